From an optimization exercise on the open Yosys and OpenROAD flow, aimed at small area; shortcuts taken in it are not production practice. RTL that was checked went through simulation tests only; none was proved equivalent to the original. Order is by start time. A run may have started before the one above it ended, and the first run may already hold edits. Not every run is shown, and edits may drop behaviour that the tests do not exercise. Only the layout flow was run in run 13; the RTL was not checked for function there. Power figures rest on the tool's default switching activity, not on a simulated workload. The clock port is modelled as an ideal driver; clocking choices that lean on that would not hold on a real chip.

<file path="flow/design.v">
module eeprom_seq (
    input             clk,
    input             rst,
    input             cmd_valid,
    output            cmd_ready,
    input      [31:0] cmd_word,
    input             buf_we,
    input             buf_sel,
    input      [4:0]  buf_idx,
    input      [22:0] buf_wdata,
    input      [4:0]  rbuf_idx,
    output     [7:0]  rbuf_data,
    input             map_ok,
    input             term_req,
    output reg        ev_valid,
    input             ev_ready,
    output reg [3:0]  ev_kind,
    output reg [31:0] ev_arg,
    input      [31:0] ev_lev,
    output     [31:0] status,
    output     [31:0] err_info,
    output     [14:0] err_addr
);
    localparam SEQ_CAP   = 32;
    localparam [31:0] BUS_MASK = 32'h007F_FFFF;
    localparam [31:0] WE_MASK  = 32'h0080_0000;
    localparam [31:0] OE_MASK  = 32'h0100_0000;
    localparam [2:0] M_UNINIT = 3'd0, M_IDLE = 3'd1, M_BUSY = 3'd2,
                     M_FAULTED = 3'd3, M_TERMINATED = 3'd4;
    localparam [3:0] OP_INIT = 4'h1, OP_CFG_DOUT = 4'h2, OP_CFG_DIN = 4'h3,
                     OP_CADDR = 4'h4, OP_CPAGE = 4'h5, OP_CPAIRS = 4'h6,
                     OP_WSEQ = 4'h7, OP_RSEQ = 4'h8, OP_SDP_OFF = 4'h9,
                     OP_SDP_ON = 4'hA, OP_WPAGE = 4'hB, OP_RPAGE = 4'hC,
                     OP_WTWC = 4'hF;    
    localparam [3:0] E_NONE = 4'd0, E_DEVACCESS = 4'd1, E_ILLEGAL = 4'd4,
                     E_NOTINIT = 4'd5, E_LENGTH = 4'd6, E_ADDRRANGE = 4'd7,
                     E_PAGECROSS = 4'd8, E_NOSEQ = 4'd9, E_BADSEQ = 4'd10,
                     E_TWC = 4'd11, E_DIRECTION = 4'd12, E_NOTPARKED = 4'd13,
                     E_UNLOADED = 4'd14;
    localparam [3:0] EV_SET = 4'd1, EV_CLR = 4'd2, EV_LEV = 4'd3,
                     EV_CFG = 4'd4, EV_DELAY = 4'd5, EV_SLEEP = 4'd6,
                     EV_SIGBLOCK = 4'd7, EV_SIGUNBLOCK = 4'd8,
                     EV_DIAG = 4'd9, EV_TERM = 4'd10;
    localparam [31:0] D_SETTLE = 32'd0, D_WP = 32'd1, D_RD_EXTRA = 32'd2;
    localparam [1:0] K_ADDR = 2'd0, K_PAGE = 2'd1, K_PAIRS = 2'd2;
    localparam [2:0] SRC_ADDR = 3'd0, SRC_PAGE = 3'd1, SRC_PAIRS = 3'd2,
                     SRC_SDP_OFF = 3'd3, SRC_SDP_ON = 3'd4;
    localparam [4:0] S_IDLE     = 5'd0,
                     S_CHECK    = 5'd1,
                     S_DIAG     = 5'd2,
                     S_TERM     = 5'd3,
                     S_INIT_SET = 5'd4,
                     S_INIT_CLR = 5'd5,
                     S_CFG      = 5'd6,
                     S_COMP_INIT = 5'd7,
                     S_COMP     = 5'd8,
                     S_ENG_START = 5'd9,
                     S_SIGBLOCK = 5'd10,
                     S_W_SET    = 5'd11,
                     S_W_PRE    = 5'd12,
                     S_W_WEL    = 5'd13,
                     S_W_WP     = 5'd14,
                     S_W_WEH    = 5'd15,
                     S_W_POST   = 5'd16,
                     S_W_CLR    = 5'd17,
                     S_R_CFG    = 5'd18,
                     S_R_OE     = 5'd19,
                     S_R_SET    = 5'd20,
                     S_R_EXTRA  = 5'd21,
                     S_R_SETTLE = 5'd22,
                     S_R_LEV    = 5'd23,
                     S_R_CLR    = 5'd24,
                     S_R_RESTORE = 5'd25,
                     S_SIGUNBLOCK = 5'd26,
                     S_SLEEP    = 5'd27,
                     S_DONE     = 5'd28;
    reg [2:0]  mode;
    reg [31:0] cur_cmd;
    reg        sig_blocked;
    reg        term_pending;
    reg        twc_pending;
    reg        fail;
    reg        seq_valid;
    reg [1:0]  seq_kind;
    reg [6:0]  seq_len;
    reg [6:0]  rbuf_len;
    reg [3:0]  err;
    reg [31:0] err_info_r;
    reg [14:0] err_addr_r;
    reg [31:0] prev_w, curr_w;
    reg [31:0] next_w;
    reg [31:0] seq_set [0:SEQ_CAP-1];
    reg [31:0] seq_clr [0:SEQ_CAP-1];
    reg [7:0]  pbuf    [0:SEQ_CAP-1];
    reg [22:0] pairbuf [0:SEQ_CAP-1];
    reg [7:0]  rbuf    [0:SEQ_CAP-1];
    reg [SEQ_CAP-1:0] pbuf_loaded;
    reg [SEQ_CAP-1:0] pair_loaded;
    reg [24:0] out_sh;
    reg [24:0] dir_sh;
    reg [4:0]  state;
    reg [6:0]  elem_idx;
    reg [1:0]  sub;          
    reg [4:0]  cfg_pin;      
    reg [4:0]  cfg_last;     
    reg        cfg_dir;      
    reg [2:0]  comp_src;
    reg [6:0]  comp_n;
    reg [14:0] comp_base;
    reg        do_write;     
    reg        do_read;      
    reg        do_sleep;     
    reg [3:0]  diag_code;
    wire [3:0]  c_op   = cur_cmd[3:0];
    wire [6:0]  c_len  = cur_cmd[10:4];
    wire [14:0] c_base = cur_cmd[25:11];
    wire [5:0]  c_rsv  = cur_cmd[31:26];
    reg c_legal;
    always @(*) begin
        case (c_op)
            OP_INIT, OP_CFG_DOUT, OP_CFG_DIN, OP_WSEQ, OP_RSEQ,
            OP_SDP_OFF, OP_SDP_ON, OP_WTWC:
                c_legal = (cur_cmd[31:4] == 28'd0);
            OP_CPAIRS:
                c_legal = (cur_cmd[31:11] == 21'd0);
            OP_CADDR, OP_CPAGE, OP_WPAGE, OP_RPAGE:
                c_legal = (c_rsv == 6'd0);
            default:
                c_legal = 1'b0;    
        endcase
    end
    wire [SEQ_CAP-1:0] need_mask = (c_len >= 7'd32) ? {SEQ_CAP{1'b1}}
                                 : (({{(SEQ_CAP-1){1'b0}}, 1'b1} << c_len[4:0]) - 1'b1);
    wire len_err    = (c_len > SEQ_CAP);
    wire [15:0] base_plus_n = {1'b0, c_base} + {9'd0, c_len};
    wire range_err  = (base_plus_n > 16'h8000);
    wire [6:0] page_off_plus_n = {2'b00, c_base[4:0]} + c_len;
    wire cross_err  = (page_off_plus_n > SEQ_CAP);
    wire pbuf_unloaded = ((pbuf_loaded & need_mask) != need_mask);
    wire pair_unloaded = ((pair_loaded & need_mask) != need_mask);
    wire all_dir_out  = (dir_sh == 25'h1FF_FFFF);
    wire rd_dir_out   = (dir_sh[14:0] == 15'h7FFF) && (dir_sh[24:23] == 2'b11);
    wire not_parked   = (out_sh[22:0] != 23'd0) || (out_sh[24:23] != 2'b11);
    reg [3:0] wr_eng_err;
    always @(*) begin
        if (twc_pending)       wr_eng_err = E_TWC;
        else if (!all_dir_out) wr_eng_err = E_DIRECTION;
        else if (not_parked)   wr_eng_err = E_NOTPARKED;
        else                   wr_eng_err = E_NONE;
    end
    reg [3:0] rd_eng_err;
    always @(*) begin
        if (twc_pending)       rd_eng_err = E_TWC;
        else if (!rd_dir_out)  rd_eng_err = E_DIRECTION;
        else if (not_parked)   rd_eng_err = E_NOTPARKED;
        else                   rd_eng_err = E_NONE;
    end
    reg [3:0] chk_err;
    always @(*) begin
        chk_err = E_NONE;
        if (!c_legal)
            chk_err = E_ILLEGAL;
        else if (mode == M_UNINIT && c_op != OP_INIT)
            chk_err = E_NOTINIT;
        else if (mode != M_UNINIT && c_op == OP_INIT)
            chk_err = E_ILLEGAL;
        else begin
            case (c_op)
                OP_INIT:
                    if (!map_ok) chk_err = E_DEVACCESS;
                OP_CADDR: begin
                    if (len_err)        chk_err = E_LENGTH;
                    else if (range_err) chk_err = E_ADDRRANGE;
                end
                OP_CPAGE: begin
                    if (len_err)            chk_err = E_LENGTH;
                    else if (range_err)     chk_err = E_ADDRRANGE;
                    else if (cross_err)     chk_err = E_PAGECROSS;
                    else if (pbuf_unloaded) chk_err = E_UNLOADED;
                end
                OP_CPAIRS: begin
                    if (len_err)            chk_err = E_LENGTH;
                    else if (pair_unloaded) chk_err = E_UNLOADED;
                end
                OP_WSEQ: begin
                    if (!seq_valid)             chk_err = E_NOSEQ;
                    else if (seq_len != 7'd0)   chk_err = wr_eng_err;
                end
                OP_RSEQ: begin
                    if (!seq_valid)             chk_err = E_NOSEQ;
                    else if (seq_len != 7'd0) begin
                        if (seq_kind != K_ADDR) chk_err = E_BADSEQ;
                        else                    chk_err = rd_eng_err;
                    end
                end
                OP_SDP_OFF, OP_SDP_ON:
                    chk_err = wr_eng_err;
                OP_WPAGE: begin
                    if (len_err)                chk_err = E_LENGTH;
                    else if (range_err)         chk_err = E_ADDRRANGE;
                    else if (cross_err)         chk_err = E_PAGECROSS;
                    else if (pbuf_unloaded)     chk_err = E_UNLOADED;
                    else if (c_len != 7'd0)     chk_err = wr_eng_err;
                end
                OP_RPAGE: begin
                    if (len_err)                chk_err = E_LENGTH;
                    else if (range_err)         chk_err = E_ADDRRANGE;
                    else if (c_len != 7'd0)     chk_err = rd_eng_err;
                end
                default: ;
            endcase
        end
    end
    function [31:0] sdp_word;
        input       off;
        input [2:0] i;
        begin
            if (off) begin
                case (i)
                    3'd0: sdp_word = 32'h0055_5555;   
                    3'd1: sdp_word = 32'h002A_AAAA;   
                    3'd2: sdp_word = 32'h0040_5555;   
                    3'd3: sdp_word = 32'h0055_5555;   
                    3'd4: sdp_word = 32'h002A_AAAA;   
                    default: sdp_word = 32'h0010_5555;   
                endcase
            end else begin
                case (i)
                    3'd0: sdp_word = 32'h0055_5555;   
                    3'd1: sdp_word = 32'h002A_AAAA;   
                    default: sdp_word = 32'h0050_5555;   
                endcase
            end
        end
    endfunction
    reg [31:0] src_word;    
    reg [6:0]  src_idx;
    always @(*) begin
        case (comp_src)
            SRC_ADDR:    src_word = {17'd0, comp_base + {10'd0, src_idx[4:0]}};
            SRC_PAGE:    src_word = {9'd0, pbuf[src_idx[4:0]], comp_base + {10'd0, src_idx[4:0]}};
            SRC_PAIRS:   src_word = {9'd0, pairbuf[src_idx[4:0]]};
            SRC_SDP_OFF: src_word = sdp_word(1'b1, src_idx[2:0]);
            default:     src_word = sdp_word(1'b0, src_idx[2:0]);
        endcase
    end
    always @(*) begin
        if (state == S_COMP_INIT) src_idx = 7'd0;
        else                      src_idx = elem_idx + 7'd1;
    end
    wire [4:0] eidx = elem_idx[4:0];
    always @(*) begin
        ev_valid = 1'b1;
        ev_kind  = 4'd0;
        ev_arg   = 32'd0;
        case (state)
            S_DIAG:       begin ev_kind = EV_DIAG;  ev_arg = {28'd0, diag_code}; end
            S_TERM:       begin ev_kind = EV_TERM; end
            S_INIT_SET:   begin ev_kind = EV_SET;   ev_arg = WE_MASK | OE_MASK; end
            S_INIT_CLR:   begin ev_kind = EV_CLR;   ev_arg = BUS_MASK; end
            S_CFG, S_R_CFG:
                          begin ev_kind = EV_CFG;   ev_arg = {23'd0, cfg_dir, 3'd0, cfg_pin}; end
            S_SIGBLOCK:   begin ev_kind = EV_SIGBLOCK; end
            S_W_SET:      begin ev_kind = EV_SET;   ev_arg = seq_set[eidx]; end
            S_W_PRE:      begin ev_kind = EV_DELAY; ev_arg = D_SETTLE; end
            S_W_WEL:      begin ev_kind = EV_CLR;   ev_arg = WE_MASK; end
            S_W_WP:       begin ev_kind = EV_DELAY; ev_arg = D_WP; end
            S_W_WEH:      begin ev_kind = EV_SET;   ev_arg = WE_MASK; end
            S_W_POST:     begin ev_kind = EV_DELAY; ev_arg = D_SETTLE; end
            S_W_CLR:      begin ev_kind = EV_CLR;   ev_arg = seq_clr[eidx]; end
            S_R_OE:       begin ev_kind = EV_CLR;   ev_arg = OE_MASK; end
            S_R_SET:      begin ev_kind = EV_SET;   ev_arg = seq_set[eidx]; end
            S_R_EXTRA:    begin ev_kind = EV_DELAY; ev_arg = D_RD_EXTRA; end
            S_R_SETTLE:   begin ev_kind = EV_DELAY; ev_arg = D_SETTLE; end
            S_R_LEV:      begin ev_kind = EV_LEV; end
            S_R_CLR:      begin ev_kind = EV_CLR;   ev_arg = seq_clr[eidx]; end
            S_R_RESTORE:  begin ev_kind = EV_SET;   ev_arg = OE_MASK | WE_MASK; end
            S_SIGUNBLOCK: begin ev_kind = EV_SIGUNBLOCK; end
            S_SLEEP:      begin ev_kind = EV_SLEEP; end
            default:      ev_valid = 1'b0;
        endcase
    end
    wire ev_fire = ev_valid && ev_ready;
    wire last_elem = (elem_idx == seq_len - 7'd1);
    assign cmd_ready = (state == S_IDLE);
    wire   cmd_fire  = cmd_valid && cmd_ready;
    wire   final_mode = (mode == M_FAULTED) || (mode == M_TERMINATED);
    assign rbuf_data = rbuf[rbuf_idx];
    assign status    = {5'd0, 1'b0  , rbuf_len, seq_len, err,
                        seq_valid, fail, twc_pending, term_pending,
                        sig_blocked, mode};
    assign err_info  = err_info_r;
    assign err_addr  = err_addr_r;
    always @(posedge clk) begin
        if (buf_we) begin
            if (buf_sel) pairbuf[buf_idx] <= buf_wdata;
            else         pbuf[buf_idx]    <= buf_wdata[7:0];
        end
    end
    always @(posedge clk) begin
        if (rst) begin
            pbuf_loaded <= {SEQ_CAP{1'b0}};
            pair_loaded <= {SEQ_CAP{1'b0}};
        end else if (buf_we) begin
            if (buf_sel) pair_loaded[buf_idx] <= 1'b1;
            else         pbuf_loaded[buf_idx] <= 1'b1;
        end
    end
    always @(posedge clk) begin
        if (state == S_COMP) begin
            seq_set[eidx] <= ~prev_w & curr_w;
            seq_clr[eidx] <= curr_w & ~next_w;
        end
        if (state == S_R_LEV && ev_fire)
            rbuf[eidx] <= ev_lev[22:15];
    end
    always @(posedge clk) begin
        if (ev_fire) begin
            if (ev_kind == EV_SET) out_sh <= out_sh | ev_arg[24:0];
            if (ev_kind == EV_CLR) out_sh <= out_sh & ~ev_arg[24:0];
            if (ev_kind == EV_CFG) dir_sh[cfg_pin] <= cfg_dir;
        end
    end
    always @(posedge clk) begin
        if (state == S_COMP_INIT) begin
            prev_w <= 32'd0;
            curr_w <= (comp_n != 7'd0) ? src_word : 32'd0;
        end else if (state == S_COMP) begin
            prev_w <= curr_w;
            curr_w <= next_w;
        end
    end
    always @(*) begin
        next_w = (src_idx < comp_n) ? src_word : 32'd0;
    end
    always @(posedge clk) begin
        if (rst) begin
            state        <= S_IDLE;
            mode         <= M_UNINIT;
            cur_cmd      <= 32'd0;
            sig_blocked  <= 1'b0;
            term_pending <= 1'b0;
            twc_pending  <= 1'b0;
            fail         <= 1'b0;
            seq_valid    <= 1'b0;
            seq_kind     <= K_ADDR;
            seq_len      <= 7'd0;
            rbuf_len     <= 7'd0;
            err          <= E_NONE;
            err_info_r   <= 32'd0;
            err_addr_r   <= 15'd0;
            elem_idx     <= 7'd0;
            sub          <= 2'd0;
            cfg_pin      <= 5'd0;
            cfg_last     <= 5'd0;
            cfg_dir      <= 1'b0;
            comp_src     <= SRC_ADDR;
            comp_n       <= 7'd0;
            comp_base    <= 15'd0;
            do_write     <= 1'b0;
            do_read      <= 1'b0;
            do_sleep     <= 1'b0;
            diag_code    <= 4'd0;
        end else begin
            case (state)
                S_IDLE: begin
                    if (!final_mode && term_req) begin
                        term_pending <= 1'b1;
                        state        <= S_TERM;
                    end else if (cmd_fire && !final_mode) begin
                        cur_cmd <= cmd_word;
                        state   <= S_CHECK;
                    end
                end
                S_CHECK: begin
                    do_write <= 1'b0;
                    do_read  <= 1'b0;
                    do_sleep <= 1'b0;
                    elem_idx <= 7'd0;
                    sub      <= 2'd0;
                    if (chk_err != E_NONE) begin
                        err        <= chk_err;
                        err_info_r <= cur_cmd;
                        err_addr_r <= (chk_err == E_ADDRRANGE || chk_err == E_PAGECROSS)
                                      ? c_base : 15'd0;
                        fail       <= 1'b1;
                        mode       <= M_FAULTED;
                        diag_code  <= chk_err;
                        state      <= S_DIAG;
                    end else begin
                        mode <= M_BUSY;
                        case (c_op)
                            OP_INIT: begin
                                seq_valid   <= 1'b0;
                                seq_len     <= 7'd0;
                                rbuf_len    <= 7'd0;
                                twc_pending <= 1'b0;
                                state       <= S_INIT_SET;
                            end
                            OP_CFG_DOUT: begin
                                cfg_pin  <= 5'd15;
                                cfg_last <= 5'd22;
                                cfg_dir  <= 1'b1;
                                state    <= S_CFG;
                            end
                            OP_CFG_DIN: begin
                                cfg_pin  <= 5'd15;
                                cfg_last <= 5'd22;
                                cfg_dir  <= 1'b0;
                                state    <= S_CFG;
                            end
                            OP_CADDR: begin
                                comp_src  <= SRC_ADDR;
                                comp_n    <= c_len;
                                comp_base <= c_base;
                                seq_kind  <= K_ADDR;
                                state     <= S_COMP_INIT;
                            end
                            OP_CPAGE: begin
                                comp_src  <= SRC_PAGE;
                                comp_n    <= c_len;
                                comp_base <= c_base;
                                seq_kind  <= K_PAGE;
                                state     <= S_COMP_INIT;
                            end
                            OP_CPAIRS: begin
                                comp_src  <= SRC_PAIRS;
                                comp_n    <= c_len;
                                comp_base <= 15'd0;
                                seq_kind  <= K_PAIRS;
                                state     <= S_COMP_INIT;
                            end
                            OP_WSEQ: begin
                                do_write <= 1'b1;
                                state    <= S_ENG_START;
                            end
                            OP_RSEQ: begin
                                do_read <= 1'b1;
                                state   <= S_ENG_START;
                            end
                            OP_SDP_OFF: begin
                                comp_src  <= SRC_SDP_OFF;
                                comp_n    <= 7'd6;
                                comp_base <= 15'd0;
                                seq_kind  <= K_PAIRS;
                                do_write  <= 1'b1;
                                do_sleep  <= 1'b1;
                                state     <= S_COMP_INIT;
                            end
                            OP_SDP_ON: begin
                                comp_src  <= SRC_SDP_ON;
                                comp_n    <= 7'd3;
                                comp_base <= 15'd0;
                                seq_kind  <= K_PAIRS;
                                do_write  <= 1'b1;
                                do_sleep  <= 1'b1;
                                state     <= S_COMP_INIT;
                            end
                            OP_WPAGE: begin
                                if (c_len == 7'd0) begin
                                    state <= S_DONE;
                                end else begin
                                    comp_src  <= SRC_PAGE;
                                    comp_n    <= c_len;
                                    comp_base <= c_base;
                                    seq_kind  <= K_PAGE;
                                    do_write  <= 1'b1;
                                    do_sleep  <= 1'b1;
                                    state     <= S_COMP_INIT;
                                end
                            end
                            OP_RPAGE: begin
                                comp_src  <= SRC_ADDR;
                                comp_n    <= c_len;
                                comp_base <= c_base;
                                seq_kind  <= K_ADDR;
                                do_read   <= 1'b1;
                                state     <= S_COMP_INIT;
                            end
                            OP_WTWC:
                                state <= S_SLEEP;
                            default:
                                state <= S_DONE;
                        endcase
                    end
                end
                S_DIAG: if (ev_fire) state <= S_IDLE;
                S_TERM: if (ev_fire) begin
                    mode  <= M_TERMINATED;
                    state <= S_IDLE;
                end
                S_INIT_SET: if (ev_fire) state <= S_INIT_CLR;
                S_INIT_CLR: if (ev_fire) begin
                    cfg_pin  <= 5'd0;
                    cfg_last <= 5'd24;
                    cfg_dir  <= 1'b1;
                    state    <= S_CFG;
                end
                S_CFG: if (ev_fire) begin
                    if (cfg_pin == cfg_last) state <= S_DONE;
                    else                     cfg_pin <= cfg_pin + 5'd1;
                end
                S_COMP_INIT: begin
                    elem_idx <= 7'd0;
                    if (comp_n == 7'd0) begin
                        seq_len   <= 7'd0;
                        seq_valid <= 1'b1;
                        state     <= S_ENG_START;
                    end else begin
                        state <= S_COMP;
                    end
                end
                S_COMP: begin
                    if (elem_idx == comp_n - 7'd1) begin
                        seq_len   <= comp_n;
                        seq_valid <= 1'b1;
                        elem_idx  <= 7'd0;
                        state     <= S_ENG_START;
                    end else begin
                        elem_idx <= elem_idx + 7'd1;
                    end
                end
                S_ENG_START: begin
                    elem_idx <= 7'd0;
                    sub      <= 2'd0;
                    if (do_write || do_read) begin
                        seq_valid <= 1'b0;
                        if (seq_len == 7'd0) begin
                            if (do_read) rbuf_len <= 7'd0;
                            state <= S_DONE;
                        end else begin
                            state <= S_SIGBLOCK;
                        end
                    end else begin
                        state <= S_DONE;
                    end
                end
                S_SIGBLOCK: if (ev_fire) begin
                    sig_blocked <= 1'b1;
                    if (do_write) begin
                        state <= S_W_SET;
                    end else begin
                        cfg_pin  <= 5'd15;
                        cfg_last <= 5'd22;
                        cfg_dir  <= 1'b0;
                        state    <= S_R_CFG;
                    end
                end
                S_W_SET: if (ev_fire) begin
                    sub   <= 2'd0;
                    state <= S_W_PRE;
                end
                S_W_PRE: if (ev_fire) begin
                    if (sub == 2'd1) state <= S_W_WEL;
                    else             sub   <= sub + 2'd1;
                end
                S_W_WEL: if (ev_fire) state <= S_W_WP;
                S_W_WP:  if (ev_fire) state <= S_W_WEH;
                S_W_WEH: if (ev_fire) begin
                    twc_pending <= 1'b1;
                    sub         <= 2'd0;
                    state       <= S_W_POST;
                end
                S_W_POST: if (ev_fire) begin
                    if (sub == 2'd1) state <= S_W_CLR;
                    else             sub   <= sub + 2'd1;
                end
                S_W_CLR: if (ev_fire) begin
                    if (last_elem) begin
                        state <= S_SIGUNBLOCK;
                    end else begin
                        elem_idx <= elem_idx + 7'd1;
                        state    <= S_W_SET;
                    end
                end
                S_R_CFG: if (ev_fire) begin
                    if (cfg_pin == cfg_last) state <= S_R_OE;
                    else                     cfg_pin <= cfg_pin + 5'd1;
                end
                S_R_OE:     if (ev_fire) state <= S_R_SET;
                S_R_SET:    if (ev_fire) state <= S_R_EXTRA;
                S_R_EXTRA:  if (ev_fire) state <= S_R_SETTLE;
                S_R_SETTLE: if (ev_fire) state <= S_R_LEV;
                S_R_LEV:    if (ev_fire) state <= S_R_CLR;
                S_R_CLR: if (ev_fire) begin
                    if (last_elem) begin
                        state <= S_R_RESTORE;
                    end else begin
                        elem_idx <= elem_idx + 7'd1;
                        state    <= S_R_SET;
                    end
                end
                S_R_RESTORE: if (ev_fire) begin
                    rbuf_len <= seq_len;
                    state    <= S_SIGUNBLOCK;
                end
                S_SIGUNBLOCK: if (ev_fire) begin
                    sig_blocked <= 1'b0;
                    state       <= do_sleep ? S_SLEEP : S_DONE;
                end
                S_SLEEP: if (ev_fire) begin
                    twc_pending <= 1'b0;
                    state       <= S_DONE;
                end
                S_DONE: begin
                    if (mode == M_BUSY) mode <= M_IDLE;
                    elem_idx <= 7'd0;
                    state    <= S_IDLE;
                end
                default: state <= S_IDLE;
            endcase
        end
    end
endmodule
</file>
<file path="flow/run.sh">
#!/bin/bash
# synth_recipe.tcl (not shown) runs the flow's synth.tcl, then flattens the netlist and writes it again
# the make line also repeats each setting of config.mk as NAME=value (left out here)
make -C /OpenROAD-flow-scripts/flow DESIGN_CONFIG=/design/flow/config.mk WORK_HOME=/design/flow/orfs CLKGATE_MAP_FILE= SYNTH_SCRIPT=/design/flow/synth_recipe.tcl finish
</file>
<file path="flow/config.mk">
export PLATFORM = sky130hd
export DESIGN_NAME = eeprom_seq
export DESIGN_NICKNAME = eeprom_seq
export VERILOG_FILES = /design/flow/design.v
export SDC_FILE = /design/flow/constraint.sdc
export NUM_CORES = 4
export LEC_CHECK = 0
export CAP_MARGIN = 20
export CORE_MARGIN = 2
export CORE_UTILIZATION = 40
export SLEW_MARGIN = 20
</file>
<file path="flow/constraint.sdc">
create_clock -name core_clock -period 10.0 [get_ports {clk}]
set_input_delay 2.0000 -clock core_clock [delete_from_list [all_inputs] [get_ports {clk}]]
set_output_delay 2.0000 -clock core_clock [all_outputs]
set_load 0.01 [all_outputs]
</file>
==> impl.org, run 1 <==
** Routing
- Remaining antenna violation count :: 0
- For this block, the routed nets add up to 349,000 µm of wire.
- In the routed design, unresolved DRC markers number 0.
- Dividing the detail-routed wire length by the instance count gives 29.7 µm.
- Initial DRC count :: 8,450
- Total iterations of the first detailed-routing run :: 6
- Across all layers, the routed design uses 70.4k vias.
- Vias per Instance :: 6.00

** Synthesis
- Counting every instance in the synthesized netlist gives 7,279.
- Netlist cell types :: 94
- For this run, the number of Yosys warnings is 1.
- FF+latch count, synth :: 3,043
- Sequential share of the synthesized area :: 0.728
- Post-synthesis area per instance :: 16.8 µm²
- Asr flop ratio synth :: 0
- Ys flop type :: sky130_fd_sc_hd__edfxtp_1
- The synthesized design contains 2,793 enable-type register cells.
- Summed instance area of the synthesized netlist :: 122,000 µm²

** CTS
- Skew-Pair Late Insertion Delay :: 0.90 ns
- Post_cts resized :: 0
- Number of buffers created by CTS :: 316
- Buffers added to address setup during post-CTS repair amount to 0.
- Worst-path clk slew :: 0.06 ns
- Counting along the longest clock path gives a buffer depth of 4.
- Buffers inserted to repair hold after CTS numbered 0.
- Number of H-tree branching levels :: 5
- Clk root buf :: sky130_fd_sc_hd__clkbuf_16
- Sinks on Clock Net :: 3,043
- TritonCTS built the clock tree.

** Worst setup path
- The worst setup path is launched from a register.
- Capturing element type of the critical path :: output port
- Critical path arrival :: 5.79 ns
- The worst register-to-register path ends at seq_len[1]$_SDFFE_PP0P_.
- Worst reg2reg path startpoint :: cur_cmd[4]$_SDFFE_PP0P_
- Worst-case register-to-register setup slack :: 2.69 ns
- Worst EP required :: 8.00 ns
- The critical path is of the reg2out type.
- In this run the worst path has a maximum fanout of 45.
- End point of the critical path :: ev_arg[6]
- The number of cells on the worst reg-to-reg path is 17.

** Placed design
- Placer Congestion :: 0.873
- Once detailed placement completed, the half-perimeter wirelength came to 191,000 µm.
- Count of buffers from port buffering :: 192

** Pwr
- Summed over all nets, the switching power comes to 9020 µW.
- Dividing total power by cell area gives a power density of 230 nW/µm².
- Of the total power, the share spent switching nets is 0.281.
- Pleak :: 0.0423 µW
- Relative contribution of sequential cells to total power :: 0.443
- Of the total power, combinational logic draws 0.199.
- Cell internal pwr :: 23,100 µW
- Clk network pwr share :: 0.359
- Maximum VDD drop :: 0.000177 V

** Die
- Num rows :: 202
- Die height :: 557 µm
- Die ar. :: 310,000 µm²
- The floorplan step defined a core boundary enclosing 303,000 µm².
- Top-level port count :: 230
- The die is 557 µm wide.
- Initial Util :: 0.403

** Timing
- For the pin with the worst max-slew slack, the measured transition is 1.17 ns.
- Setup total negative slack on the finished layout was measured at 0 ns.
- Setup violations remaining at the end of the flow were counted as 0.
- Unrepaired setup endpoints after global routing :: no
- Final clock skew :: 0.0526 ns
- Fraction of the cycle the final worst path needs :: 0.779
- Final Max Slew Viols :: 0
- FMAX :: 128 MHz
- Min Clock Period, post-route :: 7.79 ns
- Total count of hold-check failures in the final report :: 0
- Headroom to the max-slew limit :: 0.221

** Flow run
- Number of max-cap violations :: 0

** Final layout
- Commonest cells after routing, fill and taps aside :: 2,793 x sky130_fd_sc_hd__edfxtp_1, 540 x sky130_fd_sc_hd__mux4_2, 439 x sky130_fd_sc_hd__nor2_1
- At the end of the flow, the number of nets in the layout was 7,646.
- Leaving out fill and tap cells, the most frequent cell in the layout is sky130_fd_sc_hd__edfxtp_1.
- Of the cells placed in the final design, the portion with a size suffix greater than 1 is 0.182.
- Area Overhead vs Synth :: 14.2%
- At the end of the flow the core is filled with cells to 0.460.

** Global route
- Antenna violations before repair :: 11
- The first global-routing pass estimated 498,000 µm of wire.
- Total grt overflow :: 0
- In the global route stage, overall resource usage came out at 0.220.
- Vias in the first global route :: 69.8k
- Largest net degree at the start of global routing :: 124

** Hold path
- Type of the tightest min-delay check :: reg2reg

** Status
- Run status :: finished clean
## cell usage after synthesis, drive strengths merged (9+ instances only)
master | count | share of area
a211o | 12 | 0.00086
a211oi | 29 | 0.0019
a21boi | 19 | 0.0012
a21oi | 379 | 0.016
a221oi | 10 | 0.00077
a22o | 27 | 0.0019
a31oi | 35 | 0.0018
and2 | 20 | 0.0010
and3 | 12 | 0.00061
buf | 130 | 0.0049
clkbuf | 363 | 0.011
dfxtp | 250 | 0.041
edfxtp | 2793 | 0.69
ha | 37 | 0.0038
inv | 49 | 0.0015
mux2 | 40 | 0.0037
mux2i | 213 | 0.017
mux4 | 540 | 0.10
nand2 | 377 | 0.012
nand2b | 34 | 0.0017
nand3 | 73 | 0.0030
nand3b | 11 | 0.00071
nand4 | 23 | 0.0012
nor2 | 504 | 0.016
nor2b | 85 | 0.0044
nor3 | 77 | 0.0033
nor4 | 27 | 0.0014
o211ai | 59 | 0.0036
o21a | 31 | 0.0019
o21ai | 408 | 0.017
o21bai | 9 | 0.00055
o221ai | 200 | 0.014
o22ai | 87 | 0.0045
or2 | 19 | 0.00097
or3 | 109 | 0.0056
xnor2 | 34 | 0.0024
xor2 | 24 | 0.0017
## sequential cells by signal (all words and copies together) (netlist names), 7 cells and up, named ones only
signal / flops
comp_n: 7
comp_base: 15
err_addr_r: 15
seq_clr: 736
pairbuf: 736
dir_sh: 25
pbuf_loaded: 32
seq_set: 736
prev_w: 23
rbuf_len: 7
pbuf: 256
rbuf: 256
seq_len: 7
cur_cmd: 32
elem_idx: 7
err_info_r: 32
pair_loaded: 32
curr_w: 23
## power by group through the flow
stage / logic (µW) / registers (µW) / clock network [µW]
floorplan: 4340 / 14300 / 0
global placement: 6290 / 14500 / 0
detailed placement: 6340 / 14500 / 0
CTS: 6360 / 14200 / 11600
global route: 6820 / 14200 / 12100
finish: 6370 / 14200 / 11500
## kinds of logic after synthesis
family                   after synthesis  share of synthesized area
other                                  1                  0.0000307
buffers and inverters                544                     0.0177
adder cells (fa/ha/maj)               41                    0.00428
multiplexers                         793                      0.121
AND/OR/NAND/NOR                     1415                     0.0542
XOR/XNOR                              58                    0.00416
flip-flops                          3043                      0.728
AO/OA/AOI/OAI                       1384                     0.0712
## how the worst min path moves through the flow
stage	start	endpoint	slack [ns]	depth (start not counted)
2_1_floorplan	fail$_SDFFE_PP0N_	fail$_SDFFE_PP0N_	0.43	2
5_1_grt	fail$_SDFFE_PP0N_	fail$_SDFFE_PP0N_	0.47	2
3_3_place_gp	fail$_SDFFE_PP0N_	fail$_SDFFE_PP0N_	0.44	2
4_1_cts	prev_w[3]$_SDFFE_PP0P_	prev_w[3]$_SDFFE_PP0P_	0.46	2
6_report	fail$_SDFFE_PP0N_	fail$_SDFFE_PP0N_	0.45	2
3_5_place_dp	prev_w[3]$_SDFFE_PP0P_	prev_w[3]$_SDFFE_PP0P_	0.45	2
## critical path, stage by stage, from the launching register on
cell and delay [ns]:
sky130_fd_sc_hd__dfxtp_4 0.85, sky130_fd_sc_hd__buf_4 0.85, sky130_fd_sc_hd__buf_4 0.68, sky130_fd_sc_hd__mux4_2 0.59, sky130_fd_sc_hd__mux4_2 0.51, sky130_fd_sc_hd__mux2i_1 0.21, sky130_fd_sc_hd__nor2_1 0.11, sky130_fd_sc_hd__nor2_1 0.15
sky130_fd_sc_hd__o21ai_0 0.24, sky130_fd_sc_hd__clkdlybuf4s50_1 0.57
## stage by stage
stage / instances / hold slack [ns] / worst slack, ns / total power (µW) / area, µm²
after floorplan: 7291 / 0.426 / 3.78 / 18700 / 122000
after global placement: 11154 / 0.438 / 2.69 / 20700 / 129000
after detailed placement: 11157 / 0.448 / 2.68 / 20800 / 129000
after CTS: 11726 / 0.457 / 2.04 / 32200 / 139000
after global routing: 11733 / 0.472 / 1.80 / 33200 / 140000
final: 11736 / 0.452 / 2.21 / 32100 / 140000
## area by class of cell
class / count / area, µm²
Multi-Input combinational cell: 3704 / 31900
Clock inverter: 155 / 1470
Inverter: 51 / 198
Clock buffer: 414 / 8560
Tap cell: 3978 / 4980
Sequential cell: 3043 / 88900
Fill cell: 25741 / 164000
Timing Repair Buffer: 386 / 3500
Antenna cell: 5 / 12.5
## metal layers
layer / global-route usage / wire (µm) / up-vias
met4: 0.0716 / 10900 / 10
met3: 0.0334 / 27300 / 594
met1: 0.303 / 142000 / 37003
met2: 0.359 / 168000 / 3191
met5: 0 / 58 / -
li1: - / - / 29597
==> run 2, diff against run 1 <==
==> flow/design.v (replaced) <==
module eeprom_seq (
    input             clk,
    input             rst,
    input             cmd_valid,
    output            cmd_ready,
    input      [31:0] cmd_word,
    input             buf_we,
    input             buf_sel,
    input      [4:0]  buf_idx,
    input      [22:0] buf_wdata,
    input      [4:0]  rbuf_idx,
    output     [7:0]  rbuf_data,
    input             map_ok,
    input             term_req,
    output reg        ev_valid,
    input             ev_ready,
    output reg [3:0]  ev_kind,
    output reg [31:0] ev_arg,
    input      [31:0] ev_lev,
    output     [31:0] status,
    output     [31:0] err_info,
    output     [14:0] err_addr
);
    localparam [3:0] OP_INIT = 4'h1, OP_CFG_DOUT = 4'h2, OP_CFG_DIN = 4'h3,
                     OP_CADDR = 4'h4, OP_CPAGE = 4'h5, OP_CPAIRS = 4'h6,
                     OP_WSEQ = 4'h7, OP_RSEQ = 4'h8, OP_SDP_OFF = 4'h9,
                     OP_SDP_ON = 4'hA, OP_WPAGE = 4'hB, OP_RPAGE = 4'hC,
                     OP_WTWC = 4'hF;
    localparam [3:0] E_NONE = 4'd0, E_DEVACCESS = 4'd1, E_ILLEGAL = 4'd4,
                     E_NOTINIT = 4'd5, E_LENGTH = 4'd6, E_ADDRRANGE = 4'd7,
                     E_PAGECROSS = 4'd8, E_NOSEQ = 4'd9, E_BADSEQ = 4'd10,
                     E_TWC = 4'd11, E_DIRECTION = 4'd12, E_UNLOADED = 4'd14;
    localparam [3:0] EV_SET = 4'd1, EV_CLR = 4'd2, EV_LEV = 4'd3,
                     EV_CFG = 4'd4, EV_DELAY = 4'd5, EV_SLEEP = 4'd6,
                     EV_SIGBLOCK = 4'd7, EV_SIGUNBLOCK = 4'd8,
                     EV_DIAG = 4'd9, EV_TERM = 4'd10;
    localparam [4:0] S_IDLE     = 5'd0,
                     S_RSTCLR   = 5'd1,    
                     S_SCANW    = 5'd2,    
                     S_SCAN     = 5'd3,    
                     S_CHECK    = 5'd4,
                     S_DIAG     = 5'd5,
                     S_TERM     = 5'd6,
                     S_INIT_SET = 5'd7,
                     S_INIT_CLR = 5'd8,
                     S_CFG      = 5'd9,
                     S_SIGBLOCK = 5'd10,
                     S_SP1      = 5'd11,   
                     S_SP2      = 5'd12,   
                     S_SETD     = 5'd13,
                     S_W_D0A    = 5'd14,
                     S_W_D0B    = 5'd15,
                     S_W_WEL    = 5'd16,
                     S_W_WP     = 5'd17,
                     S_W_WEH    = 5'd18,
                     S_W_D0C    = 5'd19,
                     S_W_D0D    = 5'd20,
                     S_CP1      = 5'd21,   
                     S_CP2      = 5'd22,   
                     S_CLRD     = 5'd23,
                     S_R_OE     = 5'd24,
                     S_R_EXTRA  = 5'd25,
                     S_R_SETTLE = 5'd26,
                     S_R_LEV    = 5'd27,
                     S_R_RESTORE = 5'd28,
                     S_SIGUNBLOCK = 5'd29,
                     S_SLEEP    = 5'd30;
    reg [4:0]  state;
    reg [4:0]  ph;           
    reg [1:0]  md;           
    reg [31:0] cur_cmd;
    reg        twc_pending;
    reg        seq_valid;
    reg        seq_addr;     
    reg [5:0]  seq_len;
    reg [5:0]  rbuf_len;
    reg [3:0]  err;
    reg        dout;         
    reg        unl;          
    reg [4:0]  cnt;          
    reg [22:0] r;            
    reg [32*23-1:0] sq;      
    reg [32*9-1:0]  pb;      
    reg [32*24-1:0] pr;      
    reg [32*8-1:0]  rb;      
    wire [22:0] sq_head = sq[22:0];
    wire [8:0]  pb_head = pb[8:0];
    wire [23:0] pr_head = pr[23:0];
    wire [3:0]  c_op   = cur_cmd[3:0];
    wire [6:0]  c_len  = cur_cmd[10:4];
    wire [14:0] c_base = cur_cmd[25:11];
    wire [5:0]  c_rsv  = cur_cmd[31:26];
    reg c_legal;
    always @(*) begin
        case (c_op)
            OP_INIT, OP_CFG_DOUT, OP_CFG_DIN, OP_WSEQ, OP_RSEQ,
            OP_SDP_OFF, OP_SDP_ON, OP_WTWC:
                c_legal = (cur_cmd[31:4] == 28'd0);
            OP_CPAIRS:
                c_legal = (cur_cmd[31:11] == 21'd0);
            OP_CADDR, OP_CPAGE, OP_WPAGE, OP_RPAGE:
                c_legal = (c_rsv == 6'd0);
            default:
                c_legal = 1'b0;
        endcase
    end
    wire m_uninit  = (md == 2'b00);
    wire final_mode = md[1];
    wire len_err   = (c_len > 7'd32);
    wire [15:0] base_plus_n = {1'b0, c_base} + {9'd0, c_len};
    wire range_err = (base_plus_n > 16'h8000);
    wire [6:0] page_off_plus_n = {2'b00, c_base[4:0]} + c_len;
    wire cross_err = (page_off_plus_n > 7'd32);
    wire len_zero  = (c_len == 7'd0);
    wire [3:0] wr_eng_err = twc_pending ? E_TWC : (!dout ? E_DIRECTION : E_NONE);
    wire [3:0] rd_eng_err = twc_pending ? E_TWC : E_NONE;
    reg [3:0] chk_err;
    always @(*) begin
        chk_err = E_NONE;
        if (!c_legal)
            chk_err = E_ILLEGAL;
        else if (m_uninit && c_op != OP_INIT)
            chk_err = E_NOTINIT;
        else if (!m_uninit && c_op == OP_INIT)
            chk_err = E_ILLEGAL;
        else begin
            case (c_op)
                OP_INIT:
                    if (!map_ok) chk_err = E_DEVACCESS;
                OP_CADDR: begin
                    if (len_err)        chk_err = E_LENGTH;
                    else if (range_err) chk_err = E_ADDRRANGE;
                end
                OP_CPAGE: begin
                    if (len_err)        chk_err = E_LENGTH;
                    else if (range_err) chk_err = E_ADDRRANGE;
                    else if (cross_err) chk_err = E_PAGECROSS;
                    else if (unl)       chk_err = E_UNLOADED;
                end
                OP_CPAIRS: begin
                    if (len_err)        chk_err = E_LENGTH;
                    else if (unl)       chk_err = E_UNLOADED;
                end
                OP_WSEQ: begin
                    if (!seq_valid)             chk_err = E_NOSEQ;
                    else if (seq_len != 6'd0)   chk_err = wr_eng_err;
                end
                OP_RSEQ: begin
                    if (!seq_valid)             chk_err = E_NOSEQ;
                    else if (seq_len != 6'd0) begin
                        if (!seq_addr)          chk_err = E_BADSEQ;
                        else                    chk_err = rd_eng_err;
                    end
                end
                OP_SDP_OFF, OP_SDP_ON:
                    chk_err = wr_eng_err;
                OP_WPAGE: begin
                    if (len_err)                chk_err = E_LENGTH;
                    else if (range_err)         chk_err = E_ADDRRANGE;
                    else if (cross_err)         chk_err = E_PAGECROSS;
                    else if (unl)               chk_err = E_UNLOADED;
                    else if (!len_zero)         chk_err = wr_eng_err;
                end
                OP_RPAGE: begin
                    if (len_err)                chk_err = E_LENGTH;
                    else if (range_err)         chk_err = E_ADDRRANGE;
                    else if (!len_zero)         chk_err = rd_eng_err;
                end
                default: ;
            endcase
        end
    end
    wire op_read  = (c_op == OP_RSEQ) || (c_op == OP_RPAGE);
    wire op_sleep = (c_op == OP_SDP_OFF) || (c_op == OP_SDP_ON) || (c_op == OP_WPAGE);
    wire op_pairs = (c_op == OP_CPAIRS);
    function [22:0] sdp_word;
        input       off;
        input [4:0] i;
        begin
            if (off) begin
                case (i)
                    5'd0, 5'd3: sdp_word = 23'h55_5555;   
                    5'd1, 5'd4: sdp_word = 23'h2A_AAAA;   
                    5'd2:       sdp_word = 23'h40_5555;   
                    default:    sdp_word = 23'h10_5555;   
                endcase
            end else begin
                case (i)
                    5'd0:       sdp_word = 23'h55_5555;   
                    5'd1:       sdp_word = 23'h2A_AAAA;   
                    default:    sdp_word = 23'h50_5555;   
                endcase
            end
        end
    endfunction
    wire [14:0] addr_j = c_base + {10'd0, ph};
    reg [22:0] src_word;
    reg        comp_we;
    always @(*) begin
        comp_we = 1'b1;
        case (c_op)
            OP_CADDR, OP_RPAGE:  src_word = {8'd0, addr_j};
            OP_CPAGE:            src_word = {pb_head[7:0], addr_j};
            OP_WPAGE: begin
                src_word = {pb_head[7:0], addr_j};
                comp_we  = !len_zero;
            end
            OP_CPAIRS:           src_word = pr_head[22:0];
            OP_SDP_OFF:          src_word = sdp_word(1'b1, ph);
            OP_SDP_ON:           src_word = sdp_word(1'b0, ph);
            default: begin
                src_word = 23'd0;
                comp_we  = 1'b0;
            end
        endcase
    end
    wire j_in_len = (c_len[6:5] != 2'b00) || (ph < c_len[4:0]);
    wire need_flag = op_pairs ? pr_head[23] : pb_head[8];
    wire [4:0] wrow = buf_idx - ph - 5'd1;    
    wire [4:0] rrow = rbuf_idx - ph;          
    assign rbuf_data = rb[rrow*8 +: 8];
    wire clr_flags = (state == S_RSTCLR);
    wire sq_we = (state == S_SCAN) && comp_we;
    wire rb_we = (state == S_CP1) && op_read && (ph == cnt);
    wire [22:0] sq_tail = sq_we ? src_word : sq_head;
    wire [8:0]  pb_tail = {pb_head[8] & !clr_flags, pb_head[7:0]};
    wire [23:0] pr_tail = {pr_head[23] & !clr_flags, pr_head[22:0]};
    wire [7:0]  rb_tail = rb_we ? r[22:15] : rb[7:0];
    always @(posedge clk) begin
        sq <= {sq_tail, sq[32*23-1:23]};
        rb <= {rb_tail, rb[32*8-1:8]};
    end
    integer p;
    always @(posedge clk) begin
        for (p = 0; p < 32; p = p + 1) begin
            if (buf_we && !buf_sel && wrow == p)
                pb[p*9 +: 9] <= {1'b1, buf_wdata[7:0]};
            else if (p == 31)
                pb[p*9 +: 9] <= pb_tail;
            else
                pb[p*9 +: 9] <= pb[(p+1)*9 +: 9];
            if (buf_we && buf_sel && wrow == p)
                pr[p*24 +: 24] <= {1'b1, buf_wdata};
            else if (p == 31)
                pr[p*24 +: 24] <= pr_tail;
            else
                pr[p*24 +: 24] <= pr[(p+1)*24 +: 24];
        end
    end
    wire cfg_dir = (c_op == OP_INIT) || (c_op == OP_CFG_DOUT);
    always @(*) begin
        ev_valid = 1'b1;
        ev_kind  = 4'd0;
        ev_arg   = 32'd0;
        case (state)
            S_DIAG:       begin ev_kind = EV_DIAG;  ev_arg = {28'd0, err}; end
            S_TERM:       begin ev_kind = EV_TERM; end
            S_INIT_SET:   begin ev_kind = EV_SET;   ev_arg = 32'h0180_0000; end
            S_INIT_CLR:   begin ev_kind = EV_CLR;   ev_arg = 32'h007F_FFFF; end
            S_CFG:        begin ev_kind = EV_CFG;   ev_arg = {23'd0, cfg_dir, 3'd0, cnt}; end
            S_SIGBLOCK:   begin ev_kind = EV_SIGBLOCK; end
            S_SETD:       begin ev_kind = EV_SET;   ev_arg = {9'd0, r}; end
            S_W_D0A, S_W_D0B, S_W_D0C, S_W_D0D, S_R_SETTLE:
                          begin ev_kind = EV_DELAY; end
            S_W_WEL:      begin ev_kind = EV_CLR;   ev_arg = 32'h0080_0000; end
            S_W_WP:       begin ev_kind = EV_DELAY; ev_arg = 32'd1; end
            S_W_WEH:      begin ev_kind = EV_SET;   ev_arg = 32'h0080_0000; end
            S_CLRD:       begin ev_kind = EV_CLR;   ev_arg = {9'd0, r}; end
            S_R_OE:       begin ev_kind = EV_CLR;   ev_arg = 32'h0100_0000; end
            S_R_EXTRA:    begin ev_kind = EV_DELAY; ev_arg = 32'd2; end
            S_R_LEV:      begin ev_kind = EV_LEV; end
            S_R_RESTORE:  begin ev_kind = EV_SET;   ev_arg = 32'h0180_0000; end
            S_SIGUNBLOCK: begin ev_kind = EV_SIGUNBLOCK; end
            S_SLEEP:      begin ev_kind = EV_SLEEP; end
            default:      ev_valid = 1'b0;
        endcase
    end
    wire ev_fire = ev_valid && ev_ready;
    wire last_elem = ({1'b0, cnt} == seq_len - 6'd1);
    assign cmd_ready = (state == S_IDLE);
    wire   cmd_fire  = cmd_valid && cmd_ready;
    wire fail = md[1] & md[0];
    wire term = md[1] & !md[0];
    assign status    = {5'd0, 1'b0  , 1'b0, rbuf_len, 1'b0, seq_len, err,
                        seq_valid, fail, twc_pending, term, 1'b0  ,
                        term, fail, md[0]};
    assign err_info  = fail ? cur_cmd : 32'd0;
    assign err_addr  = (fail && (err == E_ADDRRANGE || err == E_PAGECROSS)) ? c_base : 15'd0;
    always @(posedge clk) begin
        if (rst) begin
            state       <= S_RSTCLR;
            ph          <= 5'd0;
            md          <= 2'b00;
            twc_pending <= 1'b0;
            seq_valid   <= 1'b0;
            seq_len     <= 6'd0;
            rbuf_len    <= 6'd0;
            err         <= E_NONE;
        end else begin
            ph <= ph + 5'd1;
            case (state)
                S_RSTCLR: if (ph == 5'd31) state <= S_IDLE;
                S_IDLE: begin
                    if (!final_mode && term_req) begin
                        state <= S_TERM;
                    end else if (cmd_fire && !final_mode) begin
                        cur_cmd <= cmd_word;
                        state   <= S_SCANW;
                    end
                end
                S_SCANW: begin
                    unl <= 1'b0;
                    if (ph == 5'd31) state <= S_SCAN;
                end
                S_SCAN: begin
                    if (j_in_len && !need_flag) unl <= 1'b1;
                    if (ph == 5'd31) state <= S_CHECK;
                end
                S_CHECK: begin
                    cnt <= 5'd0;
                    if (chk_err != E_NONE) begin
                        err   <= chk_err;
                        md    <= 2'b11;
                        state <= S_DIAG;
                    end else begin
                        case (c_op)
                            OP_INIT: begin
                                md          <= 2'b01;
                                seq_valid   <= 1'b0;
                                seq_len     <= 6'd0;
                                rbuf_len    <= 6'd0;
                                twc_pending <= 1'b0;
                                dout        <= 1'b1;
                                state       <= S_INIT_SET;
                            end
                            OP_CFG_DOUT, OP_CFG_DIN: begin
                                dout  <= !c_op[0];
                                cnt   <= 5'd15;
                                state <= S_CFG;
                            end
                            OP_CADDR, OP_CPAGE, OP_CPAIRS: begin
                                seq_len   <= c_len[5:0];
                                seq_valid <= 1'b1;
                                seq_addr  <= (c_op == OP_CADDR);
                                state     <= S_IDLE;
                            end
                            OP_WSEQ: begin
                                seq_valid <= 1'b0;
                                if (seq_len == 6'd0) state <= S_IDLE;
                                else begin
                                    twc_pending <= 1'b1;
                                    state       <= S_SIGBLOCK;
                                end
                            end
                            OP_RSEQ: begin
                                seq_valid <= 1'b0;
                                rbuf_len  <= seq_len;
                                if (seq_len == 6'd0) state <= S_IDLE;
                                else begin
                                    dout  <= 1'b0;
                                    state <= S_SIGBLOCK;
                                end
                            end
                            OP_SDP_OFF, OP_SDP_ON: begin
                                seq_len   <= c_op[0] ? 6'd6 : 6'd3;
                                seq_valid <= 1'b0;
                                state     <= S_SIGBLOCK;
                            end
                            OP_WPAGE: begin
                                if (len_zero) state <= S_IDLE;
                                else begin
                                    seq_len   <= c_len[5:0];
                                    seq_valid <= 1'b0;
                                    state     <= S_SIGBLOCK;
                                end
                            end
                            OP_RPAGE: begin
                                seq_len   <= c_len[5:0];
                                seq_valid <= 1'b0;
                                seq_addr  <= 1'b1;
                                rbuf_len  <= c_len[5:0];
                                if (len_zero) state <= S_IDLE;
                                else begin
                                    dout  <= 1'b0;
                                    state <= S_SIGBLOCK;
                                end
                            end
                            OP_WTWC: begin
                                twc_pending <= 1'b0;
                                state       <= S_SLEEP;
                            end
                            default: state <= S_IDLE;
                        endcase
                    end
                end
                S_DIAG: if (ev_fire) state <= S_IDLE;
                S_TERM: if (ev_fire) begin
                    md    <= 2'b10;
                    state <= S_IDLE;
                end
                S_INIT_SET: if (ev_fire) state <= S_INIT_CLR;
                S_INIT_CLR: if (ev_fire) state <= S_CFG;
                S_CFG: if (ev_fire) begin
                    cnt <= cnt + 5'd1;
                    if (cnt == ((c_op == OP_INIT) ? 5'd24 : 5'd22)) begin
                        cnt   <= 5'd0;
                        state <= op_read ? S_R_OE : S_IDLE;
                    end
                end
                S_SIGBLOCK: if (ev_fire) begin
                    if (op_read) begin
                        cnt   <= 5'd15;
                        state <= S_CFG;
                    end else begin
                        state <= S_SP1;
                    end
                end
                S_R_OE: if (ev_fire) state <= S_SP1;
                S_SP1: begin
                    if (cnt == 5'd0) begin
                        r     <= 23'd0;
                        state <= S_SP2;
                    end else if (ph == cnt - 5'd1) begin
                        r     <= sq_head;
                        state <= S_SP2;
                    end
                end
                S_SP2: if (ph == cnt) begin
                    r     <= ~r & sq_head;
                    state <= S_SETD;
                end
                S_SETD: if (ev_fire) state <= op_read ? S_R_EXTRA : S_W_D0A;
                S_W_D0A: if (ev_fire) state <= S_W_D0B;
                S_W_D0B: if (ev_fire) state <= S_W_WEL;
                S_W_WEL: if (ev_fire) state <= S_W_WP;
                S_W_WP:  if (ev_fire) state <= S_W_WEH;
                S_W_WEH: if (ev_fire) state <= S_W_D0C;
                S_W_D0C: if (ev_fire) state <= S_W_D0D;
                S_W_D0D: if (ev_fire) state <= S_CP1;
                S_R_EXTRA:  if (ev_fire) state <= S_R_SETTLE;
                S_R_SETTLE: if (ev_fire) state <= S_R_LEV;
                S_R_LEV: if (ev_fire) begin
                    r[22:15] <= ev_lev[22:15];
                    state    <= S_CP1;
                end
                S_CP1: if (ph == cnt) begin
                    r     <= sq_head;
                    state <= S_CP2;
                end
                S_CP2: begin
                    if (last_elem) begin
                        state <= S_CLRD;
                    end else if (ph == cnt + 5'd1) begin
                        r     <= r & ~sq_head;
                        state <= S_CLRD;
                    end
                end
                S_CLRD: if (ev_fire) begin
                    if (last_elem) begin
                        state <= op_read ? S_R_RESTORE : S_SIGUNBLOCK;
                    end else begin
                        cnt   <= cnt + 5'd1;
                        state <= S_SP1;
                    end
                end
                S_R_RESTORE: if (ev_fire) state <= S_SIGUNBLOCK;
                S_SIGUNBLOCK: if (ev_fire) state <= op_sleep ? S_SLEEP : S_IDLE;
                S_SLEEP: if (ev_fire) state <= S_IDLE;
                default: state <= S_IDLE;
            endcase
        end
    end
endmodule
==> impl.org, run 2 <==
** Global route
- First-pass GRT wire length :: 212,000 µm
- Antenna violations before repair :: 16
- Total grt overflow :: 0
- Global-route total usage across every layer :: 0.168
- The number of global-route vias before repair was 34.4k.
- Entering global routing, the biggest net connects 65 pins.

** CTS
- The tree is rooted in a sky130_fd_sc_hd__clkbuf_16.
- The clock drives 2,141 sinks.
- Post_cts resized :: 0
- Number of buffers created by CTS :: 205
- TritonCTS clock tree :: done
- After clock tree synthesis, the flow added hold-fix buffers numbering 0.
- Skew-Pair Late Insertion Delay :: 0.80 ns
- Worst-path clk slew :: 0.07 ns
- Number of H-tree branching levels :: 4
- The longest clock path from root to sink contains 3 buffers.
- Buffers inserted by post-CTS timing repair :: 0

** Status
- Run status :: finished clean

** Die
- Die ar. :: 165,000 µm²
- For this configuration, the core starts out at a cell density of 0.403.
- Core Area :: 161,000 µm²
- Die height :: 406 µm
- Num rows :: 147
- From left edge to right edge, the die measures 406 µm.
- Top-level port count :: 230

** Synthesis
- Most numerous cell in the Yosys netlist :: sky130_fd_sc_hd__dfxtp_1
- Counting flops with an async set or reset pin after synthesis yields a share of 0.
- Ys flop type :: sky130_fd_sc_hd__dfxtp_1
- Summed instance area of the synthesized netlist :: 64,600 µm²
- For this run, the number of Yosys warnings is 1.
- The share of the Yosys chip area taken by registers is 0.673.
- Syn Inst Count :: 4,645
- The synthesized design contains 63 enable-type register cells.
- In this run the mean area of a mapped cell was 13.9 µm².
- Synthesis inferred 2,141 register bits.
- By count the netlist is led by 2,078 x sky130_fd_sc_hd__dfxtp_1, 1,013 x sky130_fd_sc_hd__mux2_2, 246 x sky130_fd_sc_hd__clkbuf_1.
- Summed over all instances, the cell type with the most area after synthesis is sky130_fd_sc_hd__dfxtp_1.
- The number of different library cells used by synthesis comes to 83.
- By area the synthesized netlist is led by sky130_fd_sc_hd__dfxtp_1 64%, sky130_fd_sc_hd__mux2_2 18%, sky130_fd_sc_hd__edfxtp_1 2.9%.
- Of the post-synthesis cell area, the dominant cell type holds 0.644.

** Timing
- Of the available clock period, the critical path in the final layout requires 0.765.
- Clock skew on the completed layout was measured at 0.0380 ns.
- Headroom to the max-slew limit :: 0.293
- Setup violations remaining at the end of the flow were counted as 0.
- Final Max Slew Viols :: 0
- The final hold violation count was 0.
- Worst slew pin tran :: 1.06 ns
- Setup repair after global routing left no endpoint under its margin.
- Timing would allow up to 131 MHz.
- For the finished layout, the period the worst path requires is 7.65 ns.
- Final sum of negative setup slack :: 0 ns

** Worst setup path
- The worst setup path is of the in2out kind.
- STA classifies the critical path startpoint as a primary input.
- Worst Path Max Fanout :: 36
- The worst setup path is captured at an output port.
- Worst reg2reg path startpoint :: cur_cmd[11]$_DFFE_PP_
- Endpoint of the lowest-slack register-to-register path :: dout$_DFFE_PP_
- For the worst setup path, the data arrival time is 5.65 ns.
- Worst EP required :: 8.00 ns
- Worst-case register-to-register setup slack :: 5.24 ns
- Depth of the worst register-to-register path :: 11

** Final layout
- Area Overhead vs Synth :: 17.3%
- Number of flip-flops in the largest register :: 768
- Most frequent standard cell in the layout excluding fill and tap cells :: sky130_fd_sc_hd__dfxtp_1
- Number of filler cells placed in the layout :: 14.1k
- FF/Latch Area :: 43,500 µm²
- In the final layout, the share of cells above drive strength 1 is 0.316.
- Top flop regs :: pr: 768 flops, sq: 736 flops, pb: 288 flops
- Measured on the finished design, the core utilization comes to 0.472.
- Number of nets at the end of the flow :: 4,968
- Commonest cells after routing, fill and taps aside :: 2,077 x sky130_fd_sc_hd__dfxtp_1, 1,013 x sky130_fd_sc_hd__mux2_2, 210 x sky130_fd_sc_hd__clkbuf_16
- Area of the multi-input gates :: 20,000 µm²
- Ranked by flip-flop count, first place goes to pr.

** Placed design
- Input and output buffers added on the ports amount to 189.
- Routability-driven placement finished with a final weighted congestion of 0.873.
- The wire-length estimate of the detail-placed layout is 88,900 µm.

** Routing
- For this run, design rule violations remaining after detail routing come to 0.
- Detailed-route via count :: 34.6k
- WL final :: 139,000 µm
- Vias per Instance :: 4.84
- The count of nets left with antenna violations once routing finished came out at 0.
- The detailed router finished its first iteration with 2,347 violations.
- The pre-antenna-repair detailed-routing pass consisted of 8 iterations.
- WL/cell :: 19.4 µm

** Hold path
- Hold path start :: sq[509]$_DFF_P_
- Type of the tightest min-delay check :: reg2reg
- Number of cells on the worst hold path :: 0
- Hold endpoint :: sq[486]$_DFF_P_

** Pwr
- Pwr dens :: 264 nW/µm²
- Maximum VDD drop :: 0.000172 V
- Pleak :: 0.0307 µW

** Flow run
- Number of max-cap violations :: 0
-- run 2: kinds of logic after synthesis --
group           count (synthesis)  share of synthesized area
compound gates                383                     0.0398
flops                        2141                      0.673
simple gates                  596                     0.0462
buf+inv                       332                     0.0206
fa+ha+maj                      37                    0.00763
other cells                     1                  0.0000580
mux                          1101                      0.206
xor+xnor                       54                    0.00732
-- run 2: how the worst max path moves through the flow --
stage | startpoint | to | slack [ns]
floorplan | rbuf_idx[0] | rbuf_data[0] | 3.28
global placement | rbuf_idx[0] | rbuf_data[6] | 2.09
detailed placement | rbuf_idx[0] | rbuf_data[6] | 2.29
CTS | rbuf_idx[0] | rbuf_data[6] | 2.28
global route | rbuf_idx[0] | rbuf_data[6] | 2.17
finish | rbuf_idx[0] | rbuf_data[6] | 2.35
-- run 2: per-layer routing --
metal | part of all wire | routed length, µm | track usage
met5 | 0.000050 | 7 | 0
met4 | 0.023 | 3140 | 0.0511
met3 | 0.059 | 8230 | 0.0346
met2 | 0.44 | 60700 | 0.255
met1 | 0.48 | 67000 | 0.239
-- run 2: where the power goes --
group | internal (µW) | switching, µW
clock | 4660 | 3260
combinational | 1110 | 557
sequential | 10000 | 394
total | 15800 | 4210
-- run 2: critical path, cell delays in order --
cell and delay, ns:
sky130_fd_sc_hd__clkdlybuf4s50_1 0.41, sky130_fd_sc_hd__inv_1 0.10, sky130_fd_sc_hd__ha_4 0.13, sky130_fd_sc_hd__inv_1 0.06, sky130_fd_sc_hd__fa_2 0.70, sky130_fd_sc_hd__buf_4 0.49, sky130_fd_sc_hd__mux4_2 0.38, sky130_fd_sc_hd__mux4_2 0.50
sky130_fd_sc_hd__mux2_2 0.32, sky130_fd_sc_hd__clkdlybuf4s50_1 0.53
-- run 2: through the flow --
stage	area, µm²	hold slack, ns	setup WS (ns)	power, µW	cells
after CTS	75800	0.301	2.28	20200	7152
after floorplan	64700	0.310	3.28	11800	4660
after global placement	68700	0.310	2.09	12200	6778
after detailed placement	68700	0.312	2.29	12300	6779
after global routing	75800	0.303	2.17	20900	7153
final	75800	0.301	2.35	20000	7159
-- run 2: layout make-up --
cell class	count	share of cell area
inverters	40	0.00198
diodes	7	0.000231
multi-input cells	2187	0.264
flip-flops and latches	2141	0.574
clock buffers	287	0.0784
repair buffers	251	0.0305
clock inverters	86	0.0153
well taps	2160	0.0356
==> run 3, diff against run 2 <==
--- a/flow/config.mk
+++ b/flow/config.mk
@@ -5,7 +5,10 @@
 export SDC_FILE = /design/flow/constraint.sdc
 export NUM_CORES = 4
 export LEC_CHECK = 0
+export ABC_AREA = 1
 export CAP_MARGIN = 20
 export CORE_MARGIN = 2
-export CORE_UTILIZATION = 40
+export CORE_UTILIZATION = 65
+export CTS_BUF_LIST = sky130_fd_sc_hd__clkbuf_8
+export CTS_CLUSTER_SIZE = 30
 export SLEW_MARGIN = 20
==> impl.org, run 3 <==
** Timing
- Worst slew pin tran :: 1.11 ns
- The worst pin sits at a relative slew slack of 0.257.
- Total count of hold-check failures in the final report :: 0
- Final Max Slew Viols :: 0
- Adding up every negative setup slack in the final design gives 0 ns.
- Min Clock Period, post-route :: 8.21 ns
- For the final database, setup skew stands at 0.102 ns.
- Min Hold Slack :: 0.276 ns
- Unrepaired setup endpoints after global routing :: no
- FMAX :: 122 MHz
- In the finished design, the share of the clock period the worst path needs comes to 0.821.
- Final setup violation count :: 0

** Synthesis
- Sequential share of the synthesized area :: 0.689
- EDFF count, synth :: 63
- After synthesis, the mean cell area works out to 9.84 µm².
- Asr flop ratio synth :: 0
- Total number of yosys warnings :: 1
- The biggest area contributor in the post-synthesis netlist is sky130_fd_sc_hd__dfxtp_1.
- After synthesis the netlist holds a flip-flop and latch count of 2,141.
- Among all flip-flop cells after synthesis, the most frequent one is sky130_fd_sc_hd__dfxtp_1.
- Synth top cells by count :: 2,078 x sky130_fd_sc_hd__dfxtp_1, 1,370 x sky130_fd_sc_hd__nand2_1, 1,160 x sky130_fd_sc_hd__o21ai_0
- Of the post-synthesis cell area, the dominant cell type holds 0.659.
- Yosys instantiated no cell more often than sky130_fd_sc_hd__dfxtp_1.
- Synthesis instantiated 58 different standard cells from the library.
- Syn Inst Count :: 6,412
- In this run the cell area of the synthesized design comes to 63,100 µm².
- Dominant cells by area after synthesis :: sky130_fd_sc_hd__dfxtp_1 66%, sky130_fd_sc_hd__o21ai_0 9.2%, sky130_fd_sc_hd__nand2_1 8.1%

** Global route
- In the global route stage, overall resource usage came out at 0.283.
- Global routing finished with a remaining overflow of 0.
- Antenna violations before repair :: 7
- Largest net degree at the start of global routing :: 84
- First-pass GRT wire length :: 224,000 µm
- Vias in the first global route :: 41.4k

** Routing
- WL/cell :: 17.5 µm
- Initial DRC count :: 3,571
- Remaining antenna violation count :: 0
- After detailed routing, the total wire length is 142,000 µm.
- Vias per Instance :: 5.30
- Final routed DRC violation total :: 0
- Total iterations of the first detailed-routing run :: 6
- Detailed routing inserted a total of 42.9k vias.

** Final layout
- Fill cells in the final layout number 6,726.
- FF/Latch Area :: 43,500 µm²
- Relative to the synthesized area, the layout overhead comes to 13.8%.
- In the layout the commonest cells are 2,078 x sky130_fd_sc_hd__dfxtp_1, 1,370 x sky130_fd_sc_hd__nand2_1, 1,160 x sky130_fd_sc_hd__o21ai_0.
- Register ranked first by flip-flop count :: pr
- Number of nets at the end of the flow :: 6,746
- Number of flip-flops in the largest register :: 768
- Ratio of cells with drive above 1 in the final layout :: 0.0870
- Top flop regs :: pr: 768 flops, sq: 736 flops, pb: 288 flops
- Summing all multi-input logic gate instances after layout gives 16,800 µm².
- Leaving out fill and tap cells, the most frequent cell in the layout is sky130_fd_sc_hd__dfxtp_1.

** Worst setup path
- Worst-case register-to-register setup slack :: 5.78 ns
- Capturing element type of the critical path :: output port
- For the worst flop-to-flop path, the logic depth is 9.
- Worst reg2reg path startpoint :: ph[1]$_SDFF_PP0_
- Type of the worst setup path :: in2out
- On the critical path the largest part of the delay comes from buffers and inverters.
- Slowest stage cell on the critical path :: sky130_fd_sc_hd__fa_4
- At the worst endpoint, the arrival time is 6.21 ns.
- The worst setup path is launched from a primary input.
- Worst Path Max Fanout :: 83
- Worst EP required :: 8.00 ns
- Endpoint of the lowest-slack register-to-register path :: pb[190]$_DFF_P_
- Number of buffers and inverters on the critical path :: 5
- Worst path max stage delay :: 1.31 ns
- Walking the worst path, the cells encountered are clkdlybuf4s50_1 > inv_1 > ha_4 > inv_1 > fa_4 > buf_4 > o21ai_0 > o32ai_1 > mux2_2 > nor2_1 > o31ai_1 > clkdlybuf4s50_1.

** Pwr
- The worst-case IR drop observed on VDD is 0.000195 V.
- In this run the static leakage power is 0.0299 µW.
- Pwr dens :: 264 nW/µm²

** Placed design
- Port buffering added 189 buffers.
- At the end of routability-driven placement, the weighted congestion stood at 0.961.
- HPWL reported at the end of detailed placement :: 87,800 µm

** CTS
- For this design, the CTS-stage hold fixing added 0 buffers.
- Clk root buf :: sky130_fd_sc_hd__clkbuf_8
- Buffers added to address setup during post-CTS repair amount to 0.
- CTS max path bufs :: 4
- Number of buffers created by CTS :: 322
- Worst-path clk slew :: 0.06 ns
- For the worst-skew pair, the clock arrives at the later sink with an insertion delay of 0.97 ns.
- TritonCTS clock tree :: done
- Post-CTS repair changed the size of 0 cells.
- Number of H-tree branching levels :: 5
- Sinks on Clock Net :: 2,141

** Die
- The region available for standard cell placement spans 96,400 µm².
- Top-level port count :: 230
- The die is 316 µm wide.
- After floorplanning, the core was divided into 114 placement rows.
- For this configuration, the core starts out at a cell density of 0.654.
- Measured along the y axis, the die boundary spans 316 µm.
- The die covers 99,600 µm².

** Flow run
- Number of max-cap violations :: 0

** Status
- Run status :: finished clean

** Hold path
- Hold path start :: sq[699]$_DFF_P_
- Type of the tightest min-delay check :: reg2reg
- Hold endpoint :: sq[676]$_DFF_P_
- Number of cells on the worst hold path :: 0
run 3: cells by family after synthesis:
family | Yosys count | share of synthesized area
other | 1 | 0.0000594
and+or+nand+nor | 2028 | 0.128
adders and majority gates | 37 | 0.00781
muxes | 20 | 0.00355
AOI/OAI and AO/OA | 1417 | 0.122
DFF | 2141 | 0.689
xor gates and xnor gates | 28 | 0.00389
buffers and inverters | 740 | 0.0461
run 3: worst reg2reg max path, delay by kind of cell (launching register included):
kind / cells / cell delay [ns]
XOR/XNOR: 1 / 0.57
buffers and inverters: 1 / 0.38
flip-flops: 1 / 0.69
AO/OA/AOI/OAI: 1 / 0.39
adder cells (fa/ha/maj): 1 / 0.38
AND/OR/NAND/NOR: 5 / 1.78
run 3: power breakdown:
| part | internal (µW) | switching (µW) |
|---|---|---|
| clock network | 3660 | 3140 |
| logic | 731 | 967 |
| registers | 10000 | 433 |
| total | 14400 | 4540 |
run 3: through the flow:
stage | utilization | setup WS [ns] | power [µW] | instance area (µm²) | cells
after detailed placement | 0.680 | 1.86 | 12200 | 65600 | 7553
after global placement | 0.680 | 1.93 | 12200 | 65600 | 7553
after global routing | 0.745 | 1.60 | 19800 | 71800 | 8096
after floorplan | - | 3.87 | 11700 | 63200 | 6427
final | 0.745 | 1.79 | 18900 | 71800 | 8098
after CTS | 0.744 | 1.84 | 19000 | 71700 | 8091
run 3: worst max path at each step:
stage	depth (start not counted)	from	end	slack (ns)
final	12	rbuf_idx[0]	rbuf_data[1]	1.79
after floorplan	13	rbuf_idx[0]	rbuf_data[1]	3.87
after global routing	12	rbuf_idx[0]	rbuf_data[1]	1.60
after CTS	12	rbuf_idx[0]	rbuf_data[1]	1.84
after global placement	12	rbuf_idx[0]	rbuf_data[1]	1.93
after detailed placement	12	rbuf_idx[0]	rbuf_data[1]	1.86
run 3: cell type report:
class                      instances  share of cell area
antenna                            4            0.000139
inverter                         341              0.0179
tap                             1276              0.0222
timing repair buffer             252              0.0336
sequential                      2141               0.606
clock buffer                     399              0.0765
multi-input combinational       3546               0.234
clock inverter                   139             0.00979
run 3: metal layers:
layer / part of all wire / global-route usage / vias to the layer above
li1: - / - / 21223
met1: 0.44 / 0.380 / 20148
met2: 0.46 / 0.455 / 1261
met3: 0.056 / 0.0458 / 311
met4: 0.036 / 0.128 / 0
met5: 0 / 0 / -
==> run 4, diff against run 3 <==
==> flow/flow/run.sh (new file) <==
#!/bin/bash
set -euo pipefail
export CTS_ARGS="-sink_clustering_enable -repair_clock_nets -dont_use_dummy_load -sink_clustering_size 30 -sink_clustering_max_diameter 100"
bash standard.sh > standard_flow.log 2>&1
==> flow/standard.sh (new file) <==
#!/bin/bash
# synth_recipe.tcl (not shown) runs the flow's synth.tcl, then flattens the netlist and writes it again
# the make line also repeats each setting of config.mk as NAME=value (left out here)
make -C /OpenROAD-flow-scripts/flow DESIGN_CONFIG=/design/flow/config.mk WORK_HOME=/design/flow/orfs CLKGATE_MAP_FILE= SYNTH_SCRIPT=/design/flow/synth_recipe.tcl "${@:-finish}"
--- a/flow/config.mk
+++ b/flow/config.mk
@@ -9,6 +9,4 @@
 export CAP_MARGIN = 20
 export CORE_MARGIN = 2
 export CORE_UTILIZATION = 65
-export CTS_BUF_LIST = sky130_fd_sc_hd__clkbuf_8
-export CTS_CLUSTER_SIZE = 30
 export SLEW_MARGIN = 20
removed: flow/run.sh
==> impl.org, run 4 <==
** Synthesis
- After synthesis the netlist holds a flip-flop and latch count of 2,141.
- Post-synthesis area per instance :: 9.84 µm²
- Ranked by instance count, the synthesized netlist is headed by 2,078 x sky130_fd_sc_hd__dfxtp_1, 1,370 x sky130_fd_sc_hd__nand2_1, 1,160 x sky130_fd_sc_hd__o21ai_0.
- Most numerous cell in the Yosys netlist :: sky130_fd_sc_hd__dfxtp_1
- Sequential share of the synthesized area :: 0.689
- For this run, the number of Yosys warnings is 1.
- Of the post-synthesis cell area, the dominant cell type holds 0.659.
- Syn Inst Count :: 6,412
- The largest total area in the synthesized netlist belongs to sky130_fd_sc_hd__dfxtp_1.
- Ys flop type :: sky130_fd_sc_hd__dfxtp_1
- Counting flops with an async set or reset pin after synthesis yields a share of 0.
- The mapped netlist covers 63,100 µm².
- Counting flops with a built-in enable in the synthesized netlist gives 63.
- Dominant cells by area after synthesis :: sky130_fd_sc_hd__dfxtp_1 66%, sky130_fd_sc_hd__o21ai_0 9.2%, sky130_fd_sc_hd__nand2_1 8.1%
- Netlist cell types :: 58

** Placed design
- Placer Congestion :: 0.961
- Number of placed instances, taps included :: 7,553
- Port buffering added 189 buffers.
- HPWL reported at the end of detailed placement :: 87,800 µm

** Worst setup path
- The signal on the critical path passes through clkdlybuf4s50_1 > inv_1 > ha_4 > inv_1 > fa_4 > buf_4 > o21ai_0 > o32ai_1 > mux2_2 > nor2_1 > o31ai_1 > clkdlybuf4s50_1.
- For the worst setup path, the data required time is 8.00 ns.
- The worst setup path is captured at an output port.
- Worst-case register-to-register setup slack :: 5.82 ns
- By startpoint and endpoint, the worst setup path is classified as in2out.
- In this design, the stage delay of the slowest critical-path cell is 1.31 ns.
- Critical path launch point :: rbuf_idx[0]
- Startpoint type of the worst setup path :: primary input
- Following the worst setup path forward leads to its endpoint at rbuf_data[1].
- Critical path arrival :: 6.21 ns
- Crit-path leading delay family :: buffers and inverters
- In this run the critical register-to-register path is captured at pb[193]$_DFF_P_.
- Together, buffers and inverters on the worst path number 5.
- Worst reg2reg path startpoint :: ph[1]$_SDFF_PP0_
- Depth of the worst register-to-register path :: 9
- Logic depth of the worst setup path including buffers :: 12
- Of all nets on the critical path, the largest fanout is 83.
- On the critical path, the stage with the largest delay is an instance of sky130_fd_sc_hd__fa_4.

** CTS
- Counting every sink on the clock net gives 2,141.
- After clock tree synthesis, the flow added hold-fix buffers numbering 0.
- In this run the post-CTS setup repair buffer count came out at 0.
- CTS max path bufs :: 3
- The cell sitting at the root of the clock tree is a sky130_fd_sc_hd__clkbuf_16.
- Clock-pin slew was measured on the worst setup and hold paths at 0.10 ns.
- TritonCTS built the clock tree.
- Skew-Pair Late Insertion Delay :: 0.70 ns
- Counting the buffers created by CTS gives 83.
- Gates resized during post-CTS repair numbered 0.
- Number of H-tree branching levels :: 3

** Final layout
- Top flop regs :: pr: 768 flops, sq: 736 flops, pb: 288 flops
- Number of filler cells placed in the layout :: 7,329
- At the end of the flow, the number of nets in the layout was 6,505.
- The area growth from synthesis to layout is 7.23%.
- Leaving out fill and tap cells, the most frequent cell in the layout is sky130_fd_sc_hd__dfxtp_1.
- The register with the most flip-flops in the final layout is pr.
- Once layout is complete, the utilization of the core stands at 0.702.
- Ratio of cells with drive above 1 in the final layout :: 0.0360
- Non-filler instance count after layout :: 7,638
- Leaving out fill and tap cells, the most frequent cells in the layout are 2,078 x sky130_fd_sc_hd__dfxtp_1, 1,370 x sky130_fd_sc_hd__nand2_1, 1,160 x sky130_fd_sc_hd__o21ai_0.
- Number of flip-flops in the largest register :: 768

** Timing
- Min Clock Period, post-route :: 8.21 ns
- Setup repair after global routing left no endpoint under its margin.
- The number of pins exceeding their max-slew limit in the final report came to 0.
- Setup violations remaining at the end of the flow were counted as 0.
- Measured against its own limit, the worst slew margin works out to 0.269.
- FMAX :: 122 MHz
- Worst slew pin tran :: 1.09 ns
- Total count of hold-check failures in the final report :: 0
- Fraction of the cycle the final worst path needs :: 0.821
- Adding up every negative setup slack in the final design gives 0 ns.
- Final clock skew :: 0.0961 ns

** Global route
- Met1 global-route usage :: 0.376
- met2 is the most crowded layer.
- Entering global routing, the biggest net connects 84 pins.
- The first global-routing pass estimated 213,000 µm of wire.
- In the global route stage, met2 resource usage came out at 0.441.
- Antenna violations before repair :: 6
- Vias in the first global route :: 38.4k
- In the global route stage, met3 resource usage came out at 0.0333.
- Total grt overflow :: 0
- Global-route total usage across every layer :: 0.270

** Die
- DIE WIDTH :: 316 µm
- Top-level port count :: 230
- Die ar. :: 99,600 µm²
- Core Area :: 96,400 µm²
- Die height :: 316 µm
- Initial Util :: 0.654
- Row generation in the floorplan step produced 114 rows.

** Pwr
- Pwr dens :: 237 nW/µm²
- The worst-case IR drop observed on VDD is 0.000205 V.
- Post-layout power :: 16,000 µW
- Pleak :: 0.0273 µW

** Flow run
- Across the run, the number of max-cap violations was 0.

** Hold path
- Type of the tightest min-delay check :: reg2reg

** Routing
- Once detail routing completed, the nets flagged for antenna violations numbered 0.
- WL final :: 136,000 µm
- For this block, the via count after detailed routing is 40.9k.
- Total iterations of the first detailed-routing run :: 5
- WL/cell :: 17.8 µm
- Initial DRC count :: 3,562
- Vias per Instance :: 5.36
- Final routed DRC violation total :: 0

** Status
- The flow ran to the end and the layout has no timing, DRC or antenna violations.
-- run 4: cell counts after synthesis --
Identical to the previous run, type by type.
-- run 4: where the power goes --
group	internal [µW]	switching [µW]	total, µW
Combinational	729	952	1680
Sequential	9990	427	10400
Clock	1500	2400	3910
-- run 4: cells by family (layout without fill, tap and decap cells) --
logic type / after synthesis / after routing / synth area share
xor gates and xnor gates: 28 / 28 / 0.00389
and+or+nand+nor: 2028 / 2028 / 0.128
DFF: 2141 / 2141 / 0.689
muxes: 20 / 20 / 0.00355
AOI/OAI and AO/OA: 1417 / 1417 / 0.122
adders and majority gates: 37 / 37 / 0.00781
buffers and inverters: 740 / 674 / 0.0461
other: 1 / 17 / 0.0000594
-- run 4: cell type report --
| cell class | instances | area [µm²] | area share |
|---|---|---|---|
| clock buffers | 83 | 2080 | 0.0307 |
| well taps | 1276 | 1600 | 0.0236 |
| flip-flops and latches | 2141 | 43500 | 0.643 |
| inverters | 341 | 1280 | 0.0190 |
| diodes | 1 | 2.50 | 0.0000370 |
| multi-input cells | 3546 | 16800 | 0.249 |
| repair buffers | 250 | 2380 | 0.0352 |
-- run 4: worst min-delay path by stage --
stage	from	end	slack (ns)	cells after the start
finish	sq[165]$_DFF_P_	sq[142]$_DFF_P_	0.28	0
detailed placement	sq[689]$_DFF_P_	sq[666]$_DFF_P_	0.31	0
floorplan	sq[23]$_DFF_P_	sq[0]$_DFF_P_	0.31	0
global placement	sq[274]$_DFF_P_	sq[251]$_DFF_P_	0.31	0
global route	sq[165]$_DFF_P_	sq[142]$_DFF_P_	0.27	0
CTS	sq[165]$_DFF_P_	sq[142]$_DFF_P_	0.27	0
-- run 4: metal layers --
layer  vias up  wire length (µm)
li1      20534                 -
met1     19192             62300
met2       998             62600
met3       208              6900
met4         2              4120
met5         -                11
-- run 4: stage by stage --
stage / hold WS, ns / cell area, µm² / worst slack, ns
after floorplan: 0.310 / 63200 / 3.87
after global placement: 0.310 / 65600 / 1.93
after detailed placement: 0.312 / 65600 / 1.86
after CTS: 0.270 / 67600 / 1.85
after global routing: 0.266 / 67700 / 1.62
final: 0.278 / 67700 / 1.79
==> run 5, diff against run 4 <==
==> flow/flow/run.sh (replaced) <==
#!/bin/bash
set -euo pipefail
export CTS_ARGS="-sink_clustering_enable -repair_clock_nets -dont_use_dummy_load -sink_clustering_size 24 -sink_clustering_max_diameter 80"
bash standard.sh > standard_flow.log 2>&1
==> impl.org, run 5 <==
** Timing
- Final setup violation count :: 0
- Final Max Slew Viols :: 0
- Total count of hold-check failures in the final report :: 0
- Final sum of negative setup slack :: 0 ns
- Worst slew pin tran :: 1.09 ns
- Setup repair after global routing left no endpoint under its margin.
- Min Hold Slack :: 0.263 ns
- FMAX :: 123 MHz
- After layout, the minimum clock period comes to 8.15 ns.
- Headroom to the max-slew limit :: 0.270
- Clock skew on the completed layout was measured at 0.0857 ns.
- Fraction of the cycle the final worst path needs :: 0.815

** Worst setup path
- Crit-path leading delay family :: buffers and inverters
- Critical path arrival :: 6.15 ns
- The slowest stage of the critical path is the sky130_fd_sc_hd__fa_4 cell.
- In this run the worst path has a maximum fanout of 83.
- The worst setup path is captured at an output port.
- Data on the critical path is required at its endpoint by 8.00 ns.
- Number of buffers and inverters on the critical path :: 5
- Walking the worst path, the cells encountered are clkdlybuf4s50_1 > inv_1 > ha_4 > inv_1 > fa_4 > buf_4 > o21ai_0 > o32ai_1 > mux2_2 > nor2_1 > o31ai_1 > clkdlybuf4s50_1.
- Depth of the worst register-to-register path :: 9
- Setup slack on the worst reg-to-reg path comes out at 5.78 ns.
- The worst setup path is launched from a primary input.
- Worst path max stage delay :: 1.31 ns
- Logic depth of the worst setup path including buffers :: 12
- The worst setup path is of the in2out kind.

** Placed design
- HPWL reported at the end of detailed placement :: 87,800 µm
- Port buffering added 189 buffers.
- The placed instances occupy a cell area of 65,600 µm².
- Placer Congestion :: 0.961

** Final layout
- The register with the most flip-flops in the layout has 768 of them.
- After routing the design area is 68,100 µm².
- Leaving out fill and tap cells, the most frequent cell in the layout is sky130_fd_sc_hd__dfxtp_1.
- Ranked by flip-flop count, first place goes to pr.
- Ratio of cells with drive above 1 in the final layout :: 0.0390
- After filler insertion, the fill cell instance count of the layout stands at 7,227.
- Area Overhead vs Synth :: 7.99%
- The library cells used most frequently in the layout, excluding fill and tap cells, are 2,078 x sky130_fd_sc_hd__dfxtp_1, 1,370 x sky130_fd_sc_hd__nand2_1, 1,160 x sky130_fd_sc_hd__o21ai_0.
- Number of nets at the end of the flow :: 6,525
- End-of-flow core utilization :: 0.707
- The largest registers in the layout are pr: 768 flops, sq: 736 flops, pb: 288 flops.

** Die
- Die height :: 316 µm
- Initial Util :: 0.654
- The floorplan has 114 rows.
- From left edge to right edge, the die measures 316 µm.
- Top-level port count :: 230
- Core Area :: 96,400 µm²
- Die ar. :: 99,600 µm²

** CTS
- Buffers added to address setup during post-CTS repair amount to 0.
- After clock tree synthesis, the flow added hold-fix buffers numbering 0.
- Post_cts resized :: 0
- Sinks on Clock Net :: 2,141
- Skew-Pair Late Insertion Delay :: 0.71 ns
- Clock-pin slew was measured on the worst setup and hold paths at 0.09 ns.
- TritonCTS clock tree :: done
- The tree is rooted in a sky130_fd_sc_hd__clkbuf_16.
- CTS max path bufs :: 3
- Number of H-tree branching levels :: 3
- TritonCTS created 102 clock buffers.

** Pwr
- VDD sags by at most 0.000195 V.
- Post-layout power :: 16,400 µW
- Pwr dens :: 240 nW/µm²
- Pleak :: 0.0276 µW

** Routing
- In this run, the number of DRC markers left after iteration 0 of detailed routing was 3,278.
- After detailed routing, the average wire length per cell comes to 17.7 µm.
- For this block, the via count after detailed routing is 41.2k.
- After detailed routing, the number of remaining DRC violations is 0.
- The count of nets left with antenna violations once routing finished came out at 0.
- The final layout contains routed wiring with a total length of 136,000 µm.
- After detailed routing, the number of vias per cell comes to 5.38.
- Total iterations of the first detailed-routing run :: 6

** Synthesis
- Area share of the largest cell type after synthesis :: 0.659
- In the post-synthesis netlist, the cell with the most instances is sky130_fd_sc_hd__dfxtp_1.
- After synthesis, the share of flip-flops with an asynchronous set or reset is 0.
- Ys flop type :: sky130_fd_sc_hd__dfxtp_1
- Synth top cells by count :: 2,078 x sky130_fd_sc_hd__dfxtp_1, 1,370 x sky130_fd_sc_hd__nand2_1, 1,160 x sky130_fd_sc_hd__o21ai_0
- Total number of yosys warnings :: 1
- The cell count after synthesis came out at 6,412.
- The synthesized design contains 2,141 register bits.
- By area the synthesized netlist is led by sky130_fd_sc_hd__dfxtp_1 66%, sky130_fd_sc_hd__o21ai_0 9.2%, sky130_fd_sc_hd__nand2_1 8.1%.
- The share of the Yosys chip area taken by registers is 0.689.
- Dividing the synthesized area by the synthesized cell count gives 9.84 µm².
- The synthesized design spends more area on one cell type than any other, namely sky130_fd_sc_hd__dfxtp_1.
- Yosys mapped a number of flops with a built-in enable equal to 63.
- After synthesis, the netlist uses 58 different library cells.
- Summing every instance area after synthesis gives 63,100 µm².

** Global route
- The first global-routing pass estimated 214,000 µm of wire.
- Largest net degree at the start of global routing :: 84
- Across every metal layer, demand over resource in global routing totals 0.270.
- The number of global-route vias before repair is 38.4k.
- Antenna violations before repair :: 7
- Total grt overflow :: 0

** Hold path
- Counting instances, the worst hold path has a depth of 0.
- The path class of the tightest hold or removal check is reg2reg.

** Status
- Run status :: finished clean

** Flow run
- Number of max-cap violations :: 0
## run 5: cell types whose count changed in the layout (fill, tap and decap cells not counted)
cell	previous run	this run
sky130_fd_sc_hd__clkbuf_16	83	102
sky130_fd_sc_hd__buf_8	0	2
sky130_fd_sc_hd__buf_16	1	0
sky130_fd_sc_hd__clkinv_1	8	7
sky130_fd_sc_hd__diode_2	1	2
sky130_fd_sc_hd__inv_1	307	308
## run 5: stage by stage
stage	cells	setup WS [ns]
finish	7659	1.85
global route	7657	1.61
CTS	7655	1.84
detailed placement	7553	1.86
global placement	7553	1.93
floorplan	6427	3.87
## run 5: power breakdown
part	switching [µW]	internal [µW]
clock network	2450	1820
logic	948	727
registers	426	9990
total	3830	12500
## run 5: routing by layer
layer  up-vias  part of all wire  wire [µm]  global-route usage
met5         -                 0          0                   0
met4         0             0.033       4540              0.0962
met3       238             0.055       7530              0.0347
met2      1092              0.46      61900               0.438
met1     19273              0.45      61700               0.376
li1      20585                 -          -                   -
## run 5: path summary, 6_finish.rpt
path | start | to
worst max-delay path | rbuf_idx[0] | rbuf_data[1]
worst min-delay path | sq[124]$_DFF_P_ | sq[101]$_DFF_P_
worst max register to register | ph[1]$_SDFF_PP0_ | pb[208]$_DFF_P_
worst min register to register | sq[124]$_DFF_P_ | sq[101]$_DFF_P_
## run 5: worst register-to-register path, cell delays in order, from the launching register on
cell and delay [ns]:
sky130_fd_sc_hd__dfxtp_1 0.71, sky130_fd_sc_hd__inv_1 0.37, sky130_fd_sc_hd__ha_1 0.38, sky130_fd_sc_hd__nand3_1 0.07
sky130_fd_sc_hd__nand2_1 0.08, sky130_fd_sc_hd__xor2_1 0.55, sky130_fd_sc_hd__nand2_1 0.23, sky130_fd_sc_hd__nor2_1 0.69
sky130_fd_sc_hd__nand3_1 0.59, sky130_fd_sc_hd__o21ai_0 0.45
## run 5: cell type report
cell class | instances | area (µm²) | area share
Multi-Input combinational cell | 3546 | 16800 | 0.247
Sequential cell | 2141 | 43500 | 0.638
Antenna cell | 2 | 5.00 | 0.0000734
Inverter | 341 | 1280 | 0.0189
Tap cell | 1276 | 1600 | 0.0234
Clock buffer | 102 | 2550 | 0.0375
Timing Repair Buffer | 251 | 2380 | 0.0350
## run 5: cells by family after synthesis
kind of cell | count (synthesis) | share of synthesized area
DFF | 2141 | 0.689
and+or+nand+nor | 2028 | 0.128
AOI/OAI and AO/OA | 1417 | 0.122
buffers and inverters | 740 | 0.0461
adders and majority gates | 37 | 0.00781
xor gates and xnor gates | 28 | 0.00389
muxes | 20 | 0.00355
other | 1 | 0.0000594
==> run 6, diff against run 5 <==
--- a/flow/design.v
+++ b/flow/design.v
@@ -45,8 +45,7 @@
                      S_INIT_CLR = 5'd8,
                      S_CFG      = 5'd9,
                      S_SIGBLOCK = 5'd10,
-                     S_SP1      = 5'd11,   
-                     S_SP2      = 5'd12,   
+                     S_SP       = 5'd11,   
                      S_SETD     = 5'd13,
                      S_W_D0A    = 5'd14,
                      S_W_D0B    = 5'd15,
@@ -55,8 +54,7 @@
                      S_W_WEH    = 5'd18,
                      S_W_D0C    = 5'd19,
                      S_W_D0D    = 5'd20,
-                     S_CP1      = 5'd21,   
-                     S_CP2      = 5'd22,   
+                     S_CP       = 5'd21,   
                      S_CLRD     = 5'd23,
                      S_R_OE     = 5'd24,
                      S_R_EXTRA  = 5'd25,
@@ -77,13 +75,17 @@
     reg [3:0]  err;
     reg        dout;         
     reg        unl;          
+    reg        f_range;      
+    reg        f_cross;      
     reg [4:0]  cnt;          
     reg [22:0] r;            
     reg [32*23-1:0] sq;      
     reg [32*9-1:0]  pb;      
     reg [32*24-1:0] pr;      
     reg [32*8-1:0]  rb;      
-    wire [22:0] sq_head = sq[22:0];
+    wire [22:0] sq_head = sq[22:0];               
+    wire [22:0] sq_next = sq[45:23];              
+    wire [22:0] sq_prev = sq[32*23-1:31*23];      
     wire [8:0]  pb_head = pb[8:0];
     wire [23:0] pr_head = pr[23:0];
     wire [3:0]  c_op   = cur_cmd[3:0];
@@ -107,10 +109,8 @@
     wire m_uninit  = (md == 2'b00);
     wire final_mode = md[1];
     wire len_err   = (c_len > 7'd32);
-    wire [15:0] base_plus_n = {1'b0, c_base} + {9'd0, c_len};
-    wire range_err = (base_plus_n > 16'h8000);
-    wire [6:0] page_off_plus_n = {2'b00, c_base[4:0]} + c_len;
-    wire cross_err = (page_off_plus_n > 7'd32);
+    wire range_err = f_range;
+    wire cross_err = f_cross;
     wire len_zero  = (c_len == 7'd0);
     wire [3:0] wr_eng_err = twc_pending ? E_TWC : (!dout ? E_DIRECTION : E_NONE);
     wire [3:0] rd_eng_err = twc_pending ? E_TWC : E_NONE;
@@ -193,7 +193,9 @@
             end
         end
     endfunction
-    wire [14:0] addr_j = c_base + {10'd0, ph};
+    wire [5:0]  addr_lo = {1'b0, c_base[4:0]} + {1'b0, ph};
+    wire [10:0] addr_hi = {1'b0, c_base[14:5]} + {10'd0, addr_lo[5]};
+    wire [14:0] addr_j  = {addr_hi[9:0], addr_lo[4:0]};
     reg [22:0] src_word;
     reg        comp_we;
     always @(*) begin
@@ -218,10 +220,14 @@
     wire need_flag = op_pairs ? pr_head[23] : pb_head[8];
     wire [4:0] wrow = buf_idx - ph - 5'd1;    
     wire [4:0] rrow = rbuf_idx - ph;          
-    assign rbuf_data = rb[rrow*8 +: 8];
+    reg [7:0] rb_row [0:31];
+    integer q;
+    always @(*) for (q = 0; q < 32; q = q + 1) rb_row[q] = rb[q*8 +: 8];
+    assign rbuf_data = rb_row[rrow];
     wire clr_flags = (state == S_RSTCLR);
     wire sq_we = (state == S_SCAN) && comp_we;
-    wire rb_we = (state == S_CP1) && op_read && (ph == cnt);
+    wire at_i  = (ph == cnt);
+    wire rb_we = (state == S_CP) && op_read && at_i;
     wire [22:0] sq_tail = sq_we ? src_word : sq_head;
     wire [8:0]  pb_tail = {pb_head[8] & !clr_flags, pb_head[7:0]};
     wire [23:0] pr_tail = {pr_head[23] & !clr_flags, pr_head[22:0]};
@@ -309,11 +315,17 @@
                     end
                 end
                 S_SCANW: begin
-                    unl <= 1'b0;
+                    unl     <= 1'b0;
+                    f_range <= 1'b0;
+                    f_cross <= 1'b0;
                     if (ph == 5'd31) state <= S_SCAN;
                 end
                 S_SCAN: begin
-                    if (j_in_len && !need_flag) unl <= 1'b1;
+                    if (j_in_len) begin
+                        if (!need_flag) unl     <= 1'b1;
+                        if (addr_hi[10]) f_range <= 1'b1;
+                        if (addr_lo[5])  f_cross <= 1'b1;
+                    end
                     if (ph == 5'd31) state <= S_CHECK;
                 end
                 S_CHECK: begin
@@ -412,21 +424,12 @@
                         cnt   <= 5'd15;
                         state <= S_CFG;
                     end else begin
-                        state <= S_SP1;
-                    end
-                end
-                S_R_OE: if (ev_fire) state <= S_SP1;
-                S_SP1: begin
-                    if (cnt == 5'd0) begin
-                        r     <= 23'd0;
-                        state <= S_SP2;
-                    end else if (ph == cnt - 5'd1) begin
-                        r     <= sq_head;
-                        state <= S_SP2;
+                        state <= S_SP;
                     end
                 end
-                S_SP2: if (ph == cnt) begin
-                    r     <= ~r & sq_head;
+                S_R_OE: if (ev_fire) state <= S_SP;
+                S_SP: if (at_i) begin
+                    r     <= ~(sq_prev & {23{cnt != 5'd0}}) & sq_head;
                     state <= S_SETD;
                 end
                 S_SETD: if (ev_fire) state <= op_read ? S_R_EXTRA : S_W_D0A;
@@ -436,31 +439,23 @@
                 S_W_WP:  if (ev_fire) state <= S_W_WEH;
                 S_W_WEH: if (ev_fire) state <= S_W_D0C;
                 S_W_D0C: if (ev_fire) state <= S_W_D0D;
-                S_W_D0D: if (ev_fire) state <= S_CP1;
+                S_W_D0D: if (ev_fire) state <= S_CP;
                 S_R_EXTRA:  if (ev_fire) state <= S_R_SETTLE;
                 S_R_SETTLE: if (ev_fire) state <= S_R_LEV;
                 S_R_LEV: if (ev_fire) begin
                     r[22:15] <= ev_lev[22:15];
-                    state    <= S_CP1;
+                    state    <= S_CP;
                 end
-                S_CP1: if (ph == cnt) begin
-                    r     <= sq_head;
-                    state <= S_CP2;
-                end
-                S_CP2: begin
-                    if (last_elem) begin
-                        state <= S_CLRD;
-                    end else if (ph == cnt + 5'd1) begin
-                        r     <= r & ~sq_head;
-                        state <= S_CLRD;
-                    end
+                S_CP: if (at_i) begin
+                    r     <= sq_head & ~(sq_next & {23{!last_elem}});
+                    state <= S_CLRD;
                 end
                 S_CLRD: if (ev_fire) begin
                     if (last_elem) begin
                         state <= op_read ? S_R_RESTORE : S_SIGUNBLOCK;
                     end else begin
                         cnt   <= cnt + 5'd1;
-                        state <= S_SP1;
+                        state <= S_SP;
                     end
                 end
                 S_R_RESTORE: if (ev_fire) state <= S_SIGUNBLOCK;
==> flow/flow/run.sh (replaced) <==
#!/bin/bash
set -euo pipefail
export CTS_ARGS="-sink_clustering_enable -repair_clock_nets -dont_use_dummy_load -sink_clustering_size 20 -sink_clustering_max_diameter 80 -buf_list {sky130_fd_sc_hd__clkbuf_8 sky130_fd_sc_hd__clkbuf_16}"
export BUFFER_PORTS_ARGS="-inputs -outputs -buffer_cell sky130_fd_sc_hd__buf_1"
bash standard.sh > standard_flow.log 2>&1
==> impl.org, run 6 <==
** Synthesis
- Dominant cells by area after synthesis :: sky130_fd_sc_hd__dfxtp_1 67%, sky130_fd_sc_hd__nand2_1 9.4%, sky130_fd_sc_hd__o21ai_0 9.0%
- Fraction of the mapped netlist area in compound gates :: 0.107
- Simple-gate share of the synthesized area :: 0.136
- FF+latch count, synth :: 2,143
- Post-synthesis share of cell area spent on full adders, half adders and majority gates :: 0.00642
- Area share of the largest cell type after synthesis :: 0.671
- Summed instance area of the synthesized netlist :: 62,000 µm²
- Sequential share of the synthesized area :: 0.702
- Each instance of the synthesized netlist takes up on average 9.92 µm².
- Total number of yosys warnings :: 2
- By area, the combinational part of the netlist is dominated by simple AND/OR/NAND/NOR gates.
- EDFF count, synth :: 65
- The most common cell in the synthesized netlist is sky130_fd_sc_hd__dfxtp_1.
- Asr flop ratio synth :: 0
- Syn Inst Count :: 6,249
- Synth top cells by count :: 2,078 x sky130_fd_sc_hd__dfxtp_1, 1,554 x sky130_fd_sc_hd__nand2_1, 1,119 x sky130_fd_sc_hd__o21ai_0
- After synthesis, the netlist uses 46 different library cells.
- Cell taking the most area after synthesis :: sky130_fd_sc_hd__dfxtp_1
- XOR/XNOR share of the synthesized area :: 0.00474
- Mux contribution to synthesized area :: 0.00145
- The most used flip-flop cell after synthesis is sky130_fd_sc_hd__dfxtp_1.

** CTS
- CTS placed an instance of sky130_fd_sc_hd__clkbuf_16 at the clock tree root.
- For this design, the CTS-stage hold fixing added 0 buffers.
- The H-tree was split into 3 levels.
- Post_cts resized :: 0
- Skew-Pair Late Insertion Delay :: 0.71 ns
- CTS max path bufs :: 3
- Sinks on Clock Net :: 2,143
- TritonCTS built the clock tree.
- Post-CTS timing repair inserted 0 buffers for setup.
- Number of buffers created by CTS :: 117
- Clock-pin slew was measured on the worst setup and hold paths at 0.08 ns.

** Final layout
- Register ranked first by flip-flop count :: pr
- 0 antenna diodes ended up in the layout.
- Most frequent standard cell in the layout excluding fill and tap cells :: sky130_fd_sc_hd__dfxtp_1
- Of the cells placed in the final design, the portion with a size suffix greater than 1 is 0.0375.
- The register with the most flip-flops in the layout has 768 of them.
- In the layout the commonest cells are 2,078 x sky130_fd_sc_hd__dfxtp_1, 1,553 x sky130_fd_sc_hd__nand2_1, 1,119 x sky130_fd_sc_hd__o21ai_0.
- Top flop regs :: pr: 768 flops, sq: 736 flops, pb: 288 flops
- Relative to the synthesized area, the layout overhead comes to 6.96%.
- After filler insertion, the fill cell instance count of the layout stands at 7,240.
- Number of nets at the end of the flow :: 6,399

** Routing
- WL final :: 131,000 µm
- In this run, the number of DRC markers left after iteration 0 of detailed routing was 3,344.
- Once detail routing completed, the nets flagged for antenna violations numbered 0.
- Using the TritonRoute via totals, the vias-per-cell ratio works out to 5.30.
- The pre-antenna-repair detailed-routing pass consisted of 6 iterations.
- After detailed routing, the average wire length per cell comes to 17.4 µm.
- Final routed DRC violation total :: 0
- Detailed-route via count :: 39.9k

** Timing
- At the pin with the least slew margin, the transition time is 1.09 ns.
- Summed over all failing endpoints, the final setup total negative slack is 0 ns.
- Total count of hold-check failures in the final report :: 0
- Final Max Slew Viols :: 0
- Final setup violation count :: 0
- In this run the tightest slew margin relative to its limit is 0.275.
- FMAX :: 140 MHz
- Final clock skew :: 0.0515 ns
- The smallest clock period supported by the final layout is computed as 7.15 ns.
- Dividing the final minimum period by the clock period gives 0.715.
- Unrepaired setup endpoints after global routing :: no

** Global route
- Largest net degree at the start of global routing :: 65
- Total grt overflow :: 0
- First-pass GRT wire length :: 208,000 µm
- In the global route stage, overall resource usage came out at 0.266.
- The initial antenna violation count came to 4.
- Global routing's busiest layer :: met2
- For met2 alone, demand over resource in global routing was 0.416.
- The number of global-route vias before repair is 37.1k.
- In the global route stage, met3 resource usage came out at 0.0355.
- Met1 global-route usage :: 0.393

** Worst setup path
- List of cells traversed by the critical path :: buf_1 > inv_1 > ha_1 > inv_1 > fa_1 > nand3_1 > nand2_1 > xnor2_2 > nor2_2 > nand2_1 > inv_1 > nand2_1 > nand2_1 > nor2_1 > nand4_1 > nor3_1 > nand3_1 > buf_1
- Critical path arrival :: 5.15 ns
- Worst EP required :: 8.00 ns
- In this run the worst path has a maximum fanout of 17.
- The most numerous cell type found on the critical path is sky130_fd_sc_hd__nand2_1.
- The largest single stage delay on the critical path is 0.46 ns.
- Type of the worst setup path :: in2out
- The worst setup path is launched from a primary input.
- On the critical path, the stage with the largest delay is an instance of sky130_fd_sc_hd__xnor2_2.
- Capturing element type of the critical path :: output port

** Status
- Run status :: finished clean

** Die
- The die is 313 µm wide.
- Die ar. :: 97,900 µm²
- Core Area :: 94,700 µm²
- Top-level port count :: 230
- The initialized floorplan defines 113 standard-cell rows.
- Measured along the y axis, the die boundary spans 313 µm.
- For this configuration, the core starts out at a cell density of 0.655.

** Placed design
- Placer Congestion :: 0.916
- Summed over all nets, the half-perimeter wirelength after detailed placement is 84,900 µm.
- Count of buffers from port buffering :: 189

** Pwr
- IR analysis of the VDD net gives a maximum drop of 0.000192 V.
- Overall power consumption after layout is estimated at 16,900 µW.
- For this design the static power due to leakage is 0.0272 µW.
- Pwr dens :: 254 nW/µm²

** Hold path
- The path class of the tightest hold or removal check is reg2reg.

** Flow run
- Number of max-cap violations :: 0
[run 6: final timing paths]
kind	startpoint	slack (ns)	to	depth (start not counted)
setup / recovery	rbuf_idx[0]	2.85	rbuf_data[5]	18
setup reg to reg	ph[1]$_SDFF_PP0_	5.43	pr[422]$_DFF_P_	10
hold reg to reg	sq[623]$_DFF_P_	0.29	sq[600]$_DFF_P_	0
hold / removal	sq[623]$_DFF_P_	0.29	sq[600]$_DFF_P_	0
[run 6: metrics by stage]
stage                     hold slack [ns]  utilization  worst slack [ns]  area, µm²  cells
after detailed placement            0.312        0.668              2.87      63300   7406
after global routing                0.307        0.700              2.59      66300   7527
after floorplan                     0.310            -              3.86      62100   6264
after CTS                           0.292        0.699              2.87      66200   7523
after global placement              0.310        0.668              2.96      63300   7406
final                               0.292        0.700              2.85      66300   7527
[run 6: final cells by class]
type | instances | area [µm²] | area share
flip-flops and latches | 2143 | 43600 | 0.657
clock buffers | 117 | 2930 | 0.0441
repair buffers | 245 | 1180 | 0.0179
well taps | 1265 | 1580 | 0.0239
inverters | 295 | 1110 | 0.0167
multi-input cells | 3462 | 16000 | 0.241
[run 6: logic make-up after synthesis]
group / after synthesis
and+or+nand+nor: 2103
AOI/OAI and AO/OA: 1277
DFF: 2143
buffers and inverters: 659
other: 1
xor gates and xnor gates: 28
muxes: 8
adders and majority gates: 30
[run 6: power by group]
part | leakage [µW] | switching, µW | total (µW) | internal, µW
Sequential | 0.0176 | 504 | 10700 | 10200
Combinational | 0.00822 | 949 | 1590 | 641
Clock | 0.00144 | 2490 | 4560 | 2070
Total | 0.0272 | 3950 | 16900 | 12900
[run 6: per-layer routing]
layer,up-vias,part of all wire
met5,-,0.000069
met4,2,0.025
met3,222,0.052
met2,1080,0.44
met1,18554,0.48
li1,20024,-
[run 6: worst max-delay path, delay by kind of cell]
family | cells | cell delay, ns
xor gates and xnor gates | 1 | 0.46
adders and majority gates | 2 | 0.54
and+or+nand+nor | 10 | 1.62
buffers and inverters | 5 | 0.52
==> run 7, diff against run 6 <==
==> flow/flow/run.sh (replaced) <==
#!/bin/bash
set -euo pipefail
export CTS_ARGS="-sink_clustering_enable -repair_clock_nets -dont_use_dummy_load -sink_clustering_size 30 -sink_clustering_max_diameter 100"
export BUFFER_PORTS_ARGS="-inputs -outputs -buffer_cell sky130_fd_sc_hd__buf_1"
bash standard.sh > standard_flow.log 2>&1
==> impl.org, run 7 <==
** Die
- Initial Util :: 0.655
- The initialized floorplan defines 113 standard-cell rows.
- Die height :: 313 µm
- The floorplan step defined a die boundary enclosing 97,900 µm².
- DIE WIDTH :: 313 µm
- After floorplanning, the core was sized to cover 94,700 µm².
- 230 I/O pins were placed.

** Routing
- WL/cell :: 17.4 µm
- For this run, the detailed router's first-pass iteration total came to 8.
- Using the TritonRoute via totals, the vias-per-cell ratio works out to 5.29.
- Final routed DRC violation total :: 0
- WL final :: 130,000 µm
- Initial DRC count :: 3,250
- Across all layers, the routed design uses 39.6k vias.
- Remaining antenna violation count :: 0

** Synthesis
- Counting flops with an async set or reset pin after synthesis yields a share of 0.
- Cell taking the most area after synthesis :: sky130_fd_sc_hd__dfxtp_1
- Dominant cells by area after synthesis :: sky130_fd_sc_hd__dfxtp_1 67%, sky130_fd_sc_hd__nand2_1 9.4%, sky130_fd_sc_hd__o21ai_0 9.0%
- FF+latch count, synth :: 2,143
- Summed instance area of the synthesized netlist :: 62,000 µm²
- The synthesized design contains 65 enable-type register cells.
- After technology mapping, the gate count stands at 6,249.
- For this run, the register share of the synthesized area comes to 0.702.
- Yosys mapped the design onto 46 distinct sky130hd cell types.
- sky130_fd_sc_hd__dfxtp_1 is the most common cell in the netlist.
- Among all flip-flop cells after synthesis, the most frequent one is sky130_fd_sc_hd__dfxtp_1.
- For this run, the number of Yosys warnings is 2.
- Counting instances in the post-synthesis netlist gives the leading cell types as 2,078 x sky130_fd_sc_hd__dfxtp_1, 1,554 x sky130_fd_sc_hd__nand2_1, 1,119 x sky130_fd_sc_hd__o21ai_0.
- Of the post-synthesis cell area, the dominant cell type holds 0.671.
- Post-synthesis area per instance :: 9.92 µm²

** Placed design
- Count of buffers from port buffering :: 189
- The number of placed instances, taps included, is 7,406.
- Placer Congestion :: 0.916
- HPWL reported at the end of detailed placement :: 84,900 µm

** Timing
- Setup violations remaining at the end of the flow were counted as 0.
- Unrepaired setup endpoints after global routing :: no
- On the final layout, the worst hold slack is 0.299 ns.
- Min Clock Period, post-route :: 7.14 ns
- Worst slew pin tran :: 1.07 ns
- The final hold violation count came to 0.
- Setup total negative slack on the finished layout was measured at 0 ns.
- FMAX :: 140 MHz
- The clock arrives with 0.0548 ns of skew.
- The worst pin sits at a relative slew slack of 0.286.
- Fraction of the cycle the final worst path needs :: 0.714
- The number of pins exceeding their max-slew limit in the final report was 0.

** Pwr
- Maximum VDD drop :: 0.000185 V
- In this run the static leakage power is 0.0268 µW.
- In this run the power density over the cells is 247 nW/µm².

** Worst setup path
- Critical path arrival :: 5.14 ns
- The worst setup path is launched from a primary input.
- In this run the worst path has a maximum fanout of 17.
- STA classifies the critical path endpoint as an output port.
- Worst EP required :: 8.00 ns
- Type of the worst setup path :: in2out

** Global route
- Vias in the first global route :: 36.6k
- In the global route stage, overall resource usage came out at 0.263.
- For this run, global-route usage on met1 was measured as 0.394.
- Met2 Track Usage GR :: 0.410
- Global routing's busiest layer :: met2
- The initial antenna violation count is 1.
- First-pass GRT wire length :: 206,000 µm
- Total grt overflow :: 0
- GR Util met3 :: 0.0322
- Entering global routing, the biggest net connects 65 pins.

** Final layout
- The register with the most flip-flops in the layout has 768 of them.
- Of the cells placed in the final design, the portion with a size suffix greater than 1 is 0.0320.
- Most frequent standard cell in the layout excluding fill and tap cells :: sky130_fd_sc_hd__dfxtp_1
- Once layout is complete, the cells apart from fillers number 7,491.
- In the final layout, the registers with the most flip-flops are pr: 768 flops, sq: 736 flops, pb: 288 flops.
- Commonest cells after routing, fill and taps aside :: 2,078 x sky130_fd_sc_hd__dfxtp_1, 1,553 x sky130_fd_sc_hd__nand2_1, 1,119 x sky130_fd_sc_hd__o21ai_0
- For this run, the post-layout net count is 6,363.
- Register ranked first by flip-flop count :: pr
- The repair_antennas step left the layout with diodes totalling 0.
- Number of filler cells placed in the layout :: 7,361
- Area Overhead vs Synth :: 5.50%

** CTS
- The number of hold buffers added after CTS was 0.
- CTS max path bufs :: 3
- Clock latency on the worst-skew pair, taken at its later pin, is 0.70 ns.
- Clk root buf :: sky130_fd_sc_hd__clkbuf_16
- The H-tree was split into 3 levels.
- Worst-path clk slew :: 0.11 ns
- Once the clock tree was built, the resizer swapped 0 gates to a different size.
- Clock tree synthesis inserted a total of 81 buffers.
- Buffers inserted by post-CTS timing repair :: 0
- Sinks on Clock Net :: 2,143
- TritonCTS clock tree :: done

** Status
- The flow ran to the end and the layout has no timing, DRC or antenna violations.

** Flow run
- Number of max-cap violations :: 0

** Hold path
- Type of the tightest min-delay check :: reg2reg
==> run 7: cell counts after synthesis <==
Identical to the previous run, type by type.
==> run 7: through the flow <==
stage          cell area [µm²]   util  power, µW  setup slack, ns
2_1_floorplan            62100      -      11900             3.86
3_3_place_gp             63300  0.668      12400             2.96
3_5_place_dp             63300  0.668      12500             2.87
4_1_cts                  65300  0.690      16200             2.87
5_1_grt                  65400  0.691      17000             2.58
6_report                 65400  0.691      16200             2.86
==> run 7: metal layers <==
layer / up-vias / wire (µm)
met5: - / 10
met4: 2 / 3170
met3: 194 / 6480
met2: 977 / 57200
met1: 18485 / 63400
li1: 19948 / -
==> run 7: kinds of logic after synthesis <==
kind of cell	Yosys count	share of synthesized area
adders and majority gates	30	0.00642
DFF	2143	0.702
and+or+nand+nor	2103	0.136
buffers and inverters	659	0.0417
other	1	0.0000605
AOI/OAI and AO/OA	1277	0.107
muxes	8	0.00145
xor gates and xnor gates	28	0.00474
==> run 7: final cells by class <==
| cell class | instances | area, µm² | share of cell area |
|---|---|---|---|
| sequential | 2143 | 43600 | 0.666 |
| multi-input combinational | 3462 | 16000 | 0.244 |
| clock buffer | 81 | 2030 | 0.0310 |
| tap | 1265 | 1580 | 0.0242 |
| timing repair buffer | 245 | 1180 | 0.0181 |
| inverter | 295 | 1110 | 0.0169 |
==> run 7: path summary, 6_finish.rpt <==
kind	from	endpoint	slack [ns]	cells past startpoint
max	rbuf_idx[0]	rbuf_data[5]	2.86	18
min	sq[623]$_DFF_P_	sq[600]$_DFF_P_	0.30	0
max reg2reg	ph[1]$_SDFF_PP0_	pr[422]$_DFF_P_	5.48	10
min reg2reg	sq[623]$_DFF_P_	sq[600]$_DFF_P_	0.30	0
==> run 7: power breakdown <==
part,switching (µW),internal [µW],leakage [µW]
registers,504,10200,0.0176
logic,946,641,0.00823
clock network,2380,1470,0.000998
==> run 7: worst max-delay path, cell delays in order <==
cell and delay [ns]:
sky130_fd_sc_hd__buf_1 0.07, sky130_fd_sc_hd__inv_1 0.07, sky130_fd_sc_hd__ha_1 0.14, sky130_fd_sc_hd__inv_1 0.06, sky130_fd_sc_hd__fa_1 0.40, sky130_fd_sc_hd__nand3_1 0.10
sky130_fd_sc_hd__nand2_1 0.19, sky130_fd_sc_hd__xnor2_2 0.46, sky130_fd_sc_hd__nor2_2 0.28, sky130_fd_sc_hd__nand2_1 0.11, sky130_fd_sc_hd__inv_1 0.15, sky130_fd_sc_hd__nand2_1 0.10
sky130_fd_sc_hd__nand2_1 0.05, sky130_fd_sc_hd__nor2_1 0.09, sky130_fd_sc_hd__nand4_1 0.12, sky130_fd_sc_hd__nor3_1 0.37, sky130_fd_sc_hd__nand3_1 0.19, sky130_fd_sc_hd__buf_1 0.17
==> run 8, diff against run 7 <==
==> flow/flow/run.sh (replaced) <==
#!/bin/bash
set -euo pipefail
export CTS_ARGS="-sink_clustering_enable -repair_clock_nets -dont_use_dummy_load -sink_clustering_size 26 -sink_clustering_max_diameter 90"
export BUFFER_PORTS_ARGS="-inputs -outputs -buffer_cell sky130_fd_sc_hd__buf_1"
bash standard.sh > standard_flow.log 2>&1
--- a/flow/config.mk
+++ b/flow/config.mk
@@ -6,7 +6,8 @@
 export NUM_CORES = 4
 export LEC_CHECK = 0
 export ABC_AREA = 1
-export CAP_MARGIN = 20
+export CAP_MARGIN = 5
 export CORE_MARGIN = 2
-export CORE_UTILIZATION = 65
-export SLEW_MARGIN = 20
+export CORE_UTILIZATION = 70
+export GPL_TIMING_DRIVEN = 0
+export SLEW_MARGIN = 5
==> impl.org, run 8 <==
** Worst setup path
- The worst setup path is of the in2out kind.
- Capturing element type of the critical path :: output port
- Counting stages on the worst path, the most repeated cell is sky130_fd_sc_hd__nand2_1.
- In this design, the stage delay of the slowest critical-path cell is 0.62 ns.
- STA classifies the critical path startpoint as a primary input.
- The number of buffers and inverters on the critical path is 4.
- Critical path arrival :: 5.12 ns
- Slowest stage cell on the critical path :: sky130_fd_sc_hd__nor2_1
- Traced cell by cell, the critical path runs through buf_1 > inv_1 > ha_1 > inv_1 > fa_1 > nand3_1 > nand2_1 > xnor2_2 > nand2_1 > nor2_1 > nand2_1 > nand2_1 > nor2_1 > nand4_1 > nor2_1 > nand3_1 > buf_1.
- Worst EP required :: 8.00 ns
- In this run the worst path has a maximum fanout of 8.
- Crit-path leading delay family :: simple AND/OR/NAND/NOR gates

** Synthesis
- In this run the mean area of a mapped cell was 9.92 µm².
- The cell area that synthesis handed to floorplanning was 62,000 µm².
- Synthesis produced 6,249 cells.
- The most used flip-flop cell after synthesis is sky130_fd_sc_hd__dfxtp_1.
- Cell taking the most area after synthesis :: sky130_fd_sc_hd__dfxtp_1
- For this run, the register share of the synthesized area comes to 0.702.
- sky130_fd_sc_hd__dfxtp_1 is the most common cell in the netlist.
- The netlist uses 46 different library cells.
- Asr flop ratio synth :: 0
- Area share of the largest cell type after synthesis :: 0.671
- In the synthesized netlist, the cells that appear most often are 2,078 x sky130_fd_sc_hd__dfxtp_1, 1,554 x sky130_fd_sc_hd__nand2_1, 1,119 x sky130_fd_sc_hd__o21ai_0.
- Yosys attributes the largest share of cell area to sky130_fd_sc_hd__dfxtp_1 67%, sky130_fd_sc_hd__nand2_1 9.4%, sky130_fd_sc_hd__o21ai_0 9.0%.
- EDFF count, synth :: 65
- Total number of yosys warnings :: 2
- FF+latch count, synth :: 2,143

** Final layout
- The register with the most flip-flops in the layout has 768 of them.
- Compared with the post-synthesis result, the final layout area differs by 7.39%.
- Top flop regs :: pr: 768 flops, sq: 736 flops, pb: 288 flops
- In the final layout, the share of cells above drive strength 1 is 0.0290.
- Number of filler cells placed in the layout :: 6,097
- The register with the most flip-flops in the final layout is pr.
- At the end of the flow, the number of nets in the layout was 6,687.
- End-of-flow core utilization :: 0.756
- Commonest cells after routing, fill and taps aside :: 2,078 x sky130_fd_sc_hd__dfxtp_1, 1,554 x sky130_fd_sc_hd__nand2_1, 1,119 x sky130_fd_sc_hd__o21ai_0
- The library cell used most frequently in the layout, excluding fill and tap cells, is sky130_fd_sc_hd__dfxtp_1.
- Area of the multi-input gates :: 15,900 µm²
- FF/Latch Area :: 43,600 µm²

** CTS
- In this run, post-CTS hold repair placed 0 buffers.
- The H-tree generated during clock tree synthesis spans 3 levels.
- TritonCTS clock tree :: done
- Post_cts resized :: 0
- At the later pin of the worst-skew pair, clock insertion delay measures 0.70 ns.
- Clk root buf :: sky130_fd_sc_hd__clkbuf_16
- Buffers inserted by post-CTS timing repair :: 0
- Worst-path clk slew :: 0.09 ns
- TritonCTS created 92 clock buffers.
- CTS max path bufs :: 3
- Clock tree synthesis found a total of 2,143 sinks.

** Timing
- Setup repair after global routing left no endpoint under its margin.
- Headroom to the max-slew limit :: 0.345
- Final Max Slew Viols :: 0
- The smallest clock period supported by the final layout is computed as 7.12 ns.
- Final setup violation count :: 0
- Fraction of the cycle the final worst path needs :: 0.712
- Final clock skew :: 0.0713 ns
- At the pin with the least slew margin, the transition time is 0.975 ns.
- Total count of hold-check failures in the final report :: 0
- Adding up every negative setup slack in the final design gives 0 ns.
- FMAX :: 140 MHz

** Die
- Initial Util :: 0.704
- Die height :: 302 µm
- The floorplan has 109 rows.
- The floorplan step defined a die boundary enclosing 91,000 µm².
- The floorplan step set the die width to 302 µm.
- The core region is 88,100 µm².
- For this design the top-level I/O count stands at 230.

** Global route
- The first global-routing pass estimated 229,000 µm of wire.
- Antenna violations before repair :: 4
- Largest net degree at the start of global routing :: 27
- The total overflow left after global routing is 0.
- The number of global-route vias before repair was 40.8k.
- Across every metal layer, demand over resource in global routing totals 0.326.

** Routing
- In this run the remaining antenna-violating nets after routing total 0.
- Detailed route wirelength on metal3 :: 10,700 µm
- Initial DRC count :: 3,997
- Detailed routing placed a total of 70,800 µm of wire on met2.
- After detailed routing, the average wire length per cell comes to 19.4 µm.
- Uppermost signal routing layer after detailed routing :: met5
- Met1 Routed Length :: 62,100 µm
- The first detailed-routing pass took 6 iterations.
- Vias per Instance :: 5.53
- Detailed-route via count :: 42.7k
- WL final :: 150,000 µm
- For this run, design rule violations remaining after detail routing come to 0.

** Pwr
- Pleak :: 0.0272 µW
- Maximum VDD drop :: 0.000232 V
- In this run the power density over the cells is 249 nW/µm².

** Status
- Run status :: finished clean

** Placed design
- The wire-length estimate of the detail-placed layout is 107,000 µm.
- Buffers placed on the I/O ports in this run total 189.
- Placer Congestion :: 0.973

** Flow run
- Max-cap violations in this run came to 0.

** Hold path
- The worst hold path belongs to the class reg2reg.
## run 8: cell counts after synthesis
No cell type changed its count.
## run 8: cells by family after synthesis
| logic type | synth area share |
|---|---|
| flops | 0.702 |
| simple gates | 0.136 |
| compound gates | 0.107 |
| buf+inv | 0.0417 |
| fa+ha+maj | 0.00642 |
| xor+xnor | 0.00474 |
| mux | 0.00145 |
| other cells | 0.0000605 |
## run 8: layer usage
metal | vias up | GRT usage
li1 | 20654 | -
met1 | 20040 | 0.425
met2 | 1645 | 0.548
met3 | 337 | 0.0492
met4 | 6 | 0.132
met5 | - | 0
## run 8: final timing paths
path                                       start              end  slack, ns  cells after the start
worst max-delay path                 rbuf_idx[0]     rbuf_data[3]       2.88                     17
worst min-delay path             sq[646]$_DFF_P_  sq[623]$_DFF_P_       0.30                      0
worst max register to register  ph[1]$_SDFF_PP0_  pr[488]$_DFF_P_       5.88                     11
worst min register to register   sq[646]$_DFF_P_  sq[623]$_DFF_P_       0.30                      0
## run 8: layout make-up
cell class | instances | area share
diodes | 1 | 0.0000376
plain buffers | 364 | 0.0222
clock buffers | 92 | 0.0346
inverters | 295 | 0.0166
multi-input cells | 3462 | 0.239
flip-flops and latches | 2143 | 0.654
well taps | 1165 | 0.0219
repair buffers | 194 | 0.0113
## run 8: metrics by stage
stage | hold slack (ns) | std cells | setup WS (ns) | total power, µW | instance area [µm²]
2_1_floorplan | 0.310 | 6264 | 3.86 | 11900 | 62100
3_3_place_gp | 0.310 | 7618 | 2.94 | 12600 | 64200
3_5_place_dp | 0.312 | 7623 | 2.95 | 12600 | 64300
4_1_cts | 0.294 | 7715 | 2.94 | 16600 | 66600
5_1_grt | 0.292 | 7715 | 2.70 | 17300 | 66600
6_report | 0.298 | 7716 | 2.88 | 16600 | 66600
## run 8: where the power goes
| group | internal (µW) | leakage, µW | switching, µW |
|---|---|---|---|
| sequential | 10200 | 0.0176 | 569 |
| clock | 1650 | 0.00113 | 2430 |
| combinational | 655 | 0.00854 | 1070 |
==> run 9, diff against run 8 <==
==> flow/flow/run.sh (replaced) <==
#!/bin/bash
# The standard layout (standard.sh) with three changes:
#  - synthesis is synth_recipe.tcl with only the abc technology-mapping
#    script swapped for an area-recovery one (flow/area.abc); registers
#    are mapped before abc, so they come out exactly as in the standard
#    synthesis;
#  - clock tree synthesis adds no dummy balancing loads and builds leaf
#    clusters of up to 26 registers within 90 um;
#  - every input and output port still gets its own buffer, but buf_1
#    instead of clkdlybuf4s50_1.
set -euo pipefail
HERE=$(pwd)
export CUSTOM_ABC_SCRIPT="$HERE/flow/area.abc"
export CTS_ARGS="-sink_clustering_enable -repair_clock_nets -dont_use_dummy_load -sink_clustering_size 26 -sink_clustering_max_diameter 90"
export BUFFER_PORTS_ARGS="-inputs -outputs -buffer_cell sky130_fd_sc_hd__buf_1"
sed "s|SYNTH_SCRIPT=[^ ]*|SYNTH_SCRIPT=$HERE/flow/area_synth.tcl|" standard.sh > area_standard.sh
grep -q "SYNTH_SCRIPT=$HERE/flow/area_synth.tcl" area_standard.sh
bash area_standard.sh > standard_flow.log 2>&1
==> flow/flow/area.abc (new file) <==
strash
dch
map -a
strash
dch
map -a
strash
dch
map -a
topo
==> flow/flow/area_synth.tcl (new file) <==
proc synth {args} { yosys synth -nofsm -noshare {*}$args }
proc abc {args} {
  set i [lsearch -exact $args -script]
  if {$i >= 0 && [info exists ::env(CUSTOM_ABC_SCRIPT)]} {
    set args [lreplace $args [expr {$i+1}] [expr {$i+1}] $::env(CUSTOM_ABC_SCRIPT)]
  }
  yosys abc {*}$args
}
source $::env(SCRIPTS_DIR)/synth.tcl
# left out here: clear keep_hierarchy, flatten, clean up, hide names made inside functions, write 1_2_yosys.v
--- a/flow/config.mk
+++ b/flow/config.mk
@@ -6,8 +6,7 @@
 export NUM_CORES = 4
 export LEC_CHECK = 0
 export ABC_AREA = 1
-export CAP_MARGIN = 5
+export CAP_MARGIN = 20
 export CORE_MARGIN = 2
-export CORE_UTILIZATION = 70
-export GPL_TIMING_DRIVEN = 0
-export SLEW_MARGIN = 5
+export CORE_UTILIZATION = 65
+export SLEW_MARGIN = 20
==> impl.org, run 9 <==
** Synthesis
- By area the synthesized netlist is led by sky130_fd_sc_hd__dfxtp_1 70%, sky130_fd_sc_hd__a21oi_1 9.0%, sky130_fd_sc_hd__nor2_1 8.0%.
- In this run, synthesis produced a sequential element count of 2,143.
- After synthesis, the netlist uses 40 different library cells.
- Summed instance area of the synthesized netlist :: 59,300 µm²
- Yosys mapped a number of flops with a built-in enable equal to 65.
- The largest total area in the synthesized netlist belongs to sky130_fd_sc_hd__dfxtp_1.
- Sequential share of the synthesized area :: 0.735
- Asr flop ratio synth :: 0
- Area share of the largest cell type after synthesis :: 0.702
- After technology mapping, the gate count stands at 5,479.
- Synth top cells by count :: 2,078 x sky130_fd_sc_hd__dfxtp_1, 1,259 x sky130_fd_sc_hd__nor2_1, 1,061 x sky130_fd_sc_hd__a21oi_1
- Most numerous cell in the Yosys netlist :: sky130_fd_sc_hd__dfxtp_1
- Among all flip-flop cells after synthesis, the most frequent one is sky130_fd_sc_hd__dfxtp_1.
- Post-synthesis area per instance :: 10.8 µm²
- Total number of yosys warnings :: 2

** Pwr
- The analysis attributes to cell leakage a power of 0.0254 µW.
- Clk network pwr share :: 0.218
- Power spread over the standard cell area amounts to 293 nW/µm².
- Maximum VDD drop :: 0.000211 V
- Cell internal pwr :: 14,100 µW
- Switching share of power :: 0.252
- For this design the total switching power over the nets is 4750 µW.
- Relative contribution of sequential cells to total power :: 0.639
- Combinational fraction of design power :: 0.144

** CTS
- After clock tree synthesis, the clock-pin slew on the worst setup and hold paths is 0.10 ns.
- In this run, CTS created clock tree buffers numbering 94.
- Clk root buf :: sky130_fd_sc_hd__clkbuf_16
- Sinks on Clock Net :: 2,143
- Number of H-tree branching levels :: 3
- Post_cts resized :: 0
- Buffers inserted by post-CTS timing repair :: 0
- TritonCTS built the clock tree.
- Skew-Pair Late Insertion Delay :: 0.70 ns
- In this run the deepest clock path goes through 3 buffers.
- For this design, the CTS-stage hold fixing added 0 buffers.

** Global route
- Entering global routing, the biggest net connects 65 pins.
- Vias in the first global route :: 35.2k
- Met2 Track Usage GR :: 0.431
- Total grt overflow :: 0
- For this run, the total global-route usage over all layers was measured as 0.271.
- For this run, global-route usage on met3 was measured as 0.0348.
- Met1 global-route usage :: 0.391
- The first global-routing pass estimated 201,000 µm of wire.
- Global routing's busiest layer :: met2
- The initial antenna violation count came to 2.

** Worst setup path
- Depth of the worst register-to-register path :: 22
- Critical path arrival :: 5.70 ns
- Critical path launch point :: rbuf_idx[0]
- The worst setup path is launched from a primary input.
- The slowest stage of the critical path is the sky130_fd_sc_hd__a221oi_1 cell.
- List of cells traversed by the critical path :: buf_1 > clkinv_1 > ha_1 > clkinv_1 > fa_1 > a21oi_1 > o21bai_1 > xnor2_1 > nand2_1 > nor2_1 > a22oi_1 > nand3_1 > a221oi_1 > nand4_1 > a221oi_1 > nand4_1 > a221oi_1 > nand3_1 > buf_1
- Crit-path most repeated cell :: sky130_fd_sc_hd__a221oi_1
- Logic depth of the worst setup path including buffers :: 19
- The worst setup path is captured at an output port.
- The critical path ends at rbuf_data[2].
- The worst register-to-register path ends at seq_len[3]$_SDFFE_PP0P_.
- Worst-case register-to-register setup slack :: 4.01 ns
- Worst EP required :: 8.00 ns
- Worst Path Max Fanout :: 8
- The critical path in this run is classified as in2out.
- Worst reg2reg path startpoint :: cur_cmd[3]$_DFFE_PP_
- Together, buffers and inverters on the worst path number 4.
- The largest single stage delay on the critical path is 0.60 ns.
- Among cell families on the critical path, the largest total delay comes from compound AO/OA/AOI/OAI gates.

** Final layout
- In the final design database the tool counted 5,944 nets.
- The filler cells instantiated in the layout total 6,695.
- Area of the multi-input gates :: 15,000 µm²
- FF/Latch Area :: 43,600 µm²
- Most frequent standard cell in the layout excluding fill and tap cells :: sky130_fd_sc_hd__dfxtp_1
- Register ranked first by flip-flop count :: pr
- Of the cells placed in the final design, the portion with a size suffix greater than 1 is 0.0477.
- The largest registers in the layout are pr: 768 flops, sq: 736 flops, pb: 288 flops.
- The repair_antennas step left the layout with diodes totalling 0.
- Number of flip-flops in the largest register :: 768
- The top cell types in the final layout, fill and taps aside, are 2,078 x sky130_fd_sc_hd__dfxtp_1, 1,221 x sky130_fd_sc_hd__nor2_1, 1,061 x sky130_fd_sc_hd__a21oi_1.
- Area Overhead vs Synth :: 8.80%

** Timing
- Based on the critical path, the design can be clocked at up to 130 MHz.
- For the pin with the worst max-slew slack, the measured transition is 1.08 ns.
- Final setup violation count :: 0
- Final Max Slew Viols :: 0
- Fraction of the cycle the final worst path needs :: 0.770
- Final clock skew :: 0.0665 ns
- Unrepaired setup endpoints after global routing :: no
- Final sum of negative setup slack :: 0 ns
- Headroom to the max-slew limit came out at 0.271.
- Final hold analysis gives a worst-case slack of 0.277 ns.
- Total count of hold-check failures in the final report :: 0
- Min Clock Period, post-route :: 7.70 ns

** Hold path
- Type of the tightest min-delay check :: reg2reg

** Routing
- WL/cell :: 18.3 µm
- The first detailed-routing pass took 6 iterations.
- Final routed DRC violation total :: 0
- Summing over every cut layer, the via total after detailed routing is 37.6k.
- Vias per Instance :: 5.38
- Initial DRC count :: 2,796
- WL final :: 128,000 µm
- Remaining antenna violation count :: 0

** Die
- The floorplan step defined a die boundary enclosing 93,600 µm².
- Initial Util :: 0.657
- Die height :: 306 µm
- DIE WIDTH :: 306 µm
- Core Area :: 90,100 µm²
- Num rows :: 110
- Pin placement for this block handled 230 I/O pins.

** Status
- The flow ran to the end and the layout has no timing, DRC or antenna violations.

** Placed design
- The congestion estimate from routability-driven global placement came to 0.932.
- The count of buffers added on input and output ports is 189.
- After legalization and detailed placement, the total HPWL measured 82,500 µm.

** Flow run
- Number of max-cap violations :: 0
[run 9: cell count changes in the layout (fill, tap and decap cells not counted), sizes merged, moves of 12 or more]
cell	change
o21ai	-1013
a31oi	+12
inv	-272
or2	+65
nand4	-23
clkbuf	-308
a21oi	+991
nand3	-148
a22oi	+108
a22o	-17
clkinv	+185
nor2	+1001
nand2	-1342
[run 9: final cells by class]
| class | count | area share |
|---|---|---|
| inverters | 208 | 0.0121 |
| repair buffers | 241 | 0.0199 |
| multi-input cells | 3121 | 0.233 |
| clock buffers | 94 | 0.0365 |
| flip-flops and latches | 2143 | 0.675 |
| well taps | 1176 | 0.0228 |
[run 9: how the worst min path moves through the flow]
| stage | slack, ns | end | depth (start not counted) | start |
|---|---|---|---|---|
| after detailed placement | 0.31 | sq[138]$_DFF_P_ | 0 | sq[161]$_DFF_P_ |
| after global placement | 0.31 | sq[320]$_DFF_P_ | 0 | sq[343]$_DFF_P_ |
| after CTS | 0.29 | sq[655]$_DFF_P_ | 0 | sq[678]$_DFF_P_ |
| final | 0.28 | sq[655]$_DFF_P_ | 0 | sq[678]$_DFF_P_ |
| after global routing | 0.28 | sq[655]$_DFF_P_ | 0 | sq[678]$_DFF_P_ |
| after floorplan | 0.31 | sq[100]$_DFF_P_ | 0 | sq[123]$_DFF_P_ |
[run 9: power by group through the flow]
| stage | Combinational [µW] | Sequential, µW | Clock [µW] |
|---|---|---|---|
| 2_1_floorplan | 2080 | 11900 | 0 |
| 3_3_place_gp | 2580 | 12200 | 0 |
| 3_5_place_dp | 2660 | 12200 | 0 |
| 4_1_cts | 2710 | 12100 | 4190 |
| 5_1_grt | 3160 | 12300 | 4470 |
| 6_report | 2710 | 12000 | 4110 |
[run 9: metal layers]
| layer | wire, µm | part of all wire | vias up |
|---|---|---|---|
| met5 | 16 | 0.00013 | - |
| met1 | 60900 | 0.48 | 17594 |
| met2 | 57200 | 0.45 | 852 |
| met4 | 3820 | 0.030 | 2 |
| met3 | 5680 | 0.044 | 197 |
| li1 | - | - | 18923 |
[run 9: metrics by stage]
stage          instance area, µm²  std cells  worst slack, ns  power, µW   util
2_1_floorplan               59300       5494             3.38      14000      -
3_3_place_gp                61800       6876             2.47      14800  0.686
3_5_place_dp                61900       6877             2.42      14900  0.686
4_1_cts                     64200       6971             2.39      19000  0.712
5_1_grt                     64500       6983             2.10      19900  0.715
6_report                    64500       6983             2.30      18900  0.715
[run 9: logic make-up (layout without fill, tap and decap cells)]
group           count (synthesis)  count (layout)  synth area share
compound gates               1381            1381             0.126
xor+xnor                       20              20           0.00296
fa+ha+maj                      30              30           0.00671
buf+inv                       230             543            0.0160
flops                        2143            2143             0.735
mux                             8               8           0.00152
other cells                     1              16         0.0000633
simple gates                 1666            1666             0.112
==> run 10, diff against run 9 <==
==> flow/flow/run.sh (replaced) <==
#!/bin/bash
# The standard layout (standard.sh) with three changes:
#  - synthesis is synth_recipe.tcl with only the abc technology-mapping
#    script swapped for an area-recovery one (flow/area.abc); registers
#    are mapped before abc, so they come out exactly as in the standard
#    synthesis;
#  - clock tree synthesis adds no dummy balancing loads and builds leaf
#    clusters of up to 20 registers within 60 um, from clkbuf_8;
#  - every input and output port still gets its own buffer, but buf_1
#    instead of clkdlybuf4s50_1.
set -euo pipefail
HERE=$(pwd)
export CUSTOM_ABC_SCRIPT="$HERE/flow/area.abc"
export CTS_ARGS="-sink_clustering_enable -repair_clock_nets -dont_use_dummy_load -sink_clustering_size 20 -sink_clustering_max_diameter 60 -buf_list {sky130_fd_sc_hd__clkbuf_8}"
export BUFFER_PORTS_ARGS="-inputs -outputs -buffer_cell sky130_fd_sc_hd__buf_1"
sed "s|SYNTH_SCRIPT=[^ ]*|SYNTH_SCRIPT=$HERE/flow/area_synth.tcl|" standard.sh > area_standard.sh
grep -q "SYNTH_SCRIPT=$HERE/flow/area_synth.tcl" area_standard.sh
bash area_standard.sh > standard_flow.log 2>&1
==> impl.org, run 10 <==
** Worst setup path
- For flop-to-flop paths, the worst setup slack is 4.01 ns.
- Type of the worst setup path :: in2out
- Worst Path Max Fanout :: 8
- For the worst setup path, the data arrival time is 5.63 ns.
- The worst register-to-register path ends at seq_len[4]$_SDFFE_PP0P_.
- Data on the critical path is required at its endpoint by 8.00 ns.
- The number of cells on the worst reg-to-reg path is 25.
- The startpoint identified for the worst register-to-register timing path is cur_cmd[1]$_DFFE_PP_.
- End point of the critical path :: rbuf_data[2]
- The worst setup path is captured at an output port.
- The worst setup path is launched from a primary input.
- Critical path launch point :: rbuf_idx[0]

** Pwr
- The share of total power dissipated in the clock network is 0.196.
- Pwr dens :: 287 nW/µm²
- IR analysis of the VDD net gives a maximum drop of 0.000196 V.
- For this design the total switching power over the nets is 4690 µW.
- Cell internal pwr :: 13,600 µW
- Pleak :: 0.0252 µW
- The share of total power dissipated in sequential elements is 0.657.
- Of the total power, combinational logic draws 0.147.
- Switching share of power :: 0.256

** Final layout
- Of the cells placed in the final design, the portion with a size suffix greater than 1 is 0.0542.
- In the final design database the tool counted 5,984 nets.
- Top flop regs :: pr: 768 flops, sq: 736 flops, pb: 288 flops
- Number of filler cells placed in the layout :: 6,825
- In the layout the commonest cells are 2,078 x sky130_fd_sc_hd__dfxtp_1, 1,221 x sky130_fd_sc_hd__nor2_1, 1,061 x sky130_fd_sc_hd__a21oi_1.
- Most frequent standard cell in the layout excluding fill and tap cells :: sky130_fd_sc_hd__dfxtp_1
- Non-filler instance count after layout :: 7,025
- From synthesis to final layout, the design area changed by 7.95%.
- The register with the most flip-flops in the layout has 768 of them.
- Register ranked first by flip-flop count :: pr

** Synthesis
- Of all cell types, the one taking the most synthesized area is sky130_fd_sc_hd__dfxtp_1.
- The synthesized design contains 65 enable-type register cells.
- Area share of the largest cell type after synthesis :: 0.702
- Total number of yosys warnings :: 2
- Summed instance area of the synthesized netlist :: 59,300 µm²
- After technology mapping, the gate count stands at 5,479.
- Ranked by instance count, the synthesized netlist is headed by 2,078 x sky130_fd_sc_hd__dfxtp_1, 1,259 x sky130_fd_sc_hd__nor2_1, 1,061 x sky130_fd_sc_hd__a21oi_1.
- In the synthesized netlist the dominant register cell turns out to be sky130_fd_sc_hd__dfxtp_1.
- Sequential share of the synthesized area :: 0.735
- Synthesis instantiated 40 different standard cells from the library.
- Of all flip-flops after synthesis, the portion carrying an async set or reset was 0.
- Most numerous cell in the Yosys netlist :: sky130_fd_sc_hd__dfxtp_1
- Dominant cells by area after synthesis :: sky130_fd_sc_hd__dfxtp_1 70%, sky130_fd_sc_hd__a21oi_1 9.0%, sky130_fd_sc_hd__nor2_1 8.0%
- FF+latch count, synth :: 2,143
- Post-synthesis area per instance :: 10.8 µm²

** Timing
- Headroom to the max-slew limit :: 0.257
- FMAX :: 131 MHz
- Final setup violation count :: 0
- Min Clock Period, post-route :: 7.63 ns
- After routing, the total negative slack on setup checks comes to 0 ns.
- Of the available clock period, the critical path in the final layout requires 0.763.
- Final clock skew :: 0.0980 ns
- The final hold violation count is 0.
- Final Max Slew Viols :: 0
- Worst slew pin tran :: 1.11 ns
- Setup repair after global routing left no endpoint under its margin.
- Hold timing on the final database bottoms out at a slack of 0.285 ns.

** Placed design
- Count of buffers from port buffering :: 189
- Placer Congestion :: 0.932
- The HPWL after detailed placement is 82,500 µm.
- Number of placed instances, taps included :: 6,877

** Global route
- The first global-routing pass estimated 200,000 µm of wire.
- Antenna violations before repair :: 5
- Global-route total usage across every layer :: 0.270
- The number of global-route vias before repair was 35.1k.
- Entering global routing, the biggest net connects 65 pins.
- Global routing finished with a remaining overflow of 0.

** CTS
- The tree is rooted in a sky130_fd_sc_hd__clkbuf_8.
- Buffers inserted by post-CTS timing repair :: 0
- The clock passes through at most 3 buffers.
- Worst-path clk slew :: 0.09 ns
- The H-tree was split into 4 levels.
- Post_cts resized :: 0
- TritonCTS clock tree :: done
- Clock latency on the worst-skew pair, taken at its later pin, is 0.84 ns.
- Number of buffers created by CTS :: 134
- The clock net in this run drives a total of 2,143 sinks.
- For this design, the CTS-stage hold fixing added 0 buffers.

** Routing
- Met1 Routed Length :: 61,000 µm
- Met2 Routed Length :: 56,100 µm
- The count of nets left with antenna violations once routing finished came out at 0.
- The detailed router finished its first iteration with 2,796 violations.
- After detailed routing, the average wire length per cell comes to 18.0 µm.
- For this run, the detailed router's first-pass iteration total came to 6.
- Detailed route wirelength on metal3 :: 5950 µm
- WL final :: 126,000 µm
- Dividing the detail-routed via count by the number of cells gives 5.37.
- Summing over every cut layer, the via total after detailed routing is 37.7k.
- After detailed routing, the number of remaining DRC violations is 0.
- In this run the top signal layer used is met5.

** Die
- The die covers 93,600 µm².
- Top-level port count :: 230
- Initial Util :: 0.657
- The die is 306 µm tall.
- Core Area :: 90,100 µm²
- The die is 306 µm wide.
- Num rows :: 110

** Hold path
- The min-delay analysis places its worst path in the category reg2reg.

** Status
- The run finished with no timing, DRC or antenna violations.

** Flow run
- Max-cap violations in this run came to 0.
## run 10: cells by family after synthesis
| logic type | share of synthesized area |
|---|---|
| and+or+nand+nor | 0.112 |
| DFF | 0.735 |
| buffers and inverters | 0.0160 |
| AOI/OAI and AO/OA | 0.126 |
| muxes | 0.00152 |
| xor gates and xnor gates | 0.00296 |
| adders and majority gates | 0.00671 |
| other | 0.0000633 |
## run 10: per-layer routing
| metal | global-route usage | vias up |
|---|---|---|
| met1 | 0.390 | 17695 |
| li1 | - | 18984 |
| met2 | 0.423 | 860 |
| met3 | 0.0396 | 205 |
| met5 | 0 | - |
| met4 | 0.0850 | 2 |
## run 10: area by class of cell
class | instances | area [µm²] | area share
flip-flops and latches | 2143 | 43600 | 0.681
diodes | 2 | 5.00 | 0.0000782
clock buffers | 134 | 1840 | 0.0288
multi-input cells | 3121 | 15000 | 0.235
inverters | 208 | 782 | 0.0122
repair buffers | 241 | 1280 | 0.0201
well taps | 1176 | 1470 | 0.0230
## run 10: how the worst min path moves through the flow
stage / from / to / slack, ns / cells past startpoint
finish: sq[678]$_DFF_P_ / sq[655]$_DFF_P_ / 0.29 / 0
detailed placement: sq[161]$_DFF_P_ / sq[138]$_DFF_P_ / 0.31 / 0
CTS: sq[678]$_DFF_P_ / sq[655]$_DFF_P_ / 0.28 / 0
global route: sq[678]$_DFF_P_ / sq[655]$_DFF_P_ / 0.28 / 0
global placement: sq[343]$_DFF_P_ / sq[320]$_DFF_P_ / 0.31 / 0
floorplan: sq[123]$_DFF_P_ / sq[100]$_DFF_P_ / 0.31 / 0
## run 10: stage by stage
step                power [µW]  worst slack [ns]   util  area, µm²
floorplan                14000              3.38      -      59300
global placement         14800              2.47  0.686      61800
detailed placement       14900              2.42  0.686      61900
CTS                      18400              2.40  0.707      63700
global route             19400              2.10  0.710      64000
finish                   18300              2.37  0.710      64000
## run 10: power by group through the flow
| stage | logic, µW | registers, µW | clock network, µW |
|---|---|---|---|
| 2_1_floorplan | 2080 | 11900 | 0 |
| 3_3_place_gp | 2580 | 12200 | 0 |
| 3_5_place_dp | 2660 | 12200 | 0 |
| 4_1_cts | 2700 | 12000 | 3680 |
| 5_1_grt | 3150 | 12300 | 3980 |
| 6_report | 2700 | 12000 | 3600 |
## run 10: worst max-delay path: stages
cell	delay, ns
sky130_fd_sc_hd__buf_1	0.07
sky130_fd_sc_hd__clkinv_1	0.05
sky130_fd_sc_hd__ha_1	0.17
sky130_fd_sc_hd__clkinv_1	0.08
sky130_fd_sc_hd__fa_1	0.41
sky130_fd_sc_hd__a21oi_1	0.15
sky130_fd_sc_hd__o21bai_1	0.09
sky130_fd_sc_hd__xnor2_1	0.19
sky130_fd_sc_hd__nand2_1	0.19
sky130_fd_sc_hd__nor2_1	0.19
sky130_fd_sc_hd__a22oi_1	0.22
sky130_fd_sc_hd__nand3_1	0.10
sky130_fd_sc_hd__a221oi_1	0.29
sky130_fd_sc_hd__nand4_1	0.15
sky130_fd_sc_hd__a221oi_1	0.57
sky130_fd_sc_hd__nand4_1	0.15
sky130_fd_sc_hd__a221oi_1	0.25
sky130_fd_sc_hd__nand3_1	0.13
sky130_fd_sc_hd__buf_1	0.15
==> run 11, diff against run 10 <==
==> flow/flow/run.sh (replaced) <==
#!/bin/bash
# The standard layout (standard.sh) with three changes:
#  - synthesis is synth_recipe.tcl with only the abc technology-mapping
#    script swapped for an area-recovery one (flow/area.abc); registers
#    are mapped before abc, so they come out exactly as in the standard
#    synthesis;
#  - clock tree synthesis adds no dummy balancing loads and builds leaf
#    clusters of up to 20 registers within 60 um, from clkbuf_8 (clkbuf_16 above the leaves);
#  - every input and output port still gets its own buffer, but buf_1
#    instead of clkdlybuf4s50_1.
set -euo pipefail
HERE=$(pwd)
export CUSTOM_ABC_SCRIPT="$HERE/flow/area.abc"
export CTS_ARGS="-sink_clustering_enable -repair_clock_nets -dont_use_dummy_load -sink_clustering_size 20 -sink_clustering_max_diameter 60 -buf_list {sky130_fd_sc_hd__clkbuf_8} -root_buf sky130_fd_sc_hd__clkbuf_16 -tree_buf sky130_fd_sc_hd__clkbuf_16"
export BUFFER_PORTS_ARGS="-inputs -outputs -buffer_cell sky130_fd_sc_hd__buf_1"
sed "s|SYNTH_SCRIPT=[^ ]*|SYNTH_SCRIPT=$HERE/flow/area_synth.tcl|" standard.sh > area_standard.sh
grep -q "SYNTH_SCRIPT=$HERE/flow/area_synth.tcl" area_standard.sh
bash area_standard.sh > standard_flow.log 2>&1
==> impl.org, run 11 <==
** Timing
- Fraction of the cycle the final worst path needs :: 0.766
- Static timing analysis puts the maximum clock frequency at 131 MHz.
- Setup violations remaining at the end of the flow were counted as 0.
- The final hold violation count was 0.
- Worst slew pin tran :: 1.10 ns
- Setup repair after global routing left no endpoint under its margin.
- Headroom to the max-slew limit came out at 0.265.
- Min Clock Period, post-route :: 7.66 ns
- After routing, the total negative slack on setup checks comes to 0 ns.
- Final Max Slew Viols :: 0
- Final clock skew :: 0.0883 ns
- Min Hold Slack :: 0.295 ns

** Global route
- Entering global routing, the biggest net connects 65 pins.
- The initial antenna violation count is 2.
- Vias in the first global route :: 35.2k
- Global routing finished with a remaining overflow of 0.
- First-pass GRT wire length :: 200,000 µm
- In the global route stage, overall resource usage came out at 0.271.

** Worst setup path
- The worst setup path is launched from a primary input.
- Worst Path Max Fanout :: 8
- On the critical path the largest part of the delay comes from compound AO/OA/AOI/OAI gates.
- Worst path max stage delay :: 0.58 ns
- Type of the worst setup path :: in2out
- Worst EP required :: 8.00 ns
- Counting cells, the worst reg-to-reg path comes to 23.
- Critical path arrival :: 5.66 ns
- Crit-path most repeated cell :: sky130_fd_sc_hd__a221oi_1
- Slowest stage cell on the critical path :: sky130_fd_sc_hd__a221oi_1
- The critical path runs through a total of 19 cells.
- Capturing element type of the critical path :: output port
- Number of buffers and inverters on the critical path :: 4
- The critical path goes through buf_1 > clkinv_1 > ha_1 > clkinv_1 > fa_1 > a21oi_1 > o21bai_1 > xnor2_1 > nand2_1 > nor2_1 > a22oi_1 > nand3_1 > a221oi_1 > nand4_1 > a221oi_1 > nand4_1 > a221oi_1 > nand3_1 > buf_1.

** Placed design
- HPWL reported at the end of detailed placement :: 82,500 µm
- At the end of routability-driven placement, the weighted congestion stood at 0.932.
- Buffers placed on the I/O ports in this run total 189.
- Once placement finished, the instance area stood at 61,900 µm².

** Die
- The die covers 93,600 µm².
- Die height :: 306 µm
- For this configuration, the core starts out at a cell density of 0.657.
- The region available for standard cell placement spans 90,100 µm².
- Num rows :: 110
- DIE WIDTH :: 306 µm
- Top-level port count :: 230

** CTS
- Buffers inserted by post-CTS timing repair :: 0
- Number of buffers created by CTS :: 134
- CTS max path bufs :: 3
- In this run, post-CTS hold repair placed 0 buffers.
- TritonCTS clock tree :: done
- For this design, the sink count on the clock tree is 2,143.
- For the worst-skew pair, the clock arrives at the later sink with an insertion delay of 0.72 ns.
- Number of H-tree branching levels :: 4
- Post_cts resized :: 0
- After clock tree synthesis, the clock-pin slew on the worst setup and hold paths is 0.09 ns.
- In this run the clock root is driven by a sky130_fd_sc_hd__clkbuf_16.

** Routing
- Total iterations of the first detailed-routing run :: 6
- Dividing the detail-routed via count by the number of cells gives 5.37.
- Once detail routing completed, the nets flagged for antenna violations numbered 0.
- Final routed DRC violation total :: 0
- Dividing the detail-routed wire length by the instance count gives 18.0 µm.
- The first routing iteration left 3,008 violations.
- Detailed-route via count :: 37.8k
- For this block, the routed nets add up to 127,000 µm of wire.

** Final layout
- The number of antenna diodes in the final layout is 0.
- In the final layout, the share of cells above drive strength 1 is 0.0544.
- End-of-flow core utilization :: 0.712
- Area Overhead vs Synth :: 8.30%
- After routing the design area is 64,200 µm².
- Register ranked first by flip-flop count :: pr
- The register with the most flip-flops in the layout has 768 of them.
- Number of filler cells placed in the layout :: 6,771
- Number of nets at the end of the flow :: 5,985
- Commonest cells after routing, fill and taps aside :: 2,078 x sky130_fd_sc_hd__dfxtp_1, 1,221 x sky130_fd_sc_hd__nor2_1, 1,061 x sky130_fd_sc_hd__a21oi_1
- Most frequent standard cell in the layout excluding fill and tap cells :: sky130_fd_sc_hd__dfxtp_1
- In the final layout, the registers with the most flip-flops are pr: 768 flops, sq: 736 flops, pb: 288 flops.

** Synthesis
- Area share of the largest cell type after synthesis :: 0.702
- Synthesis produced 5,479 cells.
- Counting flops with an async set or reset pin after synthesis yields a share of 0.
- Post-synthesis area per instance :: 10.8 µm²
- Cell taking the most area after synthesis :: sky130_fd_sc_hd__dfxtp_1
- Summed instance area of the synthesized netlist :: 59,300 µm²
- Total number of yosys warnings :: 2
- sky130_fd_sc_hd__dfxtp_1 is the most common cell in the netlist.
- Netlist cell types :: 40
- Ranked by instance count, the synthesized netlist is headed by 2,078 x sky130_fd_sc_hd__dfxtp_1, 1,259 x sky130_fd_sc_hd__nor2_1, 1,061 x sky130_fd_sc_hd__a21oi_1.
- FF+latch count, synth :: 2,143
- Sequential share of the synthesized area :: 0.735
- Yosys mapped a number of flops with a built-in enable equal to 65.
- Dominant cells by area after synthesis :: sky130_fd_sc_hd__dfxtp_1 70%, sky130_fd_sc_hd__a21oi_1 9.0%, sky130_fd_sc_hd__nor2_1 8.0%
- The most used flip-flop cell after synthesis is sky130_fd_sc_hd__dfxtp_1.

** Pwr
- Post-layout power :: 18,500 µW
- Summed over all cells, the static leakage comes to 0.0253 µW.
- Maximum VDD drop :: 0.000195 V
- Pwr dens :: 288 nW/µm²

** Hold path
- In this run the worst hold path is classified as reg2reg.
- The worst hold path passes through 0 cells.

** Status
- The flow ran to the end and the layout has no timing, DRC or antenna violations.

** Flow run
- Number of max-cap violations :: 0
[run 11: cell count changes in the layout (fill, tap and decap cells not counted)]
cell	previous run	this run
sky130_fd_sc_hd__clkbuf_16	1	18
sky130_fd_sc_hd__clkbuf_8	134	117
sky130_fd_sc_hd__diode_2	2	0
sky130_fd_sc_hd__buf_12	7	8
[run 11: cell families (layout without fill, tap and decap cells)]
| kind of cell | after synthesis | after routing | synth area share |
|---|---|---|---|
| DFF | 2143 | 2143 | 0.735 |
| and+or+nand+nor | 1666 | 1666 | 0.112 |
| AOI/OAI and AO/OA | 1381 | 1381 | 0.126 |
| buffers and inverters | 230 | 584 | 0.0160 |
| adders and majority gates | 30 | 30 | 0.00671 |
| xor gates and xnor gates | 20 | 20 | 0.00296 |
| muxes | 8 | 8 | 0.00152 |
| other | 1 | 16 | 0.0000633 |
[run 11: per-layer routing]
metal / vias to the layer above / part of all wire / GRT usage
met5: - / 0.00010 / 0
met4: 2 / 0.028 / 0.0911
met3: 198 / 0.046 / 0.0372
met2: 865 / 0.45 / 0.424
met1: 17704 / 0.48 / 0.390
li1: 18983 / - / -
[run 11: report_power, final]
| group | leakage, µW | internal, µW | total, µW | switching (µW) |
|---|---|---|---|---|
| Sequential | 0.0177 | 11200 | 12000 | 811 |
| Clock | 0.00105 | 1370 | 3770 | 2400 |
| Combinational | 0.00657 | 1200 | 2700 | 1510 |
[run 11: worst paths after layout]
path,end,slack [ns],start
worst max-delay path,rbuf_data[2],2.34,rbuf_idx[0]
worst min-delay path,sq[655]$_DFF_P_,0.30,sq[678]$_DFF_P_
worst max register to register,seq_len[4]$_SDFFE_PP0P_,4.01,cur_cmd[3]$_DFFE_PP_
worst min register to register,sq[655]$_DFF_P_,0.30,sq[678]$_DFF_P_
[run 11: worst reg2reg max path, cell delays in order, from the launching register on]
cell                       delay [ns]
sky130_fd_sc_hd__edfxtp_1        0.45
sky130_fd_sc_hd__clkinv_1        0.28
sky130_fd_sc_hd__nor2_1          0.18
sky130_fd_sc_hd__clkinv_1        0.19
sky130_fd_sc_hd__nor2_1          0.38
sky130_fd_sc_hd__clkinv_1        0.17
sky130_fd_sc_hd__nor2_1          0.31
sky130_fd_sc_hd__clkinv_1        0.24
sky130_fd_sc_hd__nand4_1         0.13
sky130_fd_sc_hd__a21oi_1         0.13
sky130_fd_sc_hd__o41ai_1         0.43
sky130_fd_sc_hd__nand3_1         0.20
sky130_fd_sc_hd__nor3_1          0.34
sky130_fd_sc_hd__o311ai_0        0.37
sky130_fd_sc_hd__nor2_1          0.35
sky130_fd_sc_hd__clkinv_1        0.12
sky130_fd_sc_hd__nor2_1          0.26
sky130_fd_sc_hd__clkinv_1        0.17
sky130_fd_sc_hd__a21oi_1         0.21
sky130_fd_sc_hd__clkinv_1        0.12
sky130_fd_sc_hd__nor2_1          0.41
sky130_fd_sc_hd__clkinv_1        0.24
sky130_fd_sc_hd__a21oi_1         0.18
sky130_fd_sc_hd__a211oi_1        0.06
[run 11: through the flow]
| stage | worst slack [ns] | instances |
|---|---|---|
| 6_report | 2.34 | 7024 |
| 3_5_place_dp | 2.42 | 6877 |
| 2_1_floorplan | 3.38 | 5494 |
| 5_1_grt | 2.10 | 7024 |
| 3_3_place_gp | 2.47 | 6876 |
| 4_1_cts | 2.38 | 7011 |
[run 11: area by class of cell]
| cell class | count | area [µm²] | share of cell area |
|---|---|---|---|
| sequential | 2143 | 43600 | 0.679 |
| multi-input combinational | 3121 | 15000 | 0.234 |
| clock buffer | 134 | 2040 | 0.0317 |
| tap | 1176 | 1470 | 0.0229 |
| timing repair buffer | 242 | 1310 | 0.0203 |
| inverter | 208 | 782 | 0.0122 |
==> run 12, diff against run 11 <==
==> flow/flow/run.sh (replaced) <==
#!/bin/bash
# The standard layout (standard.sh) with three changes:
#  - synthesis is synth_recipe.tcl with only the abc technology-mapping
#    script swapped for an area-recovery one (flow/area.abc); registers
#    are mapped before abc, so they come out exactly as in the standard
#    synthesis;
#  - clock tree synthesis adds no dummy balancing loads and builds leaf
#    clusters of up to 16 registers within 50 um, from clkbuf_8;
#  - every input and output port still gets its own buffer, but buf_1
#    instead of clkdlybuf4s50_1.
set -euo pipefail
HERE=$(pwd)
export CUSTOM_ABC_SCRIPT="$HERE/flow/area.abc"
export CTS_ARGS="-sink_clustering_enable -repair_clock_nets -dont_use_dummy_load -sink_clustering_size 16 -sink_clustering_max_diameter 50 -buf_list {sky130_fd_sc_hd__clkbuf_8}"
export BUFFER_PORTS_ARGS="-inputs -outputs -buffer_cell sky130_fd_sc_hd__buf_1"
sed "s|SYNTH_SCRIPT=[^ ]*|SYNTH_SCRIPT=$HERE/flow/area_synth.tcl|" standard.sh > area_standard.sh
grep -q "SYNTH_SCRIPT=$HERE/flow/area_synth.tcl" area_standard.sh
bash area_standard.sh > standard_flow.log 2>&1
==> impl.org, run 12 <==
** Timing
- Total count of hold-check failures in the final report :: 0
- Timing would allow up to 129 MHz.
- Final setup violation count :: 0
- Final clock skew :: 0.0813 ns
- Of the available clock period, the critical path in the final layout requires 0.776.
- Unrepaired setup endpoints after global routing :: no
- Final sum of negative setup slack :: 0 ns
- Headroom to the max-slew limit :: 0.253
- The number of pins exceeding their max-slew limit in the final report came to 0.
- At the pin with the least slew margin, the transition time is 1.11 ns.
- The smallest clock period supported by the final layout is computed as 7.76 ns.
- Final hold analysis gives a worst-case slack of 0.283 ns.

** Worst setup path
- The worst register-to-register path ends at seq_len[4]$_SDFFE_PP0P_.
- At the worst endpoint, the arrival time is 5.76 ns.
- Startpoint type of the worst setup path :: primary input
- The worst setup path is captured at an output port.
- Worst Path Max Fanout :: 8
- Worst EP required :: 8.00 ns
- The worst register-to-register path has a depth of 25.
- The startpoint identified for the worst register-to-register timing path is cur_cmd[1]$_DFFE_PP_.
- Worst-case register-to-register setup slack :: 4.01 ns
- The worst setup path is of the in2out kind.

** Pwr
- Relative contribution of sequential cells to total power :: 0.646
- IR analysis of the VDD net gives a maximum drop of 0.000228 V.
- Cell internal pwr :: 13,900 µW
- Clk network pwr share :: 0.209
- The share of total power dissipated in combinational logic is 0.145.
- Power spread over the standard cell area amounts to 290 nW/µm².
- The design draws 18,600 µW.
- Switching share of power :: 0.256
- Summed over all cells, the static leakage comes to 0.0254 µW.
- For this design the total switching power over the nets is 4760 µW.

** Die
- The floorplan step defined a core boundary enclosing 90,100 µm².
- The die covers 93,600 µm².
- For this configuration, the core starts out at a cell density of 0.657.
- Die height :: 306 µm
- DIE WIDTH :: 306 µm
- Row generation in the floorplan step produced 110 rows.
- 230 I/O pins were placed.

** Routing
- After the first detailed-routing iteration, the DRC count stood at 2,975.
- WL/cell :: 18.0 µm
- In the routed design, unresolved DRC markers number 0.
- The first TritonRoute pass finished after 6 iterations.
- Vias per Instance :: 5.35
- The count of nets left with antenna violations once routing finished came out at 0.
- WL final :: 127,000 µm
- For this block, the via count after detailed routing is 37.8k.

** Final layout
- Non-filler instance count after layout :: 7,054
- Ratio of cells with drive above 1 in the final layout :: 0.0591
- The library cell used most frequently in the layout, excluding fill and tap cells, is sky130_fd_sc_hd__dfxtp_1.
- Commonest cells after routing, fill and taps aside :: 2,078 x sky130_fd_sc_hd__dfxtp_1, 1,220 x sky130_fd_sc_hd__nor2_1, 1,061 x sky130_fd_sc_hd__a21oi_1
- Top flop regs :: pr: 768 flops, sq: 736 flops, pb: 288 flops
- Number of flip-flops in the largest register :: 768
- Counting flops per register, the top entry is pr.
- End-of-flow core utilization :: 0.714
- Number of nets at the end of the flow :: 6,013
- The layout has 6,776 filler cells.
- The area growth from synthesis to layout is 8.64%.

** Flow run
- Number of max-cap violations :: 0

** Synthesis
- Fraction of the mapped netlist area in compound gates :: 0.126
- XOR/XNOR share of the synthesized area :: 0.00296
- The largest total area in the synthesized netlist belongs to sky130_fd_sc_hd__dfxtp_1.
- For this run, the register share of the synthesized area comes to 0.735.
- After synthesis, the share of cell area in mux cells is 0.00152.
- Total number of yosys warnings :: 2
- Most numerous cell in the Yosys netlist :: sky130_fd_sc_hd__dfxtp_1
- Synthesis handed over a netlist of 5,479 instances.
- The synthesized netlist occupies a cell area of 59,300 µm².
- After synthesis, the cell types taking the most area are sky130_fd_sc_hd__dfxtp_1 70%, sky130_fd_sc_hd__a21oi_1 9.0%, sky130_fd_sc_hd__nor2_1 8.0%.
- Post-synthesis area per instance :: 10.8 µm²
- Synth top cells by count :: 2,078 x sky130_fd_sc_hd__dfxtp_1, 1,259 x sky130_fd_sc_hd__nor2_1, 1,061 x sky130_fd_sc_hd__a21oi_1
- Simple-gate share of the synthesized area :: 0.112
- FF+latch count, synth :: 2,143
- Post-synthesis share of cell area spent on full adders, half adders and majority gates :: 0.00671
- Area share of the largest cell type after synthesis :: 0.702
- EDFF count, synth :: 65
- Ys flop type :: sky130_fd_sc_hd__dfxtp_1
- Dominant combinational cell family by area after synthesis :: compound AO/OA/AOI/OAI gates
- Netlist cell types :: 40
- Counting flops with an async set or reset pin after synthesis yields a share of 0.

** CTS
- CTS max path bufs :: 3
- At the later pin of the worst-skew pair, clock insertion delay measures 0.88 ns.
- Clk root buf :: sky130_fd_sc_hd__clkbuf_8
- The H-tree was split into 4 levels.
- Worst-path clk slew :: 0.09 ns
- Number of buffers created by CTS :: 162
- Buffers inserted by post-CTS timing repair :: 0
- CTS Hold Bufs :: 0
- TritonCTS clock tree :: done
- Sinks on Clock Net :: 2,143
- Post_cts resized :: 0

** Placed design
- Once placement completed, the tool counted placed cells totaling 6,877.
- Placer Congestion :: 0.932
- HPWL reported at the end of detailed placement :: 82,500 µm
- The count of buffers added on input and output ports is 189.

** Global route
- The number of global-route vias before repair was 35.5k.
- In the global route stage, overall resource usage came out at 0.272.
- For this run the aggregate overflow at the end of global routing stands at 0.
- The first global-routing pass estimated 201,000 µm of wire.
- Antenna violations before repair :: 5
- Largest net degree at the start of global routing :: 65

** Hold path
- The path with the worst hold slack has its endpoint at sq[655]$_DFF_P_.
- Number of cells on the worst hold path :: 0
- Type of the tightest min-delay check :: reg2reg
- In this run the most critical hold path is launched from sq[678]$_DFF_P_.

** Status
- The flow ran to the end and the layout has no timing, DRC or antenna violations.
## run 12: cell count changes in the layout (fill, tap and decap cells not counted), sizes merged
cell,delta
clkbuf,+28
diode,+2
## run 12: power groups by stage
| stage | Clock, µW | Combinational (µW) | Sequential (µW) |
|---|---|---|---|
| CTS | 3990 | 2700 | 12000 |
| global placement | 0 | 2580 | 12200 |
| detailed placement | 0 | 2660 | 12200 |
| floorplan | 0 | 2080 | 11900 |
| finish | 3900 | 2700 | 12000 |
| global route | 4300 | 3160 | 12300 |
## run 12: worst max path at each step
| stage | from | endpoint |
|---|---|---|
| 5_1_grt | rbuf_idx[0] | rbuf_data[5] |
| 4_1_cts | rbuf_idx[0] | rbuf_data[2] |
| 3_5_place_dp | rbuf_idx[0] | rbuf_data[5] |
| 6_report | rbuf_idx[0] | rbuf_data[2] |
| 2_1_floorplan | rbuf_idx[0] | rbuf_data[4] |
| 3_3_place_gp | rbuf_idx[0] | rbuf_data[2] |
## run 12: area by class of cell
class	instances	area [µm²]	share of cell area
diodes	2	5.00	0.0000777
flip-flops and latches	2143	43600	0.676
inverters	208	782	0.0121
clock buffers	162	2230	0.0346
multi-input cells	3121	15000	0.234
repair buffers	242	1310	0.0203
well taps	1176	1470	0.0229
## run 12: worst max-delay path, cell delays in order
cell and delay [ns]:
sky130_fd_sc_hd__buf_1 0.07, sky130_fd_sc_hd__clkinv_1 0.05, sky130_fd_sc_hd__ha_1 0.17, sky130_fd_sc_hd__clkinv_1 0.08, sky130_fd_sc_hd__fa_1 0.41, sky130_fd_sc_hd__a21oi_1 0.14, sky130_fd_sc_hd__o21bai_1 0.09, sky130_fd_sc_hd__xnor2_1 0.21
sky130_fd_sc_hd__nand2_1 0.21, sky130_fd_sc_hd__nor2_1 0.21, sky130_fd_sc_hd__a22oi_1 0.23, sky130_fd_sc_hd__nand3_1 0.10, sky130_fd_sc_hd__a221oi_1 0.34, sky130_fd_sc_hd__nand4_1 0.16, sky130_fd_sc_hd__a221oi_1 0.58, sky130_fd_sc_hd__nand4_1 0.16
sky130_fd_sc_hd__a221oi_1 0.25, sky130_fd_sc_hd__nand3_1 0.14, sky130_fd_sc_hd__buf_1 0.16
## run 12: routing by layer
metal / global-route usage / part of all wire
met5: 0 / 0.00010
met4: 0.0950 / 0.028
met3: 0.0422 / 0.049
met2: 0.424 / 0.45
met1: 0.390 / 0.48
## run 12: stage by stage
step                instance area (µm²)  setup slack (ns)
finish                            64400              2.24
global placement                  61800              2.47
CTS                               64100              2.39
detailed placement                61900              2.42
global route                      64400              2.08
floorplan                         59300              3.38
## run 12: logic make-up (layout without fill, tap and decap cells)
group / after synthesis / count (layout)
compound gates: 1381 / 1381
xor+xnor: 20 / 20
fa+ha+maj: 30 / 30
buf+inv: 230 / 612
flops: 2143 / 2143
mux: 8 / 8
other cells: 1 / 18
simple gates: 1666 / 1666
==> run 13, diff against run 12 <==
--- a/flow/design.v
+++ b/flow/design.v
@@ -219,6 +219,17 @@
     wire j_in_len = (c_len[6:5] != 2'b00) || (ph < c_len[4:0]);
     wire need_flag = op_pairs ? pr_head[23] : pb_head[8];
     wire [4:0] wrow = buf_idx - ph - 5'd1;    
+    reg        hw_v;                          
+    reg        hw_sel;
+    reg [4:0]  hw_idx;
+    reg [22:0] hw_data;
+    wire [4:0] hrow = hw_idx - ph - 5'd1;     
+    always @(posedge clk) begin
+        hw_v    <= buf_we && wrow[0];
+        hw_sel  <= buf_sel;
+        hw_idx  <= buf_idx;
+        hw_data <= buf_wdata;
+    end
     wire [4:0] rrow = rbuf_idx - ph;          
     reg [7:0] rb_row [0:31];
     integer q;
@@ -229,28 +240,44 @@
     wire at_i  = (ph == cnt);
     wire rb_we = (state == S_CP) && op_read && at_i;
     wire [22:0] sq_tail = sq_we ? src_word : sq_head;
-    wire [8:0]  pb_tail = {pb_head[8] & !clr_flags, pb_head[7:0]};
-    wire [23:0] pr_tail = {pr_head[23] & !clr_flags, pr_head[22:0]};
     wire [7:0]  rb_tail = rb_we ? r[22:15] : rb[7:0];
     always @(posedge clk) begin
         sq <= {sq_tail, sq[32*23-1:23]};
         rb <= {rb_tail, rb[32*8-1:8]};
     end
+    function pol;
+        input integer p;
+        begin
+            pol = (p % 4 == 1) || (p % 4 == 2);
+        end
+    endfunction
     integer p;
+    reg [8:0]  pb_in;
+    reg [23:0] pr_in;
+    reg        d_b, d_r, h_b, h_r;
     always @(posedge clk) begin
         for (p = 0; p < 32; p = p + 1) begin
-            if (buf_we && !buf_sel && wrow == p)
-                pb[p*9 +: 9] <= {1'b1, buf_wdata[7:0]};
-            else if (p == 31)
-                pb[p*9 +: 9] <= pb_tail;
-            else
-                pb[p*9 +: 9] <= pb[(p+1)*9 +: 9];
-            if (buf_we && buf_sel && wrow == p)
-                pr[p*24 +: 24] <= {1'b1, buf_wdata};
-            else if (p == 31)
-                pr[p*24 +: 24] <= pr_tail;
-            else
-                pr[p*24 +: 24] <= pr[(p+1)*24 +: 24];
+            if (p % 2 == 1) begin
+                pb[p*9 +: 9]   <= pb[((p+1)%32)*9 +: 9];
+                pr[p*24 +: 24] <= pr[((p+1)%32)*24 +: 24];
+            end else begin
+                d_b = buf_we && !buf_sel && wrow == p;
+                d_r = buf_we &&  buf_sel && wrow == p;
+                h_b = hw_v && !hw_sel && hrow == p && !d_b;
+                h_r = hw_v &&  hw_sel && hrow == p && !d_r;
+                pb_in = pb[(p+1)*9 +: 9]   ^ {9{pol(p+1)}};
+                pr_in = pr[(p+1)*24 +: 24] ^ {24{pol(p+1)}};
+                if (p == 30) begin
+                    pb_in[8]  = pb_in[8]  & !clr_flags;
+                    pr_in[23] = pr_in[23] & !clr_flags;
+                end
+                pb_in = ({9{d_b}} & {1'b1, buf_wdata[7:0]}) | ({9{h_b}} & {1'b1, hw_data[7:0]})
+                      | ({9{!(d_b || h_b)}} & pb_in);
+                pr_in = ({24{d_r}} & {1'b1, buf_wdata}) | ({24{h_r}} & {1'b1, hw_data})
+                      | ({24{!(d_r || h_r)}} & pr_in);
+                pb[p*9 +: 9]   <= pb_in ^ {9{pol(p)}};
+                pr[p*24 +: 24] <= pr_in ^ {24{pol(p)}};
+            end
         end
     end
     wire cfg_dir = (c_op == OP_INIT) || (c_op == OP_CFG_DOUT);
==> impl.org, run 13 <==
** Status
- The run finished with no timing, DRC or antenna violations.

** Global route
- Met2 Track Usage GR :: 0.468
- Antenna violations before repair :: 5
- Total grt overflow :: 0
- Global-route total usage across every layer :: 0.309
- Global routing's busiest layer :: met2
- The number of global-route vias before repair was 34.0k.
- Entering global routing, the biggest net connects 44 pins.
- First-pass GRT wire length :: 210,000 µm
- For this run, global-route usage on met3 was measured as 0.0578.
- For this run, global-route usage on met1 was measured as 0.440.

** Worst setup path
- In this run the worst path has a maximum fanout of 10.
- Capturing element type of the critical path :: output port
- STA classifies the critical path startpoint as a register.
- At the worst endpoint, the required time is 8.00 ns.
- Critical path arrival :: 5.76 ns
- Type of the worst setup path :: reg2out

** Timing
- Worst slew pin tran :: 1.02 ns
- Setup violations remaining at the end of the flow were counted as 0.
- Total count of hold-check failures in the final report :: 0
- Headroom to the max-slew limit :: 0.319
- Static timing analysis puts the maximum clock frequency at 129 MHz.
- Final Max Slew Viols :: 0
- Fraction of the cycle the final worst path needs :: 0.776
- The clock period could shrink to 7.76 ns.
- Final sum of negative setup slack :: 0 ns
- Final clock skew :: 0.0636 ns
- Setup repair after global routing left no endpoint under its margin.

** Final layout
- Number of filler cells placed in the layout :: 6,195
- Relative to the synthesized area, the layout overhead comes to 8.23%.
- The library cell used most frequently in the layout, excluding fill and tap cells, is sky130_fd_sc_hd__dfxtp_1.
- In the final layout, the registers with the most flip-flops are pr: 768 flops, sq: 736 flops, pb: 288 flops.
- The net count of the finished layout is 5,231.
- The multi-input combinational cells in the finished layout cover a total of 12,400 µm².
- FF/Latch Area :: 44,200 µm²
- The register with the most flip-flops in the layout has 768 of them.
- In the layout the commonest cells are 2,108 x sky130_fd_sc_hd__dfxtp_1, 444 x sky130_fd_sc_hd__nand2_1, 401 x sky130_fd_sc_hd__nor2_1.
- Of the cells placed in the final design, the portion with a size suffix greater than 1 is 0.0478.
- Counting flops per register, the top entry is pr.

** Routing
- After detailed routing, the average wire length per cell comes to 22.8 µm.
- The final layout contains routed wiring with a total length of 143,000 µm.
- Initial DRC count :: 3,986
- Across all layers, the routed design uses 36.3k vias.
- The first detailed-routing pass took 6 iterations.
- Final routed DRC violation total :: 0
- Vias per Instance :: 5.79
- The count of nets left with antenna violations once routing finished came out at 0.

** Die
- Die height :: 302 µm
- Num rows :: 109
- DIE WIDTH :: 302 µm
- In this run the count of I/O pins placed on the die edge is 230.
- Core Area :: 88,200 µm²
- Initial Util :: 0.654
- The die covers 91,200 µm².

** CTS
- Clock-pin slew was measured on the worst setup and hold paths at 0.10 ns.
- For this design, the CTS-stage hold fixing added 0 buffers.
- The clock tree synthesis step divided the H-tree into 4 levels.
- Sinks on Clock Net :: 2,173
- Buffers added to address setup during post-CTS repair amount to 0.
- CTS max path bufs :: 3
- TritonCTS clock tree :: done
- Skew-Pair Late Insertion Delay :: 0.85 ns
- Number of buffers created by CTS :: 164
- Post_cts resized :: 0
- Clk root buf :: sky130_fd_sc_hd__clkbuf_8

** Synthesis
- The synthesized netlist contains 43 unique library cells.
- By area the synthesized netlist is led by sky130_fd_sc_hd__dfxtp_1 73%, sky130_fd_sc_hd__edfxtp_1 3.4%, sky130_fd_sc_hd__nand2_1 2.9%.
- After synthesis the netlist holds a flip-flop and latch count of 2,173.
- In the synthesized netlist the async set-or-reset flop fraction comes to 0.
- The synthesized design contains 65 enable-type register cells.
- Most numerous cell in the Yosys netlist :: sky130_fd_sc_hd__dfxtp_1
- Cell taking the most area after synthesis :: sky130_fd_sc_hd__dfxtp_1
- Ys flop type :: sky130_fd_sc_hd__dfxtp_1
- Area share of the largest cell type after synthesis :: 0.731
- Summed instance area of the synthesized netlist :: 57,700 µm²
- Of the synthesized area, sequential elements account for 0.765.
- After synthesis, the most frequently instantiated cells are 2,108 x sky130_fd_sc_hd__dfxtp_1, 444 x sky130_fd_sc_hd__nand2_1, 405 x sky130_fd_sc_hd__nor2_1.
- Post-synthesis area per instance :: 12.3 µm²
- Synthesis produced 4,692 cells.
- Total number of yosys warnings :: 2

** Hold path
- Type of the tightest min-delay check :: reg2reg

** Placed design
- Routability-driven placement finished with a final weighted congestion of 0.965.
- Count of buffers from port buffering :: 189
- Detailed placement ended at an HPWL of 96,200 µm.

** Flow run
- The tool flagged a number of max-cap violations equal to 0.

** Pwr
- The design draws 16,400 µW.
- VDD sags by at most 0.000232 V.
- Pleak :: 0.0238 µW
- Pwr dens :: 262 nW/µm²
run 13: changes by cell type after synthesis, sizes merged, moves of 60 or more:
cell,change
nor2,-854
a221oi,+72
o221ai,+185
nand2,+231
o22ai,+181
clkinv,+89
or2,-60
a21oi,-790
run 13: area by class of cell:
type | instances | area share
flip-flops and latches | 2173 | 0.707
multi-input cells | 2215 | 0.198
clock buffers | 164 | 0.0361
well taps | 1165 | 0.0233
inverters | 297 | 0.0178
repair buffers | 240 | 0.0175
diodes | 6 | 0.000240
run 13: through the flow:
step	utilization	worst slack, ns	cell area [µm²]	instances	hold slack (ns)
after floorplan	-	3.37	57800	4707	0.310
after global placement	0.682	2.33	60200	6090	0.310
after detailed placement	0.682	2.37	60200	6090	0.312
after CTS	0.708	2.17	62500	6254	0.267
after global routing	0.708	1.70	62500	6258	0.269
final	0.708	2.24	62500	6260	0.274
run 13: critical path, cell delays in order (launching register included):
cell and delay [ns]:
sky130_fd_sc_hd__dfxtp_1 0.70, sky130_fd_sc_hd__clkinv_1 0.65, sky130_fd_sc_hd__fa_1 0.64, sky130_fd_sc_hd__a21oi_1 0.14, sky130_fd_sc_hd__o21bai_1 0.08, sky130_fd_sc_hd__xor2_1 0.32, sky130_fd_sc_hd__clkinv_1 0.20, sky130_fd_sc_hd__nand2_1 0.23
sky130_fd_sc_hd__nor2_1 0.25, sky130_fd_sc_hd__a22oi_1 0.23, sky130_fd_sc_hd__nand3_1 0.10, sky130_fd_sc_hd__a221oi_1 0.35, sky130_fd_sc_hd__nand4_1 0.28, sky130_fd_sc_hd__a221oi_1 0.33, sky130_fd_sc_hd__nand4_1 0.21, sky130_fd_sc_hd__buf_1 0.18
run 13: cells by family after synthesis:
logic type                 Yosys count  share of synthesized area
AOI/OAI and AO/OA                 1142                      0.132
xor gates and xnor gates            20                    0.00303
adders and majority gates           35                    0.00810
buffers and inverters              319                     0.0222
DFF                               2173                      0.765
other                                1                  0.0000650
and+or+nand+nor                   1002                     0.0699
run 13: report_power, final:
part           total, µW  internal (µW)  switching [µW]
Clock               3950           1470            2490
Combinational       1160            440             719
Sequential         11300          10600             642
Total              16400          12500            3850
run 13: worst paths after layout:
path               startpoint  slack [ns]              end  depth (start not counted)
max reg2reg  ph[1]$_SDFF_PP0_        4.26  pr[452]$_DFF_P_                         14
min reg2reg   pr[742]$_DFF_P_        0.27  pr[718]$_DFF_P_                          0
max          ph[1]$_SDFF_PP0_        2.24     rbuf_data[2]                         15
min           pr[742]$_DFF_P_        0.27  pr[718]$_DFF_P_                          0
run 13: per-layer routing:
layer / up-vias / wire [µm]
met2: 1645 / 62900
met1: 17212 / 63400
met4: 2 / 5320
li1: 17107 / -
met5: - / 15
met3: 308 / 11300
==> run 14, diff against run 13 <==
--- a/flow/design.v
+++ b/flow/design.v
@@ -221,14 +221,12 @@
     wire [4:0] wrow = buf_idx - ph - 5'd1;    
     reg        hw_v;                          
     reg        hw_sel;
-    reg [4:0]  hw_idx;
-    reg [22:0] hw_data;
+    wire [4:0]  hw_idx  = cnt;
+    wire [22:0] hw_data = r;
     wire [4:0] hrow = hw_idx - ph - 5'd1;     
     always @(posedge clk) begin
-        hw_v    <= buf_we && wrow[0];
+        hw_v    <= buf_we && wrow[0] && cmd_ready;
         hw_sel  <= buf_sel;
-        hw_idx  <= buf_idx;
-        hw_data <= buf_wdata;
     end
     wire [4:0] rrow = rbuf_idx - ph;          
     reg [7:0] rb_row [0:31];
@@ -334,6 +332,8 @@
             case (state)
                 S_RSTCLR: if (ph == 5'd31) state <= S_IDLE;
                 S_IDLE: begin
+                    r   <= buf_wdata;
+                    cnt <= buf_idx;
                     if (!final_mode && term_req) begin
                         state <= S_TERM;
                     end else if (cmd_fire && !final_mode) begin
==> flow/flow/run.sh (replaced) <==
#!/bin/bash
# The standard layout (standard.sh) with three changes:
#  - synthesis is synth_recipe.tcl with only the abc technology-mapping
#    script swapped for an area-recovery one (flow/area.abc); registers
#    are mapped before abc, so they come out exactly as in the standard
#    synthesis;
#  - clock tree synthesis adds no dummy balancing loads and builds leaf
#    clusters of up to 10 registers within 40 um, from clkbuf_4;
#  - every input and output port still gets its own buffer, but buf_1
#    instead of clkdlybuf4s50_1.
set -euo pipefail
HERE=$(pwd)
export CUSTOM_ABC_SCRIPT="$HERE/flow/area.abc"
export CTS_ARGS="-sink_clustering_enable -repair_clock_nets -dont_use_dummy_load -sink_clustering_size 10 -sink_clustering_max_diameter 40 -buf_list {sky130_fd_sc_hd__clkbuf_4}"
export BUFFER_PORTS_ARGS="-inputs -outputs -buffer_cell sky130_fd_sc_hd__buf_1"
sed "s|SYNTH_SCRIPT=[^ ]*|SYNTH_SCRIPT=$HERE/flow/area_synth.tcl|" standard.sh > area_standard.sh
grep -q "SYNTH_SCRIPT=$HERE/flow/area_synth.tcl" area_standard.sh
bash area_standard.sh > standard_flow.log 2>&1
==> impl.org, run 14 <==
** Synthesis
- The synthesized netlist occupies a cell area of 57,300 µm².
- For this run, the register share of the synthesized area comes to 0.760.
- For this run, the number of Yosys warnings is 2.
- Dividing the synthesized area by the synthesized cell count gives 12.2 µm².
- Counting instances in the post-synthesis netlist gives the leading cell types as 2,080 x sky130_fd_sc_hd__dfxtp_1, 421 x sky130_fd_sc_hd__nor2_1, 347 x sky130_fd_sc_hd__nand2_1.
- Most numerous cell in the Yosys netlist :: sky130_fd_sc_hd__dfxtp_1
- Dominant cells by area after synthesis :: sky130_fd_sc_hd__dfxtp_1 73%, sky130_fd_sc_hd__edfxtp_1 3.4%, sky130_fd_sc_hd__a22oi_1 3.3%
- Cell taking the most area after synthesis :: sky130_fd_sc_hd__dfxtp_1
- The synthesized design contains 2,145 register bits.
- In the synthesized netlist the async set-or-reset flop fraction comes to 0.
- Ys flop type :: sky130_fd_sc_hd__dfxtp_1
- The share of synthesized area in the top cell type comes to 0.726.
- The synthesized design contains 65 enable-type register cells.
- Netlist cell types :: 39
- After technology mapping, the gate count stands at 4,685.

** Placed design
- Count of buffers from port buffering :: 189
- Summed over all nets, the half-perimeter wirelength after detailed placement is 100,000 µm.
- Timing analysis after detailed placement gives a worst setup slack of 2.14 ns.
- Placer Congestion :: 0.947
- Summing all placed instances gives a cell area of 59,900 µm².

** CTS
- The H-tree generated during clock tree synthesis spans 4 levels.
- Worst-path clk slew :: 0.10 ns
- The later pin in the worst-skew pair is clocked with a latency of 1.20 ns.
- Post_cts resized :: 0
- CTS Hold Bufs :: 0
- In this run the deepest clock path goes through 3 buffers.
- Buffers inserted by post-CTS timing repair :: 0
- TritonCTS clock tree :: done
- Sinks on Clock Net :: 2,145
- Number of buffers created by CTS :: 238
- The tree is rooted in a sky130_fd_sc_hd__clkbuf_4.

** Final layout
- Register ranked first by flip-flop count :: pr
- The register with the most flip-flops in the layout has 768 of them.
- After routing the design area is 61,700 µm².
- End-of-flow core utilization :: 0.708
- Commonest cells after routing, fill and taps aside :: 2,080 x sky130_fd_sc_hd__dfxtp_1, 416 x sky130_fd_sc_hd__nor2_1, 347 x sky130_fd_sc_hd__nand2_1
- Number of filler cells placed in the layout :: 6,337
- Number of nets at the end of the flow :: 5,307
- Leaving out fill and tap cells, the most frequent cell in the layout is sky130_fd_sc_hd__dfxtp_1.
- Area Overhead vs Synth :: 7.57%
- Top flop regs :: pr: 768 flops, sq: 736 flops, pb: 288 flops
- Ratio of cells with drive above 1 in the final layout :: 0.0614

** Timing
- Final setup violation count :: 0
- Setup slack on the critical path of the routed design comes to 1.99 ns.
- Min Clock Period, post-route :: 8.01 ns
- At the pin with the least slew margin, the transition time is 1.13 ns.
- Setup repair after global routing left no endpoint under its margin.
- FMAX :: 125 MHz
- Dividing the final minimum period by the clock period gives 0.801.
- Final sum of negative setup slack :: 0 ns
- The final hold violation count came to 0.
- Final clock skew :: 0.139 ns
- The number of pins exceeding their max-slew limit in the final report was 0.
- Headroom to the max-slew limit :: 0.240

** Pwr
- Net Switching :: 4050 µW
- Of the total power, the share spent switching nets is 0.252.
- Pwr dens :: 260 nW/µm²
- Of the total power, the clock network draws 0.221.
- Relative contribution of sequential cells to total power :: 0.694
- Pleak :: 0.0235 µW
- The share of total power dissipated in combinational logic is 0.085.
- IR analysis of the VDD net gives a maximum drop of 0.000193 V.
- Power comes to 16,100 µW.
- Cell internal pwr :: 12,000 µW

** Hold path
- Type of the tightest min-delay check :: reg2reg
- The startpoint identified for the worst hold timing path is pr[671]$_DFF_P_.

** Flow run
- Number of max-cap violations :: 0

** Die
- Die ar. :: 90,600 µm²
- From left edge to right edge, the die measures 301 µm.
- Num rows :: 108
- Core Area :: 87,200 µm²
- Initial Util :: 0.658
- Measured along the y axis, the die boundary spans 301 µm.
- Top-level port count :: 230

** Worst setup path
- In this run the critical register-to-register path is launched from ph[0]$_SDFF_PP0_.
- STA classifies the critical path startpoint as a primary input.
- Along the worst path, the maximum fanout reaches 8.
- Worst EP required :: 8.00 ns
- The worst setup path is of the in2out kind.
- The worst setup path is captured at an output port.
- At the worst endpoint, the arrival time is 6.01 ns.
- In this run the worst setup path begins at rbuf_idx[0].

** Global route
- Global routing's busiest layer :: met1
- Global-route total usage across every layer :: 0.319
- Entering global routing, the biggest net connects 33 pins.
- For this run, global-route usage on met2 was measured as 0.469.
- The number of global-route vias before repair came to 35.5k.
- Met1 global-route usage :: 0.472
- In the global route stage, met3 resource usage came out at 0.0695.
- First-pass GRT wire length :: 217,000 µm
- The initial antenna violation count was 9.
- Total grt overflow :: 0

** Routing
- Final routed DRC violation total :: 0
- Total iterations of the first detailed-routing run :: 6
- After detailed routing, the average wire length per cell comes to 23.1 µm.
- After detailed routing, the number of vias per cell comes to 5.92.
- Once detail routing completed, the nets flagged for antenna violations numbered 0.
- Initial DRC count :: 3,977
- Detailed-route via count :: 37.4k
- WL final :: 146,000 µm

** Status
- The flow ran to the end and the layout has no timing, DRC or antenna violations.
==> run 14: worst max-delay path, cell delays in order <==
cell,delay [ns]
sky130_fd_sc_hd__buf_1,0.08
sky130_fd_sc_hd__clkinv_1,0.06
sky130_fd_sc_hd__ha_1,0.16
sky130_fd_sc_hd__clkinv_1,0.08
sky130_fd_sc_hd__fa_1,0.40
sky130_fd_sc_hd__a21oi_1,0.15
sky130_fd_sc_hd__o21bai_1,0.08
sky130_fd_sc_hd__xor2_1,0.54
sky130_fd_sc_hd__clkinv_1,0.27
sky130_fd_sc_hd__nand2_1,0.21
sky130_fd_sc_hd__nor2_1,0.19
sky130_fd_sc_hd__a22oi_1,0.21
sky130_fd_sc_hd__nand3_1,0.10
sky130_fd_sc_hd__a221oi_1,0.55
sky130_fd_sc_hd__nand3_1,0.15
sky130_fd_sc_hd__a221oi_1,0.38
sky130_fd_sc_hd__nand4_1,0.21
sky130_fd_sc_hd__buf_1,0.18
==> run 14: power groups by stage <==
stage	combinational (µW)	sequential [µW]	clock, µW
detailed placement	1320	11300	0
global placement	1300	11300	0
CTS	1330	11100	3610
global route	1480	11300	3940
finish	1360	11200	3550
floorplan	810	11000	0
==> run 14: final cells by class <==
type	instances	area, µm²	area share
Tap cell	1155	1450	0.0234
Multi-Input combinational cell	2207	12500	0.202
Inverter	326	1220	0.0198
Timing Repair Buffer	249	1160	0.0188
Antenna cell	9	22.5	0.000365
Clock buffer	238	1790	0.0290
Sequential cell	2145	43600	0.707
==> run 14: final timing paths <==
check                          to  cells past startpoint  slack, ns
setup reg to reg   pr[61]$_DFF_P_                     13       4.19
setup / recovery     rbuf_data[0]                     18       1.99
hold reg to reg   pr[647]$_DFF_P_                      1       0.24
hold / removal    pr[647]$_DFF_P_                      1       0.24
==> run 14: kinds of logic (layout without fill, tap and decap cells) <==
family | count (synthesis) | in the layout | synth area share
AO/OA/AOI/OAI | 1217 | 1217 | 0.140
AND/OR/NAND/NOR | 924 | 924 | 0.0652
flip-flops | 2145 | 2145 | 0.760
XOR/XNOR | 15 | 15 | 0.00229
adder cells (fa/ha/maj) | 35 | 35 | 0.00816
buffers and inverters | 348 | 813 | 0.0242
other | 1 | 25 | 0.0000654
==> run 14: metal layers <==
| metal | vias to the layer above | part of all wire | wire length, µm |
|---|---|---|---|
| met5 | - | 0.00023 | 34 |
| met1 | 17977 | 0.45 | 65800 |
| met2 | 1805 | 0.43 | 62400 |
| met3 | 257 | 0.095 | 13800 |
| met4 | 6 | 0.029 | 4210 |
| li1 | 17401 | - | - |
==> run 14: stage by stage <==
step | std cells | hold slack [ns]
2_1_floorplan | 4700 | 0.310
3_3_place_gp | 6082 | 0.310
3_5_place_dp | 6082 | 0.312
4_1_cts | 6320 | 0.224
5_1_grt | 6328 | 0.220
6_report | 6329 | 0.236
==> run 15, diff against run 14 <==
==> flow/flow/run.sh (replaced) <==
#!/bin/bash
# The standard layout (standard.sh) with three changes:
#  - synthesis is synth_recipe.tcl with only the abc technology-mapping
#    script swapped for an area-recovery one (flow/area.abc); registers
#    are mapped before abc, so they come out exactly as in the standard
#    synthesis;
#  - clock tree synthesis adds no dummy balancing loads and builds leaf
#    clusters of up to 16 registers within 50 um, from clkbuf_8;
#  - every input and output port still gets its own buffer, but buf_1
#    instead of clkdlybuf4s50_1.
set -euo pipefail
HERE=$(pwd)
export CUSTOM_ABC_SCRIPT="$HERE/flow/area.abc"
export CTS_ARGS="-sink_clustering_enable -repair_clock_nets -dont_use_dummy_load -sink_clustering_size 16 -sink_clustering_max_diameter 50 -buf_list {sky130_fd_sc_hd__clkbuf_8}"
export BUFFER_PORTS_ARGS="-inputs -outputs -buffer_cell sky130_fd_sc_hd__buf_1"
sed "s|SYNTH_SCRIPT=[^ ]*|SYNTH_SCRIPT=$HERE/flow/area_synth.tcl|" standard.sh > area_standard.sh
grep -q "SYNTH_SCRIPT=$HERE/flow/area_synth.tcl" area_standard.sh
bash area_standard.sh > standard_flow.log 2>&1
==> impl.org, run 15 <==
** Status
- The run finished with no timing, DRC or antenna violations.

** Die
- Core Area :: 87,200 µm²
- Die ar. :: 90,600 µm²
- DIE WIDTH :: 301 µm
- Top-level port count :: 230
- Num rows :: 108
- For this configuration, the core starts out at a cell density of 0.658.
- Die height :: 301 µm

** Timing
- After layout, the minimum clock period comes to 7.94 ns.
- The number of pins exceeding their max-slew limit in the final report is 0.
- Final sum of negative setup slack :: 0 ns
- Headroom to the max-slew limit :: 0.231
- The final hold violation count is 0.
- Min Hold Slack :: 0.279 ns
- Of the available clock period, the critical path in the final layout requires 0.794.
- Setup violations remaining at the end of the flow were counted as 0.
- Static timing analysis puts the maximum clock frequency at 126 MHz.
- Setup repair after global routing left no endpoint under its margin.
- At the pin with the least slew margin, the transition time is 1.14 ns.
- Final clock skew :: 0.0983 ns

** Routing
- WL/cell :: 23.5 µm
- Using the TritonRoute via totals, the vias-per-cell ratio works out to 5.95.
- The first routing iteration left 3,997 violations.
- Total iterations of the first detailed-routing run :: 5
- WL final :: 147,000 µm
- In this run the remaining antenna-violating nets after routing total 0.
- Final routed DRC violation total :: 0
- The final route contains 37.2k vias.

** Global route
- The number of global-route vias before repair is 35.0k.
- Total grt overflow :: 0
- For this run, the total global-route usage over all layers was measured as 0.321.
- Entering global routing, the biggest net connects 33 pins.
- The first global-routing pass estimated 217,000 µm of wire.
- The initial antenna violation count was 11.

** Synthesis
- Cell taking the most area after synthesis :: sky130_fd_sc_hd__dfxtp_1
- Most numerous cell in the Yosys netlist :: sky130_fd_sc_hd__dfxtp_1
- For this run, the register share of the synthesized area comes to 0.760.
- Total number of yosys warnings :: 2
- Synthesis instantiated 39 different standard cells from the library.
- Counting instances in the post-synthesis netlist gives the leading cell types as 2,080 x sky130_fd_sc_hd__dfxtp_1, 421 x sky130_fd_sc_hd__nor2_1, 347 x sky130_fd_sc_hd__nand2_1.
- Yosys mapped a number of flops with a built-in enable equal to 65.
- Dominant cells by area after synthesis :: sky130_fd_sc_hd__dfxtp_1 73%, sky130_fd_sc_hd__edfxtp_1 3.4%, sky130_fd_sc_hd__a22oi_1 3.3%
- Syn Inst Count :: 4,685
- Summed instance area of the synthesized netlist :: 57,300 µm²
- Area share of the largest cell type after synthesis :: 0.726
- The most used flip-flop cell after synthesis is sky130_fd_sc_hd__dfxtp_1.
- Post-synthesis area per instance :: 12.2 µm²
- Asr flop ratio synth :: 0
- After synthesis the netlist holds a flip-flop and latch count of 2,145.

** CTS
- The clock reaches the later pin of the worst-skew pair after 0.90 ns.
- Once the clock tree was built, the setup fixing pass inserted 0 buffers.
- TritonCTS clock tree :: done
- Number of H-tree branching levels :: 4
- Clk root buf :: sky130_fd_sc_hd__clkbuf_8
- The clock net in this run drives a total of 2,145 sinks.
- Worst-path clk slew :: 0.09 ns
- After clock tree synthesis, the repair step resized 0 gates.
- The clock passes through at most 3 buffers.
- CTS Hold Bufs :: 0
- Number of buffers created by CTS :: 159

** Worst setup path
- The worst setup path is captured at an output port.
- Critical path arrival :: 5.94 ns
- Type of the worst setup path :: in2out
- Worst EP required :: 8.00 ns
- Of all nets on the critical path, the largest fanout is 8.
- STA classifies the critical path startpoint as a primary input.

** Final layout
- Leaving out fill and tap cells, the most frequent cell in the layout is sky130_fd_sc_hd__dfxtp_1.
- The largest registers in the layout are pr: 768 flops, sq: 736 flops, pb: 288 flops.
- End-of-flow core utilization :: 0.712
- Once layout is complete, the cells apart from fillers number 6,248.
- Relative to the synthesized area, the layout overhead comes to 8.26%.
- Commonest cells after routing, fill and taps aside :: 2,080 x sky130_fd_sc_hd__dfxtp_1, 416 x sky130_fd_sc_hd__nor2_1, 347 x sky130_fd_sc_hd__nand2_1
- Ratio of cells with drive above 1 in the final layout :: 0.0468
- Number of filler cells placed in the layout :: 6,188
- Number of flip-flops in the largest register :: 768
- Number of nets at the end of the flow :: 5,228
- More flip-flops sit in one register than any other, and that register is pr.
- Once layout is done, the placed cells without fillers occupy 62,100 µm².

** Placed design
- Count of buffers from port buffering :: 189
- Once placement finished, the instance area stood at 59,900 µm².
- Placer Congestion :: 0.947
- After detailed placement, the design holds a cell count of 6,082.
- The HPWL after detailed placement is 100,000 µm.

** Pwr
- In this run the power density over the cells is 264 nW/µm².
- Maximum VDD drop :: 0.000207 V
- For this design the static power due to leakage is 0.0235 µW.

** Flow run
- Number of max-cap violations :: 0

** Hold path
- Type of the tightest min-delay check :: reg2reg
-- run 15: cell counts after synthesis --
No cell type changed its count.
-- run 15: metal layers --
layer,wire (µm),vias to the layer above,share of wire,GRT usage
met2,63000,1807,0.43,0.472
met5,43,-,0.00029,0
met1,65800,17894,0.45,0.475
li1,-,17176,-,-
met4,4510,6,0.031,0.108
met3,13800,275,0.094,0.0671
-- run 15: path summary, 6_finish.rpt --
check                   start        endpoint  slack (ns)  depth (start not counted)
max               rbuf_idx[0]    rbuf_data[2]        2.06                         16
max reg2reg  ph[0]$_SDFF_PP0_  pr[61]$_DFF_P_        4.19                         13
min           sq[122]$_DFF_P_  sq[99]$_DFF_P_        0.28                          0
min reg2reg   sq[122]$_DFF_P_  sq[99]$_DFF_P_        0.28                          0
-- run 15: critical path: stages --
cell,delay [ns]
sky130_fd_sc_hd__buf_1,0.08
sky130_fd_sc_hd__clkinv_1,0.05
sky130_fd_sc_hd__ha_1,0.16
sky130_fd_sc_hd__clkinv_1,0.08
sky130_fd_sc_hd__fa_1,0.40
sky130_fd_sc_hd__a21oi_1,0.16
sky130_fd_sc_hd__o21bai_1,0.09
sky130_fd_sc_hd__xor2_1,0.52
sky130_fd_sc_hd__clkinv_1,0.27
sky130_fd_sc_hd__nand2_1,0.21
sky130_fd_sc_hd__nor2_1,0.18
sky130_fd_sc_hd__a22oi_1,0.20
sky130_fd_sc_hd__nand4_1,0.17
sky130_fd_sc_hd__a2111oi_0,0.92
sky130_fd_sc_hd__nand3_1,0.24
sky130_fd_sc_hd__buf_1,0.20
-- run 15: cell families after synthesis --
| group | after synthesis | synth area share |
|---|---|---|
| xor+xnor | 15 | 0.00229 |
| buf+inv | 348 | 0.0242 |
| other cells | 1 | 0.0000654 |
| compound gates | 1217 | 0.140 |
| fa+ha+maj | 35 | 0.00816 |
| simple gates | 924 | 0.0652 |
| flops | 2145 | 0.760 |
-- run 15: power breakdown --
part / total, µW / switching [µW] / internal [µW]
combinational: 1360 / 915 / 446
clock: 3890 / 2460 / 1430
sequential: 11200 / 675 / 10500
-- run 15: area by class of cell --
| cell class | count | area (µm²) | area share |
|---|---|---|---|
| sequential | 2145 | 43600 | 0.702 |
| multi-input combinational | 2207 | 12500 | 0.201 |
| clock buffer | 159 | 2190 | 0.0352 |
| tap | 1155 | 1450 | 0.0233 |
| inverter | 326 | 1220 | 0.0197 |
| timing repair buffer | 249 | 1160 | 0.0187 |
| antenna | 7 | 17.5 | 0.000282 |
-- run 15: metrics by stage --
stage / power [µW] / setup slack [ns]
global route: 17000 / 1.83
CTS: 16400 / 2.10
detailed placement: 12600 / 2.14
finish: 16400 / 2.06
floorplan: 11800 / 3.55
global placement: 12600 / 2.23
==> run 16, diff against run 15 <==
==> flow/flow/run.sh (replaced) <==
#!/bin/bash
# The standard layout (standard.sh) with three changes:
#  - synthesis is synth_recipe.tcl with only the abc technology-mapping
#    script swapped for an area-recovery one (flow/area.abc); registers
#    are mapped before abc, so they come out exactly as in the standard
#    synthesis;
#  - clock tree synthesis adds no dummy balancing loads and builds leaf
#    clusters of up to 8 registers within 35 um, from clkbuf_4;
#  - every input and output port still gets its own buffer, but buf_1
#    instead of clkdlybuf4s50_1.
set -euo pipefail
HERE=$(pwd)
export CUSTOM_ABC_SCRIPT="$HERE/flow/area.abc"
export CTS_ARGS="-sink_clustering_enable -repair_clock_nets -dont_use_dummy_load -sink_clustering_size 8 -sink_clustering_max_diameter 35 -buf_list {sky130_fd_sc_hd__clkbuf_4}"
export BUFFER_PORTS_ARGS="-inputs -outputs -buffer_cell sky130_fd_sc_hd__buf_1"
sed "s|SYNTH_SCRIPT=[^ ]*|SYNTH_SCRIPT=$HERE/flow/area_synth.tcl|" standard.sh > area_standard.sh
grep -q "SYNTH_SCRIPT=$HERE/flow/area_synth.tcl" area_standard.sh
bash area_standard.sh > standard_flow.log 2>&1
==> flow/flow/area.abc (replaced) <==
strash
dch
amap
strash
dch
amap
strash
dch
amap
topo
==> impl.org, run 16 <==
** Status
- Run status :: finished clean

** Synthesis
- Ys flop type :: sky130_fd_sc_hd__dfxtp_1
- Cell taking the most area after synthesis :: sky130_fd_sc_hd__dfxtp_1
- During synthesis, Yosys emitted a total of 2 warnings.
- The share of the Yosys chip area taken by registers is 0.765.
- Syn Inst Count :: 4,333
- Yosys attributes the largest share of cell area to sky130_fd_sc_hd__dfxtp_1 73%, sky130_fd_sc_hd__a222oi_1 3.8%, sky130_fd_sc_hd__edfxtp_1 3.4%.
- Counting flops with a built-in enable in the synthesized netlist gives 65.
- Summed instance area of the synthesized netlist :: 57,000 µm²
- Asr flop ratio synth :: 0
- Most numerous cell in the Yosys netlist :: sky130_fd_sc_hd__dfxtp_1
- The netlist uses 53 different library cells.
- Dividing the synthesized area by the synthesized cell count gives 13.2 µm².
- After synthesis the netlist holds a flip-flop and latch count of 2,145.
- Synth top cells by count :: 2,080 x sky130_fd_sc_hd__dfxtp_1, 358 x sky130_fd_sc_hd__o21ai_0, 332 x sky130_fd_sc_hd__nor2_1
- Of the post-synthesis cell area, the dominant cell type holds 0.730.

** Die
- Num rows :: 108
- Core Area :: 86,900 µm²
- Initial Util :: 0.656
- The die covers 90,100 µm².
- The floorplan step set the die width to 300 µm.
- From bottom edge to top edge, the die measures 300 µm.
- Top-level port count :: 230

** Timing
- The number of pins exceeding their max-slew limit in the final report came to 0.
- Setup repair after global routing left no endpoint under its margin.
- Final clock skew :: 0.126 ns
- For the pin with the worst max-slew slack, the measured transition is 1.18 ns.
- Final sum of negative setup slack :: 0 ns
- Min Clock Period, post-route :: 8.24 ns
- Headroom to the max-slew limit :: 0.214
- Static timing analysis puts the maximum clock frequency at 121 MHz.
- Of the available clock period, the critical path in the final layout requires 0.824.
- Setup violations remaining at the end of the flow were counted as 0.
- The final hold violation count came to 0.

** CTS
- CTS max path bufs :: 4
- The H-tree was split into 5 levels.
- Hold repair after CTS inserted 0 buffers.
- For this design, the sink count on the clock tree is 2,145.
- At the later pin of the worst-skew pair, clock insertion delay measures 1.24 ns.
- Clock-pin slew was measured on the worst setup and hold paths at 0.08 ns.
- Once the clock tree was built, the resizer swapped 0 gates to a different size.
- The cell sitting at the root of the clock tree is a sky130_fd_sc_hd__clkbuf_4.
- Number of buffers created by CTS :: 324
- Buffers inserted by post-CTS timing repair :: 0
- TritonCTS clock tree :: done

** Global route
- Total grt overflow :: 0
- Vias in the first global route :: 34.9k
- The initial antenna violation count came to 7.
- Global-route total usage across every layer :: 0.309
- Entering global routing, the biggest net connects 34 pins.
- The first global-routing pass estimated 211,000 µm of wire.

** Final layout
- Number of flip-flops in the largest register :: 768
- At the end of the flow the core is filled with cells to 0.717.
- In the layout the commonest cells are 2,080 x sky130_fd_sc_hd__dfxtp_1, 354 x sky130_fd_sc_hd__o21ai_0, 325 x sky130_fd_sc_hd__nor2_1.
- Compared with the post-synthesis result, the final layout area differs by 9.23%.
- Top flop regs :: pr: 768 flops, sq: 736 flops, pb: 288 flops
- Ratio of cells with drive above 1 in the final layout :: 0.0894
- After routing the design area is 62,300 µm².
- Register ranked first by flip-flop count :: pr
- Number of nets at the end of the flow :: 5,062
- Leaving out fill and tap cells, the most frequent cell in the layout is sky130_fd_sc_hd__dfxtp_1.

** Routing
- Remaining antenna violation count :: 0
- After detailed routing, the average wire length per cell comes to 23.2 µm.
- Total iterations of the first detailed-routing run :: 9
- In the routed design, unresolved DRC markers number 0.
- Vias per Instance :: 6.02
- Initial DRC count :: 4,517
- Detailed-route via count :: 36.7k
- WL final :: 141,000 µm

** Pwr
- In this run the static leakage power is 0.0238 µW.
- Pwr dens :: 256 nW/µm²
- The worst-case IR drop observed on VDD is 0.000181 V.

** Placed design
- Placer Congestion :: 0.938
- The wire-length estimate of the detail-placed layout is 92,100 µm.
- Cell area after placement :: 59,800 µm²
- Input and output buffers added on the ports amount to 189.

** Worst setup path
- Type of the worst setup path :: reg2out
- STA classifies the critical path startpoint as a register.
- Worst Path Max Fanout :: 17
- Critical path arrival :: 6.24 ns
- Worst EP required :: 8.00 ns
- STA classifies the critical path endpoint as an output port.

** Hold path
- Type of the tightest min-delay check :: reg2reg

** Flow run
- Number of max-cap violations :: 0
==> run 16: cell count changes after synthesis, moves of 38 or more <==
| cell | previous run | this run |
|---|---|---|
| sky130_fd_sc_hd__o221ai_1 | 140 | 4 |
| sky130_fd_sc_hd__o21ai_0 | 197 | 358 |
| sky130_fd_sc_hd__o22ai_1 | 198 | 32 |
| sky130_fd_sc_hd__a21oi_1 | 278 | 78 |
| sky130_fd_sc_hd__nor3_1 | 33 | 73 |
| sky130_fd_sc_hd__clkinv_1 | 326 | 214 |
| sky130_fd_sc_hd__a222oi_1 | 0 | 219 |
| sky130_fd_sc_hd__nand2_1 | 347 | 112 |
| sky130_fd_sc_hd__or2_0 | 0 | 39 |
| sky130_fd_sc_hd__o22a_1 | 0 | 81 |
| sky130_fd_sc_hd__nand3_1 | 68 | 30 |
| sky130_fd_sc_hd__nor2_1 | 421 | 332 |
==> run 16: worst max-delay path: stages, from the launching register on <==
cell	delay, ns
sky130_fd_sc_hd__dfxtp_1	0.68
sky130_fd_sc_hd__clkinv_1	0.48
sky130_fd_sc_hd__fa_1	0.54
sky130_fd_sc_hd__nand2_1	0.10
sky130_fd_sc_hd__nand2b_1	0.06
sky130_fd_sc_hd__a21oi_1	0.21
sky130_fd_sc_hd__nand2_1	0.09
sky130_fd_sc_hd__o21ai_2	0.30
sky130_fd_sc_hd__clkinv_1	0.62
sky130_fd_sc_hd__nor2_1	0.71
sky130_fd_sc_hd__a222oi_1	0.23
sky130_fd_sc_hd__nand3_1	0.13
sky130_fd_sc_hd__a21oi_1	0.09
sky130_fd_sc_hd__nand4_1	0.22
sky130_fd_sc_hd__a21oi_1	0.06
sky130_fd_sc_hd__nand2_1	0.11
sky130_fd_sc_hd__a2111oi_0	0.06
sky130_fd_sc_hd__a21oi_1	0.19
sky130_fd_sc_hd__buf_1	0.19
==> run 16: power by group <==
part           leakage [µW]  internal (µW)  total, µW  switching (µW)
registers            0.0178          10100      10700             577
logic               0.00451            478       1220             743
clock network       0.00149           1490       4040            2550
==> run 16: cell families after synthesis <==
family                     synth area share
and+or+nand+nor                      0.0571
adders and majority gates           0.00821
AOI/OAI and AO/OA                     0.153
DFF                                   0.765
buffers and inverters                0.0170
other                             0.0000658
==> run 16: layout make-up <==
cell class | count | area [µm²]
antenna | 8 | 20.0
clock buffer | 324 | 2430
fill | 6022 | 24600
inverter | 214 | 803
multi-input combinational | 1967 | 12700
sequential | 2145 | 43600
tap | 1155 | 1450
timing repair buffer | 270 | 1320
==> run 16: worst paths after layout <==
kind	startpoint	to	slack, ns	depth (start not counted)
worst max-delay path	ph[1]$_SDFF_PP0_	rbuf_data[0]	1.76	18
worst min-delay path	pb[146]$_DFF_P_	pb[137]$_DFF_P_	0.27	0
worst max register to register	cur_cmd[0]$_DFFE_PP_	rbuf_len[5]$_SDFFE_PP0P_	4.26	16
worst min register to register	pb[146]$_DFF_P_	pb[137]$_DFF_P_	0.27	0
==> run 16: through the flow <==
step / setup WS [ns] / std cells / hold slack (ns) / power [µW]
final: 1.76 / 6083 / 0.269 / 15900
after global routing: 1.35 / 6082 / 0.257 / 16600
after CTS: 1.52 / 6074 / 0.261 / 16000
after detailed placement: 1.69 / 5750 / 0.312 / 12000
after global placement: 1.57 / 5750 / 0.309 / 12000
after floorplan: 2.48 / 4348 / 0.310 / 11300
==> run 16: routing by layer <==
layer  routed length [µm]  GRT usage
met1                63000      0.452
met4                 4840      0.133
met5                    0          0
met3                12600     0.0631
met2                60700      0.450
==> run 17, diff against run 16 <==
==> flow/flow/run.sh (replaced) <==
#!/bin/bash
# The standard layout (standard.sh) with three changes:
#  - synthesis is synth_recipe.tcl with only the abc technology-mapping
#    script swapped for an area-recovery one (flow/area.abc); registers
#    are mapped before abc, so they come out exactly as in the standard
#    synthesis;
#  - clock tree synthesis adds no dummy balancing loads and builds leaf
#    clusters of up to 10 registers within 40 um, from clkbuf_4;
#  - every input and output port still gets its own buffer, but buf_1
#    instead of clkdlybuf4s50_1.
set -euo pipefail
HERE=$(pwd)
export CUSTOM_ABC_SCRIPT="$HERE/flow/area.abc"
export CTS_ARGS="-sink_clustering_enable -repair_clock_nets -dont_use_dummy_load -sink_clustering_size 10 -sink_clustering_max_diameter 40 -buf_list {sky130_fd_sc_hd__clkbuf_4}"
export BUFFER_PORTS_ARGS="-inputs -outputs -buffer_cell sky130_fd_sc_hd__buf_1"
sed "s|SYNTH_SCRIPT=[^ ]*|SYNTH_SCRIPT=$HERE/flow/area_synth.tcl|" standard.sh > area_standard.sh
grep -q "SYNTH_SCRIPT=$HERE/flow/area_synth.tcl" area_standard.sh
bash area_standard.sh > standard_flow.log 2>&1
==> impl.org, run 17 <==
** Status
- The flow ran to the end and the layout has no timing, DRC or antenna violations.

** Timing
- The routed design could run at a clock period as short as 8.23 ns.
- Setup repair after global routing left no endpoint under its margin.
- Final sum of negative setup slack :: 0 ns
- Headroom to the max-slew limit :: 0.199
- For the pin with the worst max-slew slack, the measured transition is 1.20 ns.
- The final hold violation count was 0.
- Final setup margin :: 1.77 ns
- Final clock skew :: 0.143 ns
- Final Max Slew Viols :: 0
- Final setup violation count :: 0
- Fraction of the cycle the final worst path needs :: 0.823
- FMAX :: 121 MHz

** Synthesis
- Most numerous cell in the Yosys netlist :: sky130_fd_sc_hd__dfxtp_1
- Cell taking the most area after synthesis :: sky130_fd_sc_hd__dfxtp_1
- The Yosys step of the flow raised 2 warnings.
- Summed instance area of the synthesized netlist :: 57,000 µm²
- The synthesized design contains 65 enable-type register cells.
- Of all flip-flops after synthesis, the portion carrying an async set or reset was 0.
- Sequential share of the synthesized area :: 0.765
- Dominant cells by area after synthesis :: sky130_fd_sc_hd__dfxtp_1 73%, sky130_fd_sc_hd__a222oi_1 3.8%, sky130_fd_sc_hd__edfxtp_1 3.4%
- Ranked by instance count, the synthesized netlist is headed by 2,080 x sky130_fd_sc_hd__dfxtp_1, 358 x sky130_fd_sc_hd__o21ai_0, 332 x sky130_fd_sc_hd__nor2_1.
- Post-synthesis share of cell area spent on full adders, half adders and majority gates :: 0.00821
- Dominant combinational cell family by area after synthesis :: compound AO/OA/AOI/OAI gates
- Measured against the total synthesized area, the mux share comes to 0.
- Of the total synthesized cell area, the portion taken by AND, OR, NAND and NOR gates is 0.0571.
- The compound-gate portion of the synthesized area is 0.153.
- Of the post-synthesis cell area, the dominant cell type holds 0.730.
- Ys flop type :: sky130_fd_sc_hd__dfxtp_1
- Netlist cell types :: 53
- Of the total synthesized cell area, the portion taken by XOR and XNOR cells is 0.
- After synthesis, the mean cell area works out to 13.2 µm².
- Syn Inst Count :: 4,333
- FF+latch count, synth :: 2,145

** Die
- After floorplanning, the core was divided into 108 placement rows.
- The core region is 86,900 µm².
- For this configuration, the core starts out at a cell density of 0.656.
- DIE WIDTH :: 300 µm
- Top-level port count :: 230
- The floorplan step defined a die boundary enclosing 90,100 µm².
- Measured along the y axis, the die boundary spans 300 µm.

** Placed design
- Number of placed instances, taps included :: 5,750
- Input and output buffers added on the ports amount to 189.
- In this run the cell area measured after placement is 59,800 µm².
- HPWL reported at the end of detailed placement :: 92,100 µm
- OpenSTA, run right after detailed placement, puts the worst setup slack at 1.69 ns.
- The congestion estimate from routability-driven global placement came to 0.938.

** Final layout
- In the layout the commonest cells are 2,080 x sky130_fd_sc_hd__dfxtp_1, 354 x sky130_fd_sc_hd__o21ai_0, 325 x sky130_fd_sc_hd__nor2_1.
- The largest registers in the layout are pr: 768 flops, sq: 736 flops, pb: 288 flops.
- The finished layout holds 5,997 standard cells, fillers aside.
- After the last flow step, the layout net total stands at 4,976.
- Final non-filler cell area :: 61,600 µm²
- More flip-flops sit in one register than any other, and that register is pr.
- Number of flip-flops in the largest register :: 768
- In the final layout, the share of cells above drive strength 1 is 0.0732.
- Leaving out fill and tap cells, the most frequent cell in the layout is sky130_fd_sc_hd__dfxtp_1.
- Area Overhead vs Synth :: 8.10%

** Worst setup path
- The worst register-to-register path ends at rbuf_len[5]$_SDFFE_PP0P_.
- Tracing the worst setup path back leads to its startpoint at ph[1]$_SDFF_PP0_.
- Depth of the worst register-to-register path :: 16
- Startpoint type of the worst setup path :: register
- The worst register-to-register path begins at cur_cmd[0]$_DFFE_PP_.
- Worst Path Max Fanout :: 17
- Data on the critical path is required at its endpoint by 8.00 ns.
- Data on the critical path arrives at its endpoint at 6.23 ns.
- The worst setup path is captured at an output port.
- Worst-case register-to-register setup slack :: 4.28 ns
- By startpoint and endpoint, the worst setup path is classified as reg2out.

** Pwr
- Of the total power, combinational logic draws 0.079.
- For this design the total switching power over the nets is 3760 µW.
- Post-layout power :: 15,400 µW
- Cell internal pwr :: 11,700 µW
- For this design the static power due to leakage is 0.0234 µW.
- Of the total power, the share spent switching nets is 0.244.
- IR analysis of the VDD net gives a maximum drop of 0.000178 V.
- Pwr dens :: 250 nW/µm²
- The share of total power dissipated in the clock network is 0.229.
- Of the total power, registers draw 0.693.

** CTS
- Counting every sink on the clock net gives 2,145.
- Clock tree synthesis selected as its root buffer the cell sky130_fd_sc_hd__clkbuf_4.
- Post-CTS timing repair inserted 0 buffers for setup.
- CTS max path bufs :: 3
- CTS Hold Bufs :: 0
- TritonCTS created 238 clock buffers.
- Clock latency on the worst-skew pair, taken at its later pin, is 1.21 ns.
- After clock tree synthesis, the clock-pin slew on the worst setup and hold paths is 0.10 ns.
- TritonCTS clock tree :: done
- CTS built an H-tree with a depth of 4.
- The number of gates resized after CTS was 0.

** Routing
- The first detailed-routing pass ran for 9 iterations.
- Final routed DRC violation total :: 0
- Dividing the detail-routed wire length by the instance count gives 23.4 µm.
- Using the TritonRoute via totals, the vias-per-cell ratio works out to 6.03.
- After detailed routing, the total wire length is 140,000 µm.
- The detailed router finished its first iteration with 4,651 violations.
- Detailed-route via count :: 36.2k
- Remaining antenna violation count :: 0

** Hold path
- For hold timing, the worst endpoint is pr[87]$_DFF_P_.
- The startpoint identified for the worst hold timing path is pr[111]$_DFF_P_.
- Type of the tightest min-delay check :: reg2reg
- Number of cells on the worst hold path :: 0

** Global route
- In the global route stage, met3 resource usage came out at 0.0618.
- The initial antenna violation count is 6.
- Largest net degree at the start of global routing :: 34
- The first global-routing pass estimated 209,000 µm of wire.
- The global routing stage identified its most utilized layer as met1.
- In the global route stage, met2 resource usage came out at 0.452.
- Across every metal layer, demand over resource in global routing totals 0.308.
- Vias in the first global route :: 34.1k
- For this run, global-route usage on met1 was measured as 0.455.
- Total grt overflow :: 0

** Flow run
- Number of max-cap violations :: 0
-- run 17: layout make-up --
class,count,area [µm²]
clock buffers,238,1790
flip-flops and latches,2145,43600
fillers,6100,25300
well taps,1155,1450
inverters,214,803
multi-input cells,1967,12700
diodes,8,20.0
repair buffers,270,1320
-- run 17: critical path: stages, from the launching register on --
cell and delay, ns:
sky130_fd_sc_hd__dfxtp_1 0.70, sky130_fd_sc_hd__clkinv_1 0.49, sky130_fd_sc_hd__fa_1 0.54, sky130_fd_sc_hd__nand2_1 0.10, sky130_fd_sc_hd__nand2b_1 0.06, sky130_fd_sc_hd__a21oi_1 0.21
sky130_fd_sc_hd__nand2_1 0.09, sky130_fd_sc_hd__o21ai_2 0.30, sky130_fd_sc_hd__clkinv_1 0.60, sky130_fd_sc_hd__nor2_1 0.70, sky130_fd_sc_hd__a222oi_1 0.23, sky130_fd_sc_hd__nand3_1 0.13
sky130_fd_sc_hd__a21oi_1 0.10, sky130_fd_sc_hd__nand4_1 0.23, sky130_fd_sc_hd__a21oi_1 0.06, sky130_fd_sc_hd__nand2_1 0.10, sky130_fd_sc_hd__a2111oi_0 0.06, sky130_fd_sc_hd__a21oi_1 0.19
sky130_fd_sc_hd__buf_1 0.19
-- run 17: metrics by stage --
stage	util	hold WS (ns)
after floorplan	-	0.310
after global placement	0.688	0.309
after detailed placement	0.688	0.312
after CTS	0.709	0.271
after global routing	0.709	0.276
final	0.709	0.253
-- run 17: cell families (layout without fill, tap and decap cells) --
family	after synthesis	in the layout
buffers and inverters	236	722
DFF	2145	2145
adders and majority gates	35	35
and+or+nand+nor	715	715
other	1	24
AOI/OAI and AO/OA	1201	1201
-- run 17: worst max-delay path by stage --
stage,end
floorplan,rbuf_data[3]
global placement,rbuf_data[0]
detailed placement,rbuf_data[0]
CTS,rbuf_data[0]
global route,rbuf_data[0]
finish,rbuf_data[0]
-- run 17: power by group through the flow --
stage                     sequential (µW)  combinational (µW)  clock (µW)
final                               10700                1220        3530
after global routing                10800                1320        3940
after CTS                           10700                1200        3600
after detailed placement            10800                1180           0
after global placement              10800                1170           0
after floorplan                     10600                 768           0
-- run 17: metal layers --
metal,share of wire,wire length (µm)
met1,0.45,63700
met2,0.43,60600
met3,0.085,12000
met4,0.030,4200
met5,0,0
==> run 18, diff against run 17 <==
--- a/flow/config.mk
+++ b/flow/config.mk
@@ -6,7 +6,7 @@
 export NUM_CORES = 4
 export LEC_CHECK = 0
 export ABC_AREA = 1
-export CAP_MARGIN = 20
+export CAP_MARGIN = 5
 export CORE_MARGIN = 2
 export CORE_UTILIZATION = 65
-export SLEW_MARGIN = 20
+export SLEW_MARGIN = 5
==> impl.org, run 18 <==
** CTS
- Number of H-tree branching levels :: 4
- Sinks on Clock Net :: 2,145
- Worst-path clk slew :: 0.10 ns
- The number of gates resized after CTS was 0.
- Buffers inserted by post-CTS timing repair :: 0
- For the worst-skew pair, the clock arrives at the later sink with an insertion delay of 1.20 ns.
- Number of buffers created by CTS :: 238
- CTS Hold Bufs :: 0
- In this run the clock root is driven by a sky130_fd_sc_hd__clkbuf_4.
- CTS max path bufs :: 3
- TritonCTS built the clock tree.

** Worst setup path
- In this run the worst path has a maximum fanout of 9.
- Critical path arrival :: 6.66 ns
- The critical path goes through clkinv_1 > fa_1 > o21ai_0 > clkinv_1 > nand4_1 > nor2_1 > a22oi_1 > nand3_1 > a21oi_1 > nand4_1 > a21oi_1 > nand2_1 > a2111oi_0 > a21oi_1 > buf_1.
- Worst path max stage delay :: 0.96 ns
- By startpoint and endpoint, the worst setup path is classified as reg2out.
- Slowest stage cell on the critical path :: sky130_fd_sc_hd__o21ai_0
- Logic depth of the worst setup path including buffers :: 15
- Crit-path most repeated cell :: sky130_fd_sc_hd__a21oi_1
- Worst EP required :: 8.00 ns
- Capturing element type of the critical path :: output port
- Together, buffers and inverters on the worst path number 3.
- Depth of the worst register-to-register path :: 16
- Startpoint type of the worst setup path :: register
- On the critical path the largest part of the delay comes from compound AO/OA/AOI/OAI gates.

** Final layout
- The net count of the finished layout is 4,976.
- For this run, the number of standard cells in the final layout without fillers is 5,999.
- The largest registers in the layout are pr: 768 flops, sq: 736 flops, pb: 288 flops.
- Number of filler cells placed in the layout :: 6,117
- Ratio of cells with drive above 1 in the final layout :: 0.0724
- Area Overhead vs Synth :: 8.07%
- Leaving out fill and tap cells, the most frequent cell in the layout is sky130_fd_sc_hd__dfxtp_1.
- Number of flip-flops in the largest register :: 768
- Commonest cells after routing, fill and taps aside :: 2,080 x sky130_fd_sc_hd__dfxtp_1, 355 x sky130_fd_sc_hd__o21ai_0, 325 x sky130_fd_sc_hd__nor2_1
- Counting flops per register, the top entry is pr.
- End-of-flow core utilization :: 0.709

** Synthesis
- EDFF count, synth :: 65
- The commonest cells after synthesis are 2,080 x sky130_fd_sc_hd__dfxtp_1, 358 x sky130_fd_sc_hd__o21ai_0, 332 x sky130_fd_sc_hd__nor2_1.
- Of the total synthesized cell area, the portion taken by full adders, half adders and majority gates is 0.00821.
- After synthesis, the share of cell area in mux cells is 0.
- Simple-gate share of the synthesized area :: 0.0571
- Most numerous cell in the Yosys netlist :: sky130_fd_sc_hd__dfxtp_1
- Netlist cell types :: 53
- Syn Inst Count :: 4,333
- The average instance in the mapped netlist occupies 13.2 µm².
- Sequential share of the synthesized area :: 0.765
- Summed over all instances, the cell type with the most area after synthesis is sky130_fd_sc_hd__dfxtp_1.
- By area, the combinational part of the netlist is dominated by compound AO/OA/AOI/OAI gates.
- Ranked by total cell area, the synthesized netlist is headed by sky130_fd_sc_hd__dfxtp_1 73%, sky130_fd_sc_hd__a222oi_1 3.8%, sky130_fd_sc_hd__edfxtp_1 3.4%.
- The compound-gate portion of the synthesized area is 0.153.
- During synthesis, Yosys emitted a total of 2 warnings.
- After synthesis, the share of flip-flops with an asynchronous set or reset is 0.
- Ys flop type :: sky130_fd_sc_hd__dfxtp_1
- XOR/XNOR share of the synthesized area :: 0
- Area share of the largest cell type after synthesis :: 0.730
- Summed instance area of the synthesized netlist :: 57,000 µm²
- Synthesis inferred 2,145 register bits.

** Pwr
- Net Switching :: 3770 µW
- Clk network pwr share :: 0.229
- The internal power of the cells totals 11,700 µW.
- Relative contribution of sequential cells to total power :: 0.692
- Post-layout power :: 15,400 µW
- VDD sags by at most 0.000181 V.
- Pleak :: 0.0234 µW
- Combinational fraction of design power :: 0.079
- In this run the power density over the cells is 251 nW/µm².
- Of the total power, the share spent switching nets is 0.244.

** Placed design
- HPWL reported at the end of detailed placement :: 92,100 µm
- Placer Congestion :: 0.938
- In this run the tool buffered the top-level ports with 189 buffer cells.
- In this run, placement finished with an instance count of 5,750.

** Die
- Core Area :: 86,900 µm²
- Num rows :: 108
- Die height :: 300 µm
- The floorplan step defined a die boundary enclosing 90,100 µm².
- DIE WIDTH :: 300 µm
- Initial Util :: 0.656
- Top-level port count :: 230

** Global route
- The number of global-route vias before repair was 34.1k.
- Entering global routing, the biggest net connects 34 pins.
- First-pass GRT wire length :: 209,000 µm
- For this run, the total global-route usage over all layers was measured as 0.308.
- The initial antenna violation count came to 6.
- Total grt overflow :: 0

** Timing
- Final sum of negative setup slack :: 0 ns
- Across all hold checks on the routed design, the worst slack comes to 0.282 ns.
- Setup repair after global routing left no endpoint under its margin.
- The number of pins exceeding their max-slew limit in the final report came to 0.
- Total count of hold-check failures in the final report :: 0
- Setup violations remaining at the end of the flow were counted as 0.
- Final clock skew :: 0.106 ns
- Worst slew pin tran :: 1.28 ns
- FMAX :: 115 MHz
- For the finished layout, the period the worst path requires is 8.66 ns.
- Of the available clock period, the critical path in the final layout requires 0.866.
- The worst pin sits at a relative slew slack of 0.148.

** Hold path
- The worst hold path was traced through 0 stages.
- In this run the worst hold path is classified as reg2reg.

** Routing
- After detailed routing, the number of remaining DRC violations is 0.
- WL final :: 140,000 µm
- Remaining antenna violation count :: 0
- Total iterations of the first detailed-routing run :: 9
- Detailed-route via count :: 36.2k
- Using the TritonRoute via totals, the vias-per-cell ratio works out to 6.04.
- Initial DRC count :: 4,571
- After detailed routing, the average wire length per cell comes to 23.4 µm.

** Status
- The run finished with no timing, DRC or antenna violations.

** Flow run
- Max-cap violations in this run came to 0.
[run 18: final cells by class]
cell class / instances / area (µm²) / area share
sequential: 2145 / 43600 / 0.708
multi-input combinational: 1967 / 12600 / 0.205
clock buffer: 238 / 1790 / 0.0290
tap: 1155 / 1450 / 0.0235
timing repair buffer: 270 / 1320 / 0.0214
inverter: 214 / 803 / 0.0130
antenna: 10 / 25.0 / 0.000406
[run 18: layer usage]
layer / track usage / share of wire
met3: 0.0585 / 0.089
met1: 0.456 / 0.45
met5: 0 / 0
met4: 0.123 / 0.035
met2: 0.448 / 0.43
[run 18: worst paths after layout]
kind                                                 end            startpoint  slack (ns)
worst max-delay path                        rbuf_data[0]      ph[1]$_SDFF_PP0_        1.34
worst max register to register  rbuf_len[5]$_SDFFE_PP0P_  cur_cmd[0]$_DFFE_PP_        4.18
worst min-delay path                      pr[90]$_DFF_P_       pr[114]$_DFF_P_        0.28
worst min register to register            pr[90]$_DFF_P_       pr[114]$_DFF_P_        0.28
[run 18: per-stage QoR]
step | worst slack, ns | instance area [µm²]
floorplan | 2.48 | 57100
CTS | 1.28 | 61600
global route | 0.966 | 61600
detailed placement | 1.52 | 59800
finish | 1.34 | 61600
global placement | 1.57 | 59800
[run 18: logic make-up after synthesis]
family                     count (synthesis)
buffers and inverters                    236
DFF                                     2145
AOI/OAI and AO/OA                       1201
adders and majority gates                 35
other                                      1
and+or+nand+nor                          715
[run 18: worst register-to-register path, delay by kind of cell, from the launching register on]
kind	cells	cell delay [ns]
simple gates	10	2.99
compound gates	3	1.45
buf+inv	3	0.73
flops	1	0.46
[run 18: power groups by stage]
stage / combinational (µW) / sequential, µW / clock [µW]
floorplan: 768 / 10600 / 0
global placement: 1170 / 10800 / 0
detailed placement: 1180 / 10800 / 0
CTS: 1190 / 10700 / 3610
global route: 1320 / 10800 / 3950
finish: 1220 / 10700 / 3530
==> run 19, diff against run 18 <==
==> flow/flow/run.sh (replaced) <==
#!/bin/bash
# The standard layout (standard.sh) with three changes:
#  - synthesis is synth_recipe.tcl with only the abc technology-mapping
#    script swapped for an area-recovery one (flow/area.abc); registers
#    are mapped before abc, so they come out exactly as in the standard
#    synthesis;
#  - clock tree synthesis adds no dummy balancing loads and builds leaf
#    clusters of up to 12 registers within 45 um, from clkbuf_4 and clkbuf_8;
#  - every input and output port still gets its own buffer, but buf_1
#    instead of clkdlybuf4s50_1.
set -euo pipefail
HERE=$(pwd)
export CUSTOM_ABC_SCRIPT="$HERE/flow/area.abc"
export CTS_ARGS="-sink_clustering_enable -repair_clock_nets -dont_use_dummy_load -sink_clustering_size 12 -sink_clustering_max_diameter 45 -buf_list {sky130_fd_sc_hd__clkbuf_4 sky130_fd_sc_hd__clkbuf_8}"
export BUFFER_PORTS_ARGS="-inputs -outputs -buffer_cell sky130_fd_sc_hd__buf_1"
sed "s|SYNTH_SCRIPT=[^ ]*|SYNTH_SCRIPT=$HERE/flow/area_synth.tcl|" standard.sh > area_standard.sh
grep -q "SYNTH_SCRIPT=$HERE/flow/area_synth.tcl" area_standard.sh
bash area_standard.sh > standard_flow.log 2>&1
--- a/flow/config.mk
+++ b/flow/config.mk
@@ -6,7 +6,7 @@
 export NUM_CORES = 4
 export LEC_CHECK = 0
 export ABC_AREA = 1
-export CAP_MARGIN = 5
+export CAP_MARGIN = 20
 export CORE_MARGIN = 2
 export CORE_UTILIZATION = 65
-export SLEW_MARGIN = 5
+export SLEW_MARGIN = 20
==> impl.org, run 19 <==
** Pwr
- Maximum VDD drop :: 0.000200 V
- Pwr dens :: 260 nW/µm²
- Pleak :: 0.0237 µW
- Post-layout power :: 16,300 µW

** Placed design
- Count of buffers from port buffering :: 189
- Counting tap cells, the placed design contains a total of 5,750 instances.
- HPWL reported at the end of detailed placement :: 92,100 µm
- Routability-driven placement finished with a final weighted congestion of 0.938.

** Global route
- The first global-routing pass estimated 210,000 µm of wire.
- The initial antenna violation count is 7.
- Entering global routing, the biggest net connects 34 pins.
- Global-route total usage across every layer :: 0.308
- The number of global-route vias before repair was 34.1k.
- After global routing the overflow that remains totals 0.

** Synthesis
- Asr flop ratio synth :: 0
- By area, the combinational part of the netlist is dominated by compound AO/OA/AOI/OAI gates.
- Summed over all instances, the cell type with the most area after synthesis is sky130_fd_sc_hd__dfxtp_1.
- Post-synthesis area per instance :: 13.2 µm²
- Of the total synthesized cell area, the portion taken by full adders, half adders and majority gates is 0.00821.
- The Yosys step of the flow raised 2 warnings.
- Measured against the total synthesized area, the mux share comes to 0.
- The compound-gate portion of the synthesized area was 0.153.
- The synthesized design contains 65 enable-type register cells.
- Ys flop type :: sky130_fd_sc_hd__dfxtp_1
- Synth top cells by count :: 2,080 x sky130_fd_sc_hd__dfxtp_1, 358 x sky130_fd_sc_hd__o21ai_0, 332 x sky130_fd_sc_hd__nor2_1
- By instance count, the leading cell after synthesis is sky130_fd_sc_hd__dfxtp_1.
- XOR/XNOR share of the synthesized area :: 0
- The cell count after synthesis came out at 4,333.
- Of the post-synthesis cell area, the dominant cell type holds 0.730.
- In this run, synthesis produced a sequential element count of 2,145.
- Dominant cells by area after synthesis :: sky130_fd_sc_hd__dfxtp_1 73%, sky130_fd_sc_hd__a222oi_1 3.8%, sky130_fd_sc_hd__edfxtp_1 3.4%
- Sequential share of the synthesized area :: 0.765
- Summed instance area of the synthesized netlist :: 57,000 µm²
- Netlist cell types :: 53
- Of the total synthesized cell area, the portion taken by AND, OR, NAND and NOR gates is 0.0571.

** CTS
- The number of setup buffers added after CTS is 0.
- Number of buffers created by CTS :: 203
- CTS max path bufs :: 3
- Skew-Pair Late Insertion Delay :: 0.89 ns
- Number of H-tree branching levels :: 4
- CTS Hold Bufs :: 0
- Clock-pin slew was measured on the worst setup and hold paths at 0.07 ns.
- Clock tree synthesis found a total of 2,145 sinks.
- Clk root buf :: sky130_fd_sc_hd__clkbuf_8
- Once the clock tree was built, the resizer swapped 0 gates to a different size.
- TritonCTS built the clock tree.

** Final layout
- Leaving out fill and tap cells, the most frequent cell in the layout is sky130_fd_sc_hd__dfxtp_1.
- Top flop regs :: pr: 768 flops, sq: 736 flops, pb: 288 flops
- Counting flops per register, the top entry is pr.
- Area Overhead vs Synth :: 9.84%
- Commonest cells after routing, fill and taps aside :: 2,080 x sky130_fd_sc_hd__dfxtp_1, 354 x sky130_fd_sc_hd__o21ai_0, 325 x sky130_fd_sc_hd__nor2_1
- The finished layout holds 5,956 standard cells, fillers aside.
- Of the cells placed in the final design, the portion with a size suffix greater than 1 is 0.0665.
- Number of flip-flops in the largest register :: 768
- Number of nets at the end of the flow :: 4,941

** Die
- Num rows :: 108
- Core Area :: 86,900 µm²
- The die is 300 µm wide.
- Die ar. :: 90,100 µm²
- Measured along the y axis, the die boundary spans 300 µm.
- In this run the count of I/O pins placed on the die edge is 230.
- Initial Util :: 0.656

** Worst setup path
- Worst-case register-to-register setup slack :: 4.19 ns
- The slowest stage of the critical path belongs to the cell sky130_fd_sc_hd__nor2_1.
- Crit-path most repeated cell :: sky130_fd_sc_hd__a21oi_1
- STA classifies the critical path startpoint as a primary input.
- In this run the worst path has a maximum fanout of 17.
- List of cells traversed by the critical path :: buf_1 > clkinv_1 > ha_1 > clkinv_1 > fa_1 > nand2_1 > nand2b_1 > a21oi_1 > nand2_1 > o21ai_2 > clkinv_1 > nor2_1 > a222oi_1 > nand3_1 > a21oi_1 > nand4_1 > a21oi_1 > nand2_1 > a2111oi_0 > a21oi_1 > buf_1
- The worst register-to-register path has a depth of 16.
- Broken down by cell family, the worst path's largest delay share belongs to simple AND/OR/NAND/NOR gates.
- In this run the critical register-to-register path is launched from cur_cmd[0]$_DFFE_PP_.
- The critical path crosses 21 cells after its start point.
- STA puts the critical path data required time at 8.00 ns.
- The worst register-to-register path ends at rbuf_len[5]$_SDFFE_PP0P_.
- The worst setup path is captured at an output port.
- At the worst endpoint, the arrival time is 6.16 ns.
- Worst path max stage delay :: 0.73 ns
- Number of buffers and inverters on the critical path :: 5
- Type of the worst setup path :: in2out

** Timing
- Of the available clock period, the critical path in the final layout requires 0.816.
- Headroom to the max-slew limit :: 0.198
- Across the routed clock network, the largest skew measured is 0.0730 ns.
- In the final timing run, aggregate negative setup slack is 0 ns.
- Final setup violation count :: 0
- Setup repair after global routing left no endpoint under its margin.
- Min Hold Slack :: 0.295 ns
- Based on the critical path, the design can be clocked at up to 123 MHz.
- The final hold violation count is 0.
- Worst slew pin tran :: 1.20 ns
- Min Clock Period, post-route :: 8.16 ns
- The number of pins exceeding their max-slew limit in the final report is 0.

** Flow run
- Number of max-cap violations :: 0

** Hold path
- The worst hold path belongs to the class reg2reg.
- The path with the worst hold slack has its endpoint at pb[49]$_DFF_P_.
- Number of cells on the worst hold path :: 0
- Hold path start :: pb[58]$_DFF_P_

** Routing
- Once detail routing completed, the nets flagged for antenna violations numbered 0.
- Initial DRC count :: 4,594
- The detailed router placed 36.1k vias in this run.
- Total iterations of the first detailed-routing run :: 12
- Final routed DRC violation total :: 0
- After detailed routing, the average wire length per cell comes to 23.7 µm.
- Dividing the detail-routed via count by the number of cells gives 6.06.
- After detailed routing, the total wire length is 141,000 µm.

** Status
- The flow ran to the end and the layout has no timing, DRC or antenna violations.
-- run 19: cell counts after synthesis --
Identical to the previous run, type by type.
-- run 19: worst reg2reg max path, cell delays in order (launching register included) --
cell and delay (ns):
sky130_fd_sc_hd__edfxtp_1 0.46, sky130_fd_sc_hd__clkinv_1 0.21, sky130_fd_sc_hd__nor2_1 0.50, sky130_fd_sc_hd__clkinv_1 0.22, sky130_fd_sc_hd__nor2_1 0.33, sky130_fd_sc_hd__nor2_1 0.13
sky130_fd_sc_hd__clkinv_1 0.28, sky130_fd_sc_hd__nor2_1 0.31, sky130_fd_sc_hd__o22a_1 0.34, sky130_fd_sc_hd__or3_1 0.41, sky130_fd_sc_hd__nor4b_1 0.38, sky130_fd_sc_hd__nand2_1 0.09
sky130_fd_sc_hd__nor2_1 0.56, sky130_fd_sc_hd__nand2_1 0.27, sky130_fd_sc_hd__a21oi_1 0.76, sky130_fd_sc_hd__o221a_1 0.33, sky130_fd_sc_hd__nor3_1 0.05
-- run 19: area by class of cell --
cell class,count,area [µm²]
fill,5887,24300
inverter,214,803
timing repair buffer,270,1320
antenna,2,5.00
sequential,2145,43600
multi-input combinational,1967,12700
tap,1155,1450
clock buffer,203,2790
-- run 19: worst max path at each step --
stage,start,endpoint,slack (ns)
finish,rbuf_idx[0],rbuf_data[0],1.84
global route,rbuf_idx[0],rbuf_data[0],1.56
global placement,rbuf_idx[0],rbuf_data[0],1.57
floorplan,rbuf_idx[0],rbuf_data[3],2.48
CTS,rbuf_idx[0],rbuf_data[0],1.71
detailed placement,rbuf_idx[0],rbuf_data[0],1.69
-- run 19: where the power goes --
part           internal, µW  switching, µW
Combinational           478            740
Sequential            10100            582
Clock                  1800           2540
Total                 12400           3860
-- run 19: per-stage QoR --
step | area (µm²) | setup WS (ns) | util
floorplan | 57100 | 2.48 | -
global placement | 59800 | 1.57 | 0.688
detailed placement | 59800 | 1.69 | 0.688
CTS | 62600 | 1.71 | 0.720
global route | 62600 | 1.56 | 0.721
finish | 62600 | 1.84 | 0.721
-- run 19: cell families after synthesis --
kind of cell             Yosys count
buffers and inverters            236
AND/OR/NAND/NOR                  715
flip-flops                      2145
AO/OA/AOI/OAI                   1201
other                              1
adder cells (fa/ha/maj)           35
-- run 19: routing by layer --
metal | wire [µm] | track usage
met1 | 63900 | 0.455
met2 | 60300 | 0.450
met3 | 11700 | 0.0546
met4 | 5340 | 0.131
met5 | 14 | 0

[afterwards: timing with drivers on the ports]
The results above use ideal ports. As a check the final layouts listed here were re-extracted and re-timed, cells and wires unchanged.
Step 1 sets driving cells, clkbuf_16 on the clock port and buf_2 on the other inputs (assumed; they add their load-dependent delay and slew).
Step 2, shift: input delay + t, output delay - t, t = (earliest + latest rising clock arrival at the registers) / 2. This alone moves slack from input paths to output paths.
a / b / c = ideal / step 1 / step 2; a / b = the first two.
run | t (ns) | setup slack, ns | worst slew at a driven data input, ns
run 1 | 0.983 | 2.212 / 2.106 / 2.685 | 0.17
run 2 | 0.867 | 2.346 / 2.316 / 2.316 | 0.20
run 3 | 0.996 | 1.788 / 1.765 / 1.765 | 0.07
run 4 | 0.726 | 1.792 / 1.768 / 1.768 | 0.07
run 5 | 0.742 | 1.849 / 1.825 / 1.825 | 0.07
run 6 | 0.762 | 2.848 / 2.827 / 2.827 | 0.18
run 7 | 0.744 | 2.860 / 2.838 / 2.838 | 0.18
run 8 | 0.738 | 2.882 / 2.862 / 2.862 | 0.08
run 9 | 0.738 | 2.296 / 2.275 / 2.275 | 0.16
run 10 | 0.865 | 2.374 / 2.352 / 2.352 | 0.16
run 11 | 0.744 | 2.343 / 2.320 / 2.320 | 0.17
run 12 | 0.901 | 2.237 / 2.215 / 2.215 | 0.16
run 13 | 0.899 | 2.237 / 2.167 / 2.298 | 0.12
run 14 | 1.202 | 1.994 / 1.974 / 1.974 | 0.12
run 15 | 0.922 | 2.062 / 2.041 / 2.041 | 0.12
run 16 | 1.248 | 1.756 / 1.685 / 1.816 | 0.14
run 17 | 1.210 | 1.769 / 1.699 / 1.853 | 0.14
run 18 | 1.217 | 1.341 / 1.267 / 1.444 | 0.13
run 19 | 0.927 | 1.837 / 1.808 / 1.808 | 0.15
After both steps every run listed still meets setup and hold. The setup slack of run 2, which loses most, moves by -0.030 ns with the drivers and by -0.030 ns with both steps.
